From an optimization exercise on the open Yosys and OpenROAD flow, aimed at small area; shortcuts taken in it are not production practice. RTL that was checked went through simulation tests only; none was proved equivalent to the original. The runs stand in the order in which they began. Some may have run side by side, so a run need not build on the results above it, and the first need not be the original design. The series may have gaps, and a smaller design here may also do less where the tests do not look. The RTL of runs 1, 2, 9 and 11 was laid out without a check of its function.

`flow/run.sh`:
```
#!/bin/bash
# synth_recipe.tcl (not shown) runs the flow's synth.tcl, then flattens the netlist and writes it again
# the make line also repeats each setting of config.mk as NAME=value (left out here)
make -C /OpenROAD-flow-scripts/flow DESIGN_CONFIG=/design/flow/config.mk WORK_HOME=/design/flow/orfs CLKGATE_MAP_FILE= SYNTH_SCRIPT=/design/flow/synth_recipe.tcl finish
```
`flow/config.mk`:
```
export PLATFORM = sky130hd
export DESIGN_NAME = rgbvm_core
export DESIGN_NICKNAME = rgbvm_core
export VERILOG_FILES = /design/flow/design.v
export SDC_FILE = /design/flow/constraint.sdc
export NUM_CORES = 4
export LEC_CHECK = 0
export CAP_MARGIN = 20
export CORE_MARGIN = 2
export CORE_UTILIZATION = 40
export SLEW_MARGIN = 20
```
`flow/constraint.sdc`:
```
create_clock -name core_clock -period 9.5 [get_ports {clk}]
set_input_delay 1.9000 -clock core_clock [delete_from_list [all_inputs] [get_ports {clk}]]
set_output_delay 1.9000 -clock core_clock [all_outputs]
set_load 0.01 [all_outputs]
```
`flow/design.v`:
```
module rgbvm_core (
    input  wire        clk,
    input  wire        rst,
    input  wire        start,
    input  wire [31:0] entry_ip,
    input  wire [16:0] entry_sp,
    input  wire [16:0] stack_top,
    input  wire [16:0] stack_low,
    input  wire        budget_en,
    input  wire [31:0] budget,
    output reg         busy,
    output reg         done,
    output reg  [2:0]  status,
    output wire [31:0] res_ip,
    output wire [16:0] res_sp,
    output wire [31:0] res_count,
    output reg         mem_en,
    output reg         mem_we,
    output reg  [15:0] mem_addr,
    output reg  [7:0]  mem_wdata,
    input  wire [7:0]  mem_rdata,
    output wire        call_req,
    output wire [7:0]  call_id,
    output wire [16:0] call_sp,
    input  wire        call_ack,
    input  wire        call_ok,
    output wire        out_req,
    output wire [7:0]  out_data,
    input  wire        out_ack,
    input  wire        out_ok
);
    localparam [2:0] ST_HALTED    = 3'd0;
    localparam [2:0] ST_INVALIDOP = 3'd1;
    localparam [2:0] ST_OVERFLOW  = 3'd2;
    localparam [2:0] ST_UNDERFLOW = 3'd3;
    localparam [2:0] ST_DIVZERO   = 3'd4;
    localparam [2:0] ST_INVCALL   = 3'd5;
    localparam [2:0] ST_OOB       = 3'd6;
    localparam [2:0] ST_YIELDED   = 3'd7;
    localparam [7:0] OP_NOOP  = 8'h00, OP_PUSH  = 8'h01, OP_POP   = 8'h02,
                     OP_PC8   = 8'h03, OP_PC16  = 8'h04, OP_PC32  = 8'h05,
                     OP_DUP   = 8'h06, OP_SWAP  = 8'h07, OP_POP8  = 8'h08,
                     OP_PUSH8 = 8'h09, OP_CONS  = 8'h0A, OP_OUT   = 8'h0E,
                     OP_HALT  = 8'h0F, OP_ADD   = 8'h10, OP_SUB   = 8'h11,
                     OP_MUL   = 8'h12, OP_DIV   = 8'h13, OP_MOD   = 8'h14,
                     OP_INV   = 8'h15, OP_ABS   = 8'h16, OP_ADD8  = 8'h17,
                     OP_JRNZ  = 8'h20, OP_JRZ   = 8'h21, OP_JR    = 8'h22,
                     OP_CALL  = 8'h23, OP_EQ    = 8'h30, OP_NEQ   = 8'h31,
                     OP_LT    = 8'h32, OP_BT    = 8'h33, OP_LTE   = 8'h34,
                     OP_BTE   = 8'h35, OP_SIN   = 8'h40, OP_COS   = 8'h41;
    localparam [3:0] S_IDLE   = 4'd0,
                     S_FETCH  = 4'd1,    
                     S_FETCHW = 4'd2,    
                     S_OPND   = 4'd3,    
                     S_OPNDW  = 4'd4,    
                     S_CHECK  = 4'd5,    
                     S_RD     = 4'd6,    
                     S_RDW    = 4'd7,    
                     S_EXEC   = 4'd8,
                     S_DIV    = 4'd9,
                     S_WR     = 4'd10,   
                     S_HOST   = 4'd11,   
                     S_COMMIT = 4'd12;
    reg [3:0]  state;
    reg [31:0] ip;
    reg [16:0] sp;
    reg [31:0] count;
    reg [7:0]  op;
    reg [31:0] opnd;      
    reg [2:0]  len;
    reg [2:0]  idx;
    reg [31:0] opa;       
    reg [31:0] opb;       
    reg [31:0] nip;
    reg [16:0] nsp;
    reg        halt_pend;
    reg [16:0] rd_addr;
    reg [2:0]  rd_n;
    reg [2:0]  rd_i;
    reg        rd_sel;    
    reg [16:0] wr_addr;
    reg [3:0]  wr_n;
    reg [3:0]  wr_i;
    reg [63:0] wr_data;
    reg [5:0]  div_cnt;
    reg [31:0] div_rem;
    reg [31:0] div_quo;
    reg [31:0] div_dvs;
    assign res_ip    = ip;
    assign res_sp    = sp;
    assign res_count = count;
    function op_valid(input [7:0] o);
        case (o)
            OP_NOOP, OP_PUSH, OP_POP, OP_PC8, OP_PC16, OP_PC32, OP_DUP, OP_SWAP,
            OP_POP8, OP_PUSH8, OP_CONS, OP_OUT, OP_HALT,
            OP_ADD, OP_SUB, OP_MUL, OP_DIV, OP_MOD, OP_INV, OP_ABS, OP_ADD8,
            OP_JRNZ, OP_JRZ, OP_JR, OP_CALL,
            OP_EQ, OP_NEQ, OP_LT, OP_BT, OP_LTE, OP_BTE, OP_SIN, OP_COS:
                op_valid = 1'b1;
            default: op_valid = 1'b0;
        endcase
    endfunction
    function [2:0] op_len(input [7:0] o);
        case (o)
            OP_PUSH, OP_POP, OP_POP8, OP_PUSH8, OP_PC16: op_len = 3'd3;
            OP_PC8, OP_ADD8, OP_JRNZ, OP_JRZ, OP_JR, OP_CALL: op_len = 3'd2;
            OP_PC32: op_len = 3'd5;
            default: op_len = 3'd1;
        endcase
    endfunction
    function [1:0] op_need(input [7:0] o);
        case (o)
            OP_POP, OP_POP8, OP_CONS, OP_DUP, OP_INV, OP_ABS, OP_ADD8,
            OP_JRNZ, OP_JRZ, OP_SIN, OP_COS, OP_OUT: op_need = 2'd1;
            OP_SWAP, OP_ADD, OP_SUB, OP_MUL, OP_DIV, OP_MOD,
            OP_EQ, OP_NEQ, OP_LT, OP_BT, OP_LTE, OP_BTE: op_need = 2'd2;
            default: op_need = 2'd0;
        endcase
    endfunction
    function op_room(input [7:0] o);
        case (o)
            OP_PUSH, OP_PUSH8, OP_PC8, OP_PC16, OP_PC32, OP_DUP: op_room = 1'b1;
            default: op_room = 1'b0;
        endcase
    endfunction
    wire [15:0] ea = opnd[15:0];
    wire [18:0] sp_need = {2'b00, sp} + {14'd0, op_need(op), 2'b00};
    wire        chk_overflow  = sp_need > {2'b00, stack_top};
    wire        chk_underflow = op_room(op) && ({2'b00, sp} < {2'b00, stack_low} + 19'd4);
    wire        chk_data_oob  = (op == OP_PUSH || op == OP_POP) && (ea > 16'hFFFC);
    wire [16:0] last_byte = {1'b0, ip[15:0]} + {14'd0, op_len(mem_rdata)} - 17'd1;
    wire [7:0]  sin_idx = (op == OP_COS) ? (opa[7:0] + 8'd64) : opa[7:0];
    wire [7:0]  sin_val;
    rgbvm_sin_rom u_sin (
        .idx(sin_idx),
        .val(sin_val)
    );
    wire [31:0] lhs = opb;
    wire [31:0] rhs = opa;
    wire [31:0] mul_res = lhs * rhs;
    reg  [31:0] alu_res;
    always @(*) begin
        case (op)
            OP_ADD:  alu_res = lhs + rhs;
            OP_SUB:  alu_res = lhs - rhs;
            OP_MUL:  alu_res = mul_res;
            OP_EQ:   alu_res = {31'd0, lhs == rhs};
            OP_NEQ:  alu_res = {31'd0, lhs != rhs};
            OP_LT:   alu_res = {31'd0, $signed(lhs) <  $signed(rhs)};
            OP_BT:   alu_res = {31'd0, $signed(lhs) >  $signed(rhs)};
            OP_LTE:  alu_res = {31'd0, $signed(lhs) <= $signed(rhs)};
            OP_BTE:  alu_res = {31'd0, $signed(lhs) >= $signed(rhs)};
            OP_INV:  alu_res = 32'd0 - rhs;
            OP_ABS:  alu_res = rhs[31] ? (32'd0 - rhs) : rhs;
            OP_ADD8: alu_res = rhs + {{24{opnd[7]}}, opnd[7:0]};
            OP_SIN, OP_COS: alu_res = {24'd0, sin_val};
            default: alu_res = 32'd0;
        endcase
    end
    wire [32:0] div_trial = {div_rem, div_quo[31]} - {1'b0, div_dvs};
    wire [31:0] div_q_fin = (opb[31] ^ opa[31]) ? (32'd0 - div_quo) : div_quo;
    wire [31:0] div_r_fin = opb[31] ? (32'd0 - div_rem) : div_rem;
    wire [31:0] ip_next = ip + {29'd0, len};
    wire [31:0] ip_tgt  = ip_next + {{24{opnd[7]}}, opnd[7:0]};
    wire [16:0] rd_cur = rd_addr + {14'd0, rd_i};
    wire [16:0] wr_cur = wr_addr + {13'd0, wr_i};
    wire [31:0] op_cur = ip + {29'd0, idx};
    always @(*) begin
        mem_en    = 1'b0;
        mem_we    = 1'b0;
        mem_addr  = 16'd0;
        mem_wdata = 8'd0;
        case (state)
            S_FETCH: begin
                mem_en   = 1'b1;
                mem_addr = ip[15:0];
            end
            S_OPND: begin
                mem_en   = 1'b1;
                mem_addr = op_cur[15:0];
            end
            S_RD: begin
                mem_en   = 1'b1;
                mem_addr = rd_cur[15:0];
            end
            S_WR: begin
                mem_en    = 1'b1;
                mem_we    = 1'b1;
                mem_addr  = wr_cur[15:0];
                mem_wdata = wr_data[8*wr_i +: 8];
            end
            default: ;
        endcase
    end
    assign call_req = (state == S_HOST) && (op == OP_CALL);
    assign call_id  = opnd[7:0];
    assign call_sp  = sp;
    assign out_req  = (state == S_HOST) && (op == OP_OUT);
    assign out_data = opa[7:0];
    task automatic finish(input [2:0] code);
        begin
            status <= code;
            busy   <= 1'b0;
            done   <= 1'b1;
            state  <= S_IDLE;
        end
    endtask
    task automatic start_write(input [16:0] addr, input [3:0] n, input [63:0] data);
        begin
            wr_addr <= addr;
            wr_n    <= n;
            wr_i    <= 4'd0;
            wr_data <= data;
            state   <= S_WR;
        end
    endtask
    always @(posedge clk) begin
        if (rst) begin
            state <= S_IDLE;
            busy  <= 1'b0;
            done  <= 1'b0;
        end else begin
            done <= 1'b0;
            case (state)
                S_IDLE: begin
                    if (start) begin
                        ip    <= entry_ip;
                        sp    <= entry_sp;
                        count <= 32'd0;
                        busy  <= 1'b1;
                        state <= S_FETCH;
                    end
                end
                S_FETCH: begin
                    if (budget_en && count >= budget)
                        finish(ST_YIELDED);
                    else if (ip[31:16] != 16'd0)
                        finish(ST_OOB);
                    else
                        state <= S_FETCHW;
                end
                S_FETCHW: begin
                    op   <= mem_rdata;
                    len  <= op_len(mem_rdata);
                    opnd <= 32'd0;
                    idx  <= 3'd1;
                    halt_pend <= 1'b0;
                    if (!op_valid(mem_rdata))
                        finish(ST_INVALIDOP);
                    else if (last_byte[16])
                        finish(ST_OOB);
                    else if (op_len(mem_rdata) == 3'd1)
                        state <= S_CHECK;
                    else
                        state <= S_OPND;
                end
                S_OPND: state <= S_OPNDW;
                S_OPNDW: begin
                    opnd[8*(idx-3'd1) +: 8] <= mem_rdata;
                    idx <= idx + 3'd1;
                    if (idx + 3'd1 == len)
                        state <= S_CHECK;
                    else
                        state <= S_OPND;
                end
                S_CHECK: begin
                    if (chk_overflow)
                        finish(ST_OVERFLOW);
                    else if (chk_underflow)
                        finish(ST_UNDERFLOW);
                    else if (chk_data_oob)
                        finish(ST_OOB);
                    else begin
                        rd_i <= 3'd0;
                        if (op == OP_PUSH || op == OP_PUSH8) begin
                            opa     <= 32'd0;
                            rd_addr <= {1'b0, ea};
                            rd_n    <= (op == OP_PUSH) ? 3'd4 : 3'd1;
                            rd_sel  <= 1'b0;
                            state   <= S_RD;
                        end else if (op_need(op) != 2'd0) begin
                            opa     <= 32'd0;
                            rd_addr <= sp;
                            rd_n    <= 3'd4;
                            rd_sel  <= 1'b0;
                            state   <= S_RD;
                        end else
                            state <= S_EXEC;
                    end
                end
                S_RD: state <= S_RDW;
                S_RDW: begin
                    if (rd_sel)
                        opb[8*rd_i[1:0] +: 8] <= mem_rdata;
                    else
                        opa[8*rd_i[1:0] +: 8] <= mem_rdata;
                    rd_i <= rd_i + 3'd1;
                    if (rd_i + 3'd1 != rd_n)
                        state <= S_RD;
                    else if (!rd_sel && op_need(op) == 2'd2) begin
                        opb     <= 32'd0;
                        rd_addr <= sp + 17'd4;
                        rd_n    <= 3'd4;
                        rd_i    <= 3'd0;
                        rd_sel  <= 1'b1;
                        state   <= S_RD;
                    end else
                        state <= S_EXEC;
                end
                S_EXEC: begin
                    nip <= ip_next;
                    nsp <= sp;
                    case (op)
                        OP_NOOP: state <= S_COMMIT;
                        OP_HALT: begin
                            halt_pend <= 1'b1;
                            state     <= S_COMMIT;
                        end
                        OP_PUSH, OP_PUSH8, OP_DUP: begin
                            nsp <= sp - 17'd4;
                            start_write(sp - 17'd4, 4'd4, {32'd0, opa});
                        end
                        OP_PC8: begin
                            nsp <= sp - 17'd4;
                            start_write(sp - 17'd4, 4'd4, {32'd0, {24{opnd[7]}}, opnd[7:0]});
                        end
                        OP_PC16: begin
                            nsp <= sp - 17'd4;
                            start_write(sp - 17'd4, 4'd4, {32'd0, {16{opnd[15]}}, opnd[15:0]});
                        end
                        OP_PC32: begin
                            nsp <= sp - 17'd4;
                            start_write(sp - 17'd4, 4'd4, {32'd0, opnd});
                        end
                        OP_POP: begin
                            nsp <= sp + 17'd4;
                            start_write({1'b0, ea}, 4'd4, {32'd0, opa});
                        end
                        OP_POP8: begin
                            nsp <= sp + 17'd4;
                            start_write({1'b0, ea}, 4'd1, {56'd0, opa[7:0]});
                        end
                        OP_CONS: begin
                            nsp   <= sp + 17'd4;
                            state <= S_COMMIT;
                        end
                        OP_SWAP: start_write(sp, 4'd8, {opa, opb});
                        OP_ADD, OP_SUB, OP_MUL, OP_EQ, OP_NEQ, OP_LT, OP_BT, OP_LTE, OP_BTE: begin
                            nsp <= sp + 17'd4;
                            start_write(sp + 17'd4, 4'd4, {32'd0, alu_res});
                        end
                        OP_DIV, OP_MOD: begin
                            if (opa == 32'd0)
                                finish(ST_DIVZERO);
                            else begin
                                nsp     <= sp + 17'd4;
                                div_rem <= 32'd0;
                                div_quo <= opb[31] ? (32'd0 - opb) : opb;
                                div_dvs <= opa[31] ? (32'd0 - opa) : opa;
                                div_cnt <= 6'd0;
                                state   <= S_DIV;
                            end
                        end
                        OP_INV, OP_ABS, OP_ADD8, OP_SIN, OP_COS:
                            start_write(sp, 4'd4, {32'd0, alu_res});
                        OP_JRNZ: begin
                            nsp   <= sp + 17'd4;
                            nip   <= (opa != 32'd0) ? ip_tgt : ip_next;
                            state <= S_COMMIT;
                        end
                        OP_JRZ: begin
                            nsp   <= sp + 17'd4;
                            nip   <= (opa == 32'd0) ? ip_tgt : ip_next;
                            state <= S_COMMIT;
                        end
                        OP_JR: begin
                            nip   <= ip_tgt;
                            state <= S_COMMIT;
                        end
                        OP_CALL, OP_OUT: state <= S_HOST;
                        default: finish(ST_INVALIDOP);
                    endcase
                end
                S_DIV: begin
                    if (div_cnt == 6'd32) begin
                        start_write(sp + 17'd4, 4'd4,
                                    {32'd0, (op == OP_DIV) ? div_q_fin : div_r_fin});
                    end else begin
                        div_cnt <= div_cnt + 6'd1;
                        if (!div_trial[32]) begin
                            div_rem <= div_trial[31:0];
                            div_quo <= {div_quo[30:0], 1'b1};
                        end else begin
                            div_rem <= {div_rem[30:0], div_quo[31]};
                            div_quo <= {div_quo[30:0], 1'b0};
                        end
                    end
                end
                S_WR: begin
                    wr_i <= wr_i + 4'd1;
                    if (wr_i + 4'd1 == wr_n)
                        state <= S_COMMIT;
                end
                S_HOST: begin
                    if (op == OP_CALL && call_ack) begin
                        if (call_ok)
                            state <= S_COMMIT;
                        else
                            finish(ST_INVCALL);
                    end else if (op == OP_OUT && out_ack) begin
                        if (out_ok) begin
                            nsp   <= sp + 17'd4;
                            state <= S_COMMIT;
                        end else
                            finish(ST_INVCALL);
                    end
                end
                S_COMMIT: begin
                    ip    <= nip;
                    sp    <= nsp;
                    count <= count + 32'd1;
                    if (halt_pend)
                        finish(ST_HALTED);
                    else
                        state <= S_FETCH;
                end
                default: state <= S_IDLE;
            endcase
        end
    end
endmodule
module rgbvm_sin_rom (
    input  wire [7:0] idx,
    output reg  [7:0] val
);
    always @(*) begin
        case (idx)
            8'd0: val = 8'd128;
            8'd1: val = 8'd131;
            8'd2: val = 8'd134;
            8'd3: val = 8'd137;
            8'd4: val = 8'd140;
            8'd5: val = 8'd143;
            8'd6: val = 8'd146;
            8'd7: val = 8'd149;
            8'd8: val = 8'd152;
            8'd9: val = 8'd155;
            8'd10: val = 8'd158;
            8'd11: val = 8'd162;
            8'd12: val = 8'd165;
            8'd13: val = 8'd167;
            8'd14: val = 8'd170;
            8'd15: val = 8'd173;
            8'd16: val = 8'd176;
            8'd17: val = 8'd179;
            8'd18: val = 8'd182;
            8'd19: val = 8'd185;
            8'd20: val = 8'd188;
            8'd21: val = 8'd190;
            8'd22: val = 8'd193;
            8'd23: val = 8'd196;
            8'd24: val = 8'd198;
            8'd25: val = 8'd201;
            8'd26: val = 8'd203;
            8'd27: val = 8'd206;
            8'd28: val = 8'd208;
            8'd29: val = 8'd211;
            8'd30: val = 8'd213;
            8'd31: val = 8'd215;
            8'd32: val = 8'd218;
            8'd33: val = 8'd220;
            8'd34: val = 8'd222;
            8'd35: val = 8'd224;
            8'd36: val = 8'd226;
            8'd37: val = 8'd228;
            8'd38: val = 8'd230;
            8'd39: val = 8'd232;
            8'd40: val = 8'd234;
            8'd41: val = 8'd235;
            8'd42: val = 8'd237;
            8'd43: val = 8'd238;
            8'd44: val = 8'd240;
            8'd45: val = 8'd241;
            8'd46: val = 8'd243;
            8'd47: val = 8'd244;
            8'd48: val = 8'd245;
            8'd49: val = 8'd246;
            8'd50: val = 8'd248;
            8'd51: val = 8'd249;
            8'd52: val = 8'd250;
            8'd53: val = 8'd250;
            8'd54: val = 8'd251;
            8'd55: val = 8'd252;
            8'd56: val = 8'd253;
            8'd57: val = 8'd253;
            8'd58: val = 8'd254;
            8'd59: val = 8'd254;
            8'd60: val = 8'd254;
            8'd61: val = 8'd255;
            8'd62: val = 8'd255;
            8'd63: val = 8'd255;
            8'd64: val = 8'd255;
            8'd65: val = 8'd255;
            8'd66: val = 8'd255;
            8'd67: val = 8'd255;
            8'd68: val = 8'd254;
            8'd69: val = 8'd254;
            8'd70: val = 8'd254;
            8'd71: val = 8'd253;
            8'd72: val = 8'd253;
            8'd73: val = 8'd252;
            8'd74: val = 8'd251;
            8'd75: val = 8'd250;
            8'd76: val = 8'd250;
            8'd77: val = 8'd249;
            8'd78: val = 8'd248;
            8'd79: val = 8'd246;
            8'd80: val = 8'd245;
            8'd81: val = 8'd244;
            8'd82: val = 8'd243;
            8'd83: val = 8'd241;
            8'd84: val = 8'd240;
            8'd85: val = 8'd238;
            8'd86: val = 8'd237;
            8'd87: val = 8'd235;
            8'd88: val = 8'd234;
            8'd89: val = 8'd232;
            8'd90: val = 8'd230;
            8'd91: val = 8'd228;
            8'd92: val = 8'd226;
            8'd93: val = 8'd224;
            8'd94: val = 8'd222;
            8'd95: val = 8'd220;
            8'd96: val = 8'd218;
            8'd97: val = 8'd215;
            8'd98: val = 8'd213;
            8'd99: val = 8'd211;
            8'd100: val = 8'd208;
            8'd101: val = 8'd206;
            8'd102: val = 8'd203;
            8'd103: val = 8'd201;
            8'd104: val = 8'd198;
            8'd105: val = 8'd196;
            8'd106: val = 8'd193;
            8'd107: val = 8'd190;
            8'd108: val = 8'd188;
            8'd109: val = 8'd185;
            8'd110: val = 8'd182;
            8'd111: val = 8'd179;
            8'd112: val = 8'd176;
            8'd113: val = 8'd173;
            8'd114: val = 8'd170;
            8'd115: val = 8'd167;
            8'd116: val = 8'd165;
            8'd117: val = 8'd162;
            8'd118: val = 8'd158;
            8'd119: val = 8'd155;
            8'd120: val = 8'd152;
            8'd121: val = 8'd149;
            8'd122: val = 8'd146;
            8'd123: val = 8'd143;
            8'd124: val = 8'd140;
            8'd125: val = 8'd137;
            8'd126: val = 8'd134;
            8'd127: val = 8'd131;
            8'd128: val = 8'd128;
            8'd129: val = 8'd124;
            8'd130: val = 8'd121;
            8'd131: val = 8'd118;
            8'd132: val = 8'd115;
            8'd133: val = 8'd112;
            8'd134: val = 8'd109;
            8'd135: val = 8'd106;
            8'd136: val = 8'd103;
            8'd137: val = 8'd100;
            8'd138: val = 8'd97;
            8'd139: val = 8'd93;
            8'd140: val = 8'd90;
            8'd141: val = 8'd88;
            8'd142: val = 8'd85;
            8'd143: val = 8'd82;
            8'd144: val = 8'd79;
            8'd145: val = 8'd76;
            8'd146: val = 8'd73;
            8'd147: val = 8'd70;
            8'd148: val = 8'd67;
            8'd149: val = 8'd65;
            8'd150: val = 8'd62;
            8'd151: val = 8'd59;
            8'd152: val = 8'd57;
            8'd153: val = 8'd54;
            8'd154: val = 8'd52;
            8'd155: val = 8'd49;
            8'd156: val = 8'd47;
            8'd157: val = 8'd44;
            8'd158: val = 8'd42;
            8'd159: val = 8'd40;
            8'd160: val = 8'd37;
            8'd161: val = 8'd35;
            8'd162: val = 8'd33;
            8'd163: val = 8'd31;
            8'd164: val = 8'd29;
            8'd165: val = 8'd27;
            8'd166: val = 8'd25;
            8'd167: val = 8'd23;
            8'd168: val = 8'd21;
            8'd169: val = 8'd20;
            8'd170: val = 8'd18;
            8'd171: val = 8'd17;
            8'd172: val = 8'd15;
            8'd173: val = 8'd14;
            8'd174: val = 8'd12;
            8'd175: val = 8'd11;
            8'd176: val = 8'd10;
            8'd177: val = 8'd9;
            8'd178: val = 8'd7;
            8'd179: val = 8'd6;
            8'd180: val = 8'd5;
            8'd181: val = 8'd5;
            8'd182: val = 8'd4;
            8'd183: val = 8'd3;
            8'd184: val = 8'd2;
            8'd185: val = 8'd2;
            8'd186: val = 8'd1;
            8'd187: val = 8'd1;
            8'd188: val = 8'd1;
            8'd189: val = 8'd0;
            8'd190: val = 8'd0;
            8'd191: val = 8'd0;
            8'd192: val = 8'd0;
            8'd193: val = 8'd0;
            8'd194: val = 8'd0;
            8'd195: val = 8'd0;
            8'd196: val = 8'd1;
            8'd197: val = 8'd1;
            8'd198: val = 8'd1;
            8'd199: val = 8'd2;
            8'd200: val = 8'd2;
            8'd201: val = 8'd3;
            8'd202: val = 8'd4;
            8'd203: val = 8'd5;
            8'd204: val = 8'd5;
            8'd205: val = 8'd6;
            8'd206: val = 8'd7;
            8'd207: val = 8'd9;
            8'd208: val = 8'd10;
            8'd209: val = 8'd11;
            8'd210: val = 8'd12;
            8'd211: val = 8'd14;
            8'd212: val = 8'd15;
            8'd213: val = 8'd17;
            8'd214: val = 8'd18;
            8'd215: val = 8'd20;
            8'd216: val = 8'd21;
            8'd217: val = 8'd23;
            8'd218: val = 8'd25;
            8'd219: val = 8'd27;
            8'd220: val = 8'd29;
            8'd221: val = 8'd31;
            8'd222: val = 8'd33;
            8'd223: val = 8'd35;
            8'd224: val = 8'd37;
            8'd225: val = 8'd40;
            8'd226: val = 8'd42;
            8'd227: val = 8'd44;
            8'd228: val = 8'd47;
            8'd229: val = 8'd49;
            8'd230: val = 8'd52;
            8'd231: val = 8'd54;
            8'd232: val = 8'd57;
            8'd233: val = 8'd59;
            8'd234: val = 8'd62;
            8'd235: val = 8'd65;
            8'd236: val = 8'd67;
            8'd237: val = 8'd70;
            8'd238: val = 8'd73;
            8'd239: val = 8'd76;
            8'd240: val = 8'd79;
            8'd241: val = 8'd82;
            8'd242: val = 8'd85;
            8'd243: val = 8'd88;
            8'd244: val = 8'd90;
            8'd245: val = 8'd93;
            8'd246: val = 8'd97;
            8'd247: val = 8'd100;
            8'd248: val = 8'd103;
            8'd249: val = 8'd106;
            8'd250: val = 8'd109;
            8'd251: val = 8'd112;
            8'd252: val = 8'd115;
            8'd253: val = 8'd118;
            8'd254: val = 8'd121;
            8'd255: val = 8'd124;
            default: val = 8'd0;
        endcase
    end
endmodule
```
==> results of run 1 <==
[final timing paths]
path | slack (ns) | to | startpoint | cells after the start
max | 0.49 | wr_data[30] | opa[7] | 24
min | 0.50 | sp[0] | nsp[0] | 2
max reg2reg | 0.49 | wr_data[30] | opa[7] | 24
min reg2reg | 0.50 | sp[0] | nsp[0] | 2
[through the flow]
step           hold WS [ns]  cells  utilization, %  area [um2]  worst slack (ns)
6_report             0.4970   8526           45.29       63190            0.4928
5_1_grt              0.5303   8525           45.29       63190            0.1411
4_1_cts              0.4891   8521           45.24       63120            0.5750
3_5_place_dp         0.4905   8420           43.85       61190            0.5790
3_3_place_gp         0.4898   8420           43.84       61170            0.6911
2_1_floorplan        0.4836   6492               -       56250            0.3554
[flip-flops by register name (all words and copies together), names as in the netlist, 32 cells and up]
register / cells
div_rem: 32
count: 32
opnd: 32
ip: 32
div_dvs: 32
wr_data: 64
nip: 32
div_quo: 32
opa: 32
opb: 32
[synthesized netlist by cell type, types with 12 or more instances]
library cell	n	share of area [%]
or2_2	19	0.21
o21ai_0	263	2.3
nor2b_1	35	0.39
nand2_1	801	5.3
nand4_1	56	0.62
o21a_1	37	0.49
a211oi_1	58	0.77
nor3_1	137	1.2
mux4_2	21	0.84
ha_1	417	9.3
nor2_1	562	3.8
o221ai_1	21	0.33
o2111ai_1	13	0.20
clkbuf_1	298	2.0
o22ai_1	41	0.46
a31oi_1	36	0.40
a21oi_1	309	2.7
edfxtp_1	455	24
o41ai_1	20	0.31
o31ai_1	27	0.36
fa_1	417	15
o211ai_1	28	0.37
a21o_1	120	1.6
nand2b_1	49	0.54
buf_1	44	0.29
a2111oi_0	12	0.19
and2_1	245	2.7
nor4_1	30	0.33
a221oi_1	44	0.69
nand3_1	126	1.1
a22oi_1	78	1.0
xnor2_1	277	4.3
a22o_1	23	0.36
xor2_1	191	3.0
o21bai_1	18	0.24
or4_1	21	0.28
mux2i_1	52	0.93
a21boi_0	12	0.16
a222oi_1	25	0.44
inv_1	682	4.6
and3_1	50	0.56
buf_2	16	0.14
or3_1	44	0.49
buf_4	35	0.47
a2bb2oi_1	19	0.30
[kinds of logic after synthesis]
kind of cell	after synthesis	synth area share [%]
multiplexers	84	2.006
buffers and inverters	1093	7.639
XOR/XNOR	470	7.367
AO/OA/AOI/OAI	1316	15.65
AND/OR/NAND/NOR	2234	18.72
adder cells (fa/ha/maj)	834	24.12
flip-flops	461	24.50
[metal layers]
metal  share of wire [%]  up-vias  global-route usage [%]
li1                    -    22520                       -
met1                  41    25160                   43.35
met4                 5.3       10                   14.32
met2                  43     2683                   46.79
met3                  11      490                   6.375
met5               0.030        -                       0
[worst max-delay path: cells and delay by family, from the launching register on]
family                     cells  cell delay [ns]
and+or+nand+nor                3             0.53
AOI/OAI and AO/OA              8             2.66
adders and majority gates      9             4.16
buffers and inverters          4             0.22
DFF                            1             1.10
[final cells by class]
class                           count  area [um2]
Fill cell                       13670       76340
Multi-Input combinational cell   4938       38360
Sequential cell                   461       13780
Timing Repair Buffer              454        4154
Inverter                          693        2601
Tap cell                         1876        2347
Clock buffer                       64        1410
Clock inverter                     37       525.5
Antenna cell                        3       7.507
==> summary.txt, run 1 <==
number of synthesized flops with an enable pin = 455
final setup skew = 0.06192 ns
flop and latch count out of synthesis = 461
die area = 143600 um2
Placer Congestion = 1.009
Initial Utilization = 40.31%
CTS Hold Bufs = 0
crit-path most repeated cell = fa_1
Area Growth Syn to Fin = 12.35%
slowest stage cell, crit path = edfxtp_1
FFs w/ async S/R, synth = 0%
cts bufs inserted = 55
ANT nets after route = 0
Worst Setup End Kind = flop
Startpoint Class = flop
Synth Warn # = 2
initial drt markers = 6041
most common cell after layout, fill and taps aside = nand2_1
max-slew violations = 0
Setup TNS = 0 ns
FMAX = 111.0 MHz
Die Width = 379.0 um
residual DRC count = 0
DR pass1 iterations = 8
io pins = 278
total track usage = 31.29%
register clock-pin slew on the reported worst setup and hold paths = 0.07 ns
Setup CP Type = flop to flop
CP arrival = 9.35 ns
clock root cell = clkbuf_16
Worst Path Max Fanout = 25
largest net degree at the start of global routing = 140
DP HPWL = 175500 um
syn_nets = 7457
HP Class = flop to flop
Worst slew margin = 17.70%
FP Rows = 137
Routed WL per cell = 26.83 um
Distinct cells, synth = 109
# setup viols final = 0
ys flop type = edfxtp_1
post-synthesis sequential area ratio = 24.50%
period utilization = 94.81%
vias in the first global route = 49190
most frequent cells in the layout = nand2_1, inv_1, nor2_1
post-cts resize count = 0
Die Height = 379.0 um
latest clock arrival within the worst-skew pair = 0.68 ns
Final min period = 9.007 ns
Port-buffer cells = 277
Max stage delay on crit path = 1.10 ns
CP Cell Sequence = and2_1 > fa_1 > fa_1 > fa_1 > inv_1 > fa_1 > inv_1 > fa_1 > ha_1 > fa_1 > inv_1 > fa_1 > inv_1 > ha_1 > a21o_1 > a21oi_1 > nand2_1 > o41ai_1 > o31a_1 > o21ai_0 > a2111oi_0 > nor3_1 > o21ai_0 > a31oi_1
total setup buffers inserted after CTS = 0
max_cap viols = 0
Final Hold Fails = 0
Vias/cell = 5.965
htree depth = 2
Post-Syn Area per Cell = 8.664 um2
share of layout cells above drive strength 1 = 6.003%
CTS tree = built
first-pass GRT wire length = 332900 um
Post-Syn Instances = 6492
TritonCTS Sinks = 461
Vias = 50860
RSZ-0062 raised after global routing = no
antenna violations before repair = 15
DRT Wirelength = 228800 um
status = complete, no violations
Overflow after GRT = 0
Layout Nets = 7568
synthesized area = 56250 um2
Core ar. = 139500 um2
Clock Path Buffers = 3
Slew @ Worst Pin = 1.230 ns
CP required = 9.85 ns
Power of run 1 is not shown: the default activity estimate is doubtful for this run.
==> run 2, diff against run 1 <==
--- a/flow/design.v
+++ b/flow/design.v
@@ -16,8 +16,8 @@
     output wire [31:0] res_count,
     output reg         mem_en,
     output reg         mem_we,
-    output reg  [15:0] mem_addr,
-    output reg  [7:0]  mem_wdata,
+    output wire [15:0] mem_addr,
+    output wire [7:0]  mem_wdata,
     input  wire [7:0]  mem_rdata,
     output wire        call_req,
     output wire [7:0]  call_id,
@@ -48,44 +48,46 @@
                      OP_CALL  = 8'h23, OP_EQ    = 8'h30, OP_NEQ   = 8'h31,
                      OP_LT    = 8'h32, OP_BT    = 8'h33, OP_LTE   = 8'h34,
                      OP_BTE   = 8'h35, OP_SIN   = 8'h40, OP_COS   = 8'h41;
-    localparam [3:0] S_IDLE   = 4'd0,
-                     S_FETCH  = 4'd1,    
-                     S_FETCHW = 4'd2,    
-                     S_OPND   = 4'd3,    
-                     S_OPNDW  = 4'd4,    
-                     S_CHECK  = 4'd5,    
-                     S_RD     = 4'd6,    
-                     S_RDW    = 4'd7,    
-                     S_EXEC   = 4'd8,
-                     S_DIV    = 4'd9,
-                     S_WR     = 4'd10,   
-                     S_HOST   = 4'd11,   
-                     S_COMMIT = 4'd12;
-    reg [3:0]  state;
+    localparam [4:0] S_IDLE   = 5'd0,
+                     S_FETCH  = 5'd1,    
+                     S_DEC    = 5'd2,    
+                     S_OPND   = 5'd3,    
+                     S_SEXT   = 5'd4,    
+                     S_CHK    = 5'd5,    
+                     S_LD     = 5'd6,    
+                     S_RMW    = 5'd7,    
+                     S_COPY   = 5'd8,    
+                     S_WR     = 5'd9,    
+                     S_SWAP   = 5'd10,
+                     S_CMP    = 5'd11,
+                     S_CLR    = 5'd12,   
+                     S_BIT    = 5'd13,   
+                     S_MPASS  = 5'd14,   
+                     S_DTRY   = 5'd15,   
+                     S_DRST   = 5'd16,   
+                     S_DQ     = 5'd17,   
+                     S_SGN    = 5'd18,   
+                     S_HOST   = 5'd19,
+                     S_COMMIT = 5'd20,
+                     S_DFIN   = 5'd21;   
+    reg [4:0]  state;
     reg [31:0] ip;
     reg [16:0] sp;
     reg [31:0] count;
     reg [7:0]  op;
-    reg [31:0] opnd;      
-    reg [2:0]  len;
-    reg [2:0]  idx;
-    reg [31:0] opa;       
-    reg [31:0] opb;       
-    reg [31:0] nip;
-    reg [16:0] nsp;
-    reg        halt_pend;
-    reg [16:0] rd_addr;
-    reg [2:0]  rd_n;
-    reg [2:0]  rd_i;
-    reg        rd_sel;    
-    reg [16:0] wr_addr;
-    reg [3:0]  wr_n;
-    reg [3:0]  wr_i;
-    reg [63:0] wr_data;
-    reg [5:0]  div_cnt;
-    reg [31:0] div_rem;
-    reg [31:0] div_quo;
-    reg [31:0] div_dvs;
+    reg [31:0] R;
+    reg [2:0]  i;         
+    reg        ph;        
+    reg        ph2;       
+    reg [4:0]  k;         
+    reg        c;         
+    reg        z;         
+    reg        pm;        
+    reg        fa;        
+    reg        fb;        
+    reg        lt;        
+    reg        mb;        
+    reg        q;         
     assign res_ip    = ip;
     assign res_sp    = sp;
     assign res_count = count;
@@ -123,80 +125,211 @@
             default: op_room = 1'b0;
         endcase
     endfunction
-    wire [15:0] ea = opnd[15:0];
-    wire [18:0] sp_need = {2'b00, sp} + {14'd0, op_need(op), 2'b00};
-    wire        chk_overflow  = sp_need > {2'b00, stack_top};
-    wire        chk_underflow = op_room(op) && ({2'b00, sp} < {2'b00, stack_low} + 19'd4);
-    wire        chk_data_oob  = (op == OP_PUSH || op == OP_POP) && (ea > 16'hFFFC);
-    wire [16:0] last_byte = {1'b0, ip[15:0]} + {14'd0, op_len(mem_rdata)} - 17'd1;
-    wire [7:0]  sin_idx = (op == OP_COS) ? (opa[7:0] + 8'd64) : opa[7:0];
-    wire [7:0]  sin_val;
-    rgbvm_sin_rom u_sin (
-        .idx(sin_idx),
-        .val(sin_val)
-    );
-    wire [31:0] lhs = opb;
-    wire [31:0] rhs = opa;
-    wire [31:0] mul_res = lhs * rhs;
-    reg  [31:0] alu_res;
+    function op_pop(input [7:0] o);
+        case (o)
+            OP_POP, OP_POP8, OP_CONS, OP_OUT, OP_JRNZ, OP_JRZ,
+            OP_ADD, OP_SUB, OP_MUL, OP_DIV, OP_MOD,
+            OP_EQ, OP_NEQ, OP_LT, OP_BT, OP_LTE, OP_BTE: op_pop = 1'b1;
+            default: op_pop = 1'b0;
+        endcase
+    endfunction
+    wire [2:0]  len   = op_len(op);
+    wire [15:0] ea    = R[31:16];
+    wire [7:0]  rel   = R[31:24];
+    wire        sp_dn   = op_room(op);
+    wire [17:0] sp_pm   = {1'b0, sp} + (sp_dn ? 18'h3FFFC : 18'd4);
+    wire        sp_top0 = (sp == stack_top);
+    wire        sp_top1 = (sp_pm[16:0] == stack_top);
+    wire        chk_over  = (op_need(op) != 2'd0 && sp_top0) || (op_need(op) == 2'd2 && sp_top1);
+    wire        chk_under = sp_dn && (sp_pm[17] || (sp_pm[16:0] < stack_low));
+    wire        chk_doob  = (op == OP_PUSH || op == OP_POP) && (ea > 16'hFFFC);
+    wire        ea_gt_sp = ({1'b0, ea} > sp);
+    wire        bwd      = (op == OP_POP) ? ea_gt_sp : !ea_gt_sp;
+    localparam [1:0] B_IP = 2'd0, B_SP = 2'd1, B_EA = 2'd2;
+    reg  [1:0]  bsel;
+    reg  [2:0]  off;
+    reg  [15:0] base;
+    always @(*) begin
+        case (bsel)
+            B_IP:    base = ip[15:0];
+            B_SP:    base = sp[15:0];
+            default: base = ea;
+        endcase
+    end
+    assign mem_addr = base + {13'd0, off};
+    localparam [2:0] A_0 = 3'd0, A_R = 3'd1, A_SH = 3'd2, A_S8 = 3'd3;
+    localparam [2:0] B_0 = 3'd0, B_M = 3'd1, B_SIN = 3'd2;
+    reg  [2:0] asel, bsl;
+    reg        ia, ib, ci;
+    reg  [7:0] a_v, b_v;
+    wire [7:0] sin_idx = mem_rdata + {1'b0, op[0], 6'd0};
+    wire [7:0] sin_val;
+    rgbvm_sin_rom u_sin (.idx(sin_idx), .val(sin_val));
+    always @(*) begin
+        case (asel)
+            A_R:     a_v = R[7:0];
+            A_SH:    a_v = {R[6:0], pm};
+            A_S8:    a_v = (i == 3'd0) ? R[31:24] : {8{R[31]}};
+            default: a_v = 8'd0;
+        endcase
+        case (bsl)
+            B_M:     b_v = mem_rdata;
+            B_SIN:   b_v = (i == 3'd0) ? sin_val : 8'd0;
+            default: b_v = 8'd0;
+        endcase
+    end
+    wire [8:0] alu = {1'b0, a_v ^ {8{ia}}} + {1'b0, b_v ^ {8{ib}}} + {8'd0, ci};
+    wire [7:0] alu_o = alu[7:0];
+    wire       alu_c = alu[8];
+    wire        taken = (op == OP_JR) || (op == OP_JRNZ && !z) || (op == OP_JRZ && z);
+    wire [8:0]  dip   = {6'd0, len} + (taken ? {rel[7], rel} : 9'd0);
+    wire [17:0] nip   = {2'b00, ip[15:0]} + {{9{dip[8]}}, dip};
+    wire        yield = budget_en && (count == budget);
+    reg cmp_res;
     always @(*) begin
         case (op)
-            OP_ADD:  alu_res = lhs + rhs;
-            OP_SUB:  alu_res = lhs - rhs;
-            OP_MUL:  alu_res = mul_res;
-            OP_EQ:   alu_res = {31'd0, lhs == rhs};
-            OP_NEQ:  alu_res = {31'd0, lhs != rhs};
-            OP_LT:   alu_res = {31'd0, $signed(lhs) <  $signed(rhs)};
-            OP_BT:   alu_res = {31'd0, $signed(lhs) >  $signed(rhs)};
-            OP_LTE:  alu_res = {31'd0, $signed(lhs) <= $signed(rhs)};
-            OP_BTE:  alu_res = {31'd0, $signed(lhs) >= $signed(rhs)};
-            OP_INV:  alu_res = 32'd0 - rhs;
-            OP_ABS:  alu_res = rhs[31] ? (32'd0 - rhs) : rhs;
-            OP_ADD8: alu_res = rhs + {{24{opnd[7]}}, opnd[7:0]};
-            OP_SIN, OP_COS: alu_res = {24'd0, sin_val};
-            default: alu_res = 32'd0;
+            OP_EQ:   cmp_res = z;
+            OP_NEQ:  cmp_res = !z;
+            OP_LT:   cmp_res = lt;
+            OP_BT:   cmp_res = !lt && !z;
+            OP_LTE:  cmp_res = lt || z;
+            default: cmp_res = !lt;
         endcase
     end
-    wire [32:0] div_trial = {div_rem, div_quo[31]} - {1'b0, div_dvs};
-    wire [31:0] div_q_fin = (opb[31] ^ opa[31]) ? (32'd0 - div_quo) : div_quo;
-    wire [31:0] div_r_fin = opb[31] ? (32'd0 - div_rem) : div_rem;
-    wire [31:0] ip_next = ip + {29'd0, len};
-    wire [31:0] ip_tgt  = ip_next + {{24{opnd[7]}}, opnd[7:0]};
-    wire [16:0] rd_cur = rd_addr + {14'd0, rd_i};
-    wire [16:0] wr_cur = wr_addr + {13'd0, wr_i};
-    wire [31:0] op_cur = ip + {29'd0, idx};
+    wire rbit = mem_rdata[k[2:0]];
+    wire last = (i == 3'd3);
+    assign call_req = (state == S_HOST) && (op == OP_CALL);
+    assign out_req  = (state == S_HOST) && (op == OP_OUT);
+    assign call_id  = R[31:24];
+    assign out_data = R[31:24];
+    assign call_sp  = sp;
+    reg [7:0] wd;
+    assign mem_wdata = wd;
     always @(*) begin
-        mem_en    = 1'b0;
-        mem_we    = 1'b0;
-        mem_addr  = 16'd0;
-        mem_wdata = 8'd0;
+        mem_en = 1'b0;
+        mem_we = 1'b0;
+        bsel   = B_SP;
+        off    = i;
+        asel   = A_0;
+        bsl    = B_M;
+        ia     = 1'b0;
+        ib     = 1'b0;
+        ci     = c;
+        wd     = alu_o;
         case (state)
             S_FETCH: begin
-                mem_en   = 1'b1;
-                mem_addr = ip[15:0];
+                mem_en = !yield && (ip[31:16] == 16'd0);
+                bsel   = B_IP;
+                off    = 3'd0;
             end
             S_OPND: begin
-                mem_en   = 1'b1;
-                mem_addr = op_cur[15:0];
+                mem_en = !ph;
+                bsel   = B_IP;
+                off    = i;
+            end
+            S_LD: begin
+                mem_en = !ph;
+                off    = i;
+            end
+            S_RMW: begin
+                mem_en = 1'b1;
+                mem_we = ph;
+                case (op)
+                    OP_ADD: begin asel = A_R; off = {1'b1, i[1:0]}; end
+                    OP_SUB: begin asel = A_R; ia = 1'b1; off = {1'b1, i[1:0]}; end
+                    OP_ADD8: asel = A_S8;
+                    OP_SIN, OP_COS: bsl = B_SIN;
+                    OP_INV: ib = 1'b1;
+                    OP_ABS: ib = fa;
+                    default: begin ib = (k == 5'd0) ? fa : (fa ^ fb); off = {1'b1, i[1:0]}; end    
+                endcase
             end
-            S_RD: begin
-                mem_en   = 1'b1;
-                mem_addr = rd_cur[15:0];
+            S_COPY: begin
+                mem_en = 1'b1;
+                mem_we = ph;
+                case (op)
+                    OP_PUSH: begin
+                        bsel = ph ? B_SP : B_EA;
+                        off  = bwd ? ~i : i;
+                    end
+                    OP_POP: begin
+                        bsel = ph ? B_EA : B_SP;
+                        off  = bwd ? ~i : i;
+                    end
+                    OP_POP8: begin
+                        bsel = ph ? B_EA : B_SP;
+                        off  = 3'd0;
+                    end
+                    OP_PUSH8: begin
+                        bsel = ph ? B_SP : B_EA;
+                        off  = ph ? i : 3'd0;
+                        bsl  = (i == 3'd0) ? B_M : B_0;
+                    end
+                    default: begin    
+                        off = ph ? i : {1'b1, i[1:0]};
+                    end
+                endcase
+                off[2] = off[2] & (op == OP_DUP);
             end
             S_WR: begin
-                mem_en    = 1'b1;
-                mem_we    = 1'b1;
-                mem_addr  = wr_cur[15:0];
-                mem_wdata = wr_data[8*wr_i +: 8];
+                mem_en = 1'b1;
+                mem_we = 1'b1;
+                bsl    = B_0;
+                case (op)
+                    OP_PC8, OP_PC16, OP_PC32: asel = A_R;
+                    OP_MUL: begin asel = A_R; off = {1'b1, i[1:0]}; end
+                    OP_MOD: begin asel = A_R; ia = fa; off = {1'b1, i[1:0]}; end
+                    default: begin ci = (i == 3'd0) && cmp_res; off = {1'b1, i[1:0]}; end
+                endcase
+            end
+            S_SWAP: begin
+                mem_en = 1'b1;
+                mem_we = ph;
+                off    = (ph && !ph2) ? i : {1'b1, i[1:0]};
+                asel   = ph2 ? A_R : A_0;
+                bsl    = ph2 ? B_0 : B_M;
+            end
+            S_CMP: begin
+                mem_en = !ph;
+                off    = {1'b1, i[1:0]};
+                asel   = A_R;
+                ia     = 1'b1;
+            end
+            S_BIT: begin
+                mem_en = !ph;
+                off    = {1'b1, k[4:3]};
+            end
+            S_MPASS: begin
+                mem_en = !ph;
+                asel   = A_SH;
+                bsl    = mb ? B_M : B_0;
+            end
+            S_DTRY: begin
+                mem_en = !ph;
+                asel   = A_SH;
+                ib     = !fb;
+            end
+            S_DRST: begin
+                mem_en = !ph;
+                asel   = A_R;
+                ib     = fb;
+            end
+            S_DQ: begin
+                mem_en = 1'b1;
+                mem_we = ph;
+                off    = {1'b1, k[4:3]};
+            end
+            S_SGN: begin
+                mem_en = !ph;
+                off    = (op == OP_ABS) ? 3'd3 : 3'd7;
             end
             default: ;
         endcase
+        if (state == S_DQ) begin
+            wd = mem_rdata;
+            wd[k[2:0]] = q;
+        end
     end
-    assign call_req = (state == S_HOST) && (op == OP_CALL);
-    assign call_id  = opnd[7:0];
-    assign call_sp  = sp;
-    assign out_req  = (state == S_HOST) && (op == OP_OUT);
-    assign out_data = opa[7:0];
     task automatic finish(input [2:0] code);
         begin
             status <= code;
@@ -205,13 +338,13 @@
             state  <= S_IDLE;
         end
     endtask
-    task automatic start_write(input [16:0] addr, input [3:0] n, input [63:0] data);
+    task automatic pass(input [4:0] st, input cinit);
         begin
-            wr_addr <= addr;
-            wr_n    <= n;
-            wr_i    <= 4'd0;
-            wr_data <= data;
-            state   <= S_WR;
+            state <= st;
+            i     <= 3'd0;
+            ph    <= 1'b0;
+            ph2   <= 1'b0;
+            c     <= cinit;
         end
     endtask
     always @(posedge clk) begin
@@ -227,180 +360,230 @@
                         ip    <= entry_ip;
                         sp    <= entry_sp;
                         count <= 32'd0;
+                        k     <= 5'd0;
                         busy  <= 1'b1;
                         state <= S_FETCH;
                     end
                 end
                 S_FETCH: begin
-                    if (budget_en && count >= budget)
+                    if (yield)
                         finish(ST_YIELDED);
                     else if (ip[31:16] != 16'd0)
                         finish(ST_OOB);
                     else
-                        state <= S_FETCHW;
+                        state <= S_DEC;
                 end
-                S_FETCHW: begin
-                    op   <= mem_rdata;
-                    len  <= op_len(mem_rdata);
-                    opnd <= 32'd0;
-                    idx  <= 3'd1;
-                    halt_pend <= 1'b0;
+                S_DEC: begin
+                    op <= mem_rdata;
+                    i  <= 3'd1;
+                    ph <= 1'b0;
                     if (!op_valid(mem_rdata))
                         finish(ST_INVALIDOP);
-                    else if (last_byte[16])
+                    else if ({1'b0, ip[15:0]} + {14'd0, op_len(mem_rdata)} - 17'd1 > 17'h0FFFF)
                         finish(ST_OOB);
                     else if (op_len(mem_rdata) == 3'd1)
-                        state <= S_CHECK;
+                        state <= S_CHK;
                     else
                         state <= S_OPND;
                 end
-                S_OPND: state <= S_OPNDW;
-                S_OPNDW: begin
-                    opnd[8*(idx-3'd1) +: 8] <= mem_rdata;
-                    idx <= idx + 3'd1;
-                    if (idx + 3'd1 == len)
-                        state <= S_CHECK;
-                    else
-                        state <= S_OPND;
+                S_OPND: begin
+                    ph <= !ph;
+                    if (ph) begin
+                        R  <= {mem_rdata, R[31:8]};
+                        fa <= mem_rdata[7];
+                        i  <= i + 3'd1;
+                        if (i + 3'd1 == len)
+                            state <= (op == OP_PC8 || op == OP_PC16) ? S_SEXT : S_CHK;
+                    end
                 end
-                S_CHECK: begin
-                    if (chk_overflow)
+                S_SEXT: begin
+                    R <= {{8{fa}}, R[31:8]};
+                    i <= i + 3'd1;
+                    if (i == 3'd4)
+                        state <= S_CHK;
+                end
+                S_CHK: begin
+                    if (chk_over)
                         finish(ST_OVERFLOW);
-                    else if (chk_underflow)
+                    else if (chk_under)
                         finish(ST_UNDERFLOW);
-                    else if (chk_data_oob)
+                    else if (chk_doob)
                         finish(ST_OOB);
                     else begin
-                        rd_i <= 3'd0;
-                        if (op == OP_PUSH || op == OP_PUSH8) begin
-                            opa     <= 32'd0;
-                            rd_addr <= {1'b0, ea};
-                            rd_n    <= (op == OP_PUSH) ? 3'd4 : 3'd1;
-                            rd_sel  <= 1'b0;
-                            state   <= S_RD;
-                        end else if (op_need(op) != 2'd0) begin
-                            opa     <= 32'd0;
-                            rd_addr <= sp;
-                            rd_n    <= 3'd4;
-                            rd_sel  <= 1'b0;
-                            state   <= S_RD;
-                        end else
-                            state <= S_EXEC;
+                        if (sp_dn)
+                            sp <= sp_pm[16:0];
+                        z <= 1'b1;
+                        case (op)
+                            OP_NOOP, OP_HALT, OP_CONS, OP_JR: state <= S_COMMIT;
+                            OP_CALL: state <= S_HOST;
+                            OP_PUSH, OP_POP, OP_POP8, OP_PUSH8, OP_DUP: pass(S_COPY, 1'b0);
+                            OP_PC8, OP_PC16, OP_PC32: pass(S_WR, 1'b0);
+                            OP_INV: pass(S_RMW, 1'b1);
+                            OP_ABS: pass(S_SGN, 1'b0);
+                            OP_ADD8, OP_SIN, OP_COS: pass(S_RMW, 1'b0);
+                            OP_MUL: pass(S_CLR, 1'b0);
+                            default: pass(S_LD, 1'b0);   
+                        endcase
                     end
                 end
-                S_RD: state <= S_RDW;
-                S_RDW: begin
-                    if (rd_sel)
-                        opb[8*rd_i[1:0] +: 8] <= mem_rdata;
-                    else
-                        opa[8*rd_i[1:0] +: 8] <= mem_rdata;
-                    rd_i <= rd_i + 3'd1;
-                    if (rd_i + 3'd1 != rd_n)
-                        state <= S_RD;
-                    else if (!rd_sel && op_need(op) == 2'd2) begin
-                        opb     <= 32'd0;
-                        rd_addr <= sp + 17'd4;
-                        rd_n    <= 3'd4;
-                        rd_i    <= 3'd0;
-                        rd_sel  <= 1'b1;
-                        state   <= S_RD;
-                    end else
-                        state <= S_EXEC;
-                end
-                S_EXEC: begin
-                    nip <= ip_next;
-                    nsp <= sp;
-                    case (op)
-                        OP_NOOP: state <= S_COMMIT;
-                        OP_HALT: begin
-                            halt_pend <= 1'b1;
-                            state     <= S_COMMIT;
-                        end
-                        OP_PUSH, OP_PUSH8, OP_DUP: begin
-                            nsp <= sp - 17'd4;
-                            start_write(sp - 17'd4, 4'd4, {32'd0, opa});
-                        end
-                        OP_PC8: begin
-                            nsp <= sp - 17'd4;
-                            start_write(sp - 17'd4, 4'd4, {32'd0, {24{opnd[7]}}, opnd[7:0]});
+                S_LD: begin
+                    ph <= !ph;
+                    if (ph) begin
+                        if (op != OP_JRNZ && op != OP_JRZ)
+                            R <= {mem_rdata, R[31:8]};
+                        if (mem_rdata != 8'd0) z <= 1'b0;
+                        fb <= mem_rdata[7];
+                        i  <= i + 3'd1;
+                        if (last || op == OP_OUT) begin
+                            case (op)
+                                OP_OUT: state <= S_HOST;
+                                OP_JRNZ, OP_JRZ: state <= S_COMMIT;
+                                OP_SWAP: pass(S_SWAP, 1'b0);
+                                OP_ADD: pass(S_RMW, 1'b0);
+                                OP_SUB: pass(S_RMW, 1'b1);
+                                OP_DIV, OP_MOD: begin
+                                    if (z && mem_rdata == 8'd0)
+                                        finish(ST_DIVZERO);
+                                    else
+                                        pass(S_SGN, 1'b0);
+                                end
+                                default: begin
+                                    pass(S_CMP, 1'b1);
+                                    z <= 1'b1;
+                                end
+                            endcase
                         end
-                        OP_PC16: begin
-                            nsp <= sp - 17'd4;
-                            start_write(sp - 17'd4, 4'd4, {32'd0, {16{opnd[15]}}, opnd[15:0]});
-                        end
-                        OP_PC32: begin
-                            nsp <= sp - 17'd4;
-                            start_write(sp - 17'd4, 4'd4, {32'd0, opnd});
-                        end
-                        OP_POP: begin
-                            nsp <= sp + 17'd4;
-                            start_write({1'b0, ea}, 4'd4, {32'd0, opa});
-                        end
-                        OP_POP8: begin
-                            nsp <= sp + 17'd4;
-                            start_write({1'b0, ea}, 4'd1, {56'd0, opa[7:0]});
-                        end
-                        OP_CONS: begin
-                            nsp   <= sp + 17'd4;
-                            state <= S_COMMIT;
-                        end
-                        OP_SWAP: start_write(sp, 4'd8, {opa, opb});
-                        OP_ADD, OP_SUB, OP_MUL, OP_EQ, OP_NEQ, OP_LT, OP_BT, OP_LTE, OP_BTE: begin
-                            nsp <= sp + 17'd4;
-                            start_write(sp + 17'd4, 4'd4, {32'd0, alu_res});
-                        end
-                        OP_DIV, OP_MOD: begin
-                            if (opa == 32'd0)
-                                finish(ST_DIVZERO);
-                            else begin
-                                nsp     <= sp + 17'd4;
-                                div_rem <= 32'd0;
-                                div_quo <= opb[31] ? (32'd0 - opb) : opb;
-                                div_dvs <= opa[31] ? (32'd0 - opa) : opa;
-                                div_cnt <= 6'd0;
-                                state   <= S_DIV;
-                            end
-                        end
-                        OP_INV, OP_ABS, OP_ADD8, OP_SIN, OP_COS:
-                            start_write(sp, 4'd4, {32'd0, alu_res});
-                        OP_JRNZ: begin
-                            nsp   <= sp + 17'd4;
-                            nip   <= (opa != 32'd0) ? ip_tgt : ip_next;
-                            state <= S_COMMIT;
-                        end
-                        OP_JRZ: begin
-                            nsp   <= sp + 17'd4;
-                            nip   <= (opa == 32'd0) ? ip_tgt : ip_next;
-                            state <= S_COMMIT;
+                    end
+                end
+                S_SGN: begin
+                    ph <= !ph;
+                    if (ph) begin
+                        fa <= mem_rdata[7];
+                        pass(S_RMW, mem_rdata[7]);
+                    end
+                end
+                S_RMW: begin
+                    ph <= !ph;
+                    if (ph) begin
+                        c <= alu_c;
+                        if (op == OP_ADD || op == OP_SUB)
+                            R <= {R[7:0], R[31:8]};
+                        i <= i + 3'd1;
+                        if (last) begin
+                            if (op == OP_DIV || op == OP_MOD) begin
+                                if (k == 5'd0)    
+                                    pass(S_CLR, 1'b0);
+                                else
+                                    state <= S_COMMIT;
+                            end else
+                                state <= S_COMMIT;
                         end
-                        OP_JR: begin
-                            nip   <= ip_tgt;
+                    end
+                end
+                S_COPY: begin
+                    ph <= !ph;
+                    if (ph) begin
+                        i <= i + 3'd1;
+                        if (last || op == OP_POP8)
                             state <= S_COMMIT;
-                        end
-                        OP_CALL, OP_OUT: state <= S_HOST;
-                        default: finish(ST_INVALIDOP);
-                    endcase
-                end
-                S_DIV: begin
-                    if (div_cnt == 6'd32) begin
-                        start_write(sp + 17'd4, 4'd4,
-                                    {32'd0, (op == OP_DIV) ? div_q_fin : div_r_fin});
-                    end else begin
-                        div_cnt <= div_cnt + 6'd1;
-                        if (!div_trial[32]) begin
-                            div_rem <= div_trial[31:0];
-                            div_quo <= {div_quo[30:0], 1'b1};
-                        end else begin
-                            div_rem <= {div_rem[30:0], div_quo[31]};
-                            div_quo <= {div_quo[30:0], 1'b0};
-                        end
                     end
                 end
                 S_WR: begin
-                    wr_i <= wr_i + 4'd1;
-                    if (wr_i + 4'd1 == wr_n)
+                    c <= alu_c;
+                    R <= {R[7:0], R[31:8]};
+                    i <= i + 3'd1;
+                    if (last)
                         state <= S_COMMIT;
                 end
+                S_SWAP: begin
+                    if (!ph)
+                        ph <= 1'b1;
+                    else if (!ph2)
+                        ph2 <= 1'b1;
+                    else begin
+                        ph  <= 1'b0;
+                        ph2 <= 1'b0;
+                        R   <= {R[7:0], R[31:8]};
+                        i   <= i + 3'd1;
+                        if (last)
+                            state <= S_COMMIT;
+                    end
+                end
+                S_CMP: begin
+                    ph <= !ph;
+                    if (ph) begin
+                        c <= alu_c;
+                        R <= {R[7:0], R[31:8]};
+                        if (alu_o != 8'd0) z <= 1'b0;
+                        lt <= (mem_rdata[7] != R[7]) ? mem_rdata[7] : alu_o[7];
+                        i <= i + 3'd1;
+                        if (last)
+                            pass(S_WR, 1'b0);
+                    end
+                end
+                S_CLR: begin
+                    R <= {8'd0, R[31:8]};
+                    i <= i + 3'd1;
+                    k <= 5'd31;
+                    if (last) begin
+                        state <= S_BIT;
+                        ph    <= 1'b0;
+                    end
+                end
+                S_BIT: begin
+                    ph <= !ph;
+                    if (ph) begin
+                        mb <= rbit;
+                        if (op == OP_MUL)
+                            pass(S_MPASS, 1'b0);
+                        else
+                            pass(S_DTRY, !fb);
+                        pm <= (op == OP_MUL) ? 1'b0 : rbit;
+                    end
+                end
+                S_MPASS, S_DTRY, S_DRST: begin
+                    ph <= !ph;
+                    if (ph) begin
+                        c  <= alu_c;
+                        pm <= R[7];
+                        R  <= {alu_o, R[31:8]};
+                        i  <= i + 3'd1;
+                        if (last) begin
+                            if (state == S_MPASS) begin
+                                k <= k - 5'd1;
+                                if (k == 5'd0)
+                                    pass(S_WR, 1'b0);
+                                else begin
+                                    state <= S_BIT;
+                                    ph    <= 1'b0;
+                                end
+                            end else if (state == S_DTRY) begin
+                                q <= alu_c;
+                                if (alu_c) begin
+                                    state <= S_DQ;
+                                    ph    <= 1'b0;
+                                end else
+                                    pass(S_DRST, fb);
+                            end else begin
+                                state <= S_DQ;
+                                ph    <= 1'b0;
+                            end
+                        end
+                    end
+                end
+                S_DQ: begin
+                    ph <= !ph;
+                    if (ph) begin
+                        k <= k - 5'd1;
+                        if (k == 5'd0) begin
+                            if (op == OP_DIV)
+                                pass(S_RMW, fa ^ fb);
+                            else
+                                pass(S_WR, fa);
+                        end else
+                            state <= S_BIT;
+                    end
+                end
                 S_HOST: begin
                     if (op == OP_CALL && call_ack) begin
                         if (call_ok)
@@ -408,18 +591,19 @@
                         else
                             finish(ST_INVCALL);
                     end else if (op == OP_OUT && out_ack) begin
-                        if (out_ok) begin
-                            nsp   <= sp + 17'd4;
+                        if (out_ok)
                             state <= S_COMMIT;
-                        end else
+                        else
                             finish(ST_INVCALL);
                     end
                 end
                 S_COMMIT: begin
-                    ip    <= nip;
-                    sp    <= nsp;
+                    ip    <= {{14{nip[17]}}, nip};
+                    if (op_pop(op))
+                        sp <= sp_pm[16:0];
                     count <= count + 32'd1;
-                    if (halt_pend)
+                    k     <= 5'd0;
+                    if (op == OP_HALT)
                         finish(ST_HALTED);
                     else
                         state <= S_FETCH;
==> run 2 against run 1 <==
Effect of this change:
- still clean on timing, DRC and antenna
- clock skew is 0.047 ns lower
- register-to-register slack better by 1.4 ns
- core utilization up 4.3 points
- count of clock-buffer cells in the layout down 47
- final cell count decreased by 66%
- wire length is 71% lower
- critical path depth rose by 1
- fmax down 1.4%
- critical endpoint is now mem_wdata[7]
- highest routed layer is now met4
==> summary.txt, run 2 <==
FFs w/ async S/R, synth = 0% (unchanged)
xor-xnor portion of the synthesized cell area = 8.803% (+1.4 points)
final hold slack = 0.4195 ns (-0.07746 ns)
Setup TNS = 0 ns (unchanged)
flop and latch count out of synthesis = 150 (-67%)
Slew @ Worst Pin = 1.088 ns (-0.1418 ns)
latest clock arrival within the worst-skew pair = 0.48 ns (-0.20 ns)
share of the synthesized area in the top cell type = 25.23% (+0.94 points)
Distinct cells, synth = 89 (-18%)
vias in the first global route = 17080 (-65%)
Layout Nets = 2617 (-65%)
share of layout cells above drive strength 1 = 6.058% (+0.055 points)
Reg2Reg Depth = 21 (-13%)
clock root cell = clkbuf_16
Vias/cell = 6.087 (+2.0%)
biggest regs = R (32), count (32), ip (32)
Core ar. = 41850 um2 (-70%)
first-pass GRT wire length = 102100 um (-69%)
Clock Path Buffers = 2 (-1)
FP Rows = 75 (-45%)
syn_nets = 2411 (-68%)
status = complete, no violations
CTS Hold Bufs = 0 (unchanged)
main combinational cell family by area after synthesis = compound AO/OA/AOI/OAI gates
worst setup path endpoint = mem_wdata[7]
CTS tree = built
r2r startpoint = op[5]
total track usage = 30.14% (-1.1 points)
Vias = 17760 (-65%)
synthesized-area fraction occupied by adder cells = 9.417% (-15 points)
Startpoint Class = primary input
Placer Congestion = 0.9718 (-3.7%)
post-synthesis sequential area ratio = 26.18% (+1.7 points)
Synth area leaders = edfxtp_1, ha_1, nor2_1, xnor2_1, o21ai_0
CP required = 7.60 ns (-2.25 ns)
register clock-pin slew on the reported worst setup and hold paths = 0.07 ns (about the same)
Worst Path Max Fanout = 5 (-80%)
Placed Cells = 2884 (-66%)
HP Class = flop to flop
Simple-Gate Fraction of Synth Area = 22.58% (+3.9 points)
Worst slew margin = 25.59% (+7.9 points)
pre-CTS setup slack = 0.3728 ns (-0.2062 ns)
residual DRC count = 0 (unchanged)
cts bufs inserted = 17 (-69%)
Die Width = 209.5 um (-45%)
period utilization = 96.19% (+1.4 points)
number of synthesized flops with an enable pin = 142 (-69%)
Reg2Reg Setup Slack = 1.90 ns (+1.41 ns)
Routed WL per cell = 23.06 um (-14%)
ANT nets after route = 0 (unchanged)
Port-buffer cells = 277 (unchanged)
RSZ-0062 raised after global routing = no
synthesized area = 16900 um2 (-70%)
biggest area consumer among synthesized cells = edfxtp_1
mux contribution to synthesized area = 2.673% (+0.67 points)
Final Hold Fails = 0 (unchanged)
Synth Warn # = 2 (unchanged)
Setup CP Type = primary input to output pin
post-cts resize count = 0 (unchanged)
DP HPWL = 51610 um (-71%)
largest net degree at the start of global routing = 81 (-42%)
Overflow after GRT = 0 (unchanged)
Initial Utilization = 40.38% (+0.068 points)
max_cap viols = 0 (unchanged)
antenna violations before repair = 1 (-14)
FMAX = 109.4 MHz (-1.4%)
final setup skew = 0.01510 ns (-0.04682 ns)
total setup buffers inserted after CTS = 0 (unchanged)
DRT Wirelength = 67260 um (-71%)
Reg-to-Reg End = c
worst setup path startpoint = mem_rdata[0]
TritonCTS Sinks = 150 (-67%)
most common cell after layout, fill and taps aside = clkdlybuf4s50_1
die area = 43910 um2 (-69%)
# setup viols final = 0 (unchanged)
io pins = 278 (unchanged)
Post-Syn Area per Cell = 7.831 um2 (-9.6%)
Worst Setup End Kind = output pin
DR pass1 iterations = 6 (-2)
Final min period = 9.138 ns (+0.1311 ns)
max-slew violations = 0 (unchanged)
Area Growth Syn to Fin = 22.69%
htree depth = 4 (+2)
post-synthesis compound-gate area fraction = 23.71% (+8.1 points)
initial drt markers = 1759 (-71%)
most frequent cells after synthesis = nor2_1, nand2_1, o21ai_0
Post-Syn Instances = 2158 (-67%)
most common cell in the netlist = nor2_1
setup slack after layout = 0.3617 ns (-0.1311 ns)
fin cells = 2917 (-66%)
ys flop type = edfxtp_1
Die Height = 209.5 um (-45%)
most frequent cells in the layout = clkdlybuf4s50_1, nor2_1, nand2_1
CP arrival = 7.24 ns (-2.11 ns)
-- run 2: cell count changes after synthesis, sizes merged, moves of 101 or more --
cell	change
inv	-581
xnor2	-182
nor2	-322
and2	-222
ha	-301
xor2	-124
clkbuf	-212
a21oi	-152
edfxtp	-313
o21ai	-101
nand2	-593
fa	-411
-- run 2: per-stage QoR --
stage / util, % / area [um2]
floorplan: - / 16900
global placement: 48.10 / 20130
detailed placement: 48.10 / 20130
CTS: 49.54 / 20730
global route: 49.54 / 20730
finish: 49.54 / 20730
-- run 2: cell type report --
type / instances / area, um2
antenna: 1 / 2.502
clock buffer: 17 / 425.4
clock inverter: 15 / 177.7
fill: 4157 / 21120
inverter: 105 / 394.1
multi-input combinational: 1751 / 11390
sequential: 150 / 4424
tap: 539 / 674.4
timing repair buffer: 339 / 3248
-- run 2: metal layers --
metal / track usage (%) / wire length, um / vias up
met3: 5.073 / 4922 / 134
li1: - / - / 8310
met5: 0 / 0 / -
met1: 41.39 / 29780 / 8499
met4: 11.47 / 2307 / 0
met2: 47.56 / 30250 / 812
-- run 2: cells by family after synthesis --
kind of cell | Yosys count
AOI/OAI and AO/OA | 627
xor gates and xnor gates | 165
adders and majority gates | 124
buffers and inverters | 257
DFF | 150
muxes | 38
and+or+nand+nor | 797
-- run 2: how the worst min path moves through the flow --
stage	from	to	slack, ns	depth (start not counted)
CTS	R[10]	R[2]	0.42	0
global route	R[11]	R[3]	0.43	0
detailed placement	R[11]	R[3]	0.40	0
floorplan	R[8]	R[0]	0.40	0
global placement	R[8]	R[0]	0.40	0
finish	R[10]	R[2]	0.42	0
-- run 2: critical path, cell delays in order --
cell             delay (ns)
clkdlybuf4s50_1        0.48
clkinv_1               0.08
ha_1                   0.43
nor2_1                 0.13
o21ai_1                0.31
o21ai_0                0.18
o21a_1                 0.19
a221oi_1               0.29
a221oi_1               0.13
a21oi_1                0.25
a22oi_1                0.10
or2_1                  0.27
xnor2_1                0.14
ha_1                   0.26
nor2b_1                0.13
o21ai_0                0.16
nand2b_1               0.11
a21o_1                 0.19
a21o_1                 0.20
a21o_1                 0.18
a21oi_1                0.17
xnor2_1                0.21
nor2_1                 0.07
nor2_1                 0.12
clkdlybuf4s50_1        0.54
Power of run 2 is not shown: the default activity estimate is doubtful for this run.
==> run 3, diff against run 2 <==
==> flow/design.v (replaced) <==
module rgbvm_core (
    input  wire        clk,
    input  wire        rst,
    input  wire        start,
    input  wire [31:0] entry_ip,
    input  wire [16:0] entry_sp,
    input  wire [16:0] stack_top,
    input  wire [16:0] stack_low,
    input  wire        budget_en,
    input  wire [31:0] budget,
    output wire        busy,
    output reg         done,
    output reg  [2:0]  status,
    output wire [31:0] res_ip,
    output wire [16:0] res_sp,
    output wire [31:0] res_count,
    output reg         mem_en,
    output reg         mem_we,
    output wire [15:0] mem_addr,
    output wire [7:0]  mem_wdata,
    input  wire [7:0]  mem_rdata,
    output wire        call_req,
    output wire [7:0]  call_id,
    output wire [16:0] call_sp,
    input  wire        call_ack,
    input  wire        call_ok,
    output wire        out_req,
    output wire [7:0]  out_data,
    input  wire        out_ack,
    input  wire        out_ok
);
    localparam [2:0] ST_HALTED    = 3'd0;
    localparam [2:0] ST_INVALIDOP = 3'd1;
    localparam [2:0] ST_OVERFLOW  = 3'd2;
    localparam [2:0] ST_UNDERFLOW = 3'd3;
    localparam [2:0] ST_DIVZERO   = 3'd4;
    localparam [2:0] ST_INVCALL   = 3'd5;
    localparam [2:0] ST_OOB       = 3'd6;
    localparam [2:0] ST_YIELDED   = 3'd7;
    localparam [7:0] OP_NOOP  = 8'h00, OP_PUSH  = 8'h01, OP_POP   = 8'h02,
                     OP_PC8   = 8'h03, OP_PC16  = 8'h04, OP_PC32  = 8'h05,
                     OP_DUP   = 8'h06, OP_SWAP  = 8'h07, OP_POP8  = 8'h08,
                     OP_PUSH8 = 8'h09, OP_CONS  = 8'h0A, OP_OUT   = 8'h0E,
                     OP_HALT  = 8'h0F, OP_ADD   = 8'h10, OP_SUB   = 8'h11,
                     OP_MUL   = 8'h12, OP_DIV   = 8'h13, OP_MOD   = 8'h14,
                     OP_INV   = 8'h15, OP_ABS   = 8'h16, OP_ADD8  = 8'h17,
                     OP_JRNZ  = 8'h20, OP_JRZ   = 8'h21, OP_JR    = 8'h22,
                     OP_CALL  = 8'h23, OP_EQ    = 8'h30, OP_NEQ   = 8'h31,
                     OP_LT    = 8'h32, OP_BT    = 8'h33, OP_LTE   = 8'h34,
                     OP_BTE   = 8'h35, OP_SIN   = 8'h40, OP_COS   = 8'h41;
    localparam [4:0] S_IDLE  = 5'd0,
                     S_FETCH = 5'd1,    
                     S_DEC   = 5'd2,    
                     S_OPND  = 5'd3,    
                     S_SEXT  = 5'd4,    
                     S_CHK   = 5'd5,    
                     S_LD    = 5'd6,    
                     S_RMW   = 5'd7,    
                     S_COPY  = 5'd8,    
                     S_WR    = 5'd9,    
                     S_CMP   = 5'd10,   
                     S_CLR   = 5'd11,   
                     S_SGN   = 5'd12,   
                     S_MPASS = 5'd13,   
                     S_DTRY  = 5'd14,   
                     S_DRST  = 5'd15,   
                     S_SHL   = 5'd16,   
                     S_HOST  = 5'd17,   
                     S_IPA   = 5'd18,   
                     S_IPB   = 5'd19,   
                     S_CNT   = 5'd20,   
                     S_SGN0  = 5'd21;   
    reg [4:0]  state;
    reg [31:0] ip;
    reg [16:0] sp;
    reg [31:0] count;
    reg [6:0]  op;        
    reg [31:0] R;
    reg [2:0]  i;         
    reg        ph;        
    reg [4:0]  k;         
    reg        c;         
    reg        z;         
    reg        pm;        
    reg        fa;        
    reg        fb;        
    reg        mb;        
    assign res_ip    = ip;
    assign res_sp    = sp;
    assign res_count = count;
    assign busy      = (state != S_IDLE);
    function op_valid(input [7:0] o);
        case (o)
            OP_NOOP, OP_PUSH, OP_POP, OP_PC8, OP_PC16, OP_PC32, OP_DUP, OP_SWAP,
            OP_POP8, OP_PUSH8, OP_CONS, OP_OUT, OP_HALT,
            OP_ADD, OP_SUB, OP_MUL, OP_DIV, OP_MOD, OP_INV, OP_ABS, OP_ADD8,
            OP_JRNZ, OP_JRZ, OP_JR, OP_CALL,
            OP_EQ, OP_NEQ, OP_LT, OP_BT, OP_LTE, OP_BTE, OP_SIN, OP_COS:
                op_valid = 1'b1;
            default: op_valid = 1'b0;
        endcase
    endfunction
    function [2:0] op_len(input [7:0] o);
        case (o)
            OP_PUSH, OP_POP, OP_POP8, OP_PUSH8, OP_PC16: op_len = 3'd3;
            OP_PC8, OP_ADD8, OP_JRNZ, OP_JRZ, OP_JR, OP_CALL: op_len = 3'd2;
            OP_PC32: op_len = 3'd5;
            default: op_len = 3'd1;
        endcase
    endfunction
    wire [7:0] opc = {1'b0, op};
    wire is_bin = (opc == OP_SWAP) || (opc == OP_ADD) || (opc == OP_SUB) ||
                  (opc == OP_MUL) || (opc == OP_DIV) || (opc == OP_MOD) ||
                  (opc == OP_EQ) || (opc == OP_NEQ) || (opc == OP_LT) ||
                  (opc == OP_BT) || (opc == OP_LTE) || (opc == OP_BTE);
    wire need1  = (opc == OP_POP) || (opc == OP_POP8) || (opc == OP_CONS) ||
                  (opc == OP_DUP) || (opc == OP_INV) || (opc == OP_ABS) ||
                  (opc == OP_ADD8) || (opc == OP_JRNZ) || (opc == OP_JRZ) ||
                  (opc == OP_SIN) || (opc == OP_COS) || (opc == OP_OUT) || is_bin;
    wire room   = (opc == OP_PUSH) || (opc == OP_PUSH8) || (opc == OP_PC8) ||
                  (opc == OP_PC16) || (opc == OP_PC32) || (opc == OP_DUP);
    wire pops   = (opc == OP_POP) || (opc == OP_POP8) || (opc == OP_CONS) ||
                  (opc == OP_OUT) || (opc == OP_JRNZ) || (opc == OP_JRZ) ||
                  (is_bin && opc != OP_SWAP);
    wire is_div = (opc == OP_DIV) || (opc == OP_MOD);
    wire [2:0]  len = op_len(opc);
    wire [15:0] ea  = R[31:16];
    wire [17:0] sp_pm   = {1'b0, sp} + (room ? 18'h3FFFC : 18'd4);
    wire        sp_top0 = (sp[16:2] == stack_top[16:2]);
    wire        sp_top1 = (sp_pm[16:2] == stack_top[16:2]);
    wire        chk_over  = (need1 && sp_top0) || (is_bin && sp_top1);
    wire        chk_under = room && (sp_pm[17] || (sp_pm[16:0] < stack_low));
    wire        chk_doob  = ((opc == OP_PUSH) || (opc == OP_POP)) && (&ea[15:2]) && (ea[1:0] != 2'b00);
    wire [2:0]  ea_d = ea[2:0] - sp[2:0];
    wire        bwd  = (opc == OP_POP) ? (ea_d == 3'd1 || ea_d == 3'd2 || ea_d == 3'd3)
                                       : (ea_d == 3'd5 || ea_d == 3'd6 || ea_d == 3'd7);
    localparam [2:0] A_0 = 3'd0, A_R = 3'd1, A_SH = 3'd2, A_S8 = 3'd3, A_LEN = 3'd4, A_M = 3'd5;
    localparam [2:0] B_0 = 3'd0, B_M = 3'd1, B_SIN = 3'd2, B_IP = 3'd3, B_CNT = 3'd4;
    reg  [2:0] asel, bsl;
    reg        ia, ib;
    reg  [7:0] a_v, b_v;
    wire       i0 = (i[1:0] == 2'd0);
    wire [7:0] sin_idx = {mem_rdata[7:6] + {1'b0, op[0]}, mem_rdata[5:0]};
    wire [7:0] sin_val;
    rgbvm_sin_rom u_sin (.idx(sin_idx), .val(sin_val));
    always @(*) begin
        case (asel)
            A_R:     a_v = R[7:0];
            A_SH:    a_v = {R[6:0], pm};
            A_S8:    a_v = i0 ? R[31:24] : {8{R[31]}};
            A_LEN:   a_v = i0 ? {5'd0, len} : 8'd0;
            A_M:     a_v = mem_rdata;
            default: a_v = 8'd0;
        endcase
        case (bsl)
            B_M:     b_v = mem_rdata;
            B_SIN:   b_v = i0 ? sin_val : 8'd0;
            B_IP:    b_v = ip[7:0];
            B_CNT:   b_v = count[7:0];
            default: b_v = 8'd0;
        endcase
    end
    wire [8:0] alu   = {1'b0, a_v ^ {8{ia}}} + {1'b0, b_v ^ {8{ib}}} + {8'd0, c};
    wire [7:0] alu_o = alu[7:0];
    wire       alu_c = alu[8];
    wire lt_n = (mem_rdata[7] != R[7]) ? mem_rdata[7] : alu_o[7];
    wire z_n  = z && (alu_o == 8'd0);
    reg  cmp_res;
    always @(*) begin
        case (opc)
            OP_EQ:   cmp_res = z_n;
            OP_NEQ:  cmp_res = !z_n;
            OP_LT:   cmp_res = lt_n;
            OP_BT:   cmp_res = !lt_n && !z_n;
            OP_LTE:  cmp_res = lt_n || z_n;
            default: cmp_res = !lt_n;
        endcase
    end
    wire taken = (opc == OP_JR) || (opc == OP_JRNZ && !z) || (opc == OP_JRZ && z);
    wire [7:0] bud = budget[8*i[1:0] +: 8];
    wire [1:0] ip_up = {ip[31], ip[16]} + {1'b0, alu_c} - {1'b0, (state == S_IPB) && R[31]};
    wire last = (i[1:0] == 2'd3);
    assign call_req = (state == S_HOST) && (opc == OP_CALL);
    assign out_req  = (state == S_HOST) && (opc == OP_OUT);
    assign call_id  = R[31:24];
    assign out_data = R[31:24];
    assign call_sp  = sp;
    assign mem_wdata = alu_o;
    reg        b_ip, b_ea, nos;
    reg [1:0]  oj;
    wire [2:0] off  = (state == S_OPND) ? i : {nos, oj};
    wire [15:0] base = b_ip ? ip[15:0] : (b_ea ? ea : sp[15:0]);
    assign mem_addr = base + {13'd0, off};
    always @(*) begin
        mem_en = 1'b0;
        mem_we = 1'b0;
        b_ip   = 1'b0;
        b_ea   = 1'b0;
        nos    = is_bin;
        oj     = i[1:0];
        asel   = A_0;
        bsl    = B_M;
        ia     = 1'b0;
        ib     = 1'b0;
        case (state)
            S_FETCH: begin
                mem_en = !(budget_en && z) && (ip[31:16] == 16'd0);
                b_ip   = 1'b1;
                oj     = 2'd0;
                nos    = 1'b0;
            end
            S_OPND: begin
                mem_en = !ph;
                b_ip   = 1'b1;
            end
            S_SEXT: begin
                bsl = B_0;
                ia  = fa;
            end
            S_LD: begin
                mem_en = !ph;
                nos    = 1'b0;
            end
            S_RMW: begin
                mem_en = 1'b1;
                mem_we = ph;
                case (opc)
                    OP_ADD:  asel = A_R;
                    OP_SUB:  begin asel = A_R; ia = 1'b1; end
                    OP_ADD8: asel = A_S8;
                    OP_SIN, OP_COS: bsl = B_SIN;
                    OP_INV:  ib = 1'b1;
                    OP_ABS:  ib = fa;
                    default: ib = (k == 5'd0) ? fa : (fa ^ fb);    
                endcase
            end
            S_COPY: begin
                mem_en = 1'b1;
                mem_we = ph;
                oj     = i[1:0] ^ {2{bwd}};
                nos    = 1'b0;
                case (opc)
                    OP_PUSH:  b_ea = !ph;
                    OP_POP:   b_ea = ph;
                    OP_POP8:  b_ea = ph;
                    OP_PUSH8: begin
                        b_ea = !ph;
                        if (!i0) bsl = B_0;
                    end
                    default: nos = !ph;    
                endcase
                if (opc != OP_PUSH && opc != OP_POP) oj = i[1:0];
            end
            S_WR: begin
                mem_en = 1'b1;
                mem_we = 1'b1;
                bsl    = B_0;
                if (opc == OP_MOD) ia = fa;
                if (!(opc == OP_EQ || opc == OP_NEQ || opc == OP_LT ||
                      opc == OP_BT || opc == OP_LTE || opc == OP_BTE))
                    asel = A_R;
            end
            S_CMP: begin
                mem_en = !ph;
                asel   = A_R;
                ia     = 1'b1;
            end
            S_SGN, S_SGN0: begin
                mem_en = !ph;
                oj     = 2'd3;
            end
            S_MPASS: begin
                mem_en = !ph;
                nos    = 1'b0;
                asel   = A_SH;
                if (!mb) bsl = B_0;
            end
            S_DTRY: begin
                mem_en = !ph;
                nos    = 1'b0;
                asel   = A_SH;
                ib     = !fb;
            end
            S_DRST: begin
                mem_en = !ph;
                nos    = 1'b0;
                asel   = A_R;
                ib     = fb;
            end
            S_SHL: begin
                mem_en = 1'b1;
                mem_we = ph;
                asel   = A_M;
            end
            S_CLR: bsl = B_0;
            S_IPA: begin
                asel = A_LEN;
                bsl  = B_IP;
            end
            S_IPB: begin
                asel = A_S8;
                bsl  = B_IP;
            end
            S_CNT: bsl = B_CNT;
            default: ;
        endcase
    end
    task automatic finish(input [2:0] code);
        begin
            status <= code;
            done   <= 1'b1;
            state  <= S_IDLE;
        end
    endtask
    task automatic pass(input [4:0] st, input cinit);
        begin
            state <= st;
            i     <= 3'd0;
            ph    <= 1'b0;
            c     <= cinit;
        end
    endtask
    task automatic shift_r;
        R <= {alu_o, R[31:8]};
    endtask
    always @(posedge clk) begin
        if (rst) begin
            state <= S_IDLE;
            done  <= 1'b0;
        end else begin
            done <= 1'b0;
            case (state)
                S_IDLE: begin
                    if (start) begin
                        ip    <= entry_ip;
                        sp    <= entry_sp;
                        count <= 32'hFFFFFFFF;    
                        op    <= OP_NOOP[6:0];
                        z     <= 1'b1;
                        pass(S_CNT, 1'b1);
                    end
                end
                S_FETCH: begin
                    if (budget_en && z)
                        finish(ST_YIELDED);
                    else if (ip[31:16] != 16'd0)
                        finish(ST_OOB);
                    else
                        state <= S_DEC;
                end
                S_DEC: begin
                    op <= mem_rdata[6:0];
                    i  <= 3'd1;
                    c  <= 1'b0;
                    ph <= 1'b0;
                    if (!op_valid(mem_rdata))
                        finish(ST_INVALIDOP);
                    else if ((&ip[15:2]) && (op_len(mem_rdata) == 3'd5 ||
                             (op_len(mem_rdata) == 3'd3 && ip[1]) ||
                             (op_len(mem_rdata) == 3'd2 && ip[1] && ip[0])))
                        finish(ST_OOB);
                    else if (op_len(mem_rdata) == 3'd1)
                        state <= S_CHK;
                    else
                        state <= S_OPND;
                end
                S_OPND: begin
                    ph <= !ph;
                    if (ph) begin
                        shift_r;
                        fa <= mem_rdata[7];
                        i  <= i + 3'd1;
                        if (i + 3'd1 == len)
                            state <= (opc == OP_PC8 || opc == OP_PC16) ? S_SEXT : S_CHK;
                    end
                end
                S_SEXT: begin
                    shift_r;
                    i <= i + 3'd1;
                    if (i == 3'd4)
                        state <= S_CHK;
                end
                S_CHK: begin
                    if (chk_over)
                        finish(ST_OVERFLOW);
                    else if (chk_under)
                        finish(ST_UNDERFLOW);
                    else if (chk_doob)
                        finish(ST_OOB);
                    else begin
                        if (room)
                            sp <= sp_pm[16:0];
                        z <= 1'b1;
                        case (opc)
                            OP_NOOP, OP_HALT, OP_CONS, OP_JR: pass(S_IPA, 1'b0);
                            OP_CALL: state <= S_HOST;
                            OP_PUSH, OP_POP, OP_POP8, OP_PUSH8, OP_DUP: pass(S_COPY, 1'b0);
                            OP_PC8, OP_PC16, OP_PC32: pass(S_WR, 1'b0);
                            OP_INV: pass(S_RMW, 1'b1);
                            OP_ABS: pass(S_SGN0, 1'b0);
                            OP_ADD8, OP_SIN, OP_COS: pass(S_RMW, 1'b0);
                            OP_MUL: pass(S_CLR, 1'b0);
                            default: pass(S_LD, 1'b0);   
                        endcase
                    end
                end
                S_LD: begin
                    ph <= !ph;
                    if (ph) begin
                        if (opc != OP_JRNZ && opc != OP_JRZ)
                            shift_r;
                        if (mem_rdata != 8'd0) z <= 1'b0;
                        fb <= mem_rdata[7];
                        i  <= i + 3'd1;
                        if (last || opc == OP_OUT) begin
                            case (opc)
                                OP_OUT: state <= S_HOST;
                                OP_JRNZ, OP_JRZ: pass(S_IPA, 1'b0);
                                OP_SWAP: pass(S_COPY, 1'b0);
                                OP_ADD: pass(S_RMW, 1'b0);
                                OP_SUB: pass(S_RMW, 1'b1);
                                OP_DIV, OP_MOD: begin
                                    if (z && mem_rdata == 8'd0)
                                        finish(ST_DIVZERO);
                                    else
                                        pass(S_SGN0, 1'b0);
                                end
                                default: begin
                                    pass(S_CMP, 1'b1);
                                    z <= 1'b1;
                                end
                            endcase
                        end
                    end
                end
                S_SGN0: begin
                    ph <= !ph;
                    if (ph) begin
                        fa <= mem_rdata[7];
                        pass(S_RMW, mem_rdata[7]);
                    end
                end
                S_SGN: begin
                    ph <= !ph;
                    if (ph) begin
                        mb <= mem_rdata[7];
                        pm <= (opc == OP_MUL) ? 1'b0 : mem_rdata[7];
                        if (opc == OP_MUL)
                            pass(S_MPASS, 1'b0);
                        else
                            pass(S_DTRY, !fb);
                    end
                end
                S_RMW: begin
                    ph <= !ph;
                    if (ph) begin
                        c <= alu_c;
                        if (opc == OP_ADD || opc == OP_SUB)
                            shift_r;
                        i <= i + 3'd1;
                        if (last) begin
                            if (is_div && k == 5'd0)    
                                pass(S_CLR, 1'b0);
                            else
                                pass(S_IPA, 1'b0);
                        end
                    end
                end
                S_COPY: begin
                    ph <= !ph;
                    if (ph) begin
                        i <= i + 3'd1;
                        if (last || opc == OP_POP8) begin
                            if (opc == OP_SWAP)
                                pass(S_WR, 1'b0);
                            else
                                pass(S_IPA, 1'b0);
                        end
                    end
                end
                S_WR: begin
                    c <= alu_c;
                    shift_r;
                    i <= i + 3'd1;
                    if (last)
                        pass(S_IPA, 1'b0);
                end
                S_CMP: begin
                    ph <= !ph;
                    if (ph) begin
                        c <= alu_c;
                        shift_r;
                        z <= z_n;
                        i <= i + 3'd1;
                        if (last)
                            pass(S_WR, cmp_res);
                    end
                end
                S_CLR: begin
                    shift_r;
                    i <= i + 3'd1;
                    k <= 5'd31;
                    if (last)
                        pass(S_SGN, 1'b0);
                end
                S_MPASS, S_DTRY, S_DRST: begin
                    ph <= !ph;
                    if (ph) begin
                        c  <= alu_c;
                        pm <= R[7];
                        shift_r;
                        i  <= i + 3'd1;
                        if (last) begin
                            if (state == S_MPASS)
                                pass(S_SHL, 1'b0);
                            else if (state == S_DTRY && !alu_c)
                                pass(S_DRST, fb);
                            else
                                pass(S_SHL, state == S_DTRY);
                        end
                    end
                end
                S_SHL: begin
                    ph <= !ph;
                    if (ph) begin
                        c <= alu_c;
                        i <= i + 3'd1;
                        if (last) begin
                            k <= k - 5'd1;
                            if (k == 5'd0) begin
                                if (opc == OP_DIV)
                                    pass(S_RMW, fa ^ fb);
                                else
                                    pass(S_WR, (opc == OP_MOD) && fa);
                            end else
                                pass(S_SGN, 1'b0);
                        end
                    end
                end
                S_HOST: begin
                    if ((call_req && call_ack) || (out_req && out_ack)) begin
                        if ((call_req && call_ok) || (out_req && out_ok))
                            pass(S_IPA, 1'b0);
                        else
                            finish(ST_INVCALL);
                    end
                end
                S_IPA, S_IPB: begin
                    if (state == S_IPA && i == 3'd0 && pops)
                        sp <= sp_pm[16:0];
                    ip[15:0] <= {alu_o, ip[15:8]};
                    c <= alu_c;
                    i <= i + 3'd1;
                    if (i[0]) begin
                        ip[16]    <= ip_up[0];
                        ip[31:17] <= {15{ip_up[1]}};
                        if (state == S_IPA && taken)
                            pass(S_IPB, 1'b0);
                        else begin
                            pass(S_CNT, 1'b1);
                            z <= 1'b1;
                        end
                    end
                end
                S_CNT: begin
                    count <= {alu_o, count[31:8]};
                    c <= alu_c;
                    i <= i + 3'd1;
                    if (alu_o != bud) z <= 1'b0;
                    if (last) begin
                        k <= 5'd0;
                        if (opc == OP_HALT)
                            finish(ST_HALTED);
                        else
                            state <= S_FETCH;
                    end
                end
                default: state <= S_IDLE;
            endcase
        end
    end
endmodule
module rgbvm_sin_rom (input wire [7:0] idx, output wire [7:0] val);
    wire [6:0] j = idx[6] ? (7'd64 - {1'b0, idx[5:0]}) : {1'b0, idx[5:0]};
    reg  [6:0] d;
    always @(*) begin
        case (j)
            7'd0: d = 7'd0;
            7'd1: d = 7'd3;
            7'd2: d = 7'd6;
            7'd3: d = 7'd9;
            7'd4: d = 7'd12;
            7'd5: d = 7'd15;
            7'd6: d = 7'd18;
            7'd7: d = 7'd21;
            7'd8: d = 7'd24;
            7'd9: d = 7'd27;
            7'd10: d = 7'd30;
            7'd11: d = 7'd34;
            7'd12: d = 7'd37;
            7'd13: d = 7'd39;
            7'd14: d = 7'd42;
            7'd15: d = 7'd45;
            7'd16: d = 7'd48;
            7'd17: d = 7'd51;
            7'd18: d = 7'd54;
            7'd19: d = 7'd57;
            7'd20: d = 7'd60;
            7'd21: d = 7'd62;
            7'd22: d = 7'd65;
            7'd23: d = 7'd68;
            7'd24: d = 7'd70;
            7'd25: d = 7'd73;
            7'd26: d = 7'd75;
            7'd27: d = 7'd78;
            7'd28: d = 7'd80;
            7'd29: d = 7'd83;
            7'd30: d = 7'd85;
            7'd31: d = 7'd87;
            7'd32: d = 7'd90;
            7'd33: d = 7'd92;
            7'd34: d = 7'd94;
            7'd35: d = 7'd96;
            7'd36: d = 7'd98;
            7'd37: d = 7'd100;
            7'd38: d = 7'd102;
            7'd39: d = 7'd104;
            7'd40: d = 7'd106;
            7'd41: d = 7'd107;
            7'd42: d = 7'd109;
            7'd43: d = 7'd110;
            7'd44: d = 7'd112;
            7'd45: d = 7'd113;
            7'd46: d = 7'd115;
            7'd47: d = 7'd116;
            7'd48: d = 7'd117;
            7'd49: d = 7'd118;
            7'd50: d = 7'd120;
            7'd51: d = 7'd121;
            7'd52: d = 7'd122;
            7'd53: d = 7'd122;
            7'd54: d = 7'd123;
            7'd55: d = 7'd124;
            7'd56: d = 7'd125;
            7'd57: d = 7'd125;
            7'd58: d = 7'd126;
            7'd59: d = 7'd126;
            7'd60: d = 7'd126;
            7'd61: d = 7'd127;
            7'd62: d = 7'd127;
            7'd63: d = 7'd127;
            7'd64: d = 7'd127;
            default: d = 7'd0;
        endcase
    end
    assign val = (idx == 8'd128) ? 8'd128 : {~idx[7], d ^ {7{idx[7]}}};
endmodule
--- a/flow/config.mk
+++ b/flow/config.mk
@@ -5,6 +5,7 @@
 export SDC_FILE = /design/flow/constraint.sdc
 export NUM_CORES = 4
 export LEC_CHECK = 0
+export ABC_AREA = 1
 export CAP_MARGIN = 20
 export CORE_MARGIN = 2
 export CORE_UTILIZATION = 40
==> run 3 against run 2 <==
Effect of this change:
- global-route usage rose by 0.51 points
- core utilization rose by 2.3 points
- critical path type unchanged
- die area fell by 22%
- final cell count fell by 13%
- flip-flop and latch count fell by 6
- largest cell class unchanged
- wire length fell by 22%
- register-to-register slack improved by 0.75 ns
- synthesized area fell by 23%
- worst setup slack improved by 0.30 ns
- highest routed layer is now met5
- fmax rose by 3.4%
==> summary.txt, run 3 <==
Area Growth Syn to Fin = 28.36%
Synth area leaders = edfxtp_1, nand2_1, inv_1, nor2_1, ha_1
htree depth = 4 (unchanged)
ys flop type = edfxtp_1
residual DRC count = 0 (unchanged)
Reg-to-Reg End = sp[15]
most common cell in the netlist = nand2_1
antenna violations before repair = 1 (unchanged)
number of synthesized flops with an enable pin = 138 (-2.8%)
Setup TNS = 0 ns (unchanged)
largest net degree at the start of global routing = 57 (-30%)
Setup CP Type = primary input to output pin
biggest regs = R (32), count (32), ip (32)
Synth Warn # = 2 (unchanged)
HP Class = flop to flop
period utilization = 93.03% (-3.2 points)
synthesized area = 13050 um2 (-23%)
Post-Syn Area per Cell = 7.044 um2 (-10%)
TritonCTS Sinks = 144 (-4.0%)
most common cell after layout, fill and taps aside = nand2_1
vias in the first global route = 13070 (-23%)
Post-Syn Instances = 1852 (-14%)
DRT Wirelength = 52490 um (-22%)
CP arrival = 6.94 ns (-0.30 ns)
clock root cell = clkbuf_16
initial drt markers = 1387 (-21%)
Die Height = 184.6 um (-12%)
worst setup path endpoint = mem_wdata[6]
Placer Congestion = 0.9837 (+1.2%)
register clock-pin slew on the reported worst setup and hold paths = 0.07 ns (about the same)
DR pass1 iterations = 5 (-1)
slowest stage cell, crit path = clkdlybuf4s50_1
FMAX = 113.2 MHz (+3.4%)
RSZ-0062 raised after global routing = no
Reg2Reg Depth = 28 (+33%)
total setup buffers inserted after CTS = 0 (unchanged)
n_diodes = 0 (-1)
latest clock arrival within the worst-skew pair = 0.45 ns (-0.03 ns)
max-slew violations = 0 (unchanged)
cts bufs inserted = 17 (unchanged)
syn_nets = 2045 (-15%)
max_cap viols = 0 (unchanged)
flop and latch count out of synthesis = 144 (-4.0%)
io pins = 278 (unchanged)
crit-path most repeated cell = nand2_1
CTS tree = built
post-cts resize count = 0 (unchanged)
Final min period = 8.838 ns (-0.3007 ns)
DP HPWL = 42200 um (-18%)
Startpoint Class = primary input
Layout Nets = 2286 (-13%)
final setup skew = 0.02052 ns (+0.005427 ns)
share of the synthesized area in the top cell type = 31.76% (+6.5 points)
worst setup path startpoint = mem_rdata[1]
Port-buffer cells = 275 (-0.72%)
post-synthesis sequential area ratio = 32.68% (+6.5 points)
total track usage = 30.66% (+0.51 points)
FFs w/ async S/R, synth = 0% (unchanged)
Distinct cells, synth = 67 (-25%)
hold path cells = 0 (unchanged)
Worst Path Max Fanout = 14 (+9)
# setup viols final = 0 (unchanged)
Die Width = 184.6 um (-12%)
Worst slew margin = 25.20% (-0.39 points)
Core ar. = 32290 um2 (-23%)
Final Hold Fails = 0 (unchanged)
Vias = 13950 (-21%)
Slew @ Worst Pin = 1.112 ns (+0.02374 ns)
share of layout cells above drive strength 1 = 6.838% (+0.78 points)
most frequent cells after synthesis = nand2_1, inv_1, nor2_1
Routed WL per cell = 20.60 um (-11%)
die area = 34080 um2 (-22%)
FP Rows = 66 (-12%)
Reg2Reg Setup Slack = 2.65 ns (+0.75 ns)
Max stage delay on crit path = 0.54 ns (about the same)
CTS Hold Bufs = 0 (unchanged)
ANT nets after route = 0 (unchanged)
biggest area consumer among synthesized cells = edfxtp_1
Clock Path Buffers = 2 (unchanged)
r2r startpoint = op[0]
Vias/cell = 5.476 (-10%)
most frequent cells in the layout = nand2_1, clkdlybuf4s50_1, inv_1
Initial Utilization = 40.41% (about the same)
Worst Setup End Kind = output pin
status = complete, no violations
Overflow after GRT = 0 (unchanged)
first-pass GRT wire length = 78010 um (-24%)
CP required = 7.60 ns (about the same)
run 3: cell types whose count changed after synthesis, sizes merged, moves of 29 or more:
cell / change
nand2: +267
inv: +151
a21oi: -81
nand3: +78
xnor2: -77
clkbuf: -61
ha: -59
o21ai: -56
a21o: -41
nor3: -34
nand2b: -32
nor2b: -32
nor2: -29
run 3: worst min path at each step:
stage,startpoint,end,slack (ns)
floorplan,R[8],R[0],0.40
detailed placement,R[10],R[2],0.40
finish,R[10],R[2],0.42
CTS,R[10],R[2],0.42
global route,R[8],R[0],0.43
global placement,R[8],R[0],0.40
run 3: per-layer routing:
layer / vias to the layer above / share of wire [%] / GRT usage, %
met5: - / 0.030 / 0
met1: 6586 / 43 / 41.31
met4: 2 / 2.8 / 10.24
met2: 619 / 47 / 50.32
met3: 84 / 7.3 / 4.525
li1: 6663 / - / -
run 3: area by class of cell:
class                   instances  area [um2]
fillers                      3186       15540
well taps                     442       553.0
clock inverters                15       188.9
inverters                     260       978.4
flip-flops and latches        144        4264
multi-input cells            1372        7391
clock buffers                  17       425.4
repair buffers                298        2945
run 3: cell families (layout without fill, tap and decap cells):
| logic type | count (synthesis) | in the layout | share of synthesized area (%) |
|---|---|---|---|
| flops | 144 | 144 | 32.68 |
| mux | 2 | 2 | 0.1726 |
| xor+xnor | 64 | 64 | 4.460 |
| simple gates | 958 | 958 | 32.22 |
| compound gates | 286 | 286 | 13.35 |
| buf+inv | 336 | 590 | 10.88 |
| fa+ha+maj | 62 | 62 | 6.234 |
run 3: stage by stage:
| stage | setup WS [ns] | utilization, % | instance area (um2) | hold WS [ns] | instances |
|---|---|---|---|---|---|
| after floorplan | 1.469 | - | 13050 | 0.4003 | 1852 |
| after global placement | 0.7928 | 49.88 | 16100 | 0.4012 | 2515 |
| after detailed placement | 0.7452 | 49.88 | 16100 | 0.4045 | 2515 |
| after CTS | 0.6986 | 51.78 | 16720 | 0.4214 | 2547 |
| after global routing | 0.1668 | 51.86 | 16750 | 0.4263 | 2548 |
| final | 0.6624 | 51.86 | 16750 | 0.4226 | 2548 |
run 3: critical path, delay by kind of cell:
| kind | cells | cell delay [ns] |
|---|---|---|
| fa+ha+maj | 3 | 0.82 |
| buf+inv | 7 | 1.87 |
| simple gates | 14 | 1.50 |
| compound gates | 3 | 0.86 |
Power of run 3 is not shown: the default activity estimate is doubtful for this run.
==> run 4, diff against run 3 <==
==> flow/flow/run.sh (new file) <==
#!/bin/bash
set -euo pipefail
export BUFFER_PORTS_ARGS="-buffer_cell sky130_fd_sc_hd__buf_1"
bash standard.sh finish > standard_flow.log 2>&1
==> flow/standard.sh (new file) <==
#!/bin/bash
# synth_recipe.tcl (not shown) runs the flow's synth.tcl, then flattens the netlist and writes it again
# the make line also repeats each setting of config.mk as NAME=value (left out here)
make -C /OpenROAD-flow-scripts/flow DESIGN_CONFIG=/design/flow/config.mk WORK_HOME=/design/flow/orfs CLKGATE_MAP_FILE= SYNTH_SCRIPT=/design/flow/synth_recipe.tcl "${@:-finish}"
removed: flow/run.sh
==> run 4 against run 3 <==
Effect of this change:
- still clean on timing, DRC and antenna
- critical path depth fell by 5
- final cell count fell by 0.27%
- synthesized cell count did not move
- via count fell by 0.46%
==> summary.txt, run 4 <==
Worst Setup End Kind = output pin
Layout Nets = 2279 (-0.31%)
worst setup path startpoint = mem_rdata[0]
flop and latch count out of synthesis = 144 (unchanged)
largest net degree at the start of global routing = 57 (unchanged)
Reg2Reg Setup Slack = 2.89 ns (+0.24 ns)
Initial Utilization = 40.41% (unchanged)
Routed WL per cell = 20.04 um (-2.7%)
Area Growth Syn to Fin = 14.85%
most common cell in the netlist = nand2_1
Final min period = 8.868 ns (+0.02992 ns)
status = complete, no violations
n_diodes = 0 (unchanged)
antenna violations before repair = 1 (unchanged)
syn_nets = 2045 (unchanged)
max_cap viols = 0 (unchanged)
CP required = 7.60 ns (about the same)
Reg-to-Reg End = sp[15]
total track usage = 29.61% (-1.0 points)
r2r startpoint = op[0]
post-cts resize count = 0 (unchanged)
CP arrival = 6.97 ns (+0.03 ns)
initial drt markers = 1437 (+3.6%)
RSZ-0062 raised after global routing = no
Die Width = 184.6 um (unchanged)
HP Class = flop to flop
Core ar. = 32290 um2 (unchanged)
DR pass1 iterations = 6 (+1)
Worst Path Max Fanout = 14 (unchanged)
Setup CP Type = primary input to output pin
synthesized area = 13050 um2 (unchanged)
vias in the first global route = 12850 (-1.7%)
die area = 34080 um2 (unchanged)
CTS tree = built
CP Cell Sequence = buf_1 > clkinv_1 > ha_1 > inv_1 > nor2_2 > o21ai_1 > nand2_1 > inv_1 > nand4_1 > o21ai_2 > nand2_1 > nand2_1 > nand3_1 > nand2_1 > xor2_1 > ha_1 > inv_1 > o21bai_1 > a31oi_1 > xor2_1 > inv_1 > buf_1
clock root cell = clkbuf_16
Clock Path Buffers = 2 (unchanged)
Setup TNS = 0 ns (unchanged)
Post-Syn Instances = 1852 (unchanged)
Worst slew margin = 31.33% (+6.1 points)
Max stage delay on crit path = 0.48 ns (-0.06 ns)
FMAX = 112.8 MHz (-0.34%)
Overflow after GRT = 0 (unchanged)
latest clock arrival within the worst-skew pair = 0.45 ns (about the same)
ys flop type = edfxtp_1
final setup skew = 0.01326 ns (-0.007264 ns)
register clock-pin slew on the reported worst setup and hold paths = 0.07 ns (about the same)
final core occ = 46.40% (-5.5 points)
most frequent cells after synthesis = nand2_1, inv_1, nor2_1
Vias/cell = 5.466 (-0.18%)
CTS Hold Bufs = 0 (unchanged)
FP Rows = 66 (unchanged)
share of the synthesized area in the top cell type = 31.76% (unchanged)
most frequent cells in the layout = nand2_1, buf_1, inv_1
max-slew violations = 0 (unchanged)
Post-Syn Area per Cell = 7.044 um2 (unchanged)
cts bufs inserted = 17 (unchanged)
post-synthesis sequential area ratio = 32.68% (unchanged)
DP HPWL = 40520 um (-4.0%)
# setup viols final = 0 (unchanged)
worst setup path endpoint = mem_wdata[5]
Final Hold Fails = 0 (unchanged)
biggest regs = R (32), count (32), ip (32)
io pins = 278 (unchanged)
TritonCTS Sinks = 144 (unchanged)
share of layout cells above drive strength 1 = 6.527% (-0.31 points)
slowest stage cell, crit path = xor2_1
Placer Congestion = 1.007 (+2.4%)
htree depth = 4 (unchanged)
delay-heaviest family, CP = buffers and inverters
Reg2Reg Depth = 28 (unchanged)
biggest area consumer among synthesized cells = edfxtp_1
Buf/Inv on CP = 7 (unchanged)
Synth area leaders = edfxtp_1, nand2_1, inv_1, nor2_1, ha_1
total setup buffers inserted after CTS = 0 (unchanged)
first-pass GRT wire length = 75640 um (-3.0%)
Startpoint Class = primary input
residual DRC count = 0 (unchanged)
Distinct cells, synth = 67 (unchanged)
Slew @ Worst Pin = 1.028 ns (-0.08399 ns)
Die Height = 184.6 um (unchanged)
ANT nets after route = 0 (unchanged)
Vias = 13890 (-0.46%)
DRT Wirelength = 50920 um (-3.0%)
number of synthesized flops with an enable pin = 138 (unchanged)
most common cell after layout, fill and taps aside = nand2_1
CP Depth = 22 (-19%)
FFs w/ async S/R, synth = 0% (unchanged)
period utilization = 93.34% (+0.31 points)
Synth Warn # = 2 (unchanged)
Port-buffer cells = 275 (unchanged)
run 4: cell types whose count changed in the layout (fill, tap and decap cells not counted), moves of 2 or more:
cell | previous run | this run
inv_8 | 5 | 3
buf_1 | 0 | 275
clkinv_4 | 3 | 0
buf_4 | 22 | 16
clkinv_8 | 6 | 2
clkdlybuf4s50_1 | 275 | 0
inv_6 | 1 | 6
bufinv_16 | 0 | 3
run 4: worst min path at each step:
stage | to | start | depth (start not counted)
after floorplan | R[0] | R[8] | 0
after global placement | R[1] | R[9] | 0
after detailed placement | R[0] | R[8] | 0
after CTS | R[3] | R[11] | 0
after global routing | R[4] | R[12] | 0
final | R[3] | R[11] | 0
run 4: worst register-to-register path: cells and delay by family, from the launching register on:
kind                     cells  cell delay (ns)
AND/OR/NAND/NOR             15             2.71
flip-flops                   1             0.50
adder cells (fa/ha/maj)      2             0.84
buffers and inverters        7             1.23
AO/OA/AOI/OAI                4             1.01
run 4: area by class of cell:
class / count / area (um2)
Multi-Input combinational cell: 1372 / 7397
Clock buffer: 17 / 425.4
Timing Repair Buffer: 291 / 1152
Clock inverter: 15 / 212.7
Fill cell: 3360 / 17310
Sequential cell: 144 / 4264
Tap cell: 442 / 553.0
Inverter: 260 / 978.4
run 4: metrics by stage:
step	hold WS (ns)	cells	setup slack, ns	cell area (um2)
floorplan	0.4003	1852	1.469	13050
global placement	0.4014	2509	0.9136	14340
detailed placement	0.4045	2509	0.7648	14340
CTS	0.4230	2541	0.7118	14980
global route	0.4261	2541	0.04738	14980
finish	0.4222	2541	0.6324	14980
run 4: per-layer routing:
metal / vias up / share of wire (%) / track usage (%)
li1: 6649 / - / -
met1: 6542 / 42 / 38.78
met2: 588 / 46 / 47.95
met3: 109 / 8.2 / 5.967
met4: 2 / 3.4 / 11.55
met5: - / 0.024 / 0
run 4: kinds of logic (layout without fill, tap and decap cells):
kind of cell	count (synthesis)	in the layout	share of synthesized area [%]
muxes	2	2	0.1726
xor gates and xnor gates	64	64	4.460
AOI/OAI and AO/OA	286	286	13.35
and+or+nand+nor	958	958	32.22
adders and majority gates	62	62	6.234
DFF	144	144	32.68
buffers and inverters	336	583	10.88
Power of run 4 is not shown: the default activity estimate is doubtful for this run.
==> run 5, diff against run 4 <==
--- a/flow/design.v
+++ b/flow/design.v
@@ -69,7 +69,10 @@
                      S_IPA   = 5'd18,   
                      S_IPB   = 5'd19,   
                      S_CNT   = 5'd20,   
-                     S_SGN0  = 5'd21;   
+                     S_SGN0  = 5'd21,   
+                     S_CHK2  = 5'd22,   
+                     S_XCH   = 5'd23,   
+                     S_XBK   = 5'd24;   
     reg [4:0]  state;
     reg [31:0] ip;
     reg [16:0] sp;
@@ -125,12 +128,8 @@
     wire is_div = (opc == OP_DIV) || (opc == OP_MOD);
     wire [2:0]  len = op_len(opc);
     wire [15:0] ea  = R[31:16];
-    wire [17:0] sp_pm   = {1'b0, sp} + (room ? 18'h3FFFC : 18'd4);
-    wire        sp_top0 = (sp[16:2] == stack_top[16:2]);
-    wire        sp_top1 = (sp_pm[16:2] == stack_top[16:2]);
-    wire        chk_over  = (need1 && sp_top0) || (is_bin && sp_top1);
-    wire        chk_under = room && (sp_pm[17] || (sp_pm[16:0] < stack_low));
     wire        chk_doob  = ((opc == OP_PUSH) || (opc == OP_POP)) && (&ea[15:2]) && (ea[1:0] != 2'b00);
+    wire        via_ea    = (opc == OP_PUSH) || (opc == OP_POP) || (opc == OP_PUSH8) || (opc == OP_POP8);
     wire [2:0]  ea_d = ea[2:0] - sp[2:0];
     wire        bwd  = (opc == OP_POP) ? (ea_d == 3'd1 || ea_d == 3'd2 || ea_d == 3'd3)
                                        : (ea_d == 3'd5 || ea_d == 3'd6 || ea_d == 3'd7);
@@ -186,16 +185,19 @@
     assign out_data = R[31:24];
     assign call_sp  = sp;
     assign mem_wdata = alu_o;
-    reg        b_ip, b_ea, nos;
+    reg        b_ip, nos, spo;
     reg [1:0]  oj;
-    wire [2:0] off  = (state == S_OPND) ? i : {nos, oj};
-    wire [15:0] base = b_ip ? ip[15:0] : (b_ea ? ea : sp[15:0]);
-    assign mem_addr = base + {13'd0, off};
+    wire [3:0]  off  = spo ? {room, 3'b100} :
+                       (state == S_OPND) ? {1'b0, i} : {1'b0, nos, oj};
+    wire [17:0] adr  = (b_ip ? {2'b00, ip[15:0]} : {1'b0, sp}) + {{14{off[3]}}, off};
+    assign mem_addr = adr[15:0];
+    wire        sp_eq     = (adr[16:2] == stack_top[16:2]);
+    wire        chk_under = room && (adr[17] || (adr[16:0] < stack_low));
     always @(*) begin
         mem_en = 1'b0;
         mem_we = 1'b0;
         b_ip   = 1'b0;
-        b_ea   = 1'b0;
+        spo    = 1'b0;
         nos    = is_bin;
         oj     = i[1:0];
         asel   = A_0;
@@ -240,11 +242,11 @@
                 oj     = i[1:0] ^ {2{bwd}};
                 nos    = 1'b0;
                 case (opc)
-                    OP_PUSH:  b_ea = !ph;
-                    OP_POP:   b_ea = ph;
-                    OP_POP8:  b_ea = ph;
+                    OP_PUSH:  b_ip = !ph;
+                    OP_POP:   b_ip = ph;
+                    OP_POP8:  b_ip = ph;
                     OP_PUSH8: begin
-                        b_ea = !ph;
+                        b_ip = !ph;
                         if (!i0) bsl = B_0;
                     end
                     default: nos = !ph;    
@@ -296,12 +298,27 @@
             S_IPA: begin
                 asel = A_LEN;
                 bsl  = B_IP;
+                spo  = 1'b1;
             end
             S_IPB: begin
                 asel = A_S8;
                 bsl  = B_IP;
             end
             S_CNT: bsl = B_CNT;
+            S_CHK: begin
+                oj  = 2'd0;
+                nos = 1'b0;
+            end
+            S_CHK2: spo = 1'b1;
+            S_XCH: begin
+                if (i[1]) asel = A_R;
+                else      bsl  = B_IP;
+                if (i[1]) bsl  = B_0;
+            end
+            S_XBK: begin
+                asel = A_R;
+                bsl  = B_0;
+            end
             default: ;
         endcase
     end
@@ -381,7 +398,13 @@
                         state <= S_CHK;
                 end
                 S_CHK: begin
-                    if (chk_over)
+                    if (need1 && sp_eq)
+                        finish(ST_OVERFLOW);
+                    else
+                        state <= S_CHK2;
+                end
+                S_CHK2: begin
+                    if (is_bin && sp_eq)
                         finish(ST_OVERFLOW);
                     else if (chk_under)
                         finish(ST_UNDERFLOW);
@@ -389,12 +412,13 @@
                         finish(ST_OOB);
                     else begin
                         if (room)
-                            sp <= sp_pm[16:0];
+                            sp <= adr[16:0];
                         z <= 1'b1;
                         case (opc)
                             OP_NOOP, OP_HALT, OP_CONS, OP_JR: pass(S_IPA, 1'b0);
                             OP_CALL: state <= S_HOST;
-                            OP_PUSH, OP_POP, OP_POP8, OP_PUSH8, OP_DUP: pass(S_COPY, 1'b0);
+                            OP_PUSH, OP_POP, OP_POP8, OP_PUSH8: pass(S_XCH, 1'b0);
+                            OP_DUP: pass(S_COPY, 1'b0);
                             OP_PC8, OP_PC16, OP_PC32: pass(S_WR, 1'b0);
                             OP_INV: pass(S_RMW, 1'b1);
                             OP_ABS: pass(S_SGN0, 1'b0);
@@ -473,6 +497,8 @@
                         if (last || opc == OP_POP8) begin
                             if (opc == OP_SWAP)
                                 pass(S_WR, 1'b0);
+                            else if (via_ea)
+                                pass(S_XBK, 1'b0);
                             else
                                 pass(S_IPA, 1'b0);
                         end
@@ -537,6 +563,20 @@
                         end
                     end
                 end
+                S_XCH: begin
+                    shift_r;
+                    ip[15:0] <= {alu_o, ip[15:8]};
+                    i <= i + 3'd1;
+                    if (last)
+                        pass(S_COPY, 1'b0);
+                end
+                S_XBK: begin
+                    shift_r;
+                    ip[15:0] <= {alu_o, ip[15:8]};
+                    i <= i + 3'd1;
+                    if (i[0])
+                        pass(S_IPA, 1'b0);
+                end
                 S_HOST: begin
                     if ((call_req && call_ack) || (out_req && out_ack)) begin
                         if ((call_req && call_ok) || (out_req && out_ok))
@@ -547,7 +587,7 @@
                 end
                 S_IPA, S_IPB: begin
                     if (state == S_IPA && i == 3'd0 && pops)
-                        sp <= sp_pm[16:0];
+                        sp <= adr[16:0];
                     ip[15:0] <= {alu_o, ip[15:8]};
                     c <= alu_c;
                     i <= i + 3'd1;
==> run 5 against run 4 <==
Effect of this change:
- critical path depth is 3 higher
- synthesized area decreased by 2.7%
- clock skew is 0.00059 ns higher
- synthesized cell count fell by 4.1%
- fmax increased by 3.8%
- critical path type unchanged
- final cell count shrank 4.4%
- flip-flop and latch count unchanged
- highest routed layer is now met4
==> summary.txt, run 5 <==
status = complete, no violations
Distinct cells, synth = 68 (+1.5%)
Layout Nets = 2206 (-3.2%)
Worst Path Max Fanout = 8 (-6)
io pins = 278 (unchanged)
CTS tree = built
Setup CP Type = primary input to output pin
Overflow after GRT = 0 (unchanged)
register clock-pin slew on the reported worst setup and hold paths = 0.08 ns (about the same)
latest clock arrival within the worst-skew pair = 0.44 ns (about the same)
Post-Syn Area per Cell = 7.146 um2 (+1.4%)
Routed WL per cell = 20.21 um (+0.87%)
cts bufs inserted = 17 (unchanged)
Area Growth Syn to Fin = 14.95% (about the same)
Clock Path Buffers = 2 (unchanged)
initial drt markers = 1411 (-1.8%)
Startpoint Class = primary input
post-cts resize count = 0 (unchanged)
# setup viols final = 0 (unchanged)
DR pass1 iterations = 8 (+2)
Slew @ Worst Pin = 1.057 ns (+0.02958 ns)
antenna violations before repair = 0 (-1)
DRT Wirelength = 49100 um (-3.6%)
flop and latch count out of synthesis = 144 (unchanged)
Reg2Reg Depth = 32 (+14%)
Reg-to-Reg End = i[1]
Vias/cell = 5.567 (+1.8%)
Synth Warn # = 2 (unchanged)
FMAX = 117.1 MHz (+3.8%)
GR Util met3 = 4.730% (-1.2 points)
Vias = 13520 (-2.6%)
register area = 4264 um2 (unchanged)
filler instances = 3274 (-2.6%)
largest net degree at the start of global routing = 33 (-42%)
Final Hold Fails = 0 (unchanged)
CTS Hold Bufs = 0 (unchanged)
Initial Utilization = 40.43% (about the same)
Final min period = 8.542 ns (-0.3253 ns)
FP Rows = 65 (-1.5%)
Port-buffer cells = 275 (unchanged)
ANT nets after route = 0 (unchanged)
HP Class = flop to flop
Placer Congestion = 1.036 (+2.9%)
synthesized-area fraction occupied by adder cells = 6.251% (+0.017 points)
placed instance area = 13960 um2 (-2.7%)
Die Height = 182.1 um (-1.3%)
residual DRC count = 0 (unchanged)
multi-input logic area = 7117 um2 (-3.8%)
biggest regs = R (32), count (32), ip (32)
met2 Track Usage GR = 48.58% (+0.63 points)
FFs w/ async S/R, synth = 0% (unchanged)
pre-CTS setup slack = 1.100 ns (+0.3356 ns)
htree depth = 4 (unchanged)
Setup TNS = 0 ns (unchanged)
share of the synthesized area in the top cell type = 32.65% (+0.89 points)
biggest area consumer among synthesized cells = edfxtp_1
ys flop type = edfxtp_1
n_diodes = 0 (unchanged)
final setup skew = 0.01385 ns (+0.0005892 ns)
mux contribution to synthesized area = 1.331% (+1.2 points)
TritonCTS Sinks = 144 (unchanged)
Core ar. = 31390 um2 (-2.8%)
HP Start = R[8]
Worst Setup End Kind = output pin
Synth area leaders = edfxtp_1, nand2_1, inv_1, nor2_1, ha_1
setup slack after layout = 0.9577 ns (+0.3253 ns)
Worst slew margin = 29.35% (-2.0 points)
most frequent cells after synthesis = nand2_1, inv_1, nor2_1
hold path cells = 0 (unchanged)
Reg2Reg Setup Slack = 2.83 ns (-0.06 ns)
Post-Syn Instances = 1776 (-4.1%)
Design Area, Final = 14590 um2 (-2.6%)
die area = 33170 um2 (-2.7%)
r2r startpoint = state[0]
xor-xnor portion of the synthesized cell area = 3.894% (-0.57 points)
gr busiest metal = met2
Die Width = 182.1 um (-1.3%)
max-slew violations = 0 (unchanged)
period utilization = 89.92% (-3.4 points)
main combinational cell family by area after synthesis = simple AND/OR/NAND/NOR gates
max_cap viols = 0 (unchanged)
Worst Hold Endpoint = R[0]
CP arrival = 6.64 ns (-0.33 ns)
total track usage = 29.22% (-0.39 points)
total setup buffers inserted after CTS = 0 (unchanged)
vias in the first global route = 12630 (-1.7%)
number of synthesized flops with an enable pin = 138 (unchanged)
DP HPWL = 39420 um (-2.7%)
met1 Use GR = 38.80% (about the same)
CP required = 7.60 ns (about the same)
syn_nets = 1968 (-3.8%)
share of layout cells above drive strength 1 = 8.633% (+2.1 points)
most common cell after layout, fill and taps aside = nand2_1
first-pass GRT wire length = 73890 um (-2.3%)
Simple-Gate Fraction of Synth Area = 31.92% (-0.30 points)
post-synthesis compound-gate area fraction = 12.34% (-1.0 points)
most common cell in the netlist = nand2_1
clock root cell = clkbuf_16
most frequent cells in the layout = nand2_1, buf_1, inv_1
RSZ-0062 raised after global routing = no
synthesized area = 12690 um2 (-2.7%)
post-synthesis sequential area ratio = 33.60% (+0.92 points)
==> run 5: cell count changes in the layout (fill, tap and decap cells not counted), sizes merged, moves of 5 or more <==
cell | previous run | this run
inv | 262 | 257
a31oi | 20 | 15
nor2 | 211 | 219
and2 | 1 | 6
o21ai | 116 | 97
o2111ai | 13 | 8
o211ai | 16 | 9
nand2 | 476 | 444
xor2 | 45 | 34
mux2 | 2 | 15
nand3b | 10 | 5
==> run 5: cells by family (layout without fill, tap and decap cells) <==
family / count (synthesis) / after routing
and+or+nand+nor: 922 / 922
xor gates and xnor gates: 53 / 53
AOI/OAI and AO/OA: 259 / 259
muxes: 15 / 15
buffers and inverters: 322 / 573
adders and majority gates: 61 / 61
DFF: 144 / 144
==> run 5: cell type report <==
type	count	share of cell area [%]
well taps	402	3.448
clock buffers	17	2.916
clock inverters	15	1.269
multi-input cells	1310	48.79
repair buffers	291	7.900
inverters	250	6.450
flip-flops and latches	144	29.23
==> run 5: metrics by stage <==
step                      hold WS (ns)  instances  util, %
after floorplan                 0.4003       1776        -
after global placement          0.4036       2396    44.44
after detailed placement        0.4045       2396    44.46
after CTS                       0.4247       2428    46.40
after global routing            0.4383       2429    46.47
final                           0.4238       2429    46.47
==> run 5: worst max-delay path: stages <==
cell and delay [ns]:
buf_1 0.25, inv_1 0.25, ha_1 0.33, nand2_1 0.04
o21ai_1 0.33, ha_1 0.30, inv_1 0.06, nand2_1 0.16
o21ai_0 0.10, a211oi_1 0.24, nand2_1 0.08, o211ai_1 0.15
nand2_1 0.10, nand2_1 0.07, nand3_1 0.10, nand3_1 0.11
nand2_1 0.07, fa_1 0.39, fa_1 0.41, o21ai_0 0.44
a21oi_1 0.15, xor2_1 0.17, buf_4 0.17, inv_1 0.07
buf_1 0.19
==> run 5: per-layer routing <==
layer | share of wire [%] | wire length [um]
met1 | 42 | 20410
met2 | 48 | 23330
met3 | 7.9 | 3891
met4 | 3.0 | 1463
met5 | 0 | 0
==> run 5: worst max-delay path by stage <==
stage / to / slack, ns / startpoint / cells past startpoint
final: mem_wdata[6] / 0.96 / mem_rdata[1] / 25
after floorplan: mem_wdata[6] / 2.11 / mem_rdata[6] / 21
after global routing: mem_wdata[6] / 0.56 / mem_rdata[1] / 25
after global placement: mem_wdata[6] / 1.05 / mem_rdata[1] / 25
after detailed placement: mem_wdata[6] / 1.10 / mem_rdata[1] / 25
after CTS: mem_wdata[6] / 1.05 / mem_rdata[1] / 25
Power of run 5 is not shown: the default activity estimate is doubtful for this run.
==> run 6, diff against run 5 <==
--- a/flow/config.mk
+++ b/flow/config.mk
@@ -9,4 +9,7 @@
 export CAP_MARGIN = 20
 export CORE_MARGIN = 2
 export CORE_UTILIZATION = 40
+export CTS_BUF_LIST = sky130_fd_sc_hd__clkbuf_2 sky130_fd_sc_hd__clkbuf_4 sky130_fd_sc_hd__clkbuf_8
+export CTS_CLUSTER_DIAMETER = 100
+export CTS_CLUSTER_SIZE = 40
 export SLEW_MARGIN = 20
==> run 6 against run 5 <==
Effect of this change:
- highest routed layer is now met5
- core utilization fell by 0.61 points
- flip-flop and latch count did not move
- synthesized area did not move
- global-route usage barely moved
- critical path depth did not move
- register-to-register slack barely moved
==> summary.txt, run 6 <==
ANT nets after route = 0 (unchanged)
Distinct cells, synth = 68 (unchanged)
FMAX = 117.6 MHz (+0.44%)
Reg2Reg Depth = 32 (unchanged)
register area = 4264 um2 (unchanged)
number of synthesized flops with an enable pin = 138 (unchanged)
Reg-to-Reg End = i[1]
CTS tree = built
worst setup path endpoint = mem_wdata[6]
total setup buffers inserted after CTS = 0 (unchanged)
xor-xnor portion of the synthesized cell area = 3.894% (unchanged)
die area = 33170 um2 (unchanged)
CP arrival = 6.60 ns (-0.04 ns)
Simple-Gate Fraction of Synth Area = 31.92% (unchanged)
ys flop type = edfxtp_1
most frequent cells after synthesis = nand2_1, inv_1, nor2_1
DP HPWL = 39420 um (unchanged)
final hold slack = 0.4311 ns (+0.007245 ns)
most frequent cells in the layout = nand2_1, buf_1, inv_1
Setup CP Type = primary input to output pin
FP Rows = 65 (unchanged)
Max stage delay on crit path = 0.41 ns (-0.03 ns)
slowest stage cell, crit path = fa_1
first-pass GRT wire length = 73690 um (-0.27%)
period utilization = 89.53% (-0.39 points)
Die Width = 182.1 um (unchanged)
htree depth = 4 (unchanged)
Startpoint Class = primary input
Synth Warn # = 2 (unchanged)
max-slew violations = 0 (unchanged)
io pins = 278 (unchanged)
Layout Nets = 2206 (unchanged)
register clock-pin slew on the reported worst setup and hold paths = 0.11 ns (+0.03 ns)
status = complete, no violations
# setup viols final = 0 (unchanged)
Clock Path Buffers = 2 (unchanged)
Vias/cell = 5.519 (-0.87%)
Post-Syn Instances = 1776 (unchanged)
Setup TNS = 0 ns (unchanged)
syn_nets = 1968 (unchanged)
r2r startpoint = state[0]
biggest area consumer among synthesized cells = edfxtp_1
FFs w/ async S/R, synth = 0% (unchanged)
filler instances = 3303 (+0.89%)
HP Class = flop to flop
Final Hold Fails = 0 (unchanged)
Vias = 13410 (-0.87%)
total track usage = 29.18% (-0.042 points)
synthesized area = 12690 um2 (unchanged)
most common cell in the netlist = nand2_1
biggest regs = R (32), count (32), ip (32)
largest net degree at the start of global routing = 33 (unchanged)
Reg2Reg Setup Slack = 2.82 ns (about the same)
multi-input logic area = 7117 um2 (unchanged)
vias in the first global route = 12600 (-0.25%)
n_diodes = 0 (unchanged)
residual DRC count = 0 (unchanged)
Routed WL per cell = 20.20 um (about the same)
post-synthesis sequential area ratio = 33.60% (unchanged)
DR pass1 iterations = 6 (-2)
Post-Syn Area per Cell = 7.146 um2 (unchanged)
Core ar. = 31390 um2 (unchanged)
DRT Wirelength = 49070 um (about the same)
CP required = 7.60 ns (about the same)
initial drt markers = 1511 (+7.1%)
share of layout cells above drive strength 1 = 8.633% (unchanged)
CP Depth = 25 (unchanged)
Worst Setup End Kind = output pin
Initial Utilization = 40.43% (unchanged)
Area Growth Syn to Fin = 13.44%
Final min period = 8.505 ns (-0.03738 ns)
Overflow after GRT = 0 (unchanged)
final setup skew = 0.02083 ns (+0.006979 ns)
share of the synthesized area in the top cell type = 32.65% (unchanged)
Worst Path Max Fanout = 8 (unchanged)
max_cap viols = 0 (unchanged)
Worst slew margin = 30.06% (+0.71 points)
flop and latch count out of synthesis = 144 (unchanged)
Synth area leaders = edfxtp_1, nand2_1, inv_1, nor2_1, ha_1
Die Height = 182.1 um (unchanged)
worst setup path startpoint = mem_rdata[1]
crit-path most repeated cell = nand2_1
Slew @ Worst Pin = 1.047 ns (-0.01069 ns)
Buf/Inv on CP = 6 (unchanged)
latest clock arrival within the worst-skew pair = 0.49 ns (+0.05 ns)
main combinational cell family by area after synthesis = simple AND/OR/NAND/NOR gates
RSZ-0062 raised after global routing = no
clock root cell = clkbuf_8
synthesized-area fraction occupied by adder cells = 6.251% (unchanged)
delay-heaviest family, CP = adder cells
mux contribution to synthesized area = 1.331% (unchanged)
post-cts resize count = 0 (unchanged)
CTS Hold Bufs = 0 (unchanged)
Port-buffer cells = 275 (unchanged)
cts bufs inserted = 17 (unchanged)
Placer Congestion = 1.036 (unchanged)
TritonCTS Sinks = 144 (unchanged)
post-synthesis compound-gate area fraction = 12.34% (unchanged)
most common cell after layout, fill and taps aside = nand2_1
antenna violations before repair = 1 (+1)
==> run 6: cell counts after synthesis <==
No cell type changed its count.
==> run 6: logic make-up (layout without fill, tap and decap cells) <==
kind of cell / Yosys count / in the layout
AND/OR/NAND/NOR: 922 / 922
adder cells (fa/ha/maj): 61 / 61
AO/OA/AOI/OAI: 259 / 259
XOR/XNOR: 53 / 53
buffers and inverters: 322 / 573
multiplexers: 15 / 15
flip-flops: 144 / 144
==> run 6: through the flow <==
stage | instance area (um2) | setup WS (ns) | instances | utilization [%]
after floorplan | 12690 | 2.106 | 1776 | -
after global placement | 13950 | 1.053 | 2396 | 44.44
after detailed placement | 13960 | 1.100 | 2396 | 44.46
after CTS | 14380 | 1.053 | 2428 | 45.79
after global routing | 14400 | 0.5260 | 2429 | 45.86
final | 14400 | 0.9951 | 2429 | 45.86
==> run 6: worst min path at each step <==
| stage | end | slack, ns | depth (start not counted) | start |
|---|---|---|---|---|
| after floorplan | R[0] | 0.40 | 0 | R[8] |
| after global placement | R[2] | 0.40 | 0 | R[10] |
| after detailed placement | R[2] | 0.40 | 0 | R[10] |
| after CTS | R[4] | 0.43 | 0 | R[12] |
| after global routing | R[7] | 0.45 | 0 | R[15] |
| final | R[0] | 0.43 | 0 | R[8] |
==> run 6: metal layers <==
layer	up-vias	track usage, %	part of all wire (%)
met5	-	0	0.026
met4	2	9.419	3.0
met3	97	4.889	8.0
met2	652	48.70	47
met1	6266	38.63	42
li1	6388	-	-
==> run 6: worst reg2reg max path: cells and delay by family, from the launching register on <==
family	cells	cell delay, ns
simple gates	19	2.80
compound gates	4	1.14
flops	1	0.39
mux	1	0.30
fa+ha+maj	3	0.90
buf+inv	5	0.84
==> run 6: layout make-up <==
| class | instances | share of cell area (%) |
|---|---|---|
| Multi-Input combinational cell | 1310 | 49.44 |
| Timing Repair Buffer | 291 | 8.005 |
| Inverter | 250 | 6.536 |
| Clock buffer | 17 | 1.625 |
| Clock inverter | 15 | 1.286 |
| Tap cell | 402 | 3.494 |
| Sequential cell | 144 | 29.62 |
Power of run 6 is not shown: the default activity estimate is doubtful for this run.
==> run 7, diff against run 6 <==
--- a/flow/design.v
+++ b/flow/design.v
@@ -10,7 +10,7 @@
     input  wire [31:0] budget,
     output wire        busy,
     output reg         done,
-    output reg  [2:0]  status,
+    output wire [2:0]  status,
     output wire [31:0] res_ip,
     output wire [16:0] res_sp,
     output wire [31:0] res_count,
@@ -48,31 +48,31 @@
                      OP_CALL  = 8'h23, OP_EQ    = 8'h30, OP_NEQ   = 8'h31,
                      OP_LT    = 8'h32, OP_BT    = 8'h33, OP_LTE   = 8'h34,
                      OP_BTE   = 8'h35, OP_SIN   = 8'h40, OP_COS   = 8'h41;
-    localparam [4:0] S_IDLE  = 5'd0,
-                     S_FETCH = 5'd1,    
-                     S_DEC   = 5'd2,    
-                     S_OPND  = 5'd3,    
-                     S_SEXT  = 5'd4,    
-                     S_CHK   = 5'd5,    
-                     S_LD    = 5'd6,    
-                     S_RMW   = 5'd7,    
-                     S_COPY  = 5'd8,    
-                     S_WR    = 5'd9,    
-                     S_CMP   = 5'd10,   
-                     S_CLR   = 5'd11,   
-                     S_SGN   = 5'd12,   
-                     S_MPASS = 5'd13,   
-                     S_DTRY  = 5'd14,   
-                     S_DRST  = 5'd15,   
-                     S_SHL   = 5'd16,   
-                     S_HOST  = 5'd17,   
-                     S_IPA   = 5'd18,   
-                     S_IPB   = 5'd19,   
-                     S_CNT   = 5'd20,   
-                     S_SGN0  = 5'd21,   
-                     S_CHK2  = 5'd22,   
-                     S_XCH   = 5'd23,   
-                     S_XBK   = 5'd24;   
+    localparam [4:0] S_IDLE  = 5'd24;
+    localparam [4:0] S_FETCH = 5'd0,    
+                     S_DEC   = 5'd1,    
+                     S_OPND  = 5'd2,    
+                     S_SEXT  = 5'd3,    
+                     S_CHK   = 5'd4,    
+                     S_LD    = 5'd5,    
+                     S_RMW   = 5'd6,    
+                     S_COPY  = 5'd7,    
+                     S_WR    = 5'd8,    
+                     S_CMP   = 5'd9,   
+                     S_CLR   = 5'd10,   
+                     S_SGN   = 5'd11,   
+                     S_MPASS = 5'd12,   
+                     S_DTRY  = 5'd13,   
+                     S_DRST  = 5'd14,   
+                     S_SHL   = 5'd15,   
+                     S_HOST  = 5'd16,   
+                     S_IPA   = 5'd17,   
+                     S_IPB   = 5'd18,   
+                     S_CNT   = 5'd19,   
+                     S_SGN0  = 5'd20,   
+                     S_CHK2  = 5'd21,   
+                     S_XCH   = 5'd22,   
+                     S_XBK   = 5'd23;   
     reg [4:0]  state;
     reg [31:0] ip;
     reg [16:0] sp;
@@ -81,7 +81,7 @@
     reg [31:0] R;
     reg [2:0]  i;         
     reg        ph;        
-    reg [4:0]  k;         
+    wire [4:0] k = ip[21:17];
     reg        c;         
     reg        z;         
     reg        pm;        
@@ -91,7 +91,8 @@
     assign res_ip    = ip;
     assign res_sp    = sp;
     assign res_count = count;
-    assign busy      = (state != S_IDLE);
+    assign busy      = !(state[4] && state[3]);
+    assign status    = state[2:0];
     function op_valid(input [7:0] o);
         case (o)
             OP_NOOP, OP_PUSH, OP_POP, OP_PC8, OP_PC16, OP_PC32, OP_DUP, OP_SWAP,
@@ -324,9 +325,8 @@
     end
     task automatic finish(input [2:0] code);
         begin
-            status <= code;
             done   <= 1'b1;
-            state  <= S_IDLE;
+            state  <= {2'b11, code};
         end
     endtask
     task automatic pass(input [4:0] st, input cinit);
@@ -347,7 +347,7 @@
         end else begin
             done <= 1'b0;
             case (state)
-                S_IDLE: begin
+                S_IDLE, 5'd25, 5'd26, 5'd27, 5'd28, 5'd29, 5'd30, 5'd31: begin
                     if (start) begin
                         ip    <= entry_ip;
                         sp    <= entry_sp;
@@ -525,7 +525,7 @@
                 S_CLR: begin
                     shift_r;
                     i <= i + 3'd1;
-                    k <= 5'd31;
+                    ip[21:17] <= 5'd31;
                     if (last)
                         pass(S_SGN, 1'b0);
                 end
@@ -552,7 +552,7 @@
                         c <= alu_c;
                         i <= i + 3'd1;
                         if (last) begin
-                            k <= k - 5'd1;
+                            ip[21:17] <= k - 5'd1;
                             if (k == 5'd0) begin
                                 if (opc == OP_DIV)
                                     pass(S_RMW, fa ^ fb);
@@ -608,14 +608,12 @@
                     i <= i + 3'd1;
                     if (alu_o != bud) z <= 1'b0;
                     if (last) begin
-                        k <= 5'd0;
                         if (opc == OP_HALT)
                             finish(ST_HALTED);
                         else
                             state <= S_FETCH;
                     end
                 end
-                default: state <= S_IDLE;
             endcase
         end
     end
==> flow/flow/run.sh (replaced) <==
#!/bin/bash
set -euo pipefail
export BUFFER_PORTS_ARGS="-buffer_cell sky130_fd_sc_hd__buf_1"
export CTS_ARGS="-sink_clustering_enable -repair_clock_nets -dont_use_dummy_load -buf_list sky130_fd_sc_hd__clkbuf_8"
bash standard.sh finish > standard_flow.log 2>&1
==> flow/config.mk (replaced) <==
export PLATFORM = sky130hd
export DESIGN_NAME = rgbvm_core
export DESIGN_NICKNAME = rgbvm_core
export VERILOG_FILES = /design/flow/design.v
export SDC_FILE = /design/flow/constraint.sdc
export NUM_CORES = 4
export LEC_CHECK = 0
export ABC_AREA = 1
export CAP_MARGIN = 0
export CORE_MARGIN = 2
export CORE_UTILIZATION = 40
export SLEW_MARGIN = 0
==> run 7 against run 6 <==
Effect of this change:
- design area decreased by 2.2%
- count of clock-buffer cells in the layout unchanged
- via count increased by 2.8%
==> summary.txt, run 7 <==
initial drt markers = 1498 (-0.86%)
final core occ = 44.98% (-0.88 points)
max_cap viols = 0 (unchanged)
slowest stage cell, crit path = fa_1
Die Height = 181.7 um (-0.26%)
Routed WL per cell = 20.60 um (+1.9%)
RSZ-0062 raised after global routing = no
DRT Wirelength = 51260 um (+4.5%)
Final Hold Fails = 0 (unchanged)
biggest area consumer among synthesized cells = edfxtp_1
post-synthesis sequential area ratio = 31.87% (-1.7 points)
die area = 33000 um2 (-0.51%)
Initial Utilization = 40.32% (-0.11 points)
most frequent cells in the layout = nand2_1, buf_1, inv_1
Area Growth Syn to Fin = 11.57%
first-pass GRT wire length = 75930 um (+3.0%)
biggest regs = R (32), count (32), ip (32)
Worst Path Max Fanout = 14 (+6)
latest clock arrival within the worst-skew pair = 0.50 ns (about the same)
Worst slew margin = 23.93% (-6.1 points)
crit-path most repeated cell = nand2_1
share of the synthesized area in the top cell type = 30.92% (-1.7 points)
Slew @ Worst Pin = 1.138 ns (+0.09161 ns)
Post-Syn Area per Cell = 6.817 um2 (-4.6%)
FP Rows = 65 (unchanged)
share of layout cells above drive strength 1 = 6.181% (-2.5 points)
period utilization = 86.26% (-3.3 points)
Worst Hold Endpoint = R[2]
Distinct cells, synth = 59 (-13%)
delay-heaviest family, CP = simple AND/OR/NAND/NOR gates
Reg2Reg Depth = 28 (-13%)
Vias/cell = 5.536 (+0.32%)
cts bufs inserted = 17 (unchanged)
synthesized area = 12620 um2 (-0.52%)
final setup skew = 0.04966 ns (+0.02883 ns)
n_diodes = 0 (unchanged)
TritonCTS Sinks = 136 (-5.6%)
Max stage delay on crit path = 0.36 ns (-0.05 ns)
Synth Warn # = 2 (unchanged)
max-slew violations = 0 (unchanged)
hold path cells = 0 (unchanged)
Setup CP Type = primary input to output pin
Startpoint Class = primary input
Synth area leaders = edfxtp_1, nand2_1, inv_1, nor2_1, nand3_1
Clock Path Buffers = 2 (unchanged)
ANT nets after route = 0 (unchanged)
most common cell after layout, fill and taps aside = nand2_1
Overflow after GRT = 0 (unchanged)
CP arrival = 6.29 ns (-0.31 ns)
status = complete, no violations
r2r startpoint = state[1]
htree depth = 4 (unchanged)
Core ar. = 31310 um2 (-0.26%)
most frequent cells after synthesis = nand2_1, inv_1, nor2_1
register clock-pin slew on the reported worst setup and hold paths = 0.11 ns (about the same)
Placer Congestion = 0.9834 (-5.1%)
DP HPWL = 41600 um (+5.5%)
Die Width = 181.7 um (-0.26%)
most common cell in the netlist = nand2_1
Reg-to-Reg End = ip[19]
CTS Hold Bufs = 0 (unchanged)
ys flop type = edfxtp_1
Post-Syn Instances = 1852 (+4.3%)
FFs w/ async S/R, synth = 0% (unchanged)
DR pass1 iterations = 6 (unchanged)
number of synthesized flops with an enable pin = 130 (-5.8%)
Layout Nets = 2280 (+3.4%)
Vias = 13780 (+2.8%)
Setup TNS = 0 ns (unchanged)
total track usage = 30.64% (+1.5 points)
FMAX = 122.0 MHz (+3.8%)
Port-buffer cells = 275 (unchanged)
total setup buffers inserted after CTS = 0 (unchanged)
Buf/Inv on CP = 7 (+1)
# setup viols final = 0 (unchanged)
HP Start = R[10]
largest net degree at the start of global routing = 35 (+6.1%)
io pins = 278 (unchanged)
Final min period = 8.195 ns (-0.3099 ns)
Worst Setup End Kind = output pin
post-cts resize count = 0 (unchanged)
CTS tree = built
flop and latch count out of synthesis = 136 (-5.6%)
antenna violations before repair = 1 (unchanged)
vias in the first global route = 12710 (+0.92%)
syn_nets = 2043 (+3.8%)
HP Class = flop to flop
clock root cell = clkbuf_8
Reg2Reg Setup Slack = 2.81 ns (about the same)
CP required = 7.60 ns (about the same)
residual DRC count = 0 (unchanged)
run 7: cells by family (layout without fill, tap and decap cells):
group / count (synthesis) / count (layout) / share of synthesized area [%]
muxes: 5 / 5 / 0.4460
adders and majority gates: 60 / 60 / 6.184
DFF: 136 / 136 / 31.87
buffers and inverters: 349 / 584 / 11.70
and+or+nand+nor: 987 / 987 / 34.01
AOI/OAI and AO/OA: 280 / 280 / 13.20
xor gates and xnor gates: 35 / 35 / 2.577
run 7: routing by layer:
metal | global-route usage (%) | vias to the layer above | wire (um) | share of wire, %
met5 | 0 | - | 13 | 0.025
met4 | 8.715 | 2 | 1339 | 2.6
met3 | 5.455 | 79 | 4009 | 7.8
met2 | 50.57 | 629 | 24020 | 47
met1 | 41.20 | 6483 | 21880 | 43
li1 | - | 6587 | - | -
run 7: worst max path at each step:
stage	startpoint	to	slack, ns	cells past startpoint
CTS	mem_rdata[1]	mem_wdata[6]	1.33	27
global route	mem_rdata[1]	mem_wdata[6]	0.91	25
floorplan	mem_rdata[6]	mem_wdata[6]	2.48	24
finish	mem_rdata[1]	mem_wdata[6]	1.31	27
detailed placement	mem_rdata[1]	mem_wdata[6]	1.36	27
global placement	mem_rdata[1]	mem_wdata[6]	1.32	27
run 7: stage by stage:
stage                     hold WS, ns  std cells  cell area (um2)  worst slack, ns
after CTS                      0.3918       2489            14080            1.333
after floorplan                0.4003       1852            12620            2.477
after global routing           0.4315       2489            14080           0.9083
after detailed placement       0.4045       2472            13850            1.355
after global placement         0.4017       2472            13850            1.320
final                          0.3881       2489            14080            1.305
run 7: cell type report:
cell class	count	area, um2
Tap cell	402	503.0
Inverter	278	1044
Fill cell	3328	17230
Multi-Input combinational cell	1367	7143
Clock buffer	17	234.0
Timing Repair Buffer	289	1137
Sequential cell	136	4024
Power of run 7 is not shown: the default activity estimate is doubtful for this run.
==> run 8, diff against run 7 <==
--- a/flow/config.mk
+++ b/flow/config.mk
@@ -6,7 +6,7 @@
 export NUM_CORES = 4
 export LEC_CHECK = 0
 export ABC_AREA = 1
-export CAP_MARGIN = 0
+export CAP_MARGIN = 20
 export CORE_MARGIN = 2
 export CORE_UTILIZATION = 40
-export SLEW_MARGIN = 0
+export SLEW_MARGIN = 20
==> run 8 against run 7 <==
Effect of this change:
- critical path type unchanged
- register-to-register slack worse by 0.03 ns
- clock skew is 0.00080 ns higher
- flip-flop and latch count unchanged
- final cell count unchanged
- synthesized cell count unchanged
- sequential share of layout area about the same
- design area is essentially flat
==> summary.txt, run 8 <==
Worst Hold Endpoint = R[2]
DR pass1 iterations = 6 (unchanged)
FFs w/ async S/R, synth = 0% (unchanged)
Die Width = 181.7 um (unchanged)
vias in the first global route = 12710 (unchanged)
latest clock arrival within the worst-skew pair = 0.50 ns (about the same)
largest net degree at the start of global routing = 35 (unchanged)
Post-Syn Instances = 1852 (unchanged)
Reg-to-Reg End = ip[19]
Port-buffer cells = 275 (unchanged)
Final Hold Fails = 0 (unchanged)
initial drt markers = 1471 (-1.8%)
Startpoint Class = primary input
post-synthesis sequential area ratio = 31.87% (unchanged)
ANT nets after route = 0 (unchanged)
cts bufs inserted = 17 (unchanged)
synthesized area = 12620 um2 (unchanged)
Initial Utilization = 40.32% (unchanged)
Reg2Reg Setup Slack = 2.78 ns (-0.03 ns)
DRT Wirelength = 51200 um (-0.11%)
clock root cell = clkbuf_8
Core ar. = 31310 um2 (unchanged)
status = complete, no violations
most common cell after layout, fill and taps aside = nand2_1
Synth area leaders = edfxtp_1, nand2_1, inv_1, nor2_1, nand3_1
DP HPWL = 41600 um (unchanged)
most common cell in the netlist = nand2_1
number of synthesized flops with an enable pin = 130 (unchanged)
die area = 33000 um2 (unchanged)
Final min period = 8.190 ns (-0.004920 ns)
Synth Warn # = 2 (unchanged)
fin cells = 2489 (unchanged)
Vias/cell = 5.545 (+0.15%)
total setup buffers inserted after CTS = 0 (unchanged)
Distinct cells, synth = 59 (unchanged)
Setup TNS = 0 ns (unchanged)
HP Start = R[10]
max-slew violations = 0 (unchanged)
register clock-pin slew on the reported worst setup and hold paths = 0.11 ns (about the same)
Overflow after GRT = 0 (unchanged)
CP required = 7.60 ns (about the same)
Setup CP Type = primary input to output pin
Worst slew margin = 28.81% (+4.9 points)
Post-Syn Area per Cell = 6.817 um2 (unchanged)
final setup skew = 0.05046 ns (+0.0008037 ns)
share of layout cells above drive strength 1 = 6.229% (+0.048 points)
Placed Cells = 2472 (unchanged)
most frequent cells in the layout = nand2_1, buf_1, inv_1
r2r startpoint = state[1]
Placer Congestion = 0.9834 (unchanged)
register area = 4024 um2 (unchanged)
max_cap viols = 0 (unchanged)
RSZ-0062 raised after global routing = no
antenna violations before repair = 1 (unchanged)
Clock Path Buffers = 2 (unchanged)
htree depth = 4 (unchanged)
post-cts resize count = 0 (unchanged)
hold path cells = 0 (unchanged)
ys flop type = edfxtp_1
Worst Setup End Kind = output pin
Routed WL per cell = 20.57 um (-0.11%)
# setup viols final = 0 (unchanged)
multi-input logic area = 7146 um2 (about the same)
most frequent cells after synthesis = nand2_1, inv_1, nor2_1
TritonCTS Sinks = 136 (unchanged)
filler instances = 3328 (unchanged)
period utilization = 86.21% (about the same)
CTS Hold Bufs = 0 (unchanged)
total track usage = 30.64% (unchanged)
Area Growth Syn to Fin = 11.59% (about the same)
Worst Path Max Fanout = 14 (unchanged)
first-pass GRT wire length = 75930 um (unchanged)
Die Height = 181.7 um (unchanged)
CTS tree = built
Vias = 13800 (+0.15%)
biggest regs = R (32), count (32), ip (32)
HP Class = flop to flop
Slew @ Worst Pin = 1.065 ns (-0.07292 ns)
share of the synthesized area in the top cell type = 30.92% (unchanged)
FMAX = 122.1 MHz (about the same)
Reg2Reg Depth = 28 (unchanged)
FP Rows = 65 (unchanged)
syn_nets = 2043 (unchanged)
residual DRC count = 0 (unchanged)
final core occ = 44.99% (about the same)
io pins = 278 (unchanged)
n_diodes = 0 (unchanged)
biggest area consumer among synthesized cells = edfxtp_1
CP arrival = 6.29 ns (about the same)
Layout Nets = 2280 (unchanged)
flop and latch count out of synthesis = 136 (unchanged)
run 8: cell type report:
cell class,count,share of cell area [%]
clock buffers,17,1.661
inverters,278,7.407
multi-input cells,1367,50.72
flip-flops and latches,136,28.56
well taps,402,3.570
repair buffers,289,8.074
run 8: cell families (layout without fill, tap and decap cells):
| logic type | after synthesis | count (layout) | synth area share (%) |
|---|---|---|---|
| xor gates and xnor gates | 35 | 35 | 2.577 |
| adders and majority gates | 60 | 60 | 6.184 |
| DFF | 136 | 136 | 31.87 |
| and+or+nand+nor | 987 | 987 | 34.01 |
| muxes | 5 | 5 | 0.4460 |
| AOI/OAI and AO/OA | 280 | 280 | 13.20 |
| buffers and inverters | 349 | 584 | 11.70 |
run 8: how the worst max path moves through the flow:
stage	slack, ns	end	start	depth (start not counted)
4_1_cts	1.33	mem_wdata[6]	mem_rdata[1]	27
3_5_place_dp	1.36	mem_wdata[6]	mem_rdata[1]	27
3_3_place_gp	1.32	mem_wdata[6]	mem_rdata[1]	27
5_1_grt	0.91	mem_wdata[6]	mem_rdata[1]	25
6_report	1.31	mem_wdata[6]	mem_rdata[1]	27
2_1_floorplan	2.48	mem_wdata[6]	mem_rdata[6]	24
run 8: critical path: stages:
cell,delay [ns]
buf_1,0.14
inv_1,0.28
ha_1,0.32
inv_1,0.14
nor2_2,0.17
inv_1,0.08
nand3_1,0.07
nand2_1,0.20
inv_2,0.27
nand2_1,0.14
o2111ai_1,0.25
nand3_1,0.15
nand2_1,0.08
nand2_1,0.05
nand3_1,0.11
nand2_1,0.06
nand2_1,0.05
nand2_1,0.10
fa_1,0.36
inv_1,0.09
fa_1,0.22
nand3_1,0.08
nand2_1,0.11
a21oi_1,0.08
o21bai_1,0.22
xor2_1,0.36
buf_1,0.21
run 8: routing by layer:
layer  wire length (um)  GRT usage (%)  share of wire [%]  up-vias
met2              24050          50.57                 47      622
met1              21950          41.20                 43     6513
met3               3925          5.455                7.7       78
met4               1266          8.715                2.5        2
met5                 13              0              0.025        -
li1                   -              -                  -     6586
run 8: metrics by stage:
stage                     cell area, um2  worst slack [ns]  hold WS [ns]
final                              14090             1.310        0.3875
after global routing               14090            0.9083        0.4315
after CTS                          14080             1.333        0.3918
after detailed placement           13850             1.355        0.4045
after global placement             13850             1.320        0.4017
after floorplan                    12620             2.477        0.4003
Power of run 8 is not shown: the default activity estimate is doubtful for this run.
==> run 9, diff against run 8 <==
--- a/flow/design.v
+++ b/flow/design.v
@@ -134,15 +134,20 @@
     wire [2:0]  ea_d = ea[2:0] - sp[2:0];
     wire        bwd  = (opc == OP_POP) ? (ea_d == 3'd1 || ea_d == 3'd2 || ea_d == 3'd3)
                                        : (ea_d == 3'd5 || ea_d == 3'd6 || ea_d == 3'd7);
-    localparam [2:0] A_0 = 3'd0, A_R = 3'd1, A_SH = 3'd2, A_S8 = 3'd3, A_LEN = 3'd4, A_M = 3'd5;
+    localparam [2:0] A_0 = 3'd0, A_R = 3'd1, A_SH = 3'd2, A_S8 = 3'd3, A_LEN = 3'd4, A_M = 3'd5,
+                     A_SIN = 3'd6;
     localparam [2:0] B_0 = 3'd0, B_M = 3'd1, B_SIN = 3'd2, B_IP = 3'd3, B_CNT = 3'd4;
     reg  [2:0] asel, bsl;
     reg        ia, ib;
     reg  [7:0] a_v, b_v;
     wire       i0 = (i[1:0] == 2'd0);
     wire [7:0] sin_idx = {mem_rdata[7:6] + {1'b0, op[0]}, mem_rdata[5:0]};
-    wire [7:0] sin_val;
-    rgbvm_sin_rom u_sin (.idx(sin_idx), .val(sin_val));
+    wire [5:0] sin_m   = sin_idx[6] ? (6'd0 - sin_idx[5:0]) : sin_idx[5:0];
+    wire       sin_64  = sin_idx[6] && (sin_idx[5:0] == 6'd0);
+    wire       sin_h   = sin_idx[7] && (sin_idx[6:0] != 7'd0);
+    wire [4:0] sin_e;
+    rgbvm_sin_e u_sin (.m(sin_m), .e(sin_e));
+    reg        cx;
     always @(*) begin
         case (asel)
             A_R:     a_v = R[7:0];
@@ -150,17 +155,18 @@
             A_S8:    a_v = i0 ? R[31:24] : {8{R[31]}};
             A_LEN:   a_v = i0 ? {5'd0, len} : 8'd0;
             A_M:     a_v = mem_rdata;
+            A_SIN:   a_v = (i0 && !sin_64) ? {1'b1, sin_m, 1'b0} : 8'd0;
             default: a_v = 8'd0;
         endcase
         case (bsl)
             B_M:     b_v = mem_rdata;
-            B_SIN:   b_v = i0 ? sin_val : 8'd0;
+            B_SIN:   b_v = !i0 ? 8'd0 : sin_64 ? 8'hFF : {3'd0, sin_e};
             B_IP:    b_v = ip[7:0];
             B_CNT:   b_v = count[7:0];
             default: b_v = 8'd0;
         endcase
     end
-    wire [8:0] alu   = {1'b0, a_v ^ {8{ia}}} + {1'b0, b_v ^ {8{ib}}} + {8'd0, c};
+    wire [8:0] alu   = {1'b0, a_v ^ {8{ia}}} + {1'b0, b_v ^ {8{ib}}} + {8'd0, c | cx};
     wire [7:0] alu_o = alu[7:0];
     wire       alu_c = alu[8];
     wire lt_n = (mem_rdata[7] != R[7]) ? mem_rdata[7] : alu_o[7];
@@ -205,6 +211,7 @@
         bsl    = B_M;
         ia     = 1'b0;
         ib     = 1'b0;
+        cx     = 1'b0;
         case (state)
             S_FETCH: begin
                 mem_en = !(budget_en && z) && (ip[31:16] == 16'd0);
@@ -231,7 +238,13 @@
                     OP_ADD:  asel = A_R;
                     OP_SUB:  begin asel = A_R; ia = 1'b1; end
                     OP_ADD8: asel = A_S8;
-                    OP_SIN, OP_COS: bsl = B_SIN;
+                    OP_SIN, OP_COS: begin
+                        asel = A_SIN;
+                        bsl  = B_SIN;
+                        ia   = i0 && sin_h;
+                        ib   = i0 && sin_h;
+                        cx   = i0 && sin_h;
+                    end
                     OP_INV:  ib = 1'b1;
                     OP_ABS:  ib = fa;
                     default: ib = (k == 5'd0) ? fa : (fa ^ fb);    
@@ -478,7 +491,8 @@
                 S_RMW: begin
                     ph <= !ph;
                     if (ph) begin
-                        c <= alu_c;
+                        if (!(opc == OP_SIN || opc == OP_COS))
+                            c <= alu_c;
                         if (opc == OP_ADD || opc == OP_SUB)
                             shift_r;
                         i <= i + 3'd1;
@@ -618,78 +632,343 @@
         end
     end
 endmodule
-module rgbvm_sin_rom (input wire [7:0] idx, output wire [7:0] val);
-    wire [6:0] j = idx[6] ? (7'd64 - {1'b0, idx[5:0]}) : {1'b0, idx[5:0]};
-    reg  [6:0] d;
+module rgbvm_sin_rom (
+    input  wire [7:0] idx,
+    output reg  [7:0] val
+);
+    always @(*) begin
+        case (idx)
+            8'd0: val = 8'd128;
+            8'd1: val = 8'd131;
+            8'd2: val = 8'd134;
+            8'd3: val = 8'd137;
+            8'd4: val = 8'd140;
+            8'd5: val = 8'd143;
+            8'd6: val = 8'd146;
+            8'd7: val = 8'd149;
+            8'd8: val = 8'd152;
+            8'd9: val = 8'd155;
+            8'd10: val = 8'd158;
+            8'd11: val = 8'd162;
+            8'd12: val = 8'd165;
+            8'd13: val = 8'd167;
+            8'd14: val = 8'd170;
+            8'd15: val = 8'd173;
+            8'd16: val = 8'd176;
+            8'd17: val = 8'd179;
+            8'd18: val = 8'd182;
+            8'd19: val = 8'd185;
+            8'd20: val = 8'd188;
+            8'd21: val = 8'd190;
+            8'd22: val = 8'd193;
+            8'd23: val = 8'd196;
+            8'd24: val = 8'd198;
+            8'd25: val = 8'd201;
+            8'd26: val = 8'd203;
+            8'd27: val = 8'd206;
+            8'd28: val = 8'd208;
+            8'd29: val = 8'd211;
+            8'd30: val = 8'd213;
+            8'd31: val = 8'd215;
+            8'd32: val = 8'd218;
+            8'd33: val = 8'd220;
+            8'd34: val = 8'd222;
+            8'd35: val = 8'd224;
+            8'd36: val = 8'd226;
+            8'd37: val = 8'd228;
+            8'd38: val = 8'd230;
+            8'd39: val = 8'd232;
+            8'd40: val = 8'd234;
+            8'd41: val = 8'd235;
+            8'd42: val = 8'd237;
+            8'd43: val = 8'd238;
+            8'd44: val = 8'd240;
+            8'd45: val = 8'd241;
+            8'd46: val = 8'd243;
+            8'd47: val = 8'd244;
+            8'd48: val = 8'd245;
+            8'd49: val = 8'd246;
+            8'd50: val = 8'd248;
+            8'd51: val = 8'd249;
+            8'd52: val = 8'd250;
+            8'd53: val = 8'd250;
+            8'd54: val = 8'd251;
+            8'd55: val = 8'd252;
+            8'd56: val = 8'd253;
+            8'd57: val = 8'd253;
+            8'd58: val = 8'd254;
+            8'd59: val = 8'd254;
+            8'd60: val = 8'd254;
+            8'd61: val = 8'd255;
+            8'd62: val = 8'd255;
+            8'd63: val = 8'd255;
+            8'd64: val = 8'd255;
+            8'd65: val = 8'd255;
+            8'd66: val = 8'd255;
+            8'd67: val = 8'd255;
+            8'd68: val = 8'd254;
+            8'd69: val = 8'd254;
+            8'd70: val = 8'd254;
+            8'd71: val = 8'd253;
+            8'd72: val = 8'd253;
+            8'd73: val = 8'd252;
+            8'd74: val = 8'd251;
+            8'd75: val = 8'd250;
+            8'd76: val = 8'd250;
+            8'd77: val = 8'd249;
+            8'd78: val = 8'd248;
+            8'd79: val = 8'd246;
+            8'd80: val = 8'd245;
+            8'd81: val = 8'd244;
+            8'd82: val = 8'd243;
+            8'd83: val = 8'd241;
+            8'd84: val = 8'd240;
+            8'd85: val = 8'd238;
+            8'd86: val = 8'd237;
+            8'd87: val = 8'd235;
+            8'd88: val = 8'd234;
+            8'd89: val = 8'd232;
+            8'd90: val = 8'd230;
+            8'd91: val = 8'd228;
+            8'd92: val = 8'd226;
+            8'd93: val = 8'd224;
+            8'd94: val = 8'd222;
+            8'd95: val = 8'd220;
+            8'd96: val = 8'd218;
+            8'd97: val = 8'd215;
+            8'd98: val = 8'd213;
+            8'd99: val = 8'd211;
+            8'd100: val = 8'd208;
+            8'd101: val = 8'd206;
+            8'd102: val = 8'd203;
+            8'd103: val = 8'd201;
+            8'd104: val = 8'd198;
+            8'd105: val = 8'd196;
+            8'd106: val = 8'd193;
+            8'd107: val = 8'd190;
+            8'd108: val = 8'd188;
+            8'd109: val = 8'd185;
+            8'd110: val = 8'd182;
+            8'd111: val = 8'd179;
+            8'd112: val = 8'd176;
+            8'd113: val = 8'd173;
+            8'd114: val = 8'd170;
+            8'd115: val = 8'd167;
+            8'd116: val = 8'd165;
+            8'd117: val = 8'd162;
+            8'd118: val = 8'd158;
+            8'd119: val = 8'd155;
+            8'd120: val = 8'd152;
+            8'd121: val = 8'd149;
+            8'd122: val = 8'd146;
+            8'd123: val = 8'd143;
+            8'd124: val = 8'd140;
+            8'd125: val = 8'd137;
+            8'd126: val = 8'd134;
+            8'd127: val = 8'd131;
+            8'd128: val = 8'd128;
+            8'd129: val = 8'd124;
+            8'd130: val = 8'd121;
+            8'd131: val = 8'd118;
+            8'd132: val = 8'd115;
+            8'd133: val = 8'd112;
+            8'd134: val = 8'd109;
+            8'd135: val = 8'd106;
+            8'd136: val = 8'd103;
+            8'd137: val = 8'd100;
+            8'd138: val = 8'd97;
+            8'd139: val = 8'd93;
+            8'd140: val = 8'd90;
+            8'd141: val = 8'd88;
+            8'd142: val = 8'd85;
+            8'd143: val = 8'd82;
+            8'd144: val = 8'd79;
+            8'd145: val = 8'd76;
+            8'd146: val = 8'd73;
+            8'd147: val = 8'd70;
+            8'd148: val = 8'd67;
+            8'd149: val = 8'd65;
+            8'd150: val = 8'd62;
+            8'd151: val = 8'd59;
+            8'd152: val = 8'd57;
+            8'd153: val = 8'd54;
+            8'd154: val = 8'd52;
+            8'd155: val = 8'd49;
+            8'd156: val = 8'd47;
+            8'd157: val = 8'd44;
+            8'd158: val = 8'd42;
+            8'd159: val = 8'd40;
+            8'd160: val = 8'd37;
+            8'd161: val = 8'd35;
+            8'd162: val = 8'd33;
+            8'd163: val = 8'd31;
+            8'd164: val = 8'd29;
+            8'd165: val = 8'd27;
+            8'd166: val = 8'd25;
+            8'd167: val = 8'd23;
+            8'd168: val = 8'd21;
+            8'd169: val = 8'd20;
+            8'd170: val = 8'd18;
+            8'd171: val = 8'd17;
+            8'd172: val = 8'd15;
+            8'd173: val = 8'd14;
+            8'd174: val = 8'd12;
+            8'd175: val = 8'd11;
+            8'd176: val = 8'd10;
+            8'd177: val = 8'd9;
+            8'd178: val = 8'd7;
+            8'd179: val = 8'd6;
+            8'd180: val = 8'd5;
+            8'd181: val = 8'd5;
+            8'd182: val = 8'd4;
+            8'd183: val = 8'd3;
+            8'd184: val = 8'd2;
+            8'd185: val = 8'd2;
+            8'd186: val = 8'd1;
+            8'd187: val = 8'd1;
+            8'd188: val = 8'd1;
+            8'd189: val = 8'd0;
+            8'd190: val = 8'd0;
+            8'd191: val = 8'd0;
+            8'd192: val = 8'd0;
+            8'd193: val = 8'd0;
+            8'd194: val = 8'd0;
+            8'd195: val = 8'd0;
+            8'd196: val = 8'd1;
+            8'd197: val = 8'd1;
+            8'd198: val = 8'd1;
+            8'd199: val = 8'd2;
+            8'd200: val = 8'd2;
+            8'd201: val = 8'd3;
+            8'd202: val = 8'd4;
+            8'd203: val = 8'd5;
+            8'd204: val = 8'd5;
+            8'd205: val = 8'd6;
+            8'd206: val = 8'd7;
+            8'd207: val = 8'd9;
+            8'd208: val = 8'd10;
+            8'd209: val = 8'd11;
+            8'd210: val = 8'd12;
+            8'd211: val = 8'd14;
+            8'd212: val = 8'd15;
+            8'd213: val = 8'd17;
+            8'd214: val = 8'd18;
+            8'd215: val = 8'd20;
+            8'd216: val = 8'd21;
+            8'd217: val = 8'd23;
+            8'd218: val = 8'd25;
+            8'd219: val = 8'd27;
+            8'd220: val = 8'd29;
+            8'd221: val = 8'd31;
+            8'd222: val = 8'd33;
+            8'd223: val = 8'd35;
+            8'd224: val = 8'd37;
+            8'd225: val = 8'd40;
+            8'd226: val = 8'd42;
+            8'd227: val = 8'd44;
+            8'd228: val = 8'd47;
+            8'd229: val = 8'd49;
+            8'd230: val = 8'd52;
+            8'd231: val = 8'd54;
+            8'd232: val = 8'd57;
+            8'd233: val = 8'd59;
+            8'd234: val = 8'd62;
+            8'd235: val = 8'd65;
+            8'd236: val = 8'd67;
+            8'd237: val = 8'd70;
+            8'd238: val = 8'd73;
+            8'd239: val = 8'd76;
+            8'd240: val = 8'd79;
+            8'd241: val = 8'd82;
+            8'd242: val = 8'd85;
+            8'd243: val = 8'd88;
+            8'd244: val = 8'd90;
+            8'd245: val = 8'd93;
+            8'd246: val = 8'd97;
+            8'd247: val = 8'd100;
+            8'd248: val = 8'd103;
+            8'd249: val = 8'd106;
+            8'd250: val = 8'd109;
+            8'd251: val = 8'd112;
+            8'd252: val = 8'd115;
+            8'd253: val = 8'd118;
+            8'd254: val = 8'd121;
+            8'd255: val = 8'd124;
+            default: val = 8'd0;
+        endcase
+    end
+endmodule
+module rgbvm_sin_e (
+    input  wire [5:0] m,
+    output reg  [4:0] e
+);
     always @(*) begin
-        case (j)
-            7'd0: d = 7'd0;
-            7'd1: d = 7'd3;
-            7'd2: d = 7'd6;
-            7'd3: d = 7'd9;
-            7'd4: d = 7'd12;
-            7'd5: d = 7'd15;
-            7'd6: d = 7'd18;
-            7'd7: d = 7'd21;
-            7'd8: d = 7'd24;
-            7'd9: d = 7'd27;
-            7'd10: d = 7'd30;
-            7'd11: d = 7'd34;
-            7'd12: d = 7'd37;
-            7'd13: d = 7'd39;
-            7'd14: d = 7'd42;
-            7'd15: d = 7'd45;
-            7'd16: d = 7'd48;
-            7'd17: d = 7'd51;
-            7'd18: d = 7'd54;
-            7'd19: d = 7'd57;
-            7'd20: d = 7'd60;
-            7'd21: d = 7'd62;
-            7'd22: d = 7'd65;
-            7'd23: d = 7'd68;
-            7'd24: d = 7'd70;
-            7'd25: d = 7'd73;
-            7'd26: d = 7'd75;
-            7'd27: d = 7'd78;
-            7'd28: d = 7'd80;
-            7'd29: d = 7'd83;
-            7'd30: d = 7'd85;
-            7'd31: d = 7'd87;
-            7'd32: d = 7'd90;
-            7'd33: d = 7'd92;
-            7'd34: d = 7'd94;
-            7'd35: d = 7'd96;
-            7'd36: d = 7'd98;
-            7'd37: d = 7'd100;
-            7'd38: d = 7'd102;
-            7'd39: d = 7'd104;
-            7'd40: d = 7'd106;
-            7'd41: d = 7'd107;
-            7'd42: d = 7'd109;
-            7'd43: d = 7'd110;
-            7'd44: d = 7'd112;
-            7'd45: d = 7'd113;
-            7'd46: d = 7'd115;
-            7'd47: d = 7'd116;
-            7'd48: d = 7'd117;
-            7'd49: d = 7'd118;
-            7'd50: d = 7'd120;
-            7'd51: d = 7'd121;
-            7'd52: d = 7'd122;
-            7'd53: d = 7'd122;
-            7'd54: d = 7'd123;
-            7'd55: d = 7'd124;
-            7'd56: d = 7'd125;
-            7'd57: d = 7'd125;
-            7'd58: d = 7'd126;
-            7'd59: d = 7'd126;
-            7'd60: d = 7'd126;
-            7'd61: d = 7'd127;
-            7'd62: d = 7'd127;
-            7'd63: d = 7'd127;
-            7'd64: d = 7'd127;
-            default: d = 7'd0;
+        case (m)
+            6'd0: e = 5'd0;
+            6'd1: e = 5'd1;
+            6'd2: e = 5'd2;
+            6'd3: e = 5'd3;
+            6'd4: e = 5'd4;
+            6'd5: e = 5'd5;
+            6'd6: e = 5'd6;
+            6'd7: e = 5'd7;
+            6'd8: e = 5'd8;
+            6'd9: e = 5'd9;
+            6'd10: e = 5'd10;
+            6'd11: e = 5'd12;
+            6'd12: e = 5'd13;
+            6'd13: e = 5'd13;
+            6'd14: e = 5'd14;
+            6'd15: e = 5'd15;
+            6'd16: e = 5'd16;
+            6'd17: e = 5'd17;
+            6'd18: e = 5'd18;
+            6'd19: e = 5'd19;
+            6'd20: e = 5'd20;
+            6'd21: e = 5'd20;
+            6'd22: e = 5'd21;
+            6'd23: e = 5'd22;
+            6'd24: e = 5'd22;
+            6'd25: e = 5'd23;
+            6'd26: e = 5'd23;
+            6'd27: e = 5'd24;
+            6'd28: e = 5'd24;
+            6'd29: e = 5'd25;
+            6'd30: e = 5'd25;
+            6'd31: e = 5'd25;
+            6'd32: e = 5'd26;
+            6'd33: e = 5'd26;
+            6'd34: e = 5'd26;
+            6'd35: e = 5'd26;
+            6'd36: e = 5'd26;
+            6'd37: e = 5'd26;
+            6'd38: e = 5'd26;
+            6'd39: e = 5'd26;
+            6'd40: e = 5'd26;
+            6'd41: e = 5'd25;
+            6'd42: e = 5'd25;
+            6'd43: e = 5'd24;
+            6'd44: e = 5'd24;
+            6'd45: e = 5'd23;
+            6'd46: e = 5'd23;
+            6'd47: e = 5'd22;
+            6'd48: e = 5'd21;
+            6'd49: e = 5'd20;
+            6'd50: e = 5'd20;
+            6'd51: e = 5'd19;
+            6'd52: e = 5'd18;
+            6'd53: e = 5'd16;
+            6'd54: e = 5'd15;
+            6'd55: e = 5'd14;
+            6'd56: e = 5'd13;
+            6'd57: e = 5'd11;
+            6'd58: e = 5'd10;
+            6'd59: e = 5'd8;
+            6'd60: e = 5'd6;
+            6'd61: e = 5'd5;
+            6'd62: e = 5'd3;
+            6'd63: e = 5'd1;
+            default: e = 5'd0;
         endcase
     end
-    assign val = (idx == 8'd128) ? 8'd128 : {~idx[7], d ^ {7{idx[7]}}};
 endmodule
==> flow/flow/run.sh (replaced) <==
#!/bin/bash
# The standard layout with three changes: port buffers from the smallest
# buffer cell, a clock tree of clkbuf_8 without dummy loads, and the
# floorplan's combinational cells set to their smallest drive strength before
# placement (the later repair steps size up what timing needs).
set -euo pipefail
export BUFFER_PORTS_ARGS="-buffer_cell sky130_fd_sc_hd__buf_1"
export CTS_ARGS="-sink_clustering_enable -repair_clock_nets -dont_use_dummy_load -buf_list sky130_fd_sc_hd__clkbuf_8"
bash standard.sh floorplan > standard_floorplan.log 2>&1
export DS_DB="orfs/results/${FLOW_PLATFORM}/rgbvm_core/base/2_floorplan.odb"
export DS_DONT_USE="$(make -s -f - print-dont-use <<'MK' 2>/dev/null || true
include config.mk
print-dont-use: ; @echo $(DONT_USE_CELLS)
MK
)"
openroad -no_init -exit flow/downsize.tcl > downsize.log 2>&1
bash standard.sh finish > standard_finish.log 2>&1
==> flow/flow/downsize.tcl (new file) <==
# Swap each combinational cell of the floorplan for the smallest cell of its
# family (same function and pins, lower drive strength). Flip-flops, clock
# cells and tap cells keep their masters. Later repair steps size cells up
# again where timing, slew or capacitance call for it.
read_db $::env(DS_DB)
set db [ord::get_db]
set block [ord::get_db_block]
set dont_use [split $::env(DS_DONT_USE)]
set swapped 0
set saved 0
foreach inst [$block getInsts] {
    set master [$inst getMaster]
    set name [$master getName]
    if {![regexp {^(sky130_fd_sc_hd__[a-z0-9]+)_([0-9]+)$} $name -> base drive]} {
        continue
    }
    if {[regexp {__(df|edf|sdf|dl|sdl|clk|tap|fill|decap|conb|diode|lpflow|probe)} $base]} {
        continue
    }
    set best $master
    foreach d {0 1 2 4} {
        set cand [$db findMaster ${base}_$d]
        if {$cand == "NULL" || $cand eq ""} { continue }
        if {[lsearch -exact $dont_use [$cand getName]] >= 0} { continue }
        if {[$cand getWidth] < [$best getWidth]} { set best $cand }
    }
    if {$best ne $master} {
        incr saved [expr {[$master getWidth] - [$best getWidth]}]
        $inst swapMaster $best
        incr swapped
    }
}
puts "downsize: swapped $swapped cells, width saved $saved dbu"
write_db $::env(DS_DB)
==> run 9 against run 8 <==
Effect of this change:
- synthesized area is 0.61% lower
- wire length is 0.69% lower
- critical path depth stayed put
- non-clock buffer count is 2 higher
- register-to-register slack hardly changed
- first-iteration DRC count is 4.2% lower
- flip-flop and latch count stayed put
- critical path type unchanged
==> summary.txt, run 9 <==
post-synthesis sequential area ratio = 32.07% (+0.20 points)
biggest regs = R (32), count (32), ip (32)
initial drt markers = 1409 (-4.2%)
Vias = 13560 (-1.7%)
Final min period = 8.544 ns (+0.3535 ns)
clock root cell = clkbuf_8
Synth area leaders = edfxtp_1, nand2_1, inv_1, nor2_1, ha_1
Reg-to-Reg End = ip[17]
htree depth = 4 (unchanged)
r2r startpoint = i[1]
worst setup path endpoint = mem_wdata[6]
n_diodes = 0 (unchanged)
filler instances = 3368 (+1.2%)
Vias/cell = 5.560 (+0.28%)
FP Rows = 64 (-1.5%)
Post-Syn Instances = 1806 (-2.5%)
Post-Syn Area per Cell = 6.947 um2 (+1.9%)
die area = 32800 um2 (-0.60%)
DRT Wirelength = 50850 um (-0.69%)
Layout Nets = 2237 (-1.9%)
Core ar. = 30750 um2 (-1.8%)
cts bufs inserted = 17 (unchanged)
Slew @ Worst Pin = 1.073 ns (+0.007853 ns)
antenna violations before repair = 0 (-1)
worst setup path startpoint = mem_rdata[0]
final setup skew = 0.04205 ns (-0.008414 ns)
period utilization = 89.93% (+3.7 points)
Placer Congestion = 1.003 (+2.0%)
Reg2Reg Depth = 28 (unchanged)
Setup TNS = 0 ns (unchanged)
Buf/Inv on CP = 7 (unchanged)
Distinct cells, synth = 62 (+5.1%)
Startpoint Class = primary input
CP arrival = 6.64 ns (+0.35 ns)
register area = 4024 um2 (unchanged)
delay-heaviest family, CP = simple AND/OR/NAND/NOR gates
largest net degree at the start of global routing = 33 (-5.7%)
most frequent cells in the layout = nand2_1, buf_1, inv_1
Setup CP Type = primary input to output pin
first-pass GRT wire length = 75690 um (-0.32%)
vias in the first global route = 12650 (-0.53%)
# setup viols final = 0 (unchanged)
multi-input logic area = 6859 um2 (-4.0%)
post-cts resize count = 0 (unchanged)
Worst Path Max Fanout = 10 (-4)
slowest stage cell, crit path = xor2_1
total track usage = 30.41% (-0.23 points)
FMAX = 117.0 MHz (-4.1%)
status = complete, no violations
max-slew violations = 0 (unchanged)
most frequent cells after synthesis = nand2_1, inv_1, nor2_1
Worst slew margin = 28.45% (-0.37 points)
DP HPWL = 40830 um (-1.8%)
biggest area consumer among synthesized cells = edfxtp_1
io pins = 278 (unchanged)
CP required = 7.60 ns (about the same)
Max stage delay on crit path = 0.53 ns (+0.17 ns)
Die Width = 181.1 um (-0.30%)
syn_nets = 1998 (-2.2%)
FFs w/ async S/R, synth = 0% (unchanged)
most common cell after layout, fill and taps aside = nand2_1
CP Depth = 27 (unchanged)
residual DRC count = 0 (unchanged)
Overflow after GRT = 0 (unchanged)
HP Class = flop to flop
crit-path most repeated cell = nand2_1
Initial Utilization = 40.80% (+0.48 points)
number of synthesized flops with an enable pin = 130 (unchanged)
CTS tree = built
Reg2Reg Setup Slack = 2.77 ns (about the same)
synthesized area = 12550 um2 (-0.61%)
total setup buffers inserted after CTS = 0 (unchanged)
Die Height = 181.1 um (-0.30%)
TritonCTS Sinks = 136 (unchanged)
share of layout cells above drive strength 1 = 4.503% (-1.7 points)
DR pass1 iterations = 5 (-1)
Port-buffer cells = 275 (unchanged)
Synth Warn # = 2 (unchanged)
Worst Setup End Kind = output pin
latest clock arrival within the worst-skew pair = 0.48 ns (-0.02 ns)
Area Growth Syn to Fin = 9.992%
CTS Hold Bufs = 0 (unchanged)
ANT nets after route = 0 (unchanged)
Clock Path Buffers = 2 (unchanged)
max_cap viols = 0 (unchanged)
Routed WL per cell = 20.85 um (+1.3%)
ys flop type = edfxtp_1
register clock-pin slew on the reported worst setup and hold paths = 0.09 ns (-0.02 ns)
share of the synthesized area in the top cell type = 31.11% (+0.19 points)
RSZ-0062 raised after global routing = no
most common cell in the netlist = nand2_1
Final Hold Fails = 0 (unchanged)
flop and latch count out of synthesis = 136 (unchanged)
[run 9: cell types whose count changed in the layout (fill, tap and decap cells not counted), moves of 6 or more]
cell / previous run / this run
a21oi_1: 101 / 86
inv_1: 260 / 252
nand2_2: 18 / 0
nand3_1: 141 / 119
nand4_1: 24 / 40
nor2_1: 211 / 204
nor2_2: 12 / 0
nor3_1: 45 / 54
o211ai_1: 13 / 7
o21ai_0: 79 / 98
[run 9: routing by layer]
metal  vias up  global-route usage (%)  share of wire [%]
li1       6441                       -                  -
met1      6430                   41.61                 44
met2       613                   50.87                 47
met3        77                   3.890                6.9
met4         0                   7.805                2.3
met5         -                       0                  0
[run 9: worst min path at each step]
stage / from / end / slack, ns / cells after the start
global placement: R[15] / R[7] / 0.40 / 0
floorplan: R[8] / R[0] / 0.40 / 0
detailed placement: R[13] / R[5] / 0.41 / 0
CTS: R[11] / R[3] / 0.40 / 0
global route: R[11] / R[3] / 0.41 / 0
finish: R[11] / R[3] / 0.39 / 0
[run 9: cell type report]
class | count | area share (%)
clock buffer | 17 | 1.695
inverter | 276 | 7.507
multi-input combinational | 1323 | 49.70
sequential | 136 | 29.16
tap | 396 | 3.590
timing repair buffer | 291 | 8.350
[run 9: cell families (layout without fill, tap and decap cells)]
kind of cell	after synthesis	in the layout	share of synthesized area [%]
XOR/XNOR	43	43	3.261
flip-flops	136	136	32.07
multiplexers	6	6	0.5385
AND/OR/NAND/NOR	939	939	33.29
AO/OA/AOI/OAI	274	274	12.88
adder cells (fa/ha/maj)	61	61	6.322
buffers and inverters	347	584	11.64
[run 9: metrics by stage]
stage / worst slack, ns / utilization (%) / hold WS [ns] / instances / area, um2
2_1_floorplan: 2.430 / - / 0.4003 / 1806 / 12550
3_5_place_dp: 1.031 / 44.10 / 0.4071 / 2422 / 13560
4_1_cts: 1.034 / 44.86 / 0.4001 / 2439 / 13800
6_report: 0.9564 / 44.88 / 0.3937 / 2439 / 13800
5_1_grt: 0.3845 / 44.88 / 0.4089 / 2439 / 13800
3_3_place_gp: 1.059 / 44.08 / 0.4004 / 2422 / 13550
[run 9: worst register-to-register path, delay by kind of cell, from the launching register on]
family          cells  cell delay (ns)
compound gates      6             0.78
xor+xnor            1             0.12
fa+ha+maj           5             1.62
buf+inv             6             1.20
flops               1             0.60
simple gates       10             2.11
Power of run 9 is not shown: the default activity estimate is doubtful for this run.
==> run 10, diff against run 9 <==
--- a/flow/design.v
+++ b/flow/design.v
@@ -112,6 +112,28 @@
             default: op_len = 3'd1;
         endcase
     endfunction
+    function [18:0] add18(input [17:0] a, input [17:0] b, input ci);    
+        integer n;
+        reg cy;
+        begin
+            cy = ci;
+            for (n = 0; n < 18; n = n + 1) begin
+                add18[n] = a[n] ^ b[n] ^ cy;
+                cy = (a[n] & b[n]) | (cy & (a[n] ^ b[n]));
+            end
+            add18[18] = cy;
+        end
+    endfunction
+    function lt17(input [16:0] a, input [16:0] b);
+        integer n;
+        reg l;
+        begin
+            l = 1'b0;
+            for (n = 0; n < 17; n = n + 1)
+                l = (~a[n] & b[n]) | (~(a[n] ^ b[n]) & l);
+            lt17 = l;
+        end
+    endfunction
     wire [7:0] opc = {1'b0, op};
     wire is_bin = (opc == OP_SWAP) || (opc == OP_ADD) || (opc == OP_SUB) ||
                   (opc == OP_MUL) || (opc == OP_DIV) || (opc == OP_MOD) ||
@@ -131,7 +153,8 @@
     wire [15:0] ea  = R[31:16];
     wire        chk_doob  = ((opc == OP_PUSH) || (opc == OP_POP)) && (&ea[15:2]) && (ea[1:0] != 2'b00);
     wire        via_ea    = (opc == OP_PUSH) || (opc == OP_POP) || (opc == OP_PUSH8) || (opc == OP_POP8);
-    wire [2:0]  ea_d = ea[2:0] - sp[2:0];
+    wire [18:0] ea_ds = add18({15'd0, ea[2:0]}, {15'd0, ~sp[2:0]}, 1'b1);
+    wire [2:0]  ea_d = ea_ds[2:0];
     wire        bwd  = (opc == OP_POP) ? (ea_d == 3'd1 || ea_d == 3'd2 || ea_d == 3'd3)
                                        : (ea_d == 3'd5 || ea_d == 3'd6 || ea_d == 3'd7);
     localparam [2:0] A_0 = 3'd0, A_R = 3'd1, A_SH = 3'd2, A_S8 = 3'd3, A_LEN = 3'd4, A_M = 3'd5,
@@ -141,8 +164,9 @@
     reg        ia, ib;
     reg  [7:0] a_v, b_v;
     wire       i0 = (i[1:0] == 2'd0);
-    wire [7:0] sin_idx = {mem_rdata[7:6] + {1'b0, op[0]}, mem_rdata[5:0]};
-    wire [5:0] sin_m   = sin_idx[6] ? (6'd0 - sin_idx[5:0]) : sin_idx[5:0];
+    wire [7:0] sin_idx = {mem_rdata[7] ^ (mem_rdata[6] & op[0]), mem_rdata[6] ^ op[0], mem_rdata[5:0]};
+    wire [18:0] sin_ng = add18({12'd0, ~sin_idx[5:0]}, 18'd0, 1'b1);
+    wire [5:0] sin_m   = sin_idx[6] ? sin_ng[5:0] : sin_idx[5:0];
     wire       sin_64  = sin_idx[6] && (sin_idx[5:0] == 6'd0);
     wire       sin_h   = sin_idx[7] && (sin_idx[6:0] != 7'd0);
     wire [4:0] sin_e;
@@ -166,7 +190,8 @@
             default: b_v = 8'd0;
         endcase
     end
-    wire [8:0] alu   = {1'b0, a_v ^ {8{ia}}} + {1'b0, b_v ^ {8{ib}}} + {8'd0, c | cx};
+    wire [18:0] alu_s = add18({10'd0, a_v ^ {8{ia}}}, {10'd0, b_v ^ {8{ib}}}, c | cx);
+    wire [8:0] alu   = alu_s[8:0];
     wire [7:0] alu_o = alu[7:0];
     wire       alu_c = alu[8];
     wire lt_n = (mem_rdata[7] != R[7]) ? mem_rdata[7] : alu_o[7];
@@ -184,8 +209,13 @@
     end
     wire taken = (opc == OP_JR) || (opc == OP_JRNZ && !z) || (opc == OP_JRZ && z);
     wire [7:0] bud = budget[8*i[1:0] +: 8];
-    wire [1:0] ip_up = {ip[31], ip[16]} + {1'b0, alu_c} - {1'b0, (state == S_IPB) && R[31]};
+    wire       ip_dn = (state == S_IPB) && R[31];
+    wire [1:0] ip_up = (alu_c == ip_dn) ? {ip[31], ip[16]} :
+                       alu_c ? {ip[16], !ip[16]} : {!ip[16], !ip[16]};
     wire last = (i[1:0] == 2'd3);
+    wire [2:0] i_inc = {i[2] ^ (i[1] & i[0]), i[1] ^ i[0], ~i[0]};
+    wire [18:0] k_ds = add18({13'd0, k}, 18'h3FFFF, 1'b0);
+    wire [4:0] k_dec = k_ds[4:0];
     assign call_req = (state == S_HOST) && (opc == OP_CALL);
     assign out_req  = (state == S_HOST) && (opc == OP_OUT);
     assign call_id  = R[31:24];
@@ -196,10 +226,11 @@
     reg [1:0]  oj;
     wire [3:0]  off  = spo ? {room, 3'b100} :
                        (state == S_OPND) ? {1'b0, i} : {1'b0, nos, oj};
-    wire [17:0] adr  = (b_ip ? {2'b00, ip[15:0]} : {1'b0, sp}) + {{14{off[3]}}, off};
+    wire [18:0] adr_s = add18(b_ip ? {2'b00, ip[15:0]} : {1'b0, sp}, {{14{off[3]}}, off}, 1'b0);
+    wire [17:0] adr   = adr_s[17:0];
     assign mem_addr = adr[15:0];
     wire        sp_eq     = (adr[16:2] == stack_top[16:2]);
-    wire        chk_under = room && (adr[17] || (adr[16:0] < stack_low));
+    wire        chk_under = room && (adr[17] || lt17(adr[16:0], stack_low));
     always @(*) begin
         mem_en = 1'b0;
         mem_we = 1'b0;
@@ -399,14 +430,14 @@
                     if (ph) begin
                         shift_r;
                         fa <= mem_rdata[7];
-                        i  <= i + 3'd1;
-                        if (i + 3'd1 == len)
+                        i  <= i_inc;
+                        if (i_inc == len)
                             state <= (opc == OP_PC8 || opc == OP_PC16) ? S_SEXT : S_CHK;
                     end
                 end
                 S_SEXT: begin
                     shift_r;
-                    i <= i + 3'd1;
+                    i <= i_inc;
                     if (i == 3'd4)
                         state <= S_CHK;
                 end
@@ -448,7 +479,7 @@
                             shift_r;
                         if (mem_rdata != 8'd0) z <= 1'b0;
                         fb <= mem_rdata[7];
-                        i  <= i + 3'd1;
+                        i  <= i_inc;
                         if (last || opc == OP_OUT) begin
                             case (opc)
                                 OP_OUT: state <= S_HOST;
@@ -495,7 +526,7 @@
                             c <= alu_c;
                         if (opc == OP_ADD || opc == OP_SUB)
                             shift_r;
-                        i <= i + 3'd1;
+                        i <= i_inc;
                         if (last) begin
                             if (is_div && k == 5'd0)    
                                 pass(S_CLR, 1'b0);
@@ -507,7 +538,7 @@
                 S_COPY: begin
                     ph <= !ph;
                     if (ph) begin
-                        i <= i + 3'd1;
+                        i <= i_inc;
                         if (last || opc == OP_POP8) begin
                             if (opc == OP_SWAP)
                                 pass(S_WR, 1'b0);
@@ -521,7 +552,7 @@
                 S_WR: begin
                     c <= alu_c;
                     shift_r;
-                    i <= i + 3'd1;
+                    i <= i_inc;
                     if (last)
                         pass(S_IPA, 1'b0);
                 end
@@ -531,14 +562,14 @@
                         c <= alu_c;
                         shift_r;
                         z <= z_n;
-                        i <= i + 3'd1;
+                        i <= i_inc;
                         if (last)
                             pass(S_WR, cmp_res);
                     end
                 end
                 S_CLR: begin
                     shift_r;
-                    i <= i + 3'd1;
+                    i <= i_inc;
                     ip[21:17] <= 5'd31;
                     if (last)
                         pass(S_SGN, 1'b0);
@@ -549,7 +580,7 @@
                         c  <= alu_c;
                         pm <= R[7];
                         shift_r;
-                        i  <= i + 3'd1;
+                        i  <= i_inc;
                         if (last) begin
                             if (state == S_MPASS)
                                 pass(S_SHL, 1'b0);
@@ -564,9 +595,9 @@
                     ph <= !ph;
                     if (ph) begin
                         c <= alu_c;
-                        i <= i + 3'd1;
+                        i <= i_inc;
                         if (last) begin
-                            ip[21:17] <= k - 5'd1;
+                            ip[21:17] <= k_dec;
                             if (k == 5'd0) begin
                                 if (opc == OP_DIV)
                                     pass(S_RMW, fa ^ fb);
@@ -580,14 +611,14 @@
                 S_XCH: begin
                     shift_r;
                     ip[15:0] <= {alu_o, ip[15:8]};
-                    i <= i + 3'd1;
+                    i <= i_inc;
                     if (last)
                         pass(S_COPY, 1'b0);
                 end
                 S_XBK: begin
                     shift_r;
                     ip[15:0] <= {alu_o, ip[15:8]};
-                    i <= i + 3'd1;
+                    i <= i_inc;
                     if (i[0])
                         pass(S_IPA, 1'b0);
                 end
@@ -604,7 +635,7 @@
                         sp <= adr[16:0];
                     ip[15:0] <= {alu_o, ip[15:8]};
                     c <= alu_c;
-                    i <= i + 3'd1;
+                    i <= i_inc;
                     if (i[0]) begin
                         ip[16]    <= ip_up[0];
                         ip[31:17] <= {15{ip_up[1]}};
@@ -619,7 +650,7 @@
                 S_CNT: begin
                     count <= {alu_o, count[31:8]};
                     c <= alu_c;
-                    i <= i + 3'd1;
+                    i <= i_inc;
                     if (alu_o != bud) z <= 1'b0;
                     if (last) begin
                         if (opc == OP_HALT)
==> run 10 against run 9 <==
Effect of this change:
- now fails the layout checks on setup timing
- clock skew down 0.016 ns
- synthesized area decreased by 10%
- register-to-register slack got worse by 2.6 ns
- sequential share of layout area shrank 1.3 points
- critical path type is now flop to output pin
- highest routed layer unchanged
==> summary.txt, run 10 <==
DR pass1 iterations = 6 (+1)
clock root cell = clkbuf_8
Layout Nets = 2064 (-7.7%)
Final min period = 9.720 ns (+1.176 ns)
HP Start = R[9]
Post-Syn Instances = 1427 (-21%)
Reg2Reg Setup Slack = 0.14 ns (-2.63 ns)
final setup skew = 0.02580 ns (-0.01625 ns)
final hold slack = 0.4079 ns (+0.01418 ns)
biggest area consumer among synthesized cells = edfxtp_1
vias in the first global route = 11570 (-8.5%)
Reg2Reg Depth = 42 (+50%)
residual DRC count = 0 (unchanged)
Setup CP Type = flop to output pin
share of layout cells above drive strength 1 = 21.44% (+17 points)
r2r startpoint = op[0]
max-slew violations = 0 (unchanged)
Max stage delay on crit path = 0.52 ns (about the same)
Worst Hold Endpoint = R[1]
# setup viols final = 1 (+1)
CTS Hold Bufs = 0 (unchanged)
slowest stage cell, crit path = fa_1
DRT Wirelength = 50250 um (-1.2%)
io pins = 278 (unchanged)
n_diodes = 0 (unchanged)
most frequent cells after synthesis = nand2_1, nor2_1, inv_1
pre-CTS setup slack = -1.077 ns (-2.108 ns)
Final Hold Fails = 0 (unchanged)
number of synthesized flops with an enable pin = 130 (unchanged)
FP Rows = 61 (-4.7%)
HP Class = flop to flop
htree depth = 4 (unchanged)
Area Growth Syn to Fin = 28.35%
synthesized area = 11270 um2 (-10%)
initial drt markers = 1269 (-9.9%)
final core occ = 52.07% (+7.2 points)
antenna violations before repair = 0 (unchanged)
ys flop type = edfxtp_1
first-pass GRT wire length = 72290 um (-4.5%)
Post-Syn Area per Cell = 7.898 um2 (+14%)
crit-path most repeated cell = fa_2
Distinct cells, synth = 73 (+18%)
Vias/cell = 5.408 (-2.7%)
CP required = 7.60 ns (about the same)
register clock-pin slew on the reported worst setup and hold paths = 0.09 ns (about the same)
share of the synthesized area in the top cell type = 34.64% (+3.5 points)
most common cell after layout, fill and taps aside = buf_1
CTS tree = built
TritonCTS Sinks = 136 (unchanged)
setup slack after layout = -0.2200 ns (-1.176 ns)
biggest regs = R (32), count (32), ip (32)
Synth area leaders = edfxtp_1, nand2_1, nor2_1, inv_1, fa_1
latest clock arrival within the worst-skew pair = 0.48 ns (about the same)
status = complete, but fails checks
Worst Path Max Fanout = 4 (-6)
flop and latch count out of synthesis = 136 (unchanged)
FFs w/ async S/R, synth = 0% (unchanged)
FMAX = 102.9 MHz (-12%)
DP HPWL = 40740 um (-0.23%)
ANT nets after route = 0 (unchanged)
die area = 29540 um2 (-10%)
syn_nets = 1619 (-19%)
Placer Congestion = 1.047 (+4.4%)
Startpoint Class = flop
period utilization = 102.3% (+12 points)
max_cap viols = 0 (unchanged)
Port-buffer cells = 275 (unchanged)
post-synthesis sequential area ratio = 35.70% (+3.6 points)
Routed WL per cell = 22.35 um (+7.2%)
Synth Warn # = 2 (unchanged)
Slew @ Worst Pin = 1.010 ns (-0.06282 ns)
Die Width = 171.9 um (-5.1%)
Overflow after GRT = 0 (unchanged)
RSZ-0062 raised after global routing = yes
Reg-to-Reg End = state[2]
total track usage = 33.80% (+3.4 points)
most frequent cells in the layout = buf_1, nand2_1, buf_4
hold path cells = 0 (unchanged)
Core ar. = 27780 um2 (-9.7%)
most common cell in the netlist = nand2_1
cts bufs inserted = 17 (unchanged)
CP arrival = 7.82 ns (+1.18 ns)
Initial Utilization = 40.57% (-0.23 points)
Worst slew margin = 32.49% (+4.0 points)
Clock Path Buffers = 2 (unchanged)
Vias = 12160 (-10%)
Violated Checks = setup timing
largest net degree at the start of global routing = 35 (+6.1%)
Worst Setup End Kind = output pin
Die Height = 171.9 um (-5.1%)
-- run 10: kinds of logic (layout without fill, tap and decap cells) --
logic type,Yosys count,after routing,share of synthesized area (%)
adder cells (fa/ha/maj),61,61,8.437
XOR/XNOR,46,46,3.575
AND/OR/NAND/NOR,618,618,24.67
flip-flops,136,136,35.70
AO/OA/AOI/OAI,266,266,15.55
multiplexers,8,8,0.7993
buffers and inverters,292,735,11.27
-- run 10: worst max-delay path by stage --
stage                             from            to  slack, ns  depth (start not counted)
after global routing             R[16]  mem_addr[15]      -0.47                         29
final                            op[0]  mem_addr[15]      -0.22                         31
after CTS                        op[0]  mem_addr[15]      -0.25                         31
after global placement           op[4]      state[2]      -0.89                         42
after detailed placement         op[4]      state[2]      -1.08                         42
after floorplan           mem_rdata[0]  mem_wdata[7]       0.02                         25
-- run 10: metal layers --
metal | share of wire [%] | vias up | GRT usage, %
met5 | 0 | - | 0
met2 | 46 | 583 | 54.18
met3 | 8.5 | 90 | 6.981
li1 | - | 5680 | -
met4 | 2.8 | 0 | 10.01
met1 | 43 | 5804 | 46.15
-- run 10: what timing repair did --
action	in CTS	in global routing
endpoints found under the setup margin	35	32
pin swaps	13	18
gates resized for setup	72	46
cloned	0	2
setup buffers	8	3
-- run 10: final cells by class --
type | instances | area (um2)
well taps | 378 | 473.0
clock buffers | 17 | 234.0
fillers | 2883 | 13320
multi-input cells | 999 | 6121
inverters | 224 | 845.8
flip-flops and latches | 136 | 4024
repair buffers | 494 | 2769
-- run 10: worst max-delay path, delay by kind of cell, from the launching register on --
kind | cells | cell delay, ns
simple gates | 6 | 0.72
fa+ha+maj | 14 | 4.81
buf+inv | 8 | 0.84
compound gates | 3 | 0.49
flops | 1 | 0.47
-- run 10: through the flow --
stage          area [um2]  TNS [ns]  std cells
6_report            14470   -0.2200       2248
5_1_grt             14470    -1.270       2248
4_1_cts             14190   -0.2516       2243
3_5_place_dp        13700    -18.01       2218
3_3_place_gp        13700    -12.37       2218
2_1_floorplan       11290         0       1427
Power of run 10 is not shown: the default activity estimate is doubtful for this run.
==> run 11, diff against run 10 <==
--- a/flow/design.v
+++ b/flow/design.v
@@ -84,10 +84,10 @@
     wire [4:0] k = ip[21:17];
     reg        c;         
     reg        z;         
-    reg        pm;        
-    reg        fa;        
-    reg        fb;        
-    reg        mb;        
+    wire       pm = ip[22];    
+    wire       fa = ip[23];    
+    wire       fb = ip[24];    
+    wire       mb = ip[25];    
     assign res_ip    = ip;
     assign res_sp    = sp;
     assign res_count = count;
@@ -256,7 +256,7 @@
             end
             S_SEXT: begin
                 bsl = B_0;
-                ia  = fa;
+                ia  = R[31];
             end
             S_LD: begin
                 mem_en = !ph;
@@ -429,7 +429,6 @@
                     ph <= !ph;
                     if (ph) begin
                         shift_r;
-                        fa <= mem_rdata[7];
                         i  <= i_inc;
                         if (i_inc == len)
                             state <= (opc == OP_PC8 || opc == OP_PC16) ? S_SEXT : S_CHK;
@@ -478,7 +477,8 @@
                         if (opc != OP_JRNZ && opc != OP_JRZ)
                             shift_r;
                         if (mem_rdata != 8'd0) z <= 1'b0;
-                        fb <= mem_rdata[7];
+                        if (is_div)
+                            ip[24] <= mem_rdata[7];
                         i  <= i_inc;
                         if (last || opc == OP_OUT) begin
                             case (opc)
@@ -504,15 +504,15 @@
                 S_SGN0: begin
                     ph <= !ph;
                     if (ph) begin
-                        fa <= mem_rdata[7];
+                        ip[23] <= mem_rdata[7];
                         pass(S_RMW, mem_rdata[7]);
                     end
                 end
                 S_SGN: begin
                     ph <= !ph;
                     if (ph) begin
-                        mb <= mem_rdata[7];
-                        pm <= (opc == OP_MUL) ? 1'b0 : mem_rdata[7];
+                        ip[25] <= mem_rdata[7];
+                        ip[22] <= (opc == OP_MUL) ? 1'b0 : mem_rdata[7];
                         if (opc == OP_MUL)
                             pass(S_MPASS, 1'b0);
                         else
@@ -578,7 +578,7 @@
                     ph <= !ph;
                     if (ph) begin
                         c  <= alu_c;
-                        pm <= R[7];
+                        ip[22] <= R[7];
                         shift_r;
                         i  <= i_inc;
                         if (last) begin
--- a/flow/flow/run.sh
+++ b/flow/flow/run.sh
@@ -5,7 +5,7 @@
 # placement (the later repair steps size up what timing needs).
 set -euo pipefail
 export BUFFER_PORTS_ARGS="-buffer_cell sky130_fd_sc_hd__buf_1"
-export CTS_ARGS="-sink_clustering_enable -repair_clock_nets -dont_use_dummy_load -buf_list sky130_fd_sc_hd__clkbuf_8"
+export CTS_ARGS="-sink_clustering_enable -repair_clock_nets -dont_use_dummy_load -buf_list sky130_fd_sc_hd__clkbuf_8 -sink_clustering_size 30 -sink_clustering_max_diameter 250"
 bash standard.sh floorplan > standard_floorplan.log 2>&1
 export DS_DB="orfs/results/${FLOW_PLATFORM}/rgbvm_core/base/2_floorplan.odb"
 export DS_DONT_USE="$(make -s -f - print-dont-use <<'MK' 2>/dev/null || true
==> run 11 against run 10 <==
Effect of this change:
- the layout still fails its checks (setup timing)
- count of clock-buffer cells in the layout did not move
- first-iteration DRC count down 5.3%
- critical path depth fell by 4
- flip-flop and latch count fell by 4
- clock skew about the same
- highest routed layer unchanged
==> summary.txt, run 11 <==
residual DRC count = 0 (unchanged)
share of layout cells above drive strength 1 = 19.37% (-2.1 points)
Vias/cell = 5.483 (+1.4%)
Startpoint Class = flop
max-slew violations = 0 (unchanged)
most frequent cells after synthesis = nand2_1, nor2_1, inv_1
synthesized area = 11210 um2 (-0.50%)
total track usage = 33.56% (-0.23 points)
die area = 29390 um2 (-0.49%)
most common cell after layout, fill and taps aside = nand2_1
CTS Hold Bufs = 0 (unchanged)
DP HPWL = 40170 um (-1.4%)
post-synthesis sequential area ratio = 34.81% (-0.89 points)
ys flop type = edfxtp_1
Distinct cells, synth = 65 (-11%)
filler instances = 2812 (-2.5%)
cts bufs inserted = 17 (unchanged)
Slew @ Worst Pin = 1.044 ns (+0.03369 ns)
Initial Utilization = 40.48% (-0.091 points)
register clock-pin slew on the reported worst setup and hold paths = 0.09 ns (about the same)
Violated Checks = setup timing
period utilization = 104.8% (+2.5 points)
most frequent cells in the layout = nand2_1, buf_1, nor2_1
# setup viols final = 19 (+18)
register area = 3904 um2 (-3.0%)
Post-Syn Instances = 1454 (+1.9%)
CP arrival = 8.05 ns (+0.23 ns)
Die Height = 171.4 um (-0.24%)
Max stage delay on crit path = 0.53 ns (about the same)
Synth area leaders = edfxtp_1, nand2_1, nor2_1, inv_1, fa_1
DR pass1 iterations = 5 (-1)
largest net degree at the start of global routing = 35 (unchanged)
Layout Nets = 2073 (+0.44%)
Design Area, Final = 14200 um2 (-1.8%)
status = complete, but fails checks
placed instance area = 13570 um2 (-0.94%)
clock root cell = clkbuf_8
Final min period = 9.954 ns (+0.2338 ns)
Overflow after GRT = 0 (unchanged)
slowest stage cell, crit path = fa_1
TritonCTS Sinks = 132 (-2.9%)
number of synthesized flops with an enable pin = 126 (-3.1%)
DRT Wirelength = 49750 um (-1.0%)
multi-input logic area = 6126 um2 (about the same)
FMAX = 100.5 MHz (-2.3%)
Worst Path Max Fanout = 2 (-2)
FFs w/ async S/R, synth = 0% (unchanged)
initial drt markers = 1202 (-5.3%)
FP Rows = 61 (unchanged)
RSZ-0062 raised after global routing = yes
antenna violations before repair = 3 (+3)
crit-path most repeated cell = fa_2
Area Growth Syn to Fin = 26.64%
max_cap viols = 0 (unchanged)
Port-buffer cells = 275 (unchanged)
first-pass GRT wire length = 71860 um (-0.60%)
Final Hold Fails = 0 (unchanged)
vias in the first global route = 11680 (+1.0%)
htree depth = 4 (unchanged)
Core ar. = 27710 um2 (-0.27%)
biggest area consumer among synthesized cells = edfxtp_1
latest clock arrival within the worst-skew pair = 0.46 ns (-0.02 ns)
Worst Setup End Kind = output pin
ANT nets after route = 0 (unchanged)
share of the synthesized area in the top cell type = 33.74% (-0.90 points)
flop and latch count out of synthesis = 132 (-2.9%)
Worst slew margin = 30.13% (-2.4 points)
setup slack after layout = -0.4538 ns (-0.2338 ns)
Post-Syn Area per Cell = 7.713 um2 (-2.3%)
CP required = 7.60 ns (about the same)
biggest regs = R (32), count (32), ip (32)
HP Class = flop to flop
CTS tree = built
syn_nets = 1646 (+1.7%)
Vias = 12380 (+1.8%)
Die Width = 171.4 um (-0.24%)
final setup skew = 0.02594 ns (+0.0001422 ns)
Clock Path Buffers = 2 (unchanged)
io pins = 278 (unchanged)
Setup CP Type = flop to output pin
Placer Congestion = 1.000 (-4.5%)
Routed WL per cell = 22.03 um (-1.5%)
Synth Warn # = 2 (unchanged)
most common cell in the netlist = nand2_1
[run 11: cell types whose count changed after synthesis, moves of 5 or more]
cell      delta
buf_4        +5
a221oi_1     -8
nor2_2       -7
nand2_1     +11
xor2_1      -10
o21ai_0      -6
nor2_1      +23
nand4_1      +7
nand3_1      +7
xnor2_1      +5
nand2_2      +5
[run 11: final cells by class]
cell class                 count  area share (%)
antenna                        1         0.01762
clock buffer                  17           1.647
timing repair buffer         483           18.57
tap                          378           3.330
sequential                   132           27.49
multi-input combinational   1027           43.13
inverter                     220           5.814
[run 11: metal layers]
metal  global-route usage, %  vias to the layer above  part of all wire, %
li1                        -                     5726                    -
met1                   45.44                     5833                   42
met2                   51.98                      724                   44
met3                   7.570                       98                   10
met4                   13.41                        0                  3.7
met5                       0                        -                    0
[run 11: logic make-up after synthesis]
kind of cell / count (synthesis) / share of synthesized area, %
AOI/OAI and AO/OA: 253 / 14.57
xor gates and xnor gates: 41 / 3.202
adders and majority gates: 61 / 8.479
buffers and inverters: 295 / 11.57
DFF: 132 / 34.81
muxes: 4 / 0.4016
and+or+nand+nor: 668 / 26.97
[run 11: worst paths after layout]
kind          from           end  slack [ns]  depth (start not counted)
max          R[16]  mem_addr[15]       -0.45                         27
min          R[14]          R[6]        0.41                          0
max reg2reg  R[16]      state[2]       -0.17                         41
min reg2reg  R[14]          R[6]        0.41                          0
[run 11: critical path: cells and delay by family (launching register included)]
family	cells	cell delay (ns)
xor+xnor	2	0.32
buf+inv	3	0.25
compound gates	4	0.47
flops	1	0.39
fa+ha+maj	18	6.16
[run 11: per-stage QoR]
stage	instances	setup TNS [ns]	util, %	hold slack (ns)	setup slack [ns]
2_1_floorplan	1454	0	-	0.4003	0.02698
3_3_place_gp	2231	-31.26	48.97	0.4013	-1.119
3_5_place_dp	2231	-37.47	48.99	0.4062	-1.383
4_1_cts	2252	-5.094	50.83	0.4057	-0.5928
5_1_grt	2257	-10.49	51.25	0.4267	-0.6838
6_report	2258	-1.057	51.26	0.4119	-0.4538
[run 11: timing repair]
action | 4_1_cts | 5_1_grt
setup endpoints to repair | 35 | 33
pin swaps | 27 | 21
endpoints found under the hold margin | 0 | 0
resized for setup | 67 | 21
setup buffers | 4 | 3
Power of run 11 is not shown: the default activity estimate is doubtful for this run.
==> run 12, diff against run 11 <==
--- a/flow/design.v
+++ b/flow/design.v
@@ -226,8 +226,7 @@
     reg [1:0]  oj;
     wire [3:0]  off  = spo ? {room, 3'b100} :
                        (state == S_OPND) ? {1'b0, i} : {1'b0, nos, oj};
-    wire [18:0] adr_s = add18(b_ip ? {2'b00, ip[15:0]} : {1'b0, sp}, {{14{off[3]}}, off}, 1'b0);
-    wire [17:0] adr   = adr_s[17:0];
+    wire [17:0] adr   = (b_ip ? {2'b00, ip[15:0]} : {1'b0, sp}) + {{14{off[3]}}, off};
     assign mem_addr = adr[15:0];
     wire        sp_eq     = (adr[16:2] == stack_top[16:2]);
     wire        chk_under = room && (adr[17] || lt17(adr[16:0], stack_low));
==> flow/flow/run.sh (replaced) <==
#!/bin/bash
set -euo pipefail
export BUFFER_PORTS_ARGS="-buffer_cell sky130_fd_sc_hd__buf_1"
export CTS_ARGS="-sink_clustering_enable -repair_clock_nets -dont_use_dummy_load -buf_list sky130_fd_sc_hd__clkbuf_8"
bash standard.sh finish > standard_flow.log 2>&1
removed: flow/flow/downsize.tcl
==> run 12 against run 11 <==
Effect of this change:
- now clean on timing, DRC and antenna
- clock skew grew 0.017 ns
- die area grew 2.0%
- count of clock-buffer cells in the layout is the same
- global-route usage shrank 3.0 points
- synthesized area grew 2.1%
- flip-flop and latch count is the same
- first-iteration DRC count shrank 14%
- design area shrank 5.6%
- non-clock buffer count shrank 132
- fmax grew 7.9%
- critical path depth grew 1
- worst hold slack gained 0.0090 ns
- critical endpoint is now mem_wdata[7]
==> summary.txt, run 12 <==
syn_nets = 1722 (+4.6%)
delay-heaviest family, CP = adder cells
Distinct cells, synth = 61 (-6.2%)
Die Width = 173.2 um (+1.0%)
ANT nets after route = 0 (unchanged)
max-slew violations = 0 (unchanged)
DRT Wirelength = 46440 um (-6.6%)
Clock Path Buffers = 2 (unchanged)
Final Hold Fails = 0 (unchanged)
period utilization = 97.15% (-7.6 points)
final core occ = 47.87% (-3.4 points)
multi-input logic area = 6319 um2 (+3.1%)
most frequent cells after synthesis = nand2_1, inv_1, nor2_1
synthesized area = 11450 um2 (+2.1%)
first-pass GRT wire length = 69000 um (-4.0%)
Worst Path Max Fanout = 4 (+2)
Post-Syn Area per Cell = 7.487 um2 (-2.9%)
Initial Utilization = 40.87% (+0.39 points)
Final min period = 9.229 ns (-0.7248 ns)
DR pass1 iterations = 5 (unchanged)
Startpoint Class = primary input
post-synthesis sequential area ratio = 34.10% (-0.71 points)
register area = 3904 um2 (unchanged)
FFs w/ async S/R, synth = 0% (unchanged)
Overflow after GRT = 0 (unchanged)
latest clock arrival within the worst-skew pair = 0.49 ns (+0.03 ns)
biggest regs = R (32), count (32), ip (32)
most common cell in the netlist = nand2_1
DP HPWL = 37480 um (-6.7%)
antenna violations before repair = 0 (-3)
residual DRC count = 0 (unchanged)
share of layout cells above drive strength 1 = 10.33% (-9.0 points)
vias in the first global route = 11720 (+0.34%)
Synth Warn # = 2 (unchanged)
Synth area leaders = edfxtp_1, nand2_1, inv_1, nor2_1, ha_1
Worst Setup End Kind = output pin
n_diodes = 0 (-1)
crit-path most repeated cell = fa_2
flop and latch count out of synthesis = 132 (unchanged)
Layout Nets = 2015 (-2.8%)
most common cell after layout, fill and taps aside = nand2_1
register clock-pin slew on the reported worst setup and hold paths = 0.06 ns (-0.03 ns)
Slew @ Worst Pin = 1.025 ns (-0.01912 ns)
Placer Congestion = 1.010 (+0.96%)
htree depth = 4 (unchanged)
Max stage delay on crit path = 0.45 ns (-0.08 ns)
biggest area consumer among synthesized cells = edfxtp_1
io pins = 278 (unchanged)
slowest stage cell, crit path = a2111oi_0
CP required = 7.60 ns (about the same)
number of synthesized flops with an enable pin = 126 (unchanged)
largest net degree at the start of global routing = 36 (+2.9%)
Area Growth Syn to Fin = 17.13%
HP Class = flop to flop
RSZ-0062 raised after global routing = no
final setup skew = 0.04284 ns (+0.01690 ns)
# setup viols final = 0 (-19)
share of the synthesized area in the top cell type = 33.05% (-0.69 points)
FMAX = 108.4 MHz (+7.9%)
Vias/cell = 5.536 (+0.97%)
filler instances = 2877 (+2.3%)
Die Height = 173.2 um (+1.0%)
CP arrival = 7.33 ns (-0.72 ns)
CTS Hold Bufs = 0 (unchanged)
most frequent cells in the layout = nand2_1, buf_1, inv_1
die area = 29990 um2 (+2.0%)
Buf/Inv on CP = 9 (+6)
Port-buffer cells = 275 (unchanged)
initial drt markers = 1036 (-14%)
total track usage = 30.56% (-3.0 points)
CTS tree = built
Routed WL per cell = 21.13 um (-4.1%)
Vias = 12170 (-1.7%)
status = complete, no violations
max_cap viols = 0 (unchanged)
cts bufs inserted = 17 (unchanged)
clock root cell = clkbuf_8
FP Rows = 61 (unchanged)
Setup CP Type = primary input to output pin
TritonCTS Sinks = 132 (unchanged)
Post-Syn Instances = 1529 (+5.2%)
Worst slew margin = 31.51% (+1.4 points)
Core ar. = 28010 um2 (+1.1%)
ys flop type = edfxtp_1
run 12: path summary, 6_finish.rpt:
path,slack [ns],cells past startpoint,start,end
worst max-delay path,0.27,28,mem_rdata[0],mem_wdata[7]
worst min-delay path,0.42,0,R[13],R[5]
worst max register to register,1.40,35,state[0],c
worst min register to register,0.42,0,R[13],R[5]
run 12: worst reg2reg max path: cells and delay by family, from the launching register on:
family / cells / cell delay, ns
XOR/XNOR: 1 / 0.20
flip-flops: 1 / 0.40
AND/OR/NAND/NOR: 10 / 1.03
adder cells (fa/ha/maj): 8 / 3.02
buffers and inverters: 8 / 1.08
AO/OA/AOI/OAI: 8 / 2.10
run 12: cell families after synthesis:
logic type | count (synthesis) | synth area share [%]
xor gates and xnor gates | 43 | 3.552
DFF | 132 | 34.10
adders and majority gates | 62 | 7.432
buffers and inverters | 309 | 11.51
and+or+nand+nor | 675 | 25.72
muxes | 6 | 0.5902
AOI/OAI and AO/OA | 302 | 17.09
run 12: repair_timing:
action                     4_1_cts  5_1_grt
pin swaps                        1        5
setup endpoints to repair        1        1
setup buffers                    0        3
resized for setup                9       14
run 12: layer usage:
metal / vias up / wire, um / global-route usage (%)
met5: - / 0 / 0
met4: 0 / 1899 / 13.67
met3: 89 / 3894 / 6.332
met2: 634 / 21080 / 48.70
met1: 5687 / 19560 / 40.03
li1: 5759 / - / -
run 12: per-stage QoR:
stage	setup TNS, ns	instance area, um2	worst slack (ns)	cells	hold slack, ns
2_1_floorplan	0	11450	0.1186	1529	0.4003
3_3_place_gp	-0.08987	13090	-0.08987	2178	0.4009
3_5_place_dp	-0.1844	13090	-0.1844	2178	0.4079
4_1_cts	0	13350	0.001040	2195	0.4226
5_1_grt	0	13410	0.01812	2198	0.4249
6_report	0	13410	0.2710	2198	0.4209
run 12: final cells by class:
cell class | count | share of cell area (%)
multi-input combinational | 1088 | 47.13
timing repair buffer | 351 | 11.99
inverter | 232 | 6.495
sequential | 132 | 29.12
tap | 378 | 3.527
clock buffer | 17 | 1.745
Power of run 12 is not shown: the default activity estimate is doubtful for this run.
==> run 13, diff against run 12 <==
==> flow/flow/run.sh (replaced) <==
#!/bin/bash
# The standard layout with three changes: port buffers from the smallest
# buffer cell, a clock tree of clkbuf_8 without dummy loads, and the
# floorplan's combinational cells set to their smallest drive strength before
# placement (the later repair steps size up what timing needs).
set -euo pipefail
export BUFFER_PORTS_ARGS="-buffer_cell sky130_fd_sc_hd__buf_1"
export CTS_ARGS="-sink_clustering_enable -repair_clock_nets -dont_use_dummy_load -buf_list sky130_fd_sc_hd__clkbuf_8"
bash standard.sh floorplan > standard_floorplan.log 2>&1
export DS_DB="orfs/results/${FLOW_PLATFORM}/rgbvm_core/base/2_floorplan.odb"
export DS_DONT_USE="$(make -s -f - print-dont-use <<'MK' 2>/dev/null || true
include config.mk
print-dont-use: ; @echo $(DONT_USE_CELLS)
MK
)"
openroad -no_init -exit flow/downsize.tcl > downsize.log 2>&1
bash standard.sh finish > standard_finish.log 2>&1
==> flow/flow/downsize.tcl (new file) <==
# Swap each combinational cell of the floorplan for the smallest cell of its
# family (same function and pins, lower drive strength). Flip-flops, clock
# cells and tap cells keep their masters. Later repair steps size cells up
# again where timing, slew or capacitance call for it.
read_db $::env(DS_DB)
set db [ord::get_db]
set block [ord::get_db_block]
set dont_use [split $::env(DS_DONT_USE)]
set swapped 0
set saved 0
foreach inst [$block getInsts] {
    set master [$inst getMaster]
    set name [$master getName]
    if {![regexp {^(sky130_fd_sc_hd__[a-z0-9]+)_([0-9]+)$} $name -> base drive]} {
        continue
    }
    if {[regexp {__(df|edf|sdf|dl|sdl|clk|tap|fill|decap|conb|diode|lpflow|probe)} $base]} {
        continue
    }
    set best $master
    foreach d {0 1 2 4} {
        set cand [$db findMaster ${base}_$d]
        if {$cand == "NULL" || $cand eq ""} { continue }
        if {[lsearch -exact $dont_use [$cand getName]] >= 0} { continue }
        if {[$cand getWidth] < [$best getWidth]} { set best $cand }
    }
    if {$best ne $master} {
        incr saved [expr {[$master getWidth] - [$best getWidth]}]
        $inst swapMaster $best
        incr swapped
    }
}
puts "downsize: swapped $swapped cells, width saved $saved dbu"
write_db $::env(DS_DB)
==> run 13 against run 12 <==
Effect of this change:
- still clean on timing, DRC and antenna
- wire length increased by 1.7%
- count of clock-buffer cells in the layout unchanged
- die area did not move
- worst setup slack got worse by 0.011 ns
- flip-flop and latch count unchanged
- synthesized cell count stayed put
- clock skew is 0.0034 ns lower
- register-to-register slack improved by 0.47 ns
- sequential share of layout area rose by 0.47 points
- final cell count down 0.55%
- worst hold slack worse by 0.014 ns
- critical path type unchanged
==> summary.txt, run 13 <==
io pins = 278 (unchanged)
biggest regs = R (32), count (32), ip (32)
largest net degree at the start of global routing = 36 (unchanged)
post-synthesis compound-gate area fraction = 17.09% (unchanged)
Vias = 12100 (-0.57%)
first-pass GRT wire length = 69900 um (+1.3%)
n_diodes = 0 (unchanged)
residual DRC count = 0 (unchanged)
filler instances = 2925 (+1.7%)
antenna violations before repair = 1 (+1)
vias in the first global route = 11600 (-1.1%)
Overflow after GRT = 0 (unchanged)
Clock Path Buffers = 2 (unchanged)
CP arrival = 7.34 ns (about the same)
Die Height = 173.2 um (unchanged)
total track usage = 30.94% (+0.38 points)
HP Class = flop to flop
main combinational cell family by area after synthesis = simple AND/OR/NAND/NOR gates
Final Hold Fails = 0 (unchanged)
latest clock arrival within the worst-skew pair = 0.47 ns (-0.02 ns)
Port-buffer cells = 275 (unchanged)
synthesized area = 11450 um2 (unchanged)
Slew @ Worst Pin = 1.073 ns (+0.04814 ns)
flop and latch count out of synthesis = 132 (unchanged)
DP HPWL = 38440 um (+2.6%)
mux contribution to synthesized area = 0.5902% (unchanged)
post-synthesis sequential area ratio = 34.10% (unchanged)
DRT Wirelength = 47240 um (+1.7%)
Area Growth Syn to Fin = 15.27%
FP Rows = 61 (unchanged)
final setup skew = 0.03947 ns (-0.003367 ns)
Worst Path Max Fanout = 5 (+1)
status = complete, no violations
Worst slew margin = 26.61% (-4.9 points)
DR pass1 iterations = 7 (+2)
Final min period = 9.240 ns (+0.01083 ns)
max-slew violations = 0 (unchanged)
biggest area consumer among synthesized cells = edfxtp_1
TritonCTS Sinks = 132 (unchanged)
most common cell in the netlist = nand2_1
Distinct cells, synth = 61 (unchanged)
CP required = 7.60 ns (about the same)
most common cell after layout, fill and taps aside = nand2_1
Post-Syn Instances = 1529 (unchanged)
share of the synthesized area in the top cell type = 33.05% (unchanged)
xor-xnor portion of the synthesized cell area = 3.552% (unchanged)
Synth Warn # = 2 (unchanged)
Worst Setup End Kind = output pin
multi-input logic area = 6200 um2 (-1.9%)
final core occ = 47.11% (-0.76 points)
cts bufs inserted = 17 (unchanged)
period utilization = 97.26% (+0.11 points)
# setup viols final = 0 (unchanged)
share of layout cells above drive strength 1 = 8.241% (-2.1 points)
die area = 29990 um2 (unchanged)
CTS tree = built
RSZ-0062 raised after global routing = no
initial drt markers = 872 (-16%)
max_cap viols = 0 (unchanged)
FFs w/ async S/R, synth = 0% (unchanged)
number of synthesized flops with an enable pin = 126 (unchanged)
ANT nets after route = 0 (unchanged)
Post-Syn Area per Cell = 7.487 um2 (unchanged)
most frequent cells in the layout = nand2_1, buf_1, inv_1
Routed WL per cell = 21.61 um (+2.3%)
htree depth = 4 (unchanged)
register clock-pin slew on the reported worst setup and hold paths = 0.06 ns (about the same)
Layout Nets = 2003 (-0.60%)
Vias/cell = 5.535 (about the same)
synthesized-area fraction occupied by adder cells = 7.433% (unchanged)
most frequent cells after synthesis = nand2_1, inv_1, nor2_1
Synth area leaders = edfxtp_1, nand2_1, inv_1, nor2_1, ha_1
ys flop type = edfxtp_1
Initial Utilization = 40.87% (unchanged)
Simple-Gate Fraction of Synth Area = 25.72% (unchanged)
Placer Congestion = 0.9512 (-5.8%)
clock root cell = clkbuf_8
Core ar. = 28010 um2 (unchanged)
FMAX = 108.2 MHz (-0.12%)
final hold slack = 0.4073 ns (-0.01359 ns)
Setup CP Type = primary input to output pin
register area = 3904 um2 (unchanged)
Startpoint Class = primary input
syn_nets = 1722 (unchanged)
Die Width = 173.2 um (unchanged)
## run 13: cell counts after synthesis
Identical to the previous run, type by type.
## run 13: final cells by class
cell class                      count  share of cell area, %
Tap cell                          378                  3.584
Inverter                          232                  6.600
Clock buffer                       17                  1.773
Timing Repair Buffer              339                  11.47
Multi-Input combinational cell   1088                  46.98
Sequential cell                   132                  29.58
## run 13: final timing paths
| path | startpoint | to | slack (ns) | cells past startpoint |
|---|---|---|---|---|
| max | mem_rdata[0] | mem_wdata[7] | 0.26 | 27 |
| min | R[9] | R[1] | 0.41 | 0 |
| max reg2reg | state[0] | c | 1.87 | 35 |
| min reg2reg | R[9] | R[1] | 0.41 | 0 |
## run 13: layer usage
metal  vias to the layer above  track usage [%]  wire, um  share of wire (%)
li1                       5728                -         -                  -
met5                         -                0         0                  0
met3                        81            5.893      3780                8.0
met2                       602            49.80     21550                 46
met4                         0            13.70      1985                4.2
met1                      5689            40.48     19920                 42
## run 13: cell families after synthesis
family,Yosys count
AND/OR/NAND/NOR,675
buffers and inverters,309
AO/OA/AOI/OAI,302
flip-flops,132
adder cells (fa/ha/maj),62
XOR/XNOR,43
multiplexers,6
## run 13: what timing repair did
item                       in CTS  in global routing
pin swaps                       4                 13
gates resized for setup        10                 14
setup buffers                   1                  0
setup endpoints to repair       1                  1
hold buffers                    0                  0
## run 13: through the flow
step | cell area (um2) | setup slack, ns | cells | setup TNS [ns]
final | 13200 | 0.2602 | 2186 | 0
after global routing | 13200 | 0.01370 | 2186 | 0
after CTS | 13150 | 0.03919 | 2186 | 0
after detailed placement | 12890 | -0.3582 | 2168 | -0.3582
after global placement | 12890 | -0.2186 | 2168 | -0.2186
after floorplan | 11450 | 0.1186 | 1529 | 0
## run 13: worst max-delay path, cell delays in order
cell       delay (ns)
buf_1            0.09
inv_1            0.06
ha_1             0.21
ha_1             0.18
ha_1             0.18
ha_1             0.28
nand2_2          0.09
o21ai_4          0.08
inv_2            0.07
buf_4            0.12
o211ai_1         0.10
nand3_1          0.10
o21ai_1          0.10
o21ai_1          0.17
o2111ai_2        0.18
xnor2_2          0.18
fa_2             0.36
fa_2             0.37
fa_2             0.34
fa_2             0.35
fa_2             0.36
fa_2             0.34
fa_1             0.36
inv_1            0.08
fa_1             0.44
inv_2            0.09
buf_2            0.13
Power of run 13 is not shown: the default activity estimate is doubtful for this run.
==> run 14, diff against run 13 <==
--- a/flow/design.v
+++ b/flow/design.v
@@ -226,10 +226,22 @@
     reg [1:0]  oj;
     wire [3:0]  off  = spo ? {room, 3'b100} :
                        (state == S_OPND) ? {1'b0, i} : {1'b0, nos, oj};
-    wire [17:0] adr   = (b_ip ? {2'b00, ip[15:0]} : {1'b0, sp}) + {{14{off[3]}}, off};
+    wire [17:0] adr_b = b_ip ? {2'b00, ip[15:0]} : {1'b0, sp};
+    wire [18:0] adr_l = add18({15'd0, adr_b[2:0]}, {15'd0, off[2:0]}, 1'b0);
+    reg  [17:0] adr;
+    reg         adr_t;
+    integer     an;
+    always @(*) begin
+        adr[2:0] = adr_l[2:0];
+        adr_t    = adr_l[3] ^ off[3];
+        for (an = 3; an < 18; an = an + 1) begin
+            adr[an] = adr_b[an] ^ adr_t;
+            adr_t   = adr_t & (adr_b[an] ^ off[3]);
+        end
+    end
     assign mem_addr = adr[15:0];
     wire        sp_eq     = (adr[16:2] == stack_top[16:2]);
-    wire        chk_under = room && (adr[17] || lt17(adr[16:0], stack_low));
+    wire        sp_low    = lt17(sp, stack_low);
     always @(*) begin
         mem_en = 1'b0;
         mem_we = 1'b0;
@@ -353,7 +365,11 @@
                 oj  = 2'd0;
                 nos = 1'b0;
             end
-            S_CHK2: spo = 1'b1;
+            S_CHK2: begin
+                spo = !ph;      
+                nos = 1'b1;
+                oj  = 2'd0;
+            end
             S_XCH: begin
                 if (i[1]) asel = A_R;
                 else      bsl  = B_IP;
@@ -380,6 +396,23 @@
             c     <= cinit;
         end
     endtask
+    task automatic dispatch;
+        begin
+                        z <= 1'b1;
+                        case (opc)
+                            OP_NOOP, OP_HALT, OP_CONS, OP_JR: pass(S_IPA, 1'b0);
+                            OP_CALL: state <= S_HOST;
+                            OP_PUSH, OP_POP, OP_POP8, OP_PUSH8: pass(S_XCH, 1'b0);
+                            OP_DUP: pass(S_COPY, 1'b0);
+                            OP_PC8, OP_PC16, OP_PC32: pass(S_WR, 1'b0);
+                            OP_INV: pass(S_RMW, 1'b1);
+                            OP_ABS: pass(S_SGN0, 1'b0);
+                            OP_ADD8, OP_SIN, OP_COS: pass(S_RMW, 1'b0);
+                            OP_MUL: pass(S_CLR, 1'b0);
+                            default: pass(S_LD, 1'b0);   
+                        endcase
+        end
+    endtask
     task automatic shift_r;
         R <= {alu_o, R[31:8]};
     endtask
@@ -446,28 +479,26 @@
                         state <= S_CHK2;
                 end
                 S_CHK2: begin
-                    if (is_bin && sp_eq)
-                        finish(ST_OVERFLOW);
-                    else if (chk_under)
-                        finish(ST_UNDERFLOW);
-                    else if (chk_doob)
-                        finish(ST_OOB);
-                    else begin
-                        if (room)
+                    if (!ph) begin
+                        if (is_bin && sp_eq)
+                            finish(ST_OVERFLOW);
+                        else if (room) begin
                             sp <= adr[16:0];
-                        z <= 1'b1;
-                        case (opc)
-                            OP_NOOP, OP_HALT, OP_CONS, OP_JR: pass(S_IPA, 1'b0);
-                            OP_CALL: state <= S_HOST;
-                            OP_PUSH, OP_POP, OP_POP8, OP_PUSH8: pass(S_XCH, 1'b0);
-                            OP_DUP: pass(S_COPY, 1'b0);
-                            OP_PC8, OP_PC16, OP_PC32: pass(S_WR, 1'b0);
-                            OP_INV: pass(S_RMW, 1'b1);
-                            OP_ABS: pass(S_SGN0, 1'b0);
-                            OP_ADD8, OP_SIN, OP_COS: pass(S_RMW, 1'b0);
-                            OP_MUL: pass(S_CLR, 1'b0);
-                            default: pass(S_LD, 1'b0);   
-                        endcase
+                            z  <= adr[17];       
+                            ph <= 1'b1;
+                        end else if (chk_doob)
+                            finish(ST_OOB);
+                        else
+                            dispatch;
+                    end else begin
+                        if (z || sp_low) begin
+                            sp <= adr[16:0];
+                            finish(ST_UNDERFLOW);
+                        end else if (chk_doob) begin
+                            sp <= adr[16:0];
+                            finish(ST_OOB);
+                        end else
+                            dispatch;
                     end
                 end
                 S_LD: begin
--- a/flow/config.mk
+++ b/flow/config.mk
@@ -9,4 +9,5 @@
 export CAP_MARGIN = 20
 export CORE_MARGIN = 2
 export CORE_UTILIZATION = 40
+export GPL_TIMING_DRIVEN = 0
 export SLEW_MARGIN = 20
==> run 14 against run 13 <==
Effect of this change:
- flip-flop and latch count unchanged
- count of clock-buffer cells in the layout stayed put
- fmax fell by 0.53%
- core utilization decreased by 0.63 points
- critical endpoint unchanged
==> summary.txt, run 14 <==
Post-Syn Instances = 1529 (unchanged)
flop and latch count out of synthesis = 132 (unchanged)
cts bufs inserted = 17 (unchanged)
FMAX = 107.7 MHz (-0.53%)
die area = 29930 um2 (-0.18%)
# setup viols final = 0 (unchanged)
Area Growth Syn to Fin = 13.62%
vias in the first global route = 11720 (+1.0%)
Final Hold Fails = 0 (unchanged)
residual DRC count = 0 (unchanged)
DP HPWL = 41500 um (+8.0%)
Initial Utilization = 40.90% (about the same)
total track usage = 33.36% (+2.4 points)
final hold slack = 0.4236 ns (+0.01625 ns)
post-synthesis sequential area ratio = 34.17% (+0.063 points)
Reg2Reg Setup Slack = 1.06 ns (-0.81 ns)
Worst Path Max Fanout = 10 (+5)
max-slew violations = 0 (unchanged)
Distinct cells, synth = 61 (unchanged)
most common cell in the netlist = nand2_1
Routed WL per cell = 23.02 um (+6.5%)
number of synthesized flops with an enable pin = 126 (unchanged)
Placer Congestion = 0.9984 (+5.0%)
FFs w/ async S/R, synth = 0% (unchanged)
syn_nets = 1707 (-0.87%)
Layout Nets = 2007 (+0.20%)
Core ar. = 27930 um2 (-0.27%)
Die Width = 173.0 um (about the same)
share of layout cells above drive strength 1 = 5.638% (-2.6 points)
share of the synthesized area in the top cell type = 33.11% (+0.062 points)
Final min period = 9.289 ns (+0.04924 ns)
Worst slew margin = 25.40% (-1.2 points)
RSZ-0062 raised after global routing = no
first-pass GRT wire length = 74690 um (+6.9%)
Vias = 12340 (+2.0%)
largest net degree at the start of global routing = 19 (-47%)
FP Rows = 61 (unchanged)
Slew @ Worst Pin = 1.091 ns (+0.01756 ns)
max_cap viols = 0 (unchanged)
DR pass1 iterations = 7 (unchanged)
period utilization = 97.78% (+0.52 points)
ys flop type = edfxtp_1
biggest regs = R (32), count (32), ip (32)
HP Class = flop to flop
latest clock arrival within the worst-skew pair = 0.48 ns (about the same)
CTS tree = built
DRT Wirelength = 50760 um (+7.4%)
status = complete, no violations
biggest area consumer among synthesized cells = edfxtp_1
hold path cells = 0 (unchanged)
htree depth = 4 (unchanged)
Die Height = 173.0 um (about the same)
Port-buffer cells = 275 (unchanged)
antenna violations before repair = 0 (-1)
HP Start = R[8]
Post-Syn Area per Cell = 7.473 um2 (-0.19%)
n_diodes = 0 (unchanged)
Reg2Reg Depth = 31 (-11%)
final setup skew = 0.03660 ns (-0.002873 ns)
CP required = 7.60 ns (about the same)
most frequent cells after synthesis = nand2_1, inv_1, nor2_1
Worst Hold Endpoint = R[0]
Vias/cell = 5.597 (+1.1%)
Startpoint Class = primary input
Setup CP Type = primary input to output pin
io pins = 278 (unchanged)
Synth area leaders = edfxtp_1, nand2_1, inv_1, nor2_1, ha_1
most common cell after layout, fill and taps aside = buf_1
Worst Setup End Kind = output pin
register clock-pin slew on the reported worst setup and hold paths = 0.08 ns (+0.02 ns)
Overflow after GRT = 0 (unchanged)
synthesized area = 11430 um2 (-0.19%)
clock root cell = clkbuf_8
CTS Hold Bufs = 0 (unchanged)
Synth Warn # = 2 (unchanged)
Reg-to-Reg End = c
r2r startpoint = state[1]
final core occ = 46.48% (-0.63 points)
ANT nets after route = 0 (unchanged)
Clock Path Buffers = 2 (unchanged)
CP arrival = 7.39 ns (+0.05 ns)
most frequent cells in the layout = buf_1, nand2_1, nor2_1
initial drt markers = 1168 (+34%)
TritonCTS Sinks = 132 (unchanged)
[run 14: cell count changes after synthesis, moves of 10 or more]
cell	delta
o21ai_1	+12
a211oi_1	-10
ha_1	-16
inv_1	-16
o21ai_0	-18
[run 14: per-stage QoR]
| step | setup TNS (ns) | setup slack, ns | cells | cell area, um2 |
|---|---|---|---|---|
| 5_1_grt | 0 | 0.01136 | 2205 | 12980 |
| 3_5_place_dp | -9.435 | -1.093 | 2186 | 12640 |
| 3_3_place_gp | -10.48 | -1.164 | 2182 | 12570 |
| 6_report | 0 | 0.2109 | 2205 | 12980 |
| 4_1_cts | 0 | 0.04111 | 2204 | 12940 |
| 2_1_floorplan | 0 | 0.3204 | 1529 | 11430 |
[run 14: kinds of logic after synthesis]
logic type | count (synthesis) | synth area share [%]
muxes | 14 | 1.380
AOI/OAI and AO/OA | 288 | 15.89
buffers and inverters | 297 | 11.27
adders and majority gates | 47 | 5.869
and+or+nand+nor | 705 | 27.78
DFF | 132 | 34.17
xor gates and xnor gates | 46 | 3.646
[run 14: worst max-delay path: stages]
cell      delay (ns)
buf_4           0.15
inv_4           0.09
ha_4            0.19
ha_1            0.18
ha_1            0.18
ha_1            0.26
nand2_1         0.11
o21ai_4         0.09
inv_2           0.09
buf_6           0.13
a21oi_1         0.06
o311ai_2        0.29
nand2_1         0.12
a22oi_2         0.21
o211ai_1        0.14
xnor2_1         0.16
fa_2            0.37
fa_1            0.39
fa_2            0.35
fa_2            0.35
fa_1            0.37
inv_1           0.08
fa_1            0.18
fa_1            0.16
inv_1           0.06
fa_2            0.58
buf_2           0.14
[run 14: layout make-up]
type                            count  area (um2)
Fill cell                        2963       14950
Multi-Input combinational cell   1100        6123
Inverter                          225       859.6
Sequential cell                   132        3904
Clock buffer                       17       234.0
Tap cell                          378       473.0
Buffer                             71       277.8
Timing Repair Buffer              282        1111
[run 14: routing by layer]
layer,GRT usage (%),vias up,share of wire (%)
met4,12.15,0,3.6
met5,0,-,0
met2,55.05,690,46
li1,-,5772,-
met1,43.99,5780,42
met3,5.695,99,8.4
[run 14: repair_timing]
action,CTS,global route
pin swaps,2,5
cloned,0,0
hold endpoints to repair,0,0
setup endpoints to repair,7,6
setup buffers,2,1
resized for setup,23,17
[run 14: worst max path at each step]
stage	slack, ns	cells past startpoint	from	endpoint
4_1_cts	0.04	26	mem_rdata[2]	mem_wdata[7]
5_1_grt	0.01	27	mem_rdata[1]	mem_wdata[7]
2_1_floorplan	0.32	25	mem_rdata[0]	mem_wdata[7]
6_report	0.21	27	mem_rdata[1]	mem_wdata[7]
3_3_place_gp	-1.16	27	mem_rdata[0]	mem_wdata[7]
3_5_place_dp	-1.09	27	mem_rdata[0]	mem_wdata[7]
Power of run 14 is not shown: the default activity estimate is doubtful for this run.
==> run 15, diff against run 14 <==
--- a/flow/config.mk
+++ b/flow/config.mk
@@ -9,5 +9,4 @@
 export CAP_MARGIN = 20
 export CORE_MARGIN = 2
 export CORE_UTILIZATION = 40
-export GPL_TIMING_DRIVEN = 0
 export SLEW_MARGIN = 20
==> run 15 against run 14 <==
Effect of this change:
- critical path depth up 1
- largest cell class unchanged
- global-route usage fell by 1.4 points
- flip-flop and latch count did not move
- still clean on timing, DRC and antenna
- critical path type unchanged
==> summary.txt, run 15 <==
CTS tree = built
Worst Path Max Fanout = 9 (-1)
total track usage = 31.96% (-1.4 points)
Die Width = 173.0 um (unchanged)
cts bufs inserted = 17 (unchanged)
Final Hold Fails = 0 (unchanged)
Vias = 12180 (-1.3%)
status = complete, no violations
flop and latch count out of synthesis = 132 (unchanged)
share of the synthesized area in the top cell type = 33.11% (unchanged)
Layout Nets = 1975 (-1.6%)
max-slew violations = 0 (unchanged)
Synth Warn # = 2 (unchanged)
post-synthesis sequential area ratio = 34.17% (unchanged)
register area = 3904 um2 (unchanged)
mux contribution to synthesized area = 1.380% (unchanged)
most common cell in the netlist = nand2_1
first-pass GRT wire length = 71990 um (-3.6%)
DRT Wirelength = 48650 um (-4.1%)
# setup viols final = 0 (unchanged)
Area Growth Syn to Fin = 12.98%
biggest regs = R (32), count (32), ip (32)
n_diodes = 0 (unchanged)
Worst Setup End Kind = output pin
Setup TNS = 0 ns (unchanged)
CP required = 7.60 ns (about the same)
number of synthesized flops with an enable pin = 126 (unchanged)
initial drt markers = 1132 (-3.1%)
htree depth = 4 (unchanged)
Placer Congestion = 1.023 (+2.5%)
Initial Utilization = 40.90% (unchanged)
most frequent cells in the layout = nand2_1, buf_1, nor2_1
biggest area consumer among synthesized cells = edfxtp_1
period utilization = 96.69% (-1.1 points)
TritonCTS Sinks = 132 (unchanged)
Distinct cells, synth = 61 (unchanged)
Synth area leaders = edfxtp_1, nand2_1, inv_1, nor2_1, ha_1
Slew @ Worst Pin = 1.105 ns (+0.01403 ns)
main combinational cell family by area after synthesis = simple AND/OR/NAND/NOR gates
die area = 29930 um2 (unchanged)
io pins = 278 (unchanged)
share of layout cells above drive strength 1 = 6.852% (+1.2 points)
DP HPWL = 38980 um (-6.1%)
Die Height = 173.0 um (unchanged)
Port-buffer cells = 275 (unchanged)
Routed WL per cell = 22.39 um (-2.7%)
vias in the first global route = 11610 (-0.92%)
most frequent cells after synthesis = nand2_1, inv_1, nor2_1
FFs w/ async S/R, synth = 0% (unchanged)
Clock Path Buffers = 2 (unchanged)
most common cell after layout, fill and taps aside = nand2_1
Worst slew margin = 24.45% (-0.96 points)
xor-xnor portion of the synthesized cell area = 3.647% (unchanged)
syn_nets = 1707 (unchanged)
Core ar. = 27930 um2 (unchanged)
FMAX = 108.9 MHz (+1.1%)
Simple-Gate Fraction of Synth Area = 27.78% (unchanged)
multi-input logic area = 6073 um2 (-0.82%)
max_cap viols = 0 (unchanged)
clock root cell = clkbuf_8
latest clock arrival within the worst-skew pair = 0.48 ns (about the same)
final setup skew = 0.03696 ns (+0.0003664 ns)
synthesized area = 11430 um2 (unchanged)
Setup CP Type = primary input to output pin
filler instances = 2962 (-0.034%)
residual DRC count = 0 (unchanged)
Placed Cells = 2154 (-1.5%)
largest net degree at the start of global routing = 35 (+16)
DR pass1 iterations = 5 (-2)
final core occ = 46.21% (-0.26 points)
Post-Syn Area per Cell = 7.473 um2 (unchanged)
antenna violations before repair = 0 (unchanged)
RSZ-0062 raised after global routing = no
CP arrival = 7.29 ns (-0.10 ns)
register clock-pin slew on the reported worst setup and hold paths = 0.07 ns (about the same)
ys flop type = edfxtp_1
Overflow after GRT = 0 (unchanged)
Vias/cell = 5.606 (+0.16%)
HP Class = flop to flop
post-synthesis compound-gate area fraction = 15.89% (unchanged)
Final min period = 9.186 ns (-0.1036 ns)
Post-Syn Instances = 1529 (unchanged)
Startpoint Class = primary input
fin cells = 2173 (-1.5%)
CTS Hold Bufs = 0 (unchanged)
synthesized-area fraction occupied by adder cells = 5.869% (unchanged)
ANT nets after route = 0 (unchanged)
FP Rows = 61 (unchanged)
[run 15: final cells by class]
| type | count | area share [%] |
|---|---|---|
| multi-input combinational | 1100 | 47.05 |
| timing repair buffer | 321 | 10.68 |
| clock buffer | 17 | 1.813 |
| sequential | 132 | 30.24 |
| tap | 378 | 3.664 |
| inverter | 225 | 6.552 |
[run 15: critical path: stages]
cell      delay (ns)
buf_1           0.10
clkinv_1        0.08
ha_1            0.22
ha_1            0.19
ha_1            0.26
nand2_1         0.06
o21ai_1         0.10
buf_4           0.19
nand2_1         0.10
o22ai_1         0.08
a21oi_1         0.13
o21ai_0         0.11
a21oi_1         0.13
nand2_1         0.07
a22oi_1         0.14
o211ai_1        0.12
xnor2_1         0.16
fa_2            0.39
fa_1            0.40
fa_1            0.40
fa_1            0.38
fa_1            0.37
inv_1           0.07
fa_1            0.18
fa_1            0.16
inv_1           0.05
fa_1            0.55
clkbuf_2        0.16
[run 15: logic make-up (layout without fill, tap and decap cells)]
group                      count (synthesis)  count (layout)
AOI/OAI and AO/OA                        288             288
xor gates and xnor gates                  46              46
buffers and inverters                    297             563
adders and majority gates                 47              47
muxes                                     14              14
DFF                                      132             132
and+or+nand+nor                          705             705
[run 15: path summary, 6_finish.rpt]
check	to	slack, ns	cells past startpoint	startpoint
worst max-delay path	mem_wdata[7]	0.31	28	mem_rdata[0]
worst min-delay path	R[6]	0.42	0	R[14]
worst max register to register	c	1.28	35	state[3]
worst min register to register	R[6]	0.42	0	R[14]
[run 15: per-stage QoR]
stage	cell area, um2	hold WS (ns)	setup slack, ns
2_1_floorplan	11430	0.4003	0.3204
3_3_place_gp	12640	0.4014	0.09316
3_5_place_dp	12640	0.4065	-0.01134
4_1_cts	12880	0.4242	0.03035
5_1_grt	12910	0.4287	0.004972
6_report	12910	0.4234	0.3145
[run 15: routing by layer]
| layer | routed length [um] | GRT usage, % | vias up | part of all wire [%] |
|---|---|---|---|---|
| met2 | 21730 | 50.62 | 669 | 45 |
| met4 | 2151 | 13.95 | 0 | 4.4 |
| li1 | - | - | 5702 | - |
| met3 | 4488 | 6.552 | 103 | 9.2 |
| met5 | 0 | 0 | - | 0 |
| met1 | 20280 | 42.30 | 5707 | 42 |
[run 15: timing repair]
action                     in CTS  in global routing
gates resized for setup         0                  9
setup buffers                   0                  2
setup endpoints to repair       0                  2
Power of run 15 is not shown: the default activity estimate is doubtful for this run.
==> run 16, diff against run 15 <==
--- a/flow/design.v
+++ b/flow/design.v
@@ -164,7 +164,7 @@
     reg        ia, ib;
     reg  [7:0] a_v, b_v;
     wire       i0 = (i[1:0] == 2'd0);
-    wire [7:0] sin_idx = {mem_rdata[7] ^ (mem_rdata[6] & op[0]), mem_rdata[6] ^ op[0], mem_rdata[5:0]};
+    wire [7:0] sin_idx = {R[31] ^ (R[30] & op[0]), R[30] ^ op[0], R[29:24]};
     wire [18:0] sin_ng = add18({12'd0, ~sin_idx[5:0]}, 18'd0, 1'b1);
     wire [5:0] sin_m   = sin_idx[6] ? sin_ng[5:0] : sin_idx[5:0];
     wire       sin_64  = sin_idx[6] && (sin_idx[5:0] == 6'd0);
@@ -280,13 +280,6 @@
                     OP_ADD:  asel = A_R;
                     OP_SUB:  begin asel = A_R; ia = 1'b1; end
                     OP_ADD8: asel = A_S8;
-                    OP_SIN, OP_COS: begin
-                        asel = A_SIN;
-                        bsl  = B_SIN;
-                        ia   = i0 && sin_h;
-                        ib   = i0 && sin_h;
-                        cx   = i0 && sin_h;
-                    end
                     OP_INV:  ib = 1'b1;
                     OP_ABS:  ib = fa;
                     default: ib = (k == 5'd0) ? fa : (fa ^ fb);    
@@ -314,8 +307,14 @@
                 mem_we = 1'b1;
                 bsl    = B_0;
                 if (opc == OP_MOD) ia = fa;
-                if (!(opc == OP_EQ || opc == OP_NEQ || opc == OP_LT ||
-                      opc == OP_BT || opc == OP_LTE || opc == OP_BTE))
+                if (opc == OP_SIN || opc == OP_COS) begin
+                    asel = A_SIN;
+                    bsl  = B_SIN;
+                    ia   = i0 && sin_h;
+                    ib   = i0 && sin_h;
+                    cx   = i0 && sin_h;
+                end else if (!(opc == OP_EQ || opc == OP_NEQ || opc == OP_LT ||
+                               opc == OP_BT || opc == OP_LTE || opc == OP_BTE))
                     asel = A_R;
             end
             S_CMP: begin
@@ -407,7 +406,7 @@
                             OP_PC8, OP_PC16, OP_PC32: pass(S_WR, 1'b0);
                             OP_INV: pass(S_RMW, 1'b1);
                             OP_ABS: pass(S_SGN0, 1'b0);
-                            OP_ADD8, OP_SIN, OP_COS: pass(S_RMW, 1'b0);
+                            OP_ADD8: pass(S_RMW, 1'b0);
                             OP_MUL: pass(S_CLR, 1'b0);
                             default: pass(S_LD, 1'b0);   
                         endcase
@@ -510,9 +509,10 @@
                         if (is_div)
                             ip[24] <= mem_rdata[7];
                         i  <= i_inc;
-                        if (last || opc == OP_OUT) begin
+                        if (last || opc == OP_OUT || opc == OP_SIN || opc == OP_COS) begin
                             case (opc)
                                 OP_OUT: state <= S_HOST;
+                                OP_SIN, OP_COS: pass(S_WR, 1'b0);
                                 OP_JRNZ, OP_JRZ: pass(S_IPA, 1'b0);
                                 OP_SWAP: pass(S_COPY, 1'b0);
                                 OP_ADD: pass(S_RMW, 1'b0);
@@ -552,8 +552,7 @@
                 S_RMW: begin
                     ph <= !ph;
                     if (ph) begin
-                        if (!(opc == OP_SIN || opc == OP_COS))
-                            c <= alu_c;
+                        c <= alu_c;
                         if (opc == OP_ADD || opc == OP_SUB)
                             shift_r;
                         i <= i_inc;
@@ -580,7 +579,8 @@
                     end
                 end
                 S_WR: begin
-                    c <= alu_c;
+                    if (!(opc == OP_SIN || opc == OP_COS))
+                        c <= alu_c;
                     shift_r;
                     i <= i_inc;
                     if (last)
==> run 16 against run 15 <==
Effect of this change:
- still clean on timing, DRC and antenna
- sequential share of layout area up 0.33 points
- clock skew grew 0.0082 ns
- wire length down 3.3%
- flip-flop and latch count unchanged
- core utilization fell by 0.51 points
- synthesized cell count is 1.8% higher
- global-route usage decreased by 1.3 points
- design area is 1.1% lower
- die area about the same
- register-to-register slack got worse by 0.30 ns
- via count rose by 0.99%
- count of clock-buffer cells in the layout stayed put
- largest cell class unchanged
==> summary.txt, run 16 <==
xor-xnor portion of the synthesized cell area = 3.186% (-0.46 points)
FMAX = 110.2 MHz (+1.2%)
Core ar. = 27930 um2 (unchanged)
share of layout cells above drive strength 1 = 5.407% (-1.4 points)
# setup viols final = 0 (unchanged)
register area = 3904 um2 (unchanged)
DP HPWL = 37640 um (-3.4%)
total setup buffers inserted after CTS = 0 (unchanged)
Max stage delay on crit path = 0.65 ns (+0.10 ns)
cts bufs inserted = 17 (unchanged)
Routed WL per cell = 21.67 um (-3.2%)
io pins = 278 (unchanged)
Die Width = 173.0 um (about the same)
first-pass GRT wire length = 70100 um (-2.6%)
Initial Utilization = 40.92% (about the same)
Placer Congestion = 0.9970 (-2.5%)
crit-path most repeated cell = fa_1
biggest area consumer among synthesized cells = edfxtp_1
Worst Path Max Fanout = 9 (unchanged)
period utilization = 95.51% (-1.2 points)
final setup skew = 0.04513 ns (+0.008162 ns)
Distinct cells, synth = 68 (+11%)
Post-Syn Instances = 1556 (+1.8%)
HP Class = flop to flop
filler instances = 2952 (-0.34%)
CP arrival = 7.17 ns (-0.12 ns)
Post-Syn Area per Cell = 7.346 um2 (-1.7%)
Overflow after GRT = 0 (unchanged)
HP Start = R[9]
slowest stage cell, crit path = fa_1
post-synthesis compound-gate area fraction = 16.05% (+0.16 points)
clock root cell = clkbuf_8
Setup TNS = 0 ns (unchanged)
Synth Warn # = 2 (unchanged)
Vias/cell = 5.663 (+1.0%)
share of the synthesized area in the top cell type = 33.10% (about the same)
Layout Nets = 1973 (-0.10%)
most common cell in the netlist = nand2_1
Final Hold Fails = 0 (unchanged)
Worst Setup End Kind = output pin
Vias = 12300 (+0.99%)
htree depth = 4 (unchanged)
latest clock arrival within the worst-skew pair = 0.47 ns (about the same)
post-cts resize count = 0 (unchanged)
CTS Hold Bufs = 0 (unchanged)
most frequent cells after synthesis = nand2_1, inv_1, nor2_1
DRT Wirelength = 47070 um (-3.3%)
n_diodes = 0 (unchanged)
Reg-to-Reg End = c
Clock Path Buffers = 2 (unchanged)
DR pass1 iterations = 6 (+1)
Simple-Gate Fraction of Synth Area = 28.23% (+0.45 points)
CP required = 7.60 ns (about the same)
FP Rows = 61 (unchanged)
hold path cells = 0 (unchanged)
Worst Hold Endpoint = R[1]
Reg2Reg Setup Slack = 0.98 ns (-0.30 ns)
vias in the first global route = 11460 (-1.3%)
Die Height = 173.0 um (about the same)
Slew @ Worst Pin = 1.068 ns (-0.03639 ns)
most frequent cells in the layout = nand2_1, buf_1, nor2_1
ANT nets after route = 0 (unchanged)
TritonCTS Sinks = 132 (unchanged)
main combinational cell family by area after synthesis = simple AND/OR/NAND/NOR gates
Setup CP Type = flop to output pin
r2r startpoint = R[24]
Final min period = 9.073 ns (-0.1125 ns)
Port-buffer cells = 275 (unchanged)
multi-input logic area = 6033 um2 (-0.66%)
number of synthesized flops with an enable pin = 126 (unchanged)
mux contribution to synthesized area = 0.5911% (-0.79 points)
max-slew violations = 0 (unchanged)
Area Growth Syn to Fin = 11.70%
die area = 29940 um2 (about the same)
residual DRC count = 0 (unchanged)
biggest regs = R (32), count (32), ip (32)
max_cap viols = 0 (unchanged)
Reg2Reg Depth = 35 (unchanged)
Startpoint Class = flop
FFs w/ async S/R, synth = 0% (unchanged)
register clock-pin slew on the reported worst setup and hold paths = 0.10 ns (+0.03 ns)
antenna violations before repair = 1 (+1)
Synth area leaders = edfxtp_1, nand2_1, inv_1, nor2_1, ha_1
Worst slew margin = 28.62% (+4.2 points)
total track usage = 30.64% (-1.3 points)
status = complete, no violations
synthesized area = 11430 um2 (about the same)
CTS tree = built
initial drt markers = 1318 (+16%)
most common cell after layout, fill and taps aside = nand2_1
syn_nets = 1733 (+1.5%)
flop and latch count out of synthesis = 132 (unchanged)
ys flop type = edfxtp_1
post-synthesis sequential area ratio = 34.15% (about the same)
RSZ-0062 raised after global routing = no
synthesized-area fraction occupied by adder cells = 5.758% (-0.11 points)
largest net degree at the start of global routing = 36 (+2.9%)
==> run 16: changes by cell type after synthesis, sizes merged, moves of 5 or more <==
cell | before | now
o21ai | 90 | 97
nand2 | 308 | 301
nor4 | 27 | 34
inv | 215 | 234
xnor2 | 23 | 16
nor2 | 209 | 219
nand3 | 59 | 64
o2111ai | 15 | 9
mux2 | 14 | 6
==> run 16: cell type report <==
| class | count | share of cell area (%) |
|---|---|---|
| multi-input cells | 1106 | 47.26 |
| well taps | 378 | 3.704 |
| repair buffers | 298 | 9.526 |
| flip-flops and latches | 132 | 30.58 |
| clock buffers | 17 | 1.833 |
| inverters | 241 | 7.105 |
==> run 16: worst max-delay path by stage <==
| stage | slack [ns] | cells past startpoint | endpoint | startpoint |
|---|---|---|---|---|
| finish | 0.43 | 28 | mem_wdata[7] | R[24] |
| global route | 0.08 | 27 | mem_wdata[7] | R[25] |
| CTS | 0.45 | 28 | mem_wdata[7] | R[24] |
| detailed placement | 0.95 | 28 | mem_wdata[7] | R[24] |
| global placement | 1.06 | 28 | mem_wdata[7] | R[24] |
| floorplan | 1.88 | 26 | mem_wdata[7] | R[24] |
==> run 16: cell families (layout without fill, tap and decap cells) <==
group / Yosys count / count (layout)
simple gates: 721 / 721
buf+inv: 318 / 556
compound gates: 293 / 293
flops: 132 / 132
fa+ha+maj: 46 / 46
xor+xnor: 40 / 40
mux: 6 / 6
==> run 16: critical path, delay by kind of cell (launching register included) <==
family	cells	cell delay, ns
adders and majority gates	12	3.88
AOI/OAI and AO/OA	7	1.18
DFF	1	0.33
and+or+nand+nor	2	0.14
xor gates and xnor gates	1	0.19
buffers and inverters	6	0.99
==> run 16: metrics by stage <==
step                      instance area [um2]  utilization [%]  setup WS, ns  hold WS (ns)  cells
after floorplan                         11430                -         1.882        0.4003   1556
after global placement                  12500            44.75         1.059        0.4011   2152
after detailed placement                12510            44.79        0.9534        0.4045   2153
after CTS                               12740            45.62        0.4537        0.4054   2170
after global routing                    12770            45.70       0.08296        0.4048   2172
final                                   12770            45.70        0.4270        0.4021   2172
==> run 16: routing by layer <==
metal,global-route usage (%),routed length (um),vias to the layer above
li1,-,-,5714
met3,7.630,4739,90
met1,41.84,19960,5803
met4,11.26,1632,2
met5,0,13,-
met2,46.92,20720,692
Power of run 16 is not shown: the default activity estimate is doubtful for this run.
==> run 17, diff against run 16 <==
--- a/flow/flow/run.sh
+++ b/flow/flow/run.sh
@@ -5,7 +5,7 @@
 # placement (the later repair steps size up what timing needs).
 set -euo pipefail
 export BUFFER_PORTS_ARGS="-buffer_cell sky130_fd_sc_hd__buf_1"
-export CTS_ARGS="-sink_clustering_enable -repair_clock_nets -dont_use_dummy_load -buf_list sky130_fd_sc_hd__clkbuf_8"
+export CTS_ARGS="-sink_clustering_enable -repair_clock_nets -dont_use_dummy_load -buf_list {sky130_fd_sc_hd__clkbuf_4 sky130_fd_sc_hd__clkbuf_8} -sink_clustering_size 6 -sink_clustering_max_diameter 40"
 bash standard.sh floorplan > standard_floorplan.log 2>&1
 export DS_DB="orfs/results/${FLOW_PLATFORM}/rgbvm_core/base/2_floorplan.odb"
 export DS_DONT_USE="$(make -s -f - print-dont-use <<'MK' 2>/dev/null || true
==> run 17 against run 16 <==
Effect of this change:
- non-clock buffer count is the same
- first-iteration DRC count is the same
- synthesized area is the same
- fmax unchanged
- synthesized cell count unchanged
- clock skew stayed put
- sequential share of layout area unchanged
- count of clock-buffer cells in the layout is the same
==> summary.txt, run 17 <==
r2r startpoint = R[24]
latest clock arrival within the worst-skew pair = 0.47 ns (about the same)
Final min period = 9.073 ns (unchanged)
residual DRC count = 0 (unchanged)
HP Class = flop to flop
share of layout cells above drive strength 1 = 5.407% (unchanged)
CP required = 7.60 ns (about the same)
Setup CP Type = flop to output pin
Worst slew margin = 28.62% (unchanged)
vias in the first global route = 11460 (unchanged)
DR pass1 iterations = 6 (unchanged)
FP Rows = 61 (unchanged)
Synth Warn # = 2 (unchanged)
n_diodes = 0 (unchanged)
Routed WL per cell = 21.67 um (unchanged)
final setup skew = 0.04513 ns (unchanged)
Startpoint Class = flop
register clock-pin slew on the reported worst setup and hold paths = 0.10 ns (about the same)
DRT Wirelength = 47070 um (unchanged)
largest net degree at the start of global routing = 36 (unchanged)
cts bufs inserted = 17 (unchanged)
Setup TNS = 0 ns (unchanged)
Initial Utilization = 40.92% (unchanged)
Synth area leaders = edfxtp_1, nand2_1, inv_1, nor2_1, ha_1
FMAX = 110.2 MHz (unchanged)
htree depth = 4 (unchanged)
Core ar. = 27930 um2 (unchanged)
CP arrival = 7.17 ns (about the same)
Distinct cells, synth = 68 (unchanged)
synthesized area = 11430 um2 (unchanged)
status = complete, no violations
CTS tree = built
most common cell in the netlist = nand2_1
Post-Syn Instances = 1556 (unchanged)
worst setup path startpoint = R[24]
TritonCTS Sinks = 132 (unchanged)
first-pass GRT wire length = 70100 um (unchanged)
antenna violations before repair = 1 (unchanged)
syn_nets = 1733 (unchanged)
Reg2Reg Depth = 35 (unchanged)
flop and latch count out of synthesis = 132 (unchanged)
total track usage = 30.64% (unchanged)
worst setup path endpoint = mem_wdata[7]
max-slew violations = 0 (unchanged)
Area Growth Syn to Fin = 11.70% (unchanged)
initial drt markers = 1318 (unchanged)
Final Hold Fails = 0 (unchanged)
Slew @ Worst Pin = 1.068 ns (unchanged)
share of the synthesized area in the top cell type = 33.10% (unchanged)
post-cts resize count = 0 (unchanged)
crit-path most repeated cell = fa_1
FFs w/ async S/R, synth = 0% (unchanged)
Layout Nets = 1973 (unchanged)
Overflow after GRT = 0 (unchanged)
final core occ = 45.70% (unchanged)
biggest regs = R (32), count (32), ip (32)
RSZ-0062 raised after global routing = no
Max stage delay on crit path = 0.65 ns (about the same)
io pins = 278 (unchanged)
DP HPWL = 37640 um (unchanged)
Placer Congestion = 0.9970 (unchanged)
Port-buffer cells = 275 (unchanged)
post-synthesis sequential area ratio = 34.15% (unchanged)
Worst Path Max Fanout = 9 (unchanged)
ANT nets after route = 0 (unchanged)
placed instance area = 12510 um2 (unchanged)
Design Area, Final = 12770 um2 (unchanged)
most frequent cells in the layout = nand2_1, buf_1, nor2_1
clock root cell = clkbuf_8
Reg2Reg Setup Slack = 0.98 ns (about the same)
Worst Setup End Kind = output pin
Die Width = 173.0 um (unchanged)
max_cap viols = 0 (unchanged)
period utilization = 95.51% (unchanged)
Reg-to-Reg End = c
Post-Syn Area per Cell = 7.346 um2 (unchanged)
Die Height = 173.0 um (unchanged)
most common cell after layout, fill and taps aside = nand2_1
die area = 29940 um2 (unchanged)
number of synthesized flops with an enable pin = 126 (unchanged)
# setup viols final = 0 (unchanged)
ys flop type = edfxtp_1
slowest stage cell, crit path = fa_1
filler instances = 2952 (unchanged)
biggest area consumer among synthesized cells = edfxtp_1
CTS Hold Bufs = 0 (unchanged)
most frequent cells after synthesis = nand2_1, inv_1, nor2_1
Vias/cell = 5.663 (unchanged)
Vias = 12300 (unchanged)
total setup buffers inserted after CTS = 0 (unchanged)
Clock Path Buffers = 2 (unchanged)
[run 17: cell counts after synthesis]
Identical to the previous run, type by type.
[run 17: worst min-delay path by stage]
stage	start	to	slack [ns]	cells after the start
finish	R[9]	R[1]	0.40	0
global route	R[9]	R[1]	0.40	0
CTS	R[14]	R[6]	0.41	0
detailed placement	R[9]	R[1]	0.40	0
global placement	R[14]	R[6]	0.40	0
floorplan	R[8]	R[0]	0.40	0
[run 17: critical path: cells and delay by family, from the launching register on]
family	cells	cell delay, ns
and+or+nand+nor	2	0.14
adders and majority gates	12	3.88
AOI/OAI and AO/OA	7	1.18
DFF	1	0.33
buffers and inverters	6	0.99
xor gates and xnor gates	1	0.19
[run 17: stage by stage]
| step | setup slack, ns | hold slack (ns) | instances |
|---|---|---|---|
| 6_report | 0.4270 | 0.4021 | 2172 |
| 3_5_place_dp | 0.9534 | 0.4045 | 2153 |
| 2_1_floorplan | 1.882 | 0.4003 | 1556 |
| 4_1_cts | 0.4537 | 0.4054 | 2170 |
| 5_1_grt | 0.08296 | 0.4048 | 2172 |
| 3_3_place_gp | 1.059 | 0.4011 | 2152 |
[run 17: area by class of cell]
class                   count  area, um2  share of cell area (%)
inverters                 241      907.1                   7.105
multi-input cells        1106       6033                   47.26
well taps                 378      473.0                   3.704
clock buffers              17      234.0                   1.833
repair buffers            298       1216                   9.526
flip-flops and latches    132       3904                   30.58
[run 17: logic make-up (layout without fill, tap and decap cells)]
family	after synthesis	count (layout)	share of synthesized area, %
AOI/OAI and AO/OA	293	293	16.05
muxes	6	6	0.5911
DFF	132	132	34.15
buffers and inverters	318	556	12.03
and+or+nand+nor	721	721	28.23
adders and majority gates	46	46	5.758
xor gates and xnor gates	40	40	3.185
[run 17: metal layers]
layer  wire length [um]  track usage (%)  up-vias
li1                   -                -     5714
met1              19960            41.84     5803
met2              20720            46.92      692
met3               4739            7.630       90
met4               1632            11.26        2
met5                 13                0        -
Power of run 17 is not shown: the default activity estimate is doubtful for this run.
==> run 18, diff against run 17 <==
--- a/flow/design.v
+++ b/flow/design.v
@@ -79,7 +79,7 @@
     reg [31:0] count;
     reg [6:0]  op;        
     reg [31:0] R;
-    reg [2:0]  i;         
+    reg [1:0]  i;         
     reg        ph;        
     wire [4:0] k = ip[21:17];
     reg        c;         
@@ -163,7 +163,7 @@
     reg  [2:0] asel, bsl;
     reg        ia, ib;
     reg  [7:0] a_v, b_v;
-    wire       i0 = (i[1:0] == 2'd0);
+    wire       i0 = (i == 2'd0);
     wire [7:0] sin_idx = {R[31] ^ (R[30] & op[0]), R[30] ^ op[0], R[29:24]};
     wire [18:0] sin_ng = add18({12'd0, ~sin_idx[5:0]}, 18'd0, 1'b1);
     wire [5:0] sin_m   = sin_idx[6] ? sin_ng[5:0] : sin_idx[5:0];
@@ -208,12 +208,12 @@
         endcase
     end
     wire taken = (opc == OP_JR) || (opc == OP_JRNZ && !z) || (opc == OP_JRZ && z);
-    wire [7:0] bud = budget[8*i[1:0] +: 8];
+    wire [7:0] bud = budget[8*i +: 8];
     wire       ip_dn = (state == S_IPB) && R[31];
     wire [1:0] ip_up = (alu_c == ip_dn) ? {ip[31], ip[16]} :
                        alu_c ? {ip[16], !ip[16]} : {!ip[16], !ip[16]};
-    wire last = (i[1:0] == 2'd3);
-    wire [2:0] i_inc = {i[2] ^ (i[1] & i[0]), i[1] ^ i[0], ~i[0]};
+    wire last = (i == 2'd3);
+    wire [1:0] i_inc = {i[1] ^ i[0], ~i[0]};
     wire [18:0] k_ds = add18({13'd0, k}, 18'h3FFFF, 1'b0);
     wire [4:0] k_dec = k_ds[4:0];
     assign call_req = (state == S_HOST) && (opc == OP_CALL);
@@ -225,9 +225,9 @@
     reg        b_ip, nos, spo;
     reg [1:0]  oj;
     wire [3:0]  off  = spo ? {room, 3'b100} :
-                       (state == S_OPND) ? {1'b0, i} : {1'b0, nos, oj};
+                       {1'b0, nos, oj};
     wire [17:0] adr_b = b_ip ? {2'b00, ip[15:0]} : {1'b0, sp};
-    wire [18:0] adr_l = add18({15'd0, adr_b[2:0]}, {15'd0, off[2:0]}, 1'b0);
+    wire [18:0] adr_l = add18({15'd0, adr_b[2:0]}, {15'd0, off[2:0]}, state == S_OPND);    
     reg  [17:0] adr;
     reg         adr_t;
     integer     an;
@@ -248,7 +248,7 @@
         b_ip   = 1'b0;
         spo    = 1'b0;
         nos    = is_bin;
-        oj     = i[1:0];
+        oj     = i;
         asel   = A_0;
         bsl    = B_M;
         ia     = 1'b0;
@@ -288,7 +288,7 @@
             S_COPY: begin
                 mem_en = 1'b1;
                 mem_we = ph;
-                oj     = i[1:0] ^ {2{bwd}};
+                oj     = i ^ {2{bwd}};
                 nos    = 1'b0;
                 case (opc)
                     OP_PUSH:  b_ip = !ph;
@@ -300,7 +300,7 @@
                     end
                     default: nos = !ph;    
                 endcase
-                if (opc != OP_PUSH && opc != OP_POP) oj = i[1:0];
+                if (opc != OP_PUSH && opc != OP_POP) oj = i;
             end
             S_WR: begin
                 mem_en = 1'b1;
@@ -390,7 +390,7 @@
     task automatic pass(input [4:0] st, input cinit);
         begin
             state <= st;
-            i     <= 3'd0;
+            i     <= 2'd0;
             ph    <= 1'b0;
             c     <= cinit;
         end
@@ -442,7 +442,7 @@
                 end
                 S_DEC: begin
                     op <= mem_rdata[6:0];
-                    i  <= 3'd1;
+                    i  <= 2'd0;
                     c  <= 1'b0;
                     ph <= 1'b0;
                     if (!op_valid(mem_rdata))
@@ -461,14 +461,14 @@
                     if (ph) begin
                         shift_r;
                         i  <= i_inc;
-                        if (i_inc == len)
+                        if ((len == 3'd2 && i == 2'd0) || (len == 3'd3 && i == 2'd1) || (len == 3'd5 && i == 2'd3))
                             state <= (opc == OP_PC8 || opc == OP_PC16) ? S_SEXT : S_CHK;
                     end
                 end
                 S_SEXT: begin
                     shift_r;
                     i <= i_inc;
-                    if (i == 3'd4)
+                    if (last)
                         state <= S_CHK;
                 end
                 S_CHK: begin
@@ -661,7 +661,7 @@
                     end
                 end
                 S_IPA, S_IPB: begin
-                    if (state == S_IPA && i == 3'd0 && pops)
+                    if (state == S_IPA && i0 && pops)
                         sp <= adr[16:0];
                     ip[15:0] <= {alu_o, ip[15:8]};
                     c <= alu_c;
--- a/flow/flow/run.sh
+++ b/flow/flow/run.sh
@@ -5,7 +5,7 @@
 # placement (the later repair steps size up what timing needs).
 set -euo pipefail
 export BUFFER_PORTS_ARGS="-buffer_cell sky130_fd_sc_hd__buf_1"
-export CTS_ARGS="-sink_clustering_enable -repair_clock_nets -dont_use_dummy_load -buf_list {sky130_fd_sc_hd__clkbuf_4 sky130_fd_sc_hd__clkbuf_8} -sink_clustering_size 6 -sink_clustering_max_diameter 40"
+export CTS_ARGS="-sink_clustering_enable -repair_clock_nets -dont_use_dummy_load -buf_list sky130_fd_sc_hd__clkbuf_8"
 bash standard.sh floorplan > standard_floorplan.log 2>&1
 export DS_DB="orfs/results/${FLOW_PLATFORM}/rgbvm_core/base/2_floorplan.odb"
 export DS_DONT_USE="$(make -s -f - print-dont-use <<'MK' 2>/dev/null || true
==> run 18 against run 17 <==
Effect of this change:
- clock skew decreased by 0.00073 ns
- global-route usage is 1.9 points higher
- highest routed layer is now met4
- synthesized cell count down 1.0%
- still clean on timing, DRC and antenna
- design area down 1.2%
- critical path depth down 3
==> summary.txt, run 18 <==
status = complete, no violations
xor-xnor portion of the synthesized cell area = 3.118% (-0.067 points)
Layout Nets = 1960 (-0.66%)
residual DRC count = 0 (unchanged)
vias in the first global route = 11320 (-1.2%)
Worst Hold Endpoint = R[3]
period utilization = 93.08% (-2.4 points)
DRT Wirelength = 48960 um (+4.0%)
most frequent cells in the layout = nand2_1, buf_1, inv_1
setup slack after layout = 0.6575 ns (+0.2305 ns)
Worst Path Max Fanout = 7 (-2)
mux contribution to synthesized area = 0% (-0.59 points)
n_diodes = 0 (unchanged)
Synth area leaders = edfxtp_1, nand2_1, inv_1, nor2_1, ha_1
max-slew violations = 0 (unchanged)
cts bufs inserted = 17 (unchanged)
Reg2Reg Setup Slack = 1.50 ns (+0.52 ns)
post-synthesis compound-gate area fraction = 16.05% (about the same)
first-pass GRT wire length = 70230 um (+0.18%)
Area Growth Syn to Fin = 11.07%
ANT nets after route = 0 (unchanged)
final setup skew = 0.04440 ns (-0.0007298 ns)
post-cts resize count = 0 (unchanged)
Clock Path Buffers = 2 (unchanged)
CTS Hold Bufs = 0 (unchanged)
# setup viols final = 0 (unchanged)
Final Hold Fails = 0 (unchanged)
latest clock arrival within the worst-skew pair = 0.47 ns (about the same)
RSZ-0062 raised after global routing = no
Simple-Gate Fraction of Synth Area = 28.62% (+0.39 points)
slowest stage cell, crit path = fa_1
antenna violations before repair = 0 (-1)
Startpoint Class = flop
ys flop type = edfxtp_1
Post-Syn Area per Cell = 7.374 um2 (+0.39%)
Slew @ Worst Pin = 1.126 ns (+0.05719 ns)
pre-CTS setup slack = 1.232 ns (+0.2783 ns)
Post-Syn Instances = 1540 (-1.0%)
syn_nets = 1717 (-0.92%)
r2r startpoint = state[0]
CP arrival = 6.94 ns (-0.23 ns)
Worst slew margin = 24.01% (-4.6 points)
Setup CP Type = flop to output pin
htree depth = 4 (unchanged)
total setup buffers inserted after CTS = 0 (unchanged)
Initial Utilization = 40.76% (-0.15 points)
Overflow after GRT = 0 (unchanged)
Setup TNS = 0 ns (unchanged)
most frequent cells after synthesis = nand2_1, inv_1, nor2_1
HP Class = flop to flop
Synth Warn # = 2 (unchanged)
FMAX = 113.1 MHz (+2.6%)
die area = 29750 um2 (-0.63%)
total track usage = 32.50% (+1.9 points)
Placer Congestion = 0.9886 (-0.84%)
main combinational cell family by area after synthesis = simple AND/OR/NAND/NOR gates
FP Rows = 61 (unchanged)
synthesized-area fraction occupied by adder cells = 5.862% (+0.10 points)
number of synthesized flops with an enable pin = 125 (-0.79%)
TritonCTS Sinks = 131 (-0.76%)
flop and latch count out of synthesis = 131 (-0.76%)
Core ar. = 27860 um2 (-0.27%)
Reg-to-Reg End = z
Final min period = 8.842 ns (-0.2305 ns)
register clock-pin slew on the reported worst setup and hold paths = 0.09 ns (about the same)
initial drt markers = 1252 (-5.0%)
HP Start = R[11]
most common cell in the netlist = nand2_1
CP required = 7.60 ns (about the same)
post-synthesis sequential area ratio = 34.11% (-0.042 points)
Vias/cell = 5.629 (-0.60%)
share of layout cells above drive strength 1 = 4.829% (-0.58 points)
Vias = 12150 (-1.2%)
fin cells = 2159 (-0.60%)
CTS tree = built
Routed WL per cell = 22.68 um (+4.6%)
Die Height = 172.5 um (-0.32%)
Max stage delay on crit path = 0.59 ns (-0.06 ns)
biggest regs = R (32), count (32), ip (32)
biggest area consumer among synthesized cells = edfxtp_1
crit-path most repeated cell = fa_1
clock root cell = clkbuf_8
Placed Cells = 2142 (-0.51%)
largest net degree at the start of global routing = 35 (-2.8%)
hold path cells = 0 (unchanged)
Worst Setup End Kind = output pin
io pins = 278 (unchanged)
Port-buffer cells = 275 (unchanged)
FFs w/ async S/R, synth = 0% (unchanged)
most common cell after layout, fill and taps aside = nand2_1
DR pass1 iterations = 5 (-1)
synthesized area = 11360 um2 (-0.65%)
Reg2Reg Depth = 31 (-11%)
Distinct cells, synth = 74 (+8.8%)
DP HPWL = 39380 um (+4.6%)
share of the synthesized area in the top cell type = 33.05% (-0.049 points)
final hold slack = 0.4107 ns (+0.008512 ns)
Die Width = 172.5 um (-0.32%)
max_cap viols = 0 (unchanged)
run 18: cell count changes after synthesis, sizes merged, moves of 5 or more:
| cell | previous run | this run |
|---|---|---|
| a21oi | 75 | 68 |
| a2111oi | 11 | 4 |
| nand4 | 24 | 30 |
| o2111ai | 9 | 20 |
| nor2 | 219 | 209 |
| nor4 | 34 | 24 |
| nand2 | 301 | 315 |
| xnor2 | 16 | 9 |
| mux2 | 6 | 0 |
| nand3 | 64 | 72 |
| xor2 | 23 | 28 |
run 18: area by class of cell:
| class | instances | area, um2 |
|---|---|---|
| Fill cell | 2976 | 15240 |
| Tap cell | 378 | 473.0 |
| Clock buffer | 17 | 234.0 |
| Sequential cell | 131 | 3874 |
| Timing Repair Buffer | 299 | 1212 |
| Inverter | 241 | 909.6 |
| Multi-Input combinational cell | 1093 | 5911 |
run 18: metal layers:
layer	track usage, %	share of wire, %
met1	43.01	42
met2	52.63	46
met3	5.653	8.0
met4	13.23	4.1
met5	0	0
run 18: kinds of logic after synthesis:
family,after synthesis
simple gates,727
buf+inv,316
compound gates,282
flops,131
fa+ha+maj,46
xor+xnor,38
run 18: worst max-delay path: cells and delay by family (launching register included):
kind | cells | cell delay, ns
adder cells (fa/ha/maj) | 8 | 2.95
flip-flops | 1 | 0.46
buffers and inverters | 5 | 0.80
XOR/XNOR | 1 | 0.18
AO/OA/AOI/OAI | 5 | 1.03
AND/OR/NAND/NOR | 6 | 1.05
run 18: how the worst max path moves through the flow:
stage,end,slack (ns),start,depth (start not counted)
2_1_floorplan,R[0],1.77,rst,3
3_3_place_gp,mem_wdata[7],1.26,R[25],24
3_5_place_dp,mem_wdata[7],1.23,R[25],24
4_1_cts,mem_wdata[7],0.79,R[25],24
5_1_grt,mem_wdata[7],0.34,state[1],26
6_report,mem_wdata[7],0.66,state[0],25
run 18: metrics by stage:
step	instance area (um2)	util, %
floorplan	11360	-
finish	12610	45.28
global route	12610	45.28
global placement	12380	44.44
detailed placement	12380	44.44
CTS	12610	45.28
Power of run 18 is not shown: the default activity estimate is doubtful for this run.

-- static timing again, ports no longer ideal --
No port has a modelled driver above. Below, the same layouts with a new extraction and two added sets of constraints. Step 1 assumes that a clkbuf_16 drives the clock port and a buf_2 every other input. Step 2, shift: input delay + t, output delay - t, t = (earliest + latest rising clock arrival at the registers) / 2. This alone moves slack from input paths to output paths. Slacks: ideal ports / drivers / drivers and shift; pairs: ideal ports / drivers.
run	shift t [ns]	setup slack, ns	worst slew at a driven data input, ns
run 1	0.726	0.493 / 0.493 / 0.493	0.13
run 2	0.530	0.362 / 0.338 / 0.338	0.07
run 3	0.493	0.662 / 0.637 / 0.637	0.07
run 4	0.492	0.632 / 0.607 / 0.607	0.07
run 5	0.486	0.958 / 0.929 / 0.929	0.06
run 6	0.524	0.995 / 0.967 / 0.967	0.06
run 7	0.521	1.305 / 1.283 / 1.283	0.10
run 8	0.526	1.310 / 1.288 / 1.288	0.10
run 9	0.506	0.956 / 0.936 / 0.936	0.05
run 10	0.504	-0.220 / -0.262 / 0.075	0.06
run 11	0.492	-0.454 / -0.500 / -0.175	0.06
run 12	0.519	0.271 / 0.246 / 0.246	0.05
run 13	0.494	0.260 / 0.238 / 0.238	0.07
run 14	0.508	0.211 / 0.180 / 0.180	0.10
run 15	0.504	0.314 / 0.292 / 0.292	0.11
run 16	0.492	0.427 / 0.378 / 0.871	0.06
run 17	0.492	0.427 / 0.378 / 0.871	0.06
run 18	0.495	0.658 / 0.610 / 1.106	0.07
The setup slack of run 14, which loses most, moves by -0.031 ns with the drivers and by -0.031 ns with both steps.
